From an optimization exercise on the open Yosys and OpenROAD flow, aimed at a short achievable clock period and few clock cycles; shortcuts taken in it are not production practice. In this exercise RTL edits were held to simulation tests only and were not proved equivalent to the original. Order is by start time. A run may have started before the one above it ended, and the first run may already hold edits. Some runs may be left out. An edit can pass the tests and still lose a function that they never use. Power figures rest on the tool's default switching activity, not on a simulated workload.

### design.v
module scs_core (
    input  wire        clk,
    input  wire        rst,           
    input  wire [31:0] textsize,
    input  wire [31:0] datasize,
    input  wire [31:0] dataend,
    output wire        imem_en,
    output wire [31:0] imem_addr,
    input  wire [31:0] imem_rdata,
    output reg         dmem_en,
    output reg         dmem_we,
    output reg  [31:0] dmem_addr,
    output reg  [31:0] dmem_wdata,
    input  wire [31:0] dmem_rdata,
    output wire        halted,
    output wire        faulted,
    output reg  [2:0]  fault_kind,
    output reg  [31:0] fault_addr,
    output reg         warn_valid,
    output reg  [1:0]  warn_kind,
    output reg  [31:0] warn_addr,
    input  wire [4:0]  dbg_sel,
    output reg  [31:0] dbg_data
);
    localparam OP_ILLOP  = 6'd0;
    localparam OP_NOP    = 6'd1;
    localparam OP_LOAD   = 6'd2;
    localparam OP_STORE  = 6'd3;
    localparam OP_ADD    = 6'd4;
    localparam OP_SUB    = 6'd5;
    localparam OP_BRANCH = 6'd6;
    localparam OP_CALL   = 6'd7;
    localparam OP_RET    = 6'd8;
    localparam OP_PUSH   = 6'd9;
    localparam OP_POP    = 6'd10;
    localparam OP_HALT   = 6'd11;
    localparam CC_UNKNOWN  = 2'd0;
    localparam CC_ZERO     = 2'd1;
    localparam CC_POSITIVE = 2'd2;
    localparam CC_NEGATIVE = 2'd3;
    localparam F_NONE      = 3'd0;
    localparam F_ILLEGAL   = 3'd2;
    localparam F_CONDITION = 3'd3;
    localparam F_IMMEDIATE = 3'd4;
    localparam F_SEGTEXT   = 3'd5;
    localparam F_SEGDATA   = 3'd6;
    localparam F_SEGSTACK  = 3'd7;
    localparam W_HALT       = 2'd1;
    localparam W_PUSHSTATIC = 2'd2;
    localparam S_FETCH   = 2'd0;
    localparam S_DECODE  = 2'd1;
    localparam S_EXEC    = 2'd2;
    localparam S_STOPPED = 2'd3;
    reg [1:0]  state;
    reg [31:0] regs [0:15];
    reg [31:0] pc;
    reg [1:0]  cc;
    reg [31:0] ir;
    reg [31:0] ea_q;
    reg        halt_q;
    wire [31:0] sp = regs[15];
    function valid_data(input [31:0] v);
        valid_data = (v[31] == 1'b0) && (v < datasize);
    endfunction
    function [1:0] sign_of(input [31:0] v);
        if (v == 32'd0)
            sign_of = CC_ZERO;
        else if (v[31])
            sign_of = CC_NEGATIVE;
        else
            sign_of = CC_POSITIVE;
    endfunction
    wire pc_valid = (pc[31] == 1'b0) && (pc < textsize);
    assign imem_en   = (state == S_FETCH) && pc_valid;
    assign imem_addr = pc;
    wire [5:0]  d_op     = imem_rdata[5:0];
    wire        d_imm    = imem_rdata[6];
    wire        d_idx    = imem_rdata[7];
    wire [3:0]  d_rindex = imem_rdata[15:12];
    wire [31:0] d_offset = {{16{imem_rdata[31]}}, imem_rdata[31:16]};
    wire [31:0] d_abs    = {12'd0, imem_rdata[31:12]};
    wire [31:0] d_ea     = d_idx ? regs[d_rindex] + d_offset : d_abs;
    wire d_read_ea  = !d_imm && (d_op == OP_LOAD || d_op == OP_ADD ||
                                 d_op == OP_SUB  || d_op == OP_PUSH);
    wire d_read_top = (d_op == OP_RET) || (d_op == OP_POP);
    wire [5:0]  e_op   = ir[5:0];
    wire        e_imm  = ir[6];
    wire [3:0]  e_r    = ir[11:8];
    wire [31:0] e_immv = {{12{ir[31]}}, ir[31:12]};
    wire [31:0] pc_next = pc + 32'd1;
    wire [31:0] sp_dec  = sp - 32'd1;
    wire [31:0] sp_inc  = sp + 32'd1;
    wire push_ok = (sp != 32'd0) && valid_data(sp);
    wire pop_ok  = valid_data(sp_inc);
    wire ea_ok   = valid_data(ea_q);
    wire [31:0] operand = e_imm ? e_immv : dmem_rdata;
    wire        op_ok   = e_imm || ea_ok;
    reg cond_bad;
    reg jump;
    always @(*) begin
        cond_bad = 1'b0;
        jump     = 1'b0;
        if (e_r > 4'd6) begin
            cond_bad = 1'b1;
        end else if (e_r == 4'd0) begin
            jump = 1'b1;
        end else if (cc == CC_UNKNOWN) begin
            cond_bad = 1'b1;
        end else begin
            case (e_r)
                4'd1: jump = (cc == CC_ZERO);
                4'd2: jump = (cc != CC_ZERO);
                4'd3: jump = (cc == CC_POSITIVE);
                4'd4: jump = (cc == CC_POSITIVE) || (cc == CC_ZERO);
                4'd5: jump = (cc == CC_NEGATIVE);
                default: jump = (cc == CC_NEGATIVE) || (cc == CC_ZERO);
            endcase
        end
    end
    wire [31:0] add_res = regs[e_r] + operand;
    wire [31:0] sub_res = regs[e_r] - operand;
    reg        x_fault;
    reg [2:0]  x_kind;
    reg        x_wreg;
    reg [3:0]  x_wreg_idx;
    reg [31:0] x_wreg_val;
    reg        x_setcc;
    reg        x_wsp;
    reg [31:0] x_sp_val;
    reg        x_wmem;
    reg [31:0] x_wmem_addr;
    reg [31:0] x_wmem_val;
    reg        x_jump;
    reg [31:0] x_target;
    reg        x_halt;
    reg        x_warn_push;
    always @(*) begin
        x_fault     = 1'b0;
        x_kind      = F_NONE;
        x_wreg      = 1'b0;
        x_wreg_idx  = e_r;
        x_wreg_val  = 32'd0;
        x_setcc     = 1'b0;
        x_wsp       = 1'b0;
        x_sp_val    = sp;
        x_wmem      = 1'b0;
        x_wmem_addr = ea_q;
        x_wmem_val  = 32'd0;
        x_jump      = 1'b0;
        x_target    = ea_q;
        x_halt      = 1'b0;
        x_warn_push = 1'b0;
        case (e_op)
            OP_NOP: ;
            OP_LOAD: begin
                if (!op_ok) begin
                    x_fault = 1'b1; x_kind = F_SEGDATA;
                end else begin
                    x_wreg = 1'b1; x_wreg_val = operand; x_setcc = 1'b1;
                end
            end
            OP_STORE: begin
                if (e_imm) begin
                    x_fault = 1'b1; x_kind = F_IMMEDIATE;
                end else if (!ea_ok) begin
                    x_fault = 1'b1; x_kind = F_SEGDATA;
                end else begin
                    x_wmem = 1'b1; x_wmem_val = regs[e_r];
                end
            end
            OP_ADD, OP_SUB: begin
                if (!op_ok) begin
                    x_fault = 1'b1; x_kind = F_SEGDATA;
                end else begin
                    x_wreg = 1'b1; x_setcc = 1'b1;
                    x_wreg_val = (e_op == OP_ADD) ? add_res : sub_res;
                end
            end
            OP_BRANCH: begin
                if (e_imm) begin
                    x_fault = 1'b1; x_kind = F_IMMEDIATE;
                end else if (cond_bad) begin
                    x_fault = 1'b1; x_kind = F_CONDITION;
                end else begin
                    x_jump = jump;
                end
            end
            OP_CALL: begin
                if (e_imm) begin
                    x_fault = 1'b1; x_kind = F_IMMEDIATE;
                end else if (cond_bad) begin
                    x_fault = 1'b1; x_kind = F_CONDITION;
                end else if (jump) begin
                    if (!push_ok) begin
                        x_fault = 1'b1; x_kind = F_SEGSTACK;
                    end else begin
                        x_wmem = 1'b1; x_wmem_addr = sp; x_wmem_val = pc_next;
                        x_wsp = 1'b1; x_sp_val = sp_dec;
                        x_jump = 1'b1;
                    end
                end
            end
            OP_RET: begin
                if (!pop_ok) begin
                    x_fault = 1'b1; x_kind = F_SEGSTACK;
                end else begin
                    x_jump = 1'b1; x_target = dmem_rdata;
                    x_wsp = 1'b1; x_sp_val = sp_inc;
                end
            end
            OP_PUSH: begin
                if (!push_ok) begin
                    x_fault = 1'b1; x_kind = F_SEGSTACK;
                end else if (!op_ok) begin
                    x_fault = 1'b1; x_kind = F_SEGDATA;
                end else begin
                    x_wmem = 1'b1; x_wmem_addr = sp; x_wmem_val = operand;
                    x_wsp = 1'b1; x_sp_val = sp_dec;
                    x_warn_push = (sp_dec < dataend);
                end
            end
            OP_POP: begin
                if (e_imm) begin
                    x_fault = 1'b1; x_kind = F_IMMEDIATE;
                end else if (!pop_ok) begin
                    x_fault = 1'b1; x_kind = F_SEGSTACK;
                end else if (!ea_ok) begin
                    x_fault = 1'b1; x_kind = F_SEGDATA;
                end else begin
                    x_wmem = 1'b1; x_wmem_val = dmem_rdata;
                    x_wsp = 1'b1; x_sp_val = sp_inc;
                end
            end
            OP_HALT: begin
                x_halt = 1'b1;
            end
            default: begin
                x_fault = 1'b1; x_kind = F_ILLEGAL;
            end
        endcase
    end
    always @(*) begin
        dmem_en    = 1'b0;
        dmem_we    = 1'b0;
        dmem_addr  = 32'd0;
        dmem_wdata = 32'd0;
        if (state == S_DECODE) begin
            if (d_read_ea) begin
                dmem_en   = 1'b1;
                dmem_addr = d_ea;
            end else if (d_read_top) begin
                dmem_en   = 1'b1;
                dmem_addr = sp_inc;
            end
        end else if (state == S_EXEC) begin
            if (x_wmem) begin
                dmem_en    = 1'b1;
                dmem_we    = 1'b1;
                dmem_addr  = x_wmem_addr;
                dmem_wdata = x_wmem_val;
            end
        end
    end
    integer i;
    always @(posedge clk) begin
        if (rst) begin
            state      <= S_FETCH;
            for (i = 0; i < 15; i = i + 1)
                regs[i] <= 32'd0;
            regs[15]   <= datasize - 32'd1;
            pc         <= 32'd0;
            cc         <= CC_UNKNOWN;
            ir         <= 32'd0;
            ea_q       <= 32'd0;
            halt_q     <= 1'b0;
            fault_kind <= F_NONE;
            fault_addr <= 32'd0;
            warn_valid <= 1'b0;
            warn_kind  <= 2'd0;
            warn_addr  <= 32'd0;
        end else begin
            warn_valid <= 1'b0;
            case (state)
                S_FETCH: begin
                    if (!pc_valid) begin
                        fault_kind <= F_SEGTEXT;
                        fault_addr <= pc;
                        state      <= S_STOPPED;
                    end else begin
                        state <= S_DECODE;
                    end
                end
                S_DECODE: begin
                    ir    <= imem_rdata;
                    ea_q  <= d_ea;
                    state <= S_EXEC;
                end
                S_EXEC: begin
                    pc <= x_jump ? x_target : pc_next;
                    if (x_fault) begin
                        fault_kind <= x_kind;
                        fault_addr <= pc;
                        state      <= S_STOPPED;
                    end else begin
                        if (x_wreg)
                            regs[x_wreg_idx] <= x_wreg_val;
                        if (x_wsp)
                            regs[15] <= x_sp_val;
                        if (x_setcc)
                            cc <= sign_of(x_wreg_val);
                        if (x_halt) begin
                            halt_q     <= 1'b1;
                            warn_valid <= 1'b1;
                            warn_kind  <= W_HALT;
                            warn_addr  <= pc;
                            state      <= S_STOPPED;
                        end else begin
                            if (x_warn_push) begin
                                warn_valid <= 1'b1;
                                warn_kind  <= W_PUSHSTATIC;
                                warn_addr  <= pc;
                            end
                            state <= S_FETCH;
                        end
                    end
                end
                default: ;
            endcase
        end
    end
    assign halted  = halt_q;
    assign faulted = (fault_kind != F_NONE);
    always @(*) begin
        if (dbg_sel < 5'd16)
            dbg_data = regs[dbg_sel[3:0]];
        else if (dbg_sel == 5'd16)
            dbg_data = pc;
        else if (dbg_sel == 5'd17)
            dbg_data = {30'd0, cc};
        else
            dbg_data = 32'd0;
    end
endmodule
### run.sh
#!/bin/bash
# synth_recipe.tcl (not shown) runs the flow's synth.tcl, then flattens the netlist and writes it again
# the make line also repeats each setting of config.mk as NAME=value (left out here)
make -C /OpenROAD-flow-scripts/flow DESIGN_CONFIG=/design/flow/config.mk WORK_HOME=/design/flow/orfs CLKGATE_MAP_FILE= SYNTH_SCRIPT=/design/flow/synth_recipe.tcl finish
### config.mk
export PLATFORM = sky130hd
export DESIGN_NAME = scs_core
export DESIGN_NICKNAME = scs_core
export VERILOG_FILES = /design/flow/design.v
export SDC_FILE = /design/flow/constraint.sdc
export NUM_CORES = 4
export LEC_CHECK = 0
export CAP_MARGIN = 20
export CORE_MARGIN = 2
export CORE_UTILIZATION = 40
export PLACE_DENSITY = 0.6
export SLEW_MARGIN = 20
### constraint.sdc
create_clock -name core_clock -period 12.0 [get_ports {clk}]
set_input_delay 2.4000 -clock core_clock [delete_from_list [all_inputs] [get_ports {clk}]]
set_output_delay 2.4000 -clock core_clock [all_outputs]
set_load 0.01 [all_outputs]
==> metrics.yaml, run 1 <==
status: "finished clean"
clk_root_buffer_cell: "clkbuf_16"
antenna_found_initial: 15
grt_pass1_vias: 41647
cts_hold_buf: 0
report.final.hold_viol_count: 0
worstSkewPairLatency_ns: 0.71
clkSinkCount: 686
use_met2_pct: 51.7
design_area_sq_um: 58700
drc: 0
hold_slack_ns: 0.458
fin_tns_setup_ns: 0
initial_core_util_pct: 40.2
routabilityCongestion: 0.995
yosys_register_bits: 686
synth_edf_count: 512
max_slew.worst_pin.slew_ns: 1.22
cts_setup_buffers: 0
cts_buffer_depth: 3
cts.htree.levels: 3
overflow: 0
start_kind: "input port"
rows: 130
period_needed_ns: 10.67
synth-async-reset-ratio_pct: 0
nNetsFinal: 5253
die-height_microns: 359
synth_most_common_cell: "nor2_1"
fmax_mhz: 93.7
cts.repair.resized: 0
arrival_ns: 8.27
powerDensity_nw_per_um2: 157
routed_wl_microns: 231000
core_region_area_sq_um: 125000
drv_slew: 0
totalPowerFinal_uw: 9200
crit_required_ns: 9.60
clk_pin_slew_ns: 0.07
first_iter_violations: 6138
synth.distinct_cells: 93
critPathMaxFanout: 47
ir_drop_uv: 111
cts_tree: "built"
synth_common_cells: "nor2_1, edfxtp_1, mux4_2"
hp-class: "reg -> reg"
synth_area_sq_um: 50400
dp.cells: 6421
r2r_slack_ns: 4.29
synthFlopType: "edfxtp_1"
die_w_microns: 359
ys_seq_area_share_pct: 37.4
grt_max_degree: 86
max-slew-margin-rel_pct: 18.7
io_pins: 370
drt_pass1_iterations: 8
synth_top_area_share_pct: 30.5
grt_use_total_pct: 35.1
drive_gt1_share_pct: 17.1
grt_pass1_wl_microns: 321000
cts_made_buffers: 82
rsz0062_at_grt: "false"
synth_top_area_cell: "edfxtp_1"
drv_cap: 0
critPathKind: "in -> out"
drtAntennaViolNets: 0
viasPerCell: 6.64
vias: 43779
n_fill_cell: 11458
fin_cells: 6593
yosys_warnings: 1
wire_per_inst_microns: 35.1
dieArea_sq_um: 129000
fin_crit_sh_pct: 88.9
grtUsageMet3_pct: 12.1
clock_skew_ns: 0.0405
top_usage_layer: "met2"
syn-num-nets: 5053
port-buffer-count: 369
syn_inst: 4657
setup_viol: 0
synth_area_leaders: "edfxtp_1, mux4_2, dfxtp_1"
place_hpwl_microns: 162000
crit_path_end_kind: "output pin"
synth_area_per_cell_sq_um: 10.8
grtUsageMet1_pct: 44.8
syn_to_final_growth_pct: 16.6
power.leakage_uw: 0.0209
postPlaceCellArea_sq_um: 55800
[cells by family after synthesis]
group | synth area share, %
AO/OA/AOI/OAI | 9.97
adder cells (fa/ha/maj) | 5.72
flip-flops | 37.4
buffers and inverters | 4.38
multiplexers | 25.8
AND/OR/NAND/NOR | 13.2
XOR/XNOR | 3.46
[cell type report]
| type | instances | area (sq um) | area share, % |
|---|---|---|---|
| Tap cell | 1650 | 2060 | 3.51 |
| Timing Repair Buffer | 490 | 4650 | 7.92 |
| Antenna cell | 18 | 45.0 | 0.0767 |
| Multi-Input combinational cell | 3399 | 29500 | 50.2 |
| Clock buffer | 108 | 2310 | 3.93 |
| Inverter | 198 | 743 | 1.27 |
| Sequential cell | 686 | 18900 | 32.1 |
| Clock inverter | 44 | 568 | 0.967 |
[routing by layer]
layer / part of all wire (%) / wire, microns
met3: 14 / 31300
met5: 0.040 / 93
met1: 37 / 86100
met2: 42 / 97900
met4: 6.9 / 15900
[final timing paths]
path,from,to,depth (start not counted)
worst max-delay path,imem_rdata[12],dmem_addr[31],17
worst min-delay path,halt_q$_SDFFE_PP0P_,halt_q$_SDFFE_PP0P_,2
worst max register to register,ir[6]$_SDFFE_PP0P_,cc[1]$_SDFFE_PP0N_,23
worst min register to register,halt_q$_SDFFE_PP0P_,halt_q$_SDFFE_PP0P_,2
[report_power, final]
part	internal [uW]	switching (uW)	leakage (uW)
combinational	1310	2240	0.0128
clock	1580	1110	0.00139
sequential	2680	272	0.00668
total	5570	3620	0.0209
[critical path: stages]
cell	delay, ns
clkbuf_8	0.47
buf_4	0.37
mux4_2	0.53
mux4_2	0.49
ha_1	0.35
o21ai_0	0.24
o21bai_1	0.12
o21ai_0	0.46
a2111oi_0	0.25
buf_4	0.21
o2111ai_1	0.40
a31oi_1	0.24
or4_1	0.43
a31oi_1	0.20
xnor2_1	0.13
o21ai_0	0.30
clkdlybuf4s50_1	0.60
[layout by cell type, fill, tap and decap left out, types with 117 or more instances in the layout]
cell,synthesis,final
buf_4,2,117
clkdlybuf4s50_1,0,360
a21oi_1,186,183
edfxtp_1,512,512
nor2_1,871,866
mux4_2,480,480
o21ai_0,158,157
dfxtp_1,174,169
nand2_1,256,241
xnor2_1,129,129
ha_1,227,225
mux2i_1,197,197
inv_1,196,196
[sequential cells by signal (all words and copies together) (netlist names), named ones only]
| register | flops |
|---|---|
| warn_kind | 2 |
| cc | 2 |
| regs | 512 |
| pc | 32 |
| halt_q | 1 |
| ea_q | 32 |
| ir | 31 |
| state | 2 |
| fault_kind | 3 |
| warn_valid | 1 |
| fault_addr | 32 |
| warn_addr | 32 |
[per-stage QoR]
step / worst slack [ns] / util (%)
final: 1.33 / 46.9
after global routing: 1.10 / 46.9
after CTS: 1.46 / 46.8
after detailed placement: 1.48 / 44.5
after global placement: 1.47 / 44.5
after floorplan: 2.11 / -
Testbench counts, summed over its fixed seeds: cycles 175,227.
==> run 2: changes to the inputs <==
==> design.v (replaced) <==
module scs_core (
    input  wire        clk,
    input  wire        rst,           
    input  wire [31:0] textsize,
    input  wire [31:0] datasize,
    input  wire [31:0] dataend,
    output wire        imem_en,
    output wire [31:0] imem_addr,
    input  wire [31:0] imem_rdata,
    output reg         dmem_en,
    output reg         dmem_we,
    output reg  [31:0] dmem_addr,
    output reg  [31:0] dmem_wdata,
    input  wire [31:0] dmem_rdata,
    output wire        halted,
    output wire        faulted,
    output reg  [2:0]  fault_kind,
    output reg  [31:0] fault_addr,
    output reg         warn_valid,
    output reg  [1:0]  warn_kind,
    output reg  [31:0] warn_addr,
    input  wire [4:0]  dbg_sel,
    output reg  [31:0] dbg_data
);
    localparam OP_NOP    = 6'd1;
    localparam OP_LOAD   = 6'd2;
    localparam OP_STORE  = 6'd3;
    localparam OP_ADD    = 6'd4;
    localparam OP_SUB    = 6'd5;
    localparam OP_BRANCH = 6'd6;
    localparam OP_CALL   = 6'd7;
    localparam OP_RET    = 6'd8;
    localparam OP_PUSH   = 6'd9;
    localparam OP_POP    = 6'd10;
    localparam OP_HALT   = 6'd11;
    localparam CC_UNKNOWN  = 2'd0;
    localparam CC_ZERO     = 2'd1;
    localparam CC_POSITIVE = 2'd2;
    localparam CC_NEGATIVE = 2'd3;
    localparam F_NONE      = 3'd0;
    localparam F_ILLEGAL   = 3'd2;
    localparam F_CONDITION = 3'd3;
    localparam F_IMMEDIATE = 3'd4;
    localparam F_SEGTEXT   = 3'd5;
    localparam F_SEGDATA   = 3'd6;
    localparam F_SEGSTACK  = 3'd7;
    localparam W_HALT       = 2'd1;
    localparam W_PUSHSTATIC = 2'd2;
    function valid_data(input [31:0] v);
        valid_data = (v[31] == 1'b0) && (v < datasize);
    endfunction
    function [1:0] sign_of(input [31:0] v);
        if (v == 32'd0)
            sign_of = CC_ZERO;
        else if (v[31])
            sign_of = CC_NEGATIVE;
        else
            sign_of = CC_POSITIVE;
    endfunction
    reg [31:0] regs [0:15];
    reg [1:0]  cc;
    reg [31:0] pc_arch;
    reg        running;
    reg        halt_q;
    wire [31:0] sp     = regs[15];
    reg         sp_fv;
    reg  [31:0] sp_inc;
    reg  [31:0] sp_dec;
    reg         sp_pushok;     
    reg         sp_popok;      
    reg         sp_lowwarn;    
    reg        ras_v [0:3];
    reg [31:0] ras_a [0:3];        
    reg [31:0] ras_s [0:3];        
    reg [31:0] ras_d [0:3];
    reg [1:0]  ras_top;
    reg        d_valid;
    reg [31:0] d_pc;
    reg [31:0] pc_f;           
    reg        e_valid;
    reg [31:0] e_pc;
    reg [31:0] e_pcn;
    reg        e_vtext;
    reg        e_imm;
    reg [3:0]  e_r;
    reg [31:0] e_ea;
    reg        e_eaok;         
    reg [31:0] e_val;          
    reg        e_pred;         
    reg [31:0] e_ptgt;
    reg        e_nop, e_alu, e_store, e_branch, e_call, e_ret, e_push, e_pop, e_halt, e_ill;
    reg [1:0]  e_aluop;        
    reg        x_memalu;
    reg [1:0]  x_aluop;
    reg [3:0]  x_rd;
    reg [31:0] x_acc;
    reg        x_wr2;
    reg [31:0] x_waddr;
    reg        x_retmiss;
    reg        fwd_sel;        
    reg [31:0] fwd_d;
    reg        wb_v;           
    reg [31:0] wb_a;
    reg [31:0] wb_d;
    reg        wait_ret;       
    reg        redir_q;        
    reg [31:0] redir_tgt;
    wire e_immalu = e_alu && e_imm;
    wire e_memalu = e_alu && !e_imm;
    wire cond_bad = (e_r > 4'd6) || (e_r != 4'd0 && cc == CC_UNKNOWN);
    reg  jump_c;
    always @(*) begin
        case (e_r)
            4'd0: jump_c = 1'b1;
            4'd1: jump_c = (cc == CC_ZERO);
            4'd2: jump_c = (cc != CC_ZERO);
            4'd3: jump_c = (cc == CC_POSITIVE);
            4'd4: jump_c = (cc == CC_POSITIVE) || (cc == CC_ZERO);
            4'd5: jump_c = (cc == CC_NEGATIVE);
            4'd6: jump_c = (cc == CC_NEGATIVE) || (cc == CC_ZERO);
            default: jump_c = 1'b0;
        endcase
    end
    wire push_ok = sp_pushok;
    wire pop_ok  = sp_popok;
    wire ea_ok   = e_eaok;
    wire ras_hit = ras_v[ras_top] && (ras_s[ras_top] == sp);
    wire [31:0] ras_top_d = ras_d[ras_top];
    wire e_needcc = (e_branch || e_call) && (e_r != 4'd0);
    wire e_usesp  = e_call || e_ret || e_push || e_pop;
    wire e_port   = e_memalu || e_store || e_call || e_ret || e_push || e_pop;
    wire x_wr15   = x_memalu && (x_rd == 4'd15);
    wire e_preq;
    wire e_stall  = e_valid && ((e_needcc && x_memalu) ||
                                (e_usesp && (x_wr15 || !sp_fv)) ||
                                (e_preq && x_wr2 && wb_v));
    wire e_commit = e_valid && !e_stall;
    reg        f_fault;
    reg [2:0]  f_kind;
    always @(*) begin
        f_fault = 1'b0;
        f_kind  = F_NONE;
        if (!e_vtext) begin
            f_fault = 1'b1; f_kind = F_SEGTEXT;
        end else if (e_ill) begin
            f_fault = 1'b1; f_kind = F_ILLEGAL;
        end else if (e_alu) begin
            if (!e_imm && !ea_ok) begin f_fault = 1'b1; f_kind = F_SEGDATA; end
        end else if (e_store) begin
            if (e_imm)       begin f_fault = 1'b1; f_kind = F_IMMEDIATE; end
            else if (!ea_ok) begin f_fault = 1'b1; f_kind = F_SEGDATA; end
        end else if (e_branch) begin
            if (e_imm)         begin f_fault = 1'b1; f_kind = F_IMMEDIATE; end
            else if (cond_bad) begin f_fault = 1'b1; f_kind = F_CONDITION; end
        end else if (e_call) begin
            if (e_imm)                   begin f_fault = 1'b1; f_kind = F_IMMEDIATE; end
            else if (cond_bad)           begin f_fault = 1'b1; f_kind = F_CONDITION; end
            else if (jump_c && !push_ok) begin f_fault = 1'b1; f_kind = F_SEGSTACK; end
        end else if (e_ret) begin
            if (!pop_ok) begin f_fault = 1'b1; f_kind = F_SEGSTACK; end
        end else if (e_push) begin
            if (!push_ok)              begin f_fault = 1'b1; f_kind = F_SEGSTACK; end
            else if (!e_imm && !ea_ok) begin f_fault = 1'b1; f_kind = F_SEGDATA; end
        end else if (e_pop) begin
            if (e_imm)        begin f_fault = 1'b1; f_kind = F_IMMEDIATE; end
            else if (!pop_ok) begin f_fault = 1'b1; f_kind = F_SEGSTACK; end
            else if (!ea_ok)  begin f_fault = 1'b1; f_kind = F_SEGDATA; end
        end
    end
    wire e_ok      = e_commit && !f_fault;
    wire e_stop    = e_commit && (f_fault || e_halt);
    wire e_jump    = (e_branch || e_call) && jump_c;         
    wire e_call_t  = e_call && jump_c;
    wire e_retmiss = e_ok && e_ret && !ras_hit;
    reg        e_mis;
    reg [31:0] e_tgt;
    always @(*) begin
        e_mis = 1'b0;
        e_tgt = e_pcn;
        if (e_branch || e_call) begin
            e_mis = e_jump != e_pred;
            e_tgt = e_jump ? e_ea : e_pcn;
        end else if (e_ret) begin
            e_mis = !e_pred || (e_ptgt != ras_top_d);
            e_tgt = ras_top_d;
        end
    end
    wire e_redirect = e_ok && e_mis && !(e_ret && !ras_hit);
    wire e_fredir   = e_commit && e_mis;
    wire e_wmem = e_store || (e_call && e_jump) || (e_push && e_imm);
    wire [31:0] e_waddr = e_store ? e_ea : sp;
    wire [31:0] e_wdata = e_call ? e_pcn : e_val;
    wire e_rmem = e_memalu || (e_push && !e_imm) || e_pop || (e_ret && !ras_hit);
    wire [31:0] e_raddr = (e_pop || e_ret) ? sp_inc : e_ea;
    assign e_preq = e_valid && (e_rmem || e_wmem);
    wire e_spchg = e_call_t || e_ret || e_push || e_pop;
    wire e_wreg  = e_ok && (e_immalu || e_spchg);
    wire [3:0]  e_wreg_idx = e_immalu ? e_r : 4'd15;
    wire [31:0] e_wreg_val = e_immalu ? e_val :
                             (e_ret || e_pop) ? sp_inc : sp_dec;
    wire e_setcc = e_ok && e_immalu;
    wire [31:0] sp_nx = (e_ret || e_pop) ? sp_inc : sp_dec;    
    wire [31:0] md = fwd_sel ? fwd_d : dmem_rdata;
    reg  [31:0] x_res;
    always @(*) begin
        case (x_aluop)
            2'd1:    x_res = x_acc + md;
            2'd2:    x_res = x_acc - md;
            default: x_res = md;
        endcase
    end
    wire port_wb = wb_v && (!e_preq || x_wr2);
    wire port_e  = !port_wb && e_preq;
    always @(*) begin
        if (port_wb) begin
            dmem_en    = 1'b1;
            dmem_we    = 1'b1;
            dmem_addr  = wb_a;
            dmem_wdata = wb_d;
        end else begin
            dmem_en    = running && e_preq;
            dmem_we    = e_ok && e_wmem;
            dmem_addr  = e_wmem ? e_waddr : e_raddr;
            dmem_wdata = e_wdata;
        end
    end
    wire e_wport = port_e && e_ok && e_wmem;       
    wire fx_hit  = x_wr2 && (x_waddr == e_raddr);
    wire fb_hit  = wb_v && (wb_a == e_raddr);
    wire [31:0] iw      = imem_rdata;
    wire [5:0]  d_op    = iw[5:0];
    wire        d_imm   = iw[6];
    wire        d_idx   = iw[7];
    wire [3:0]  d_r     = iw[11:8];
    wire [3:0]  d_ri    = iw[15:12];
    wire [31:0] d_off   = {{16{iw[31]}}, iw[31:16]};
    wire [31:0] d_abs   = {12'd0, iw[31:12]};
    wire [31:0] d_immv  = {{12{iw[31]}}, iw[31:12]};
    wire d_load   = d_op == OP_LOAD;
    wire d_store  = d_op == OP_STORE;
    wire d_add    = d_op == OP_ADD;
    wire d_sub    = d_op == OP_SUB;
    wire d_branch = d_op == OP_BRANCH;
    wire d_call   = d_op == OP_CALL;
    wire d_ret    = d_op == OP_RET;
    wire d_push   = d_op == OP_PUSH;
    wire d_pop    = d_op == OP_POP;
    wire d_halt   = d_op == OP_HALT;
    wire d_nop    = d_op == OP_NOP;
    wire d_alu    = d_load || d_add || d_sub;
    wire d_ill    = !(d_nop || d_alu || d_store || d_branch || d_call ||
                      d_ret || d_push || d_pop || d_halt);
    reg [15:0] pend;
    always @(*) begin
        pend = 16'd0;
        if (e_valid && e_memalu) pend[e_r] = 1'b1;
        if (x_memalu)            pend[x_rd] = 1'b1;
        if (e_valid && e_spchg)  pend[15] = 1'b1;
    end
    wire d_rd_ri = d_idx;
    wire d_rd_r  = d_store || d_add || d_sub;
    wire d_haz   = (d_rd_ri && pend[d_ri]) || (d_rd_r && pend[d_r]);
    wire e_fwd = e_valid && e_immalu;
    wire [31:0] rf_ri = (e_fwd && e_r == d_ri) ? e_val : regs[d_ri];
    wire [31:0] rf_r  = (e_fwd && e_r == d_r)  ? e_val : regs[d_r];
    wire [31:0] d_ea = d_idx ? rf_ri + d_off : d_abs;
    wire        d_eaok = valid_data(d_ea);
    reg  [31:0] d_val;
    always @(*) begin
        if (d_imm && (d_load || d_push))
            d_val = d_immv;
        else if (d_imm && d_add)
            d_val = rf_r + d_immv;
        else if (d_imm && d_sub)
            d_val = rf_r - d_immv;
        else
            d_val = rf_r;
    end
    wire e_pop_now = e_valid && e_ret && ras_hit;
    wire [1:0]  ras_ptop = e_pop_now ? ras_top - 2'd1 : ras_top;
    wire        ras_pv   = ras_v[ras_ptop];
    wire [31:0] ras_pd   = ras_d[ras_ptop];
    wire d_pbc  = (d_branch || d_call) && !d_imm && !d_idx;
    wire d_pret = d_ret && ras_pv;
    wire d_pred = d_valid && (d_pbc || d_pret);
    wire [31:0] d_ptgt = d_pbc ? d_abs : ras_pd;
    wire flush_d = e_redirect || e_stop || e_retmiss;
    wire [31:0] f_base = redir_q ? redir_tgt : pc_f;
    assign imem_addr = e_fredir ? e_tgt : (d_pred ? d_ptgt : f_base);
    wire   hold_d    = d_valid && e_stall;
    assign imem_en   = running && !wait_ret && !hold_d;
    wire d_vtext = (d_pc[31] == 1'b0) && (d_pc < textsize);
    wire d_go    = d_valid && !flush_d && !d_haz && !e_stall;
    integer i;
    always @(posedge clk) begin
        if (rst) begin
            for (i = 0; i < 15; i = i + 1)
                regs[i] <= 32'd0;
            regs[15]   <= datasize - 32'd1;
            sp_fv      <= 1'b0;
            sp_inc     <= 32'd0;
            sp_dec     <= 32'd0;
            sp_pushok  <= 1'b0;
            sp_popok   <= 1'b0;
            sp_lowwarn <= 1'b0;
            cc         <= CC_UNKNOWN;
            pc_arch    <= 32'd0;
            running    <= 1'b1;
            halt_q     <= 1'b0;
            fault_kind <= F_NONE;
            fault_addr <= 32'd0;
            warn_valid <= 1'b0;
            warn_kind  <= 2'd0;
            warn_addr  <= 32'd0;
            for (i = 0; i < 4; i = i + 1) begin
                ras_v[i] <= 1'b0;
                ras_a[i] <= 32'd0;
                ras_s[i] <= 32'd0;
                ras_d[i] <= 32'd0;
            end
            ras_top    <= 2'd0;
            d_valid    <= 1'b0;
            d_pc       <= 32'd0;
            pc_f       <= 32'd0;
            e_valid    <= 1'b0;
            x_memalu   <= 1'b0;
            x_wr2      <= 1'b0;
            x_retmiss  <= 1'b0;
            fwd_sel    <= 1'b0;
            fwd_d      <= 32'd0;
            wb_v       <= 1'b0;
            wb_a       <= 32'd0;
            wb_d       <= 32'd0;
            wait_ret   <= 1'b0;
            redir_q    <= 1'b0;
            redir_tgt  <= 32'd0;
        end else begin
            warn_valid <= 1'b0;
            if (x_memalu)
                regs[x_rd] <= x_res;
            if (x_memalu && !e_setcc)
                cc <= sign_of(x_res);
            if (x_retmiss) begin
                redir_tgt <= md;
                redir_q   <= 1'b1;
                wait_ret  <= 1'b0;
                pc_arch   <= md;
            end else begin
                redir_q <= 1'b0;
            end
            if (x_memalu && x_rd == 4'd15) begin
                sp_fv <= 1'b0;
            end else if (e_wreg && e_wreg_idx == 4'd15) begin
                if (e_immalu) begin
                    sp_fv <= 1'b0;
                end else begin
                    sp_fv      <= 1'b1;
                    sp_inc     <= sp_nx + 32'd1;
                    sp_dec     <= sp_nx - 32'd1;
                    sp_pushok  <= (sp_nx != 32'd0) && valid_data(sp_nx);
                    sp_popok   <= valid_data(sp_nx + 32'd1);
                    sp_lowwarn <= (sp_nx - 32'd1) < dataend;
                end
            end else if (!sp_fv) begin
                sp_fv      <= 1'b1;
                sp_inc     <= sp + 32'd1;
                sp_dec     <= sp - 32'd1;
                sp_pushok  <= (sp != 32'd0) && valid_data(sp);
                sp_popok   <= valid_data(sp + 32'd1);
                sp_lowwarn <= (sp - 32'd1) < dataend;
            end
            if (x_wr2) begin
                wb_v <= !(e_wport && e_waddr == x_waddr);
                wb_a <= x_waddr;
                wb_d <= md;
            end else if (port_wb || (e_wport && e_waddr == wb_a)) begin
                wb_v <= 1'b0;
            end
            fwd_sel <= fx_hit || fb_hit;
            fwd_d   <= fx_hit ? md : wb_d;
            if (e_wreg)
                regs[e_wreg_idx] <= e_wreg_val;
            if (e_setcc)
                cc <= sign_of(e_val);
            x_memalu  <= e_ok && e_memalu;
            x_aluop   <= e_aluop;
            x_rd      <= e_r;
            x_acc     <= e_val;
            x_wr2     <= e_ok && ((e_push && !e_imm) || e_pop);
            x_waddr   <= e_push ? sp : e_ea;
            x_retmiss <= e_retmiss;
            if (e_retmiss)
                wait_ret <= 1'b1;
            if (e_commit) begin
                if (f_fault) begin
                    fault_kind <= f_kind;
                    fault_addr <= e_pc;
                    pc_arch    <= (f_kind == F_SEGTEXT) ? e_pc : e_pcn;
                    running    <= 1'b0;
                end else begin
                    if (!(e_ret && !ras_hit))
                        pc_arch <= ((e_branch || e_call) && e_jump) ? e_ea :
                                   e_ret ? ras_top_d : e_pcn;
                    if (e_halt) begin
                        halt_q     <= 1'b1;
                        running    <= 1'b0;
                        warn_valid <= 1'b1;
                        warn_kind  <= W_HALT;
                        warn_addr  <= e_pc;
                    end
                    if (e_push && sp_lowwarn) begin
                        warn_valid <= 1'b1;
                        warn_kind  <= W_PUSHSTATIC;
                        warn_addr  <= e_pc;
                    end
                end
            end
            if (e_ok) begin
                for (i = 0; i < 4; i = i + 1)
                    if ((e_store && ras_a[i] == e_ea) ||
                        (e_pop && ras_a[i] == e_ea) ||
                        ((e_push || e_call_t) && ras_a[i] == sp))
                        ras_v[i] <= 1'b0;
                if (e_call_t) begin
                    ras_v[ras_top + 2'd1] <= 1'b1;
                    ras_a[ras_top + 2'd1] <= sp;
                    ras_s[ras_top + 2'd1] <= sp_dec;
                    ras_d[ras_top + 2'd1] <= e_pcn;
                    ras_top <= ras_top + 2'd1;
                end else if (e_ret && ras_hit) begin
                    ras_v[ras_top] <= 1'b0;
                    ras_top <= ras_top - 2'd1;
                end
            end
            if (e_stop) begin
                e_valid <= 1'b0;
            end else if (!e_stall) begin
                e_valid <= d_go;
                e_pc    <= d_pc;
                e_pcn   <= d_pc + 32'd1;
                e_vtext <= d_vtext;
                e_imm   <= d_imm;
                e_r     <= d_r;
                e_ea    <= d_ea;
                e_eaok  <= d_eaok;
                e_val   <= d_val;
                e_pred  <= d_pred;
                e_ptgt  <= d_ptgt;
                e_nop   <= d_nop;
                e_alu   <= d_alu;
                e_store <= d_store;
                e_branch <= d_branch;
                e_call  <= d_call;
                e_ret   <= d_ret;
                e_push  <= d_push;
                e_pop   <= d_pop;
                e_halt  <= d_halt;
                e_ill   <= d_ill;
                e_aluop <= d_add ? 2'd1 : d_sub ? 2'd2 : 2'd0;
            end
            if (e_stop || !running) begin
                d_valid <= 1'b0;
            end else if (e_retmiss || wait_ret) begin
                d_valid <= 1'b0;
            end else if (hold_d) begin
            end else if (d_valid && d_haz && !flush_d) begin
                d_valid <= 1'b0;
                pc_f    <= d_pc;
            end else begin
                d_valid <= 1'b1;
                d_pc    <= imem_addr;
                pc_f    <= imem_addr + 32'd1;
            end
        end
    end
    wire drained = !wb_v && !x_wr2;
    assign halted  = halt_q && drained;
    assign faulted = (fault_kind != F_NONE) && drained;
    always @(*) begin
        if (dbg_sel < 5'd16)
            dbg_data = regs[dbg_sel[3:0]];
        else if (dbg_sel == 5'd16)
            dbg_data = pc_arch;
        else if (dbg_sel == 5'd17)
            dbg_data = {30'd0, cc};
        else
            dbg_data = 32'd0;
    end
endmodule
--- a/config.mk
+++ b/config.mk
@@ -5,8 +5,10 @@
 export SDC_FILE = /design/flow/constraint.sdc
 export NUM_CORES = 4
 export LEC_CHECK = 0
+export ABC_CLOCK_PERIOD_IN_PS = 5000
 export CAP_MARGIN = 20
 export CORE_MARGIN = 2
 export CORE_UTILIZATION = 40
 export PLACE_DENSITY = 0.6
+export SETUP_SLACK_MARGIN = 5
 export SLEW_MARGIN = 20
==> run 2 against run 1 <==
Clock-buffer cell count up 129. Area after synthesis up 110%. Clock power up 110%. Largest power group is now registers. Global-route usage up 6.9 points. Hold slack worse by 0.0037 ns. Highest routed layer unchanged. Cell area up 110%. Cell count up 120%. Sequential share of layout area up 1.3 points. Wire length up 150%. First-iteration DRC count rose to 3.0 times the previous value.
==> metrics.yaml, run 2 <==
clkSinkCount: 1527  # +120%
report.final.hold_viol_count: 0  # unchanged
powerDensity_nw_per_um2: 133  # -15%
rows: 186  # +43%
status: "finished clean"
place_ws_ns: 2.01  # +0.536 ns
syn_to_final_growth_pct: 22.0
period_needed_ns: 7.55  # -3.12 ns
antenna_found_initial: 55  # +40
place_hpwl_microns: 382000  # +140%
viasPerCell: 6.98  # +5.1%
hold_slack_ns: 0.455  # -0.00367 ns
p_int_uw: 10700  # +93%
rsz0062_at_grt: "true"
r2r_slack_ns: 4.74  # +0.45 ns
regMostFlops: "regs"
yosys_register_bits: 1527  # +120%
grt_pass1_vias: 91590  # +120%
cts_buffer_depth: 3  # unchanged
vias: 99128  # +130%
max_slew.worst_pin.slew_ns: 1.21  # -0.00532 ns
mostFrequentLayoutCell: "edfxtp_1"
layout_setup_ws_ns: 4.45  # +3.12 ns
clk_root_buffer_cell: "clkbuf_16"
grt_pass1_wl_microns: 765000  # +140%
largest_reg_flops: 512  # unchanged
io_pins: 370  # unchanged
n_fill_cell: 23431  # +100%
syn-num-nets: 10619  # +110%
overflow: 0  # unchanged
dieArea_sq_um: 262000  # +100%
yosys_warnings: 1  # unchanged
cts_made_buffers: 176  # +110%
critPathMaxFanout: 6  # -87%
wire_per_inst_microns: 40.4  # +15%
synth_common_cells: "edfxtp_1, nor2_1, nand2_1"
synth_top_area_cell: "edfxtp_1"
clk_pin_slew_ns: 0.06  # about the same
cpPeakStageDelay_ns: 0.51  # -0.09 ns
hp-class: "reg -> reg"
worst_path_most_repeated_cell: "buf_12"
fmax_mhz: 133  # +41%
die_w_microns: 512  # +43%
clock_skew_ns: 0.0854  # +0.0449 ns
cts_tree: "built"
drv_slew: 0  # unchanged
routed_wl_microns: 574000  # +150%
start_kind: "register"
path_delay_family: "buffers and inverters"
cts.htree.levels: 4  # +1
syn_inst: 10057  # +120%
core_region_area_sq_um: 257000  # +110%
crit_chain: "buf_12, buf_16, buf_4, mux4_2, xnor2_1, and4_2, and4_4, buf_12, nand2_8, buf_12, buf_8, buf_6, o311a_1, a31oi_2, a311oi_2, buf_4, o21ai_4, inv_2, buf_6"
clkPwrFrac_pct: 33.6  # +4.3 points
synthFlopType: "edfxtp_1"
nNetsFinal: 11192  # +110%
crit_path_end_kind: "output pin"
drc: 0  # unchanged
drv_cap: 0  # unchanged
power_frac_comb_pct: 28.4  # -10 points
drive_gt1_share_pct: 23.1  # +6.0 points
switching_share_pct: 35.7  # -3.7 points
initial_core_util_pct: 40.2  # about the same
grt_use_total_pct: 42.0  # +6.9 points
critPathSlowestCell: "mux4_2"
fin_tns_setup_ns: 0  # unchanged
drt_pass1_iterations: 9  # +1
pwr-share-seq_pct: 38.0  # +5.9 points
max-slew-margin-rel_pct: 19.2  # +0.44 points
ys_seq_area_share_pct: 40.7  # +3.3 points
drtAntennaViolNets: 0  # unchanged
ir_drop_uv: 166  # +49%
worstSkewPairLatency_ns: 0.89  # +0.18 ns
routabilityCongestion: 1.05  # +5.5%
setup_viol: 0  # unchanged
power.leakage_uw: 0.0481  # +130%
first_iter_violations: 18394  # +200%
synth_area_per_cell_sq_um: 10.3  # -5.0%
synth_area_leaders: "edfxtp_1, mux4_2, dfxtp_1"
critPathKind: "reg -> out"
p_sw_uw: 5980  # +65%
synth_top_area_share_pct: 33.4  # +2.9 points
synth_area_sq_um: 103000  # +110%
synth-async-reset-ratio_pct: 0  # unchanged
grt_max_degree: 125  # +45%
synth.distinct_cells: 100  # +7.5%
path_buf_inv: 10  # +6
synth_most_common_cell: "edfxtp_1"
fin_crit_sh_pct: 62.9  # -26 points
final_cell_mix: "edfxtp_1, nor2_1, nand2_1"
die-height_microns: 512  # +43%
synth_edf_count: 1149  # +120%
arrival_ns: 5.15  # -3.12 ns
crit_required_ns: 9.60  # about the same
port-buffer-count: 369  # unchanged
==> run 2: repair_timing <==
action,in CTS,in global routing
endpoints found under the setup margin,1566,262
hold buffers,0,0
cloned,55,12
resized for setup,1032,334
pin swaps,156,150
setup buffers,291,120
==> run 2: final cells by class <==
type	instances	area (sq um)	area share, %
tap	3384	4230	3.36
antenna	42	105	0.0834
clock inverter	87	918	0.729
multi-input combinational	7296	59800	47.4
sequential	1527	42100	33.4
timing repair inverter	1	6.26	0.00497
clock buffer	237	4880	3.87
timing repair buffer	1220	12400	9.83
inverter	408	1600	1.27
==> run 2: path summary, 6_finish.rpt <==
path / startpoint / end / cells after the start
setup reg to reg: e_pop$_DFFE_PP_ / sp_popok$_SDFFE_PP0P_ / 22
hold reg to reg: fault_addr[30]$_SDFFE_PP0P_ / fault_addr[30]$_SDFFE_PP0P_ / 2
setup / recovery: register / imem_addr[12] / 19
hold / removal: fault_addr[30]$_SDFFE_PP0P_ / fault_addr[30]$_SDFFE_PP0P_ / 2
==> run 2: worst reg2reg max path, delay by kind of cell, from the launching register on <==
family	cells	cell delay (ns)
XOR/XNOR	1	0.23
AND/OR/NAND/NOR	11	3.11
adder cells (fa/ha/maj)	1	0.31
flip-flops	1	0.58
AO/OA/AOI/OAI	7	1.96
buffers and inverters	2	1.01
==> run 2: logic make-up after synthesis <==
logic type / Yosys count / share of synthesized area (%)
compound gates: 2238 / 13.8
xor+xnor: 730 / 6.19
fa+ha+maj: 395 / 4.81
buf+inv: 1247 / 4.71
flops: 1527 / 40.7
mux: 1012 / 16.6
simple gates: 2908 / 13.2
==> run 2: per-stage QoR <==
step / cell area (sq um) / power, uW / utilization [%] / cells
CTS: 124000 / 16300 / 48.2 / 14028
global placement: 112000 / 10500 / 43.4 / 13358
finish: 126000 / 16700 / 49.0 / 14202
detailed placement: 112000 / 10500 / 43.4 / 13358
floorplan: 104000 / 8560 / - / 10057
global route: 126000 / 16900 / 49.0 / 14167
==> run 2: power groups by stage <==
| stage | registers [uW] | clock network, uW | logic [uW] |
|---|---|---|---|
| floorplan | 6240 | 0 | 2320 |
| global placement | 6420 | 0 | 4090 |
| detailed placement | 6430 | 0 | 4110 |
| CTS | 6320 | 5580 | 4390 |
| global route | 6350 | 5770 | 4820 |
| finish | 6350 | 5620 | 4760 |
==> run 2: layer usage <==
metal | up-vias | wire length, microns | global-route usage (%)
li1 | 39032 | - | -
met1 | 48898 | 199000 | 52.1
met2 | 9021 | 228000 | 57.7
met3 | 2157 | 93500 | 18.2
met4 | 20 | 53900 | 30.4
met5 | - | 254 | 0.292
Testbench counts for the RTL of run 2, summed over its fixed seeds: cycles 66,754.
==> run 3: changes to the inputs <==
--- a/design.v
+++ b/design.v
@@ -76,7 +76,7 @@
     reg [1:0]  ras_top;
     reg        d_valid;
     reg [31:0] d_pc;
-    reg [31:0] pc_f;           
+    reg [31:0] pc_q;           
     reg        e_valid;
     reg [31:0] e_pc;
     reg [31:0] e_pcn;
@@ -84,7 +84,6 @@
     reg        e_imm;
     reg [3:0]  e_r;
     reg [31:0] e_ea;
-    reg        e_eaok;         
     reg [31:0] e_val;          
     reg        e_pred;         
     reg [31:0] e_ptgt;
@@ -93,15 +92,14 @@
     reg        x_memalu;
     reg [1:0]  x_aluop;
     reg [3:0]  x_rd;
-    reg [31:0] x_acc;
     reg        x_wr2;
     reg [31:0] x_waddr;
     reg        x_retmiss;
     reg        fwd_sel;        
     reg [31:0] fwd_d;
-    reg        wb_v;           
-    reg [31:0] wb_a;
-    reg [31:0] wb_d;
+    reg        wbv [0:3];
+    reg [31:0] wba [0:3];
+    reg [31:0] wbd [0:3];
     reg        wait_ret;       
     reg        redir_q;        
     reg [31:0] redir_tgt;
@@ -123,17 +121,21 @@
     end
     wire push_ok = sp_pushok;
     wire pop_ok  = sp_popok;
-    wire ea_ok   = e_eaok;
+    wire ea_ok   = valid_data(e_ea);
     wire ras_hit = ras_v[ras_top] && (ras_s[ras_top] == sp);
     wire [31:0] ras_top_d = ras_d[ras_top];
     wire e_needcc = (e_branch || e_call) && (e_r != 4'd0);
     wire e_usesp  = e_call || e_ret || e_push || e_pop;
     wire e_port   = e_memalu || e_store || e_call || e_ret || e_push || e_pop;
     wire x_wr15   = x_memalu && (x_rd == 4'd15);
-    wire e_preq;
+    wire [2:0] wb_cnt = {2'd0, wbv[0]} + {2'd0, wbv[1]} + {2'd0, wbv[2]} + {2'd0, wbv[3]};
+    wire e_two    = (e_push && !e_imm) || e_pop;
+    wire e_wany   = e_store || e_call || (e_push && e_imm);
+    wire e_wbfull = (e_wany && (wb_cnt - {2'd0, wbv[0]} + {2'd0, x_wr2} > 3'd3)) ||
+                    (e_two && (wb_cnt + {2'd0, x_wr2} > 3'd3));
     wire e_stall  = e_valid && ((e_needcc && x_memalu) ||
                                 (e_usesp && (x_wr15 || !sp_fv)) ||
-                                (e_preq && x_wr2 && wb_v));
+                                e_wbfull);
     wire e_commit = e_valid && !e_stall;
     reg        f_fault;
     reg [2:0]  f_kind;
@@ -181,7 +183,7 @@
             e_mis = e_jump != e_pred;
             e_tgt = e_jump ? e_ea : e_pcn;
         end else if (e_ret) begin
-            e_mis = !e_pred || (e_ptgt != ras_top_d);
+            e_mis = !e_pred;
             e_tgt = ras_top_d;
         end
     end
@@ -189,10 +191,10 @@
     wire e_fredir   = e_commit && e_mis;
     wire e_wmem = e_store || (e_call && e_jump) || (e_push && e_imm);
     wire [31:0] e_waddr = e_store ? e_ea : sp;
-    wire [31:0] e_wdata = e_call ? e_pcn : e_val;
+    wire [31:0] e_sdata = (x_memalu && x_rd == e_r) ? x_res : regs[e_r];
+    wire [31:0] e_wdata = e_call ? e_pcn : e_store ? e_sdata : e_val;
     wire e_rmem = e_memalu || (e_push && !e_imm) || e_pop || (e_ret && !ras_hit);
     wire [31:0] e_raddr = (e_pop || e_ret) ? sp_inc : e_ea;
-    assign e_preq = e_valid && (e_rmem || e_wmem);
     wire e_spchg = e_call_t || e_ret || e_push || e_pop;
     wire e_wreg  = e_ok && (e_immalu || e_spchg);
     wire [3:0]  e_wreg_idx = e_immalu ? e_r : 4'd15;
@@ -201,6 +203,7 @@
     wire e_setcc = e_ok && e_immalu;
     wire [31:0] sp_nx = (e_ret || e_pop) ? sp_inc : sp_dec;    
     wire [31:0] md = fwd_sel ? fwd_d : dmem_rdata;
+    wire [31:0] x_acc = regs[x_rd];      
     reg  [31:0] x_res;
     always @(*) begin
         case (x_aluop)
@@ -209,24 +212,65 @@
             default: x_res = md;
         endcase
     end
-    wire port_wb = wb_v && (!e_preq || x_wr2);
-    wire port_e  = !port_wb && e_preq;
+    wire       e_rsp  = e_pop || e_ret;
+    wire       fx_hit = x_wr2 && (e_rsp ? (x_waddr == sp_inc) : (x_waddr == e_ea));
+    wire [3:0] fb_hit;
+    genvar g;
+    generate
+        for (g = 0; g < 4; g = g + 1) begin : g_fwd
+            assign fb_hit[g] = wbv[g] && (e_rsp ? (wba[g] == sp_inc) : (wba[g] == e_ea));
+        end
+    endgenerate
+    wire        e_hit   = fx_hit || (fb_hit != 4'd0);
+    wire [31:0] e_hitd  = fx_hit    ? md :
+                          fb_hit[3] ? wbd[3] :
+                          fb_hit[2] ? wbd[2] :
+                          fb_hit[1] ? wbd[1] : wbd[0];
+    wire port_e  = e_valid && e_rmem && !e_hit && !e_stall;
+    wire port_wb = wbv[0] && !port_e;
     always @(*) begin
-        if (port_wb) begin
-            dmem_en    = 1'b1;
-            dmem_we    = 1'b1;
-            dmem_addr  = wb_a;
-            dmem_wdata = wb_d;
-        end else begin
-            dmem_en    = running && e_preq;
-            dmem_we    = e_ok && e_wmem;
-            dmem_addr  = e_wmem ? e_waddr : e_raddr;
-            dmem_wdata = e_wdata;
+        dmem_en    = port_e || port_wb;
+        dmem_we    = port_wb;
+        dmem_addr  = port_wb ? wba[0] : e_raddr;
+        dmem_wdata = wbd[0];
+    end
+    wire e_enq = e_ok && e_wmem;
+    reg        nwv [0:3];
+    reg [31:0] nwa [0:3];
+    reg [31:0] nwd [0:3];
+    integer k;
+    reg [2:0] nfill;
+    always @(*) begin
+        for (k = 0; k < 4; k = k + 1) begin
+            if (port_wb) begin
+                nwv[k] = (k < 3) ? wbv[k + 1] : 1'b0;
+                nwa[k] = (k < 3) ? wba[k + 1] : 32'd0;
+                nwd[k] = (k < 3) ? wbd[k + 1] : 32'd0;
+            end else begin
+                nwv[k] = wbv[k];
+                nwa[k] = wba[k];
+                nwd[k] = wbd[k];
+            end
+        end
+        nfill = wb_cnt - {2'd0, port_wb};
+        if (x_wr2) begin
+            for (k = 0; k < 4; k = k + 1)
+                if (nfill == k) begin
+                    nwv[k] = 1'b1;
+                    nwa[k] = x_waddr;
+                    nwd[k] = md;
+                end
+            nfill = nfill + 3'd1;
+        end
+        if (e_enq) begin
+            for (k = 0; k < 4; k = k + 1)
+                if (nfill == k) begin
+                    nwv[k] = 1'b1;
+                    nwa[k] = e_waddr;
+                    nwd[k] = e_wdata;
+                end
         end
     end
-    wire e_wport = port_e && e_ok && e_wmem;       
-    wire fx_hit  = x_wr2 && (x_waddr == e_raddr);
-    wire fb_hit  = wb_v && (wb_a == e_raddr);
     wire [31:0] iw      = imem_rdata;
     wire [5:0]  d_op    = iw[5:0];
     wire        d_imm   = iw[6];
@@ -255,16 +299,17 @@
         pend = 16'd0;
         if (e_valid && e_memalu) pend[e_r] = 1'b1;
         if (x_memalu)            pend[x_rd] = 1'b1;
-        if (e_valid && e_spchg)  pend[15] = 1'b1;
     end
     wire d_rd_ri = d_idx;
-    wire d_rd_r  = d_store || d_add || d_sub;
+    wire d_rd_r  = d_imm && (d_add || d_sub);
     wire d_haz   = (d_rd_ri && pend[d_ri]) || (d_rd_r && pend[d_r]);
-    wire e_fwd = e_valid && e_immalu;
-    wire [31:0] rf_ri = (e_fwd && e_r == d_ri) ? e_val : regs[d_ri];
-    wire [31:0] rf_r  = (e_fwd && e_r == d_r)  ? e_val : regs[d_r];
+    wire e_fwd   = e_valid && e_immalu;
+    wire e_fwdsp = e_valid && (e_push || e_pop || e_ret || e_call_t);
+    wire [31:0] rf_ri = (e_fwd && e_r == d_ri) ? e_val :
+                        (e_fwdsp && d_ri == 4'd15) ? sp_nx : regs[d_ri];
+    wire [31:0] rf_r  = (e_fwd && e_r == d_r) ? e_val :
+                        (e_fwdsp && d_r == 4'd15) ? sp_nx : regs[d_r];
     wire [31:0] d_ea = d_idx ? rf_ri + d_off : d_abs;
-    wire        d_eaok = valid_data(d_ea);
     reg  [31:0] d_val;
     always @(*) begin
         if (d_imm && (d_load || d_push))
@@ -281,11 +326,12 @@
     wire        ras_pv   = ras_v[ras_ptop];
     wire [31:0] ras_pd   = ras_d[ras_ptop];
     wire d_pbc  = (d_branch || d_call) && !d_imm && !d_idx;
-    wire d_pret = d_ret && ras_pv;
+    wire d_pret = d_ret && ras_pv && !(e_valid && e_call);
     wire d_pred = d_valid && (d_pbc || d_pret);
     wire [31:0] d_ptgt = d_pbc ? d_abs : ras_pd;
     wire flush_d = e_redirect || e_stop || e_retmiss;
-    wire [31:0] f_base = redir_q ? redir_tgt : pc_f;
+    wire [31:0] d_pcn  = d_pc + 32'd1;
+    wire [31:0] f_base = redir_q ? redir_tgt : d_valid ? d_pcn : pc_q;
     assign imem_addr = e_fredir ? e_tgt : (d_pred ? d_ptgt : f_base);
     wire   hold_d    = d_valid && e_stall;
     assign imem_en   = running && !wait_ret && !hold_d;
@@ -321,16 +367,18 @@
             ras_top    <= 2'd0;
             d_valid    <= 1'b0;
             d_pc       <= 32'd0;
-            pc_f       <= 32'd0;
+            pc_q       <= 32'd0;
             e_valid    <= 1'b0;
             x_memalu   <= 1'b0;
             x_wr2      <= 1'b0;
             x_retmiss  <= 1'b0;
             fwd_sel    <= 1'b0;
             fwd_d      <= 32'd0;
-            wb_v       <= 1'b0;
-            wb_a       <= 32'd0;
-            wb_d       <= 32'd0;
+            for (i = 0; i < 4; i = i + 1) begin
+                wbv[i] <= 1'b0;
+                wba[i] <= 32'd0;
+                wbd[i] <= 32'd0;
+            end
             wait_ret   <= 1'b0;
             redir_q    <= 1'b0;
             redir_tgt  <= 32'd0;
@@ -369,15 +417,13 @@
                 sp_popok   <= valid_data(sp + 32'd1);
                 sp_lowwarn <= (sp - 32'd1) < dataend;
             end
-            if (x_wr2) begin
-                wb_v <= !(e_wport && e_waddr == x_waddr);
-                wb_a <= x_waddr;
-                wb_d <= md;
-            end else if (port_wb || (e_wport && e_waddr == wb_a)) begin
-                wb_v <= 1'b0;
+            for (i = 0; i < 4; i = i + 1) begin
+                wbv[i] <= nwv[i];
+                wba[i] <= nwa[i];
+                wbd[i] <= nwd[i];
             end
-            fwd_sel <= fx_hit || fb_hit;
-            fwd_d   <= fx_hit ? md : wb_d;
+            fwd_sel <= e_hit;
+            fwd_d   <= e_hitd;
             if (e_wreg)
                 regs[e_wreg_idx] <= e_wreg_val;
             if (e_setcc)
@@ -385,7 +431,6 @@
             x_memalu  <= e_ok && e_memalu;
             x_aluop   <= e_aluop;
             x_rd      <= e_r;
-            x_acc     <= e_val;
             x_wr2     <= e_ok && ((e_push && !e_imm) || e_pop);
             x_waddr   <= e_push ? sp : e_ea;
             x_retmiss <= e_retmiss;
@@ -437,12 +482,11 @@
             end else if (!e_stall) begin
                 e_valid <= d_go;
                 e_pc    <= d_pc;
-                e_pcn   <= d_pc + 32'd1;
+                e_pcn   <= d_pcn;
                 e_vtext <= d_vtext;
                 e_imm   <= d_imm;
                 e_r     <= d_r;
                 e_ea    <= d_ea;
-                e_eaok  <= d_eaok;
                 e_val   <= d_val;
                 e_pred  <= d_pred;
                 e_ptgt  <= d_ptgt;
@@ -465,15 +509,14 @@
             end else if (hold_d) begin
             end else if (d_valid && d_haz && !flush_d) begin
                 d_valid <= 1'b0;
-                pc_f    <= d_pc;
+                pc_q    <= d_pc;
             end else begin
                 d_valid <= 1'b1;
                 d_pc    <= imem_addr;
-                pc_f    <= imem_addr + 32'd1;
             end
         end
     end
-    wire drained = !wb_v && !x_wr2;
+    wire drained = !wbv[0] && !x_wr2;
     assign halted  = halt_q && drained;
     assign faulted = (fault_kind != F_NONE) && drained;
     always @(*) begin
--- a/config.mk
+++ b/config.mk
@@ -5,7 +5,7 @@
 export SDC_FILE = /design/flow/constraint.sdc
 export NUM_CORES = 4
 export LEC_CHECK = 0
-export ABC_CLOCK_PERIOD_IN_PS = 5000
+export ABC_CLOCK_PERIOD_IN_PS = 2500
 export CAP_MARGIN = 20
 export CORE_MARGIN = 2
 export CORE_UTILIZATION = 40
==> run 3 against run 2 <==
Sequential share of layout area decreased by 4.1 points. Non-clock buffer count up 55. Clock power increased by 14%. Flip-flop and latch count increased by 138. Combinational power rose by 23%. Critical path depth is 4 lower. Setup slack better by 0.19 ns. First-iteration DRC count up 36%. Utilization down 1.1 points. Global-route usage increased by 0.23 points. Maximum frequency rose by 2.6%. Clock skew is 0.019 ns higher.
==> metrics.yaml, run 3 <==
initial_core_util_pct: 40.1  # -0.086 points
n_fill_cell: 29275  # +25%
critPathCapture: "imem_addr[24]"
arrival_ns: 4.95  # -0.20 ns
largest_reg_flops: 512  # unchanged
design_area_sq_um: 151000  # +20%
status: "finished clean"
cp-startpoint: "regs[15][22]$_DFFE_PP_"
yosys_warnings: 7  # +6
place_hpwl_microns: 461000  # +21%
cts_tree: "built"
routed_wl_microns: 706000  # +23%
rsz0062_at_grt: "true"
synth-async-reset-ratio_pct: 0  # unchanged
fin_tns_setup_ns: 0  # unchanged
overflow: 0  # unchanged
antenna_found_initial: 91  # +65%
drc: 0  # unchanged
nNetsFinal: 14060  # +26%
synth_area_leaders: "edfxtp_1, mux4_2, dfxtp_1"
synth_top_area_cell: "edfxtp_1"
dp.cells: 17004  # +27%
period_needed_ns: 7.35  # -0.194 ns
ir_drop_uv: 115  # -31%
critPathMaxFanout: 16  # +10
port-buffer-count: 369  # unchanged
core_region_area_sq_um: 314000  # +22%
max_slew.worst_pin.slew_ns: 1.28  # +0.0652 ns
synth_edf_count: 1084  # -5.7%
dieArea_sq_um: 320000  # +22%
cts.htree.levels: 4  # unchanged
syn_to_final_growth_pct: 19.6
drive_gt1_share_pct: 21.1  # -2.0 points
start_kind: "register"
rows: 206  # +11%
wire_per_inst_microns: 39.5  # -2.3%
hp-class: "reg -> reg"
r2r_slack_ns: 4.95  # +0.21 ns
grt_use_total_pct: 42.2  # +0.23 points
drtAntennaViolNets: 0  # unchanged
cts_hold_buf: 0  # unchanged
power.leakage_uw: 0.0558  # +16%
ys_seq_area_share_pct: 35.0  # -5.7 points
first_iter_violations: 25099  # +36%
die-height_microns: 565  # +10%
rr_startpoint: "wbv[0]$_SDFF_PP0_"
routabilityCongestion: 1.06  # +0.59%
vias: 128060  # +29%
synth.distinct_cells: 117  # +17%
drv_slew: 0  # unchanged
drv_cap: 0  # unchanged
max-slew-margin-rel_pct: 13.9  # -5.2 points
postPlaceCellArea_sq_um: 134000  # +21%
synth_most_common_cell: "nor2_1"
critPathKind: "reg -> out"
synth_area_per_cell_sq_um: 9.53  # -7.2%
die_w_microns: 565  # +10%
fin_cells: 17868  # +26%
r2r_end: "wbd[0][29]$_SDFF_PP0_"
crit_path_end_kind: "output pin"
cts_buffer_depth: 4  # +1
cts_made_buffers: 199  # +13%
grt_pass1_wl_microns: 944000  # +23%
synth_top_area_share_pct: 25.8  # -7.6 points
fmax_mhz: 136  # +2.6%
post-route-util_pct: 48.0  # -1.1 points
regMostFlops: "regs"
final_cell_mix: "nor2_1, o21ai_0, edfxtp_1"
grt_pass1_vias: 114487  # +25%
grt_max_degree: 143  # +14%
clkSinkCount: 1665  # +9.0%
fin_crit_sh_pct: 61.3  # -1.6 points
viasPerCell: 7.17  # +2.7%
syn-num-nets: 13801  # +30%
worstSkewPairLatency_ns: 1.00  # +0.11 ns
synth_area_sq_um: 126000  # +22%
yosys_register_bits: 1665  # +9.0%
mostFrequentLayoutCell: "nor2_1"
synth_common_cells: "nor2_1, o21ai_0, edfxtp_1"
io_pins: 370  # unchanged
synthFlopType: "edfxtp_1"
clk_root_buffer_cell: "clkbuf_16"
syn_inst: 13227  # +32%
clock_skew_ns: 0.104  # +0.0189 ns
clk_pin_slew_ns: 0.07  # about the same
report.final.hold_viol_count: 0  # unchanged
setup_viol: 0  # unchanged
powerDensity_nw_per_um2: 126  # -4.8%
crit_required_ns: 9.60  # about the same
drt_pass1_iterations: 14  # +5
hold_slack_ns: 0.416  # -0.0385 ns
worstRegToRegCells: 31  # +41%
==> run 3: cell types whose count changed after synthesis, moves of 175 or more <==
| cell | delta |
|---|---|
| a21oi_1 | +254 |
| clkbuf_1 | +273 |
| dfxtp_1 | +203 |
| mux4_2 | +218 |
| nand3_1 | +456 |
| nor2_1 | +328 |
| o21ai_0 | +878 |
| o22ai_1 | -359 |
| o32ai_1 | +175 |
==> run 3: logic make-up (layout without fill, tap and decap cells) <==
logic type | Yosys count | after routing | synth area share [%]
AND/OR/NAND/NOR | 3917 | 3930 | 14.6
multiplexers | 1285 | 1287 | 17.8
XOR/XNOR | 739 | 739 | 5.15
flip-flops | 1665 | 1665 | 35.0
AO/OA/AOI/OAI | 3597 | 3601 | 18.1
adder cells (fa/ha/maj) | 407 | 407 | 4.07
other | 0 | 62 | 0
buffers and inverters | 1617 | 2017 | 5.19
==> run 3: per-layer routing <==
metal  vias up  global-route usage [%]  part of all wire (%)
met3      3178                    20.9                    18
met2     12222                    55.5                    38
met4        92                    34.6                    10
met5         -                    2.92                  0.32
met1     61683                    50.9                    34
li1      50885                       -                     -
==> run 3: power by group <==
| group | internal, uW | total (uW) | leakage [uW] | switching (uW) |
|---|---|---|---|---|
| combinational | 2050 | 5860 | 0.0368 | 3810 |
| clock | 3570 | 6390 | 0.00318 | 2820 |
| sequential | 6360 | 6780 | 0.0158 | 426 |
| total | 12000 | 19000 | 0.0558 | 7060 |
==> run 3: final cells by class <==
type	instances	area, sq um	area share, %
multi-input combinational	9964	79200	52.6
tap	4160	5200	3.45
timing repair buffer	1275	13900	9.20
clock buffer	261	5490	3.64
sequential	1665	44200	29.3
antenna	62	155	0.103
clock inverter	100	1010	0.673
inverter	381	1510	1.00
==> run 3: worst max-delay path, stage by stage (launching register included) <==
cell       delay (ns)
edfxtp_1         0.57
buf_4            0.51
inv_1            0.27
a2bb2oi_2        0.25
o2111ai_1        0.13
nor3_1           0.21
nand4_1          0.13
buf_6            0.18
nor2_4           0.13
buf_12           0.13
mux2_4           0.37
buf_6            0.14
and2_4           0.16
buf_4            0.13
a221o_2          0.46
buf_6            0.16
==> run 3: how the worst min path moves through the flow <==
| stage | end | depth (start not counted) | slack, ns | from |
|---|---|---|---|---|
| 4_1_cts | x_aluop[0]$_DFFE_PN_ | 0 | 0.42 | e_aluop[0]$_SDFFCE_PP1P_ |
| 2_1_floorplan | x_aluop[0]$_DFFE_PN_ | 0 | 0.40 | e_aluop[0]$_SDFFCE_PP1P_ |
| 3_3_place_gp | running$_SDFFE_PP1P_ | 2 | 0.43 | running$_SDFFE_PP1P_ |
| 6_report | x_aluop[0]$_DFFE_PN_ | 0 | 0.42 | e_aluop[0]$_SDFFCE_PP1P_ |
| 5_1_grt | x_aluop[0]$_DFFE_PN_ | 0 | 0.44 | e_aluop[0]$_SDFFCE_PP1P_ |
| 3_5_place_dp | running$_SDFFE_PP1P_ | 2 | 0.44 | running$_SDFFE_PP1P_ |
==> run 3: through the flow <==
stage | power (uW) | setup slack (ns)
6_report | 19000 | 4.65
5_1_grt | 19200 | 4.65
4_1_cts | 18400 | 4.68
3_5_place_dp | 11900 | 2.47
3_3_place_gp | 11900 | 2.44
2_1_floorplan | 9590 | 0.188
==> run 3: what timing repair did <==
item / 4_1_cts / 5_1_grt
endpoints found under the hold margin: 0 / 0
cloned: 69 / 19
endpoints found under the setup margin: 2122 / 1335
resized for setup: 1060 / 314
pin swaps: 156 / 132
setup buffers: 238 / 113
Testbench counts for the RTL of run 3, summed over its fixed seeds: cycles 61,951.
==> run 4: changes to the inputs <==
==> flow/run.sh (new file) <==
#!/bin/bash
set -euo pipefail
bash standard.sh synth > synth.log 2>&1
bash standard.sh finish \
    "BUFFER_PORTS_ARGS=-buffer_cell sky130_fd_sc_hd__buf_6" \
    MATCH_CELL_FOOTPRINT=0 \
    SETUP_SLACK_MARGIN=6 > layout.log 2>&1
==> standard.sh (new file) <==
#!/bin/bash
# synth_recipe.tcl (not shown) runs the flow's synth.tcl, then flattens the netlist and writes it again
# the make line also repeats each setting of config.mk as NAME=value (left out here)
make -C /OpenROAD-flow-scripts/flow DESIGN_CONFIG=/design/flow/config.mk WORK_HOME=/design/flow/orfs CLKGATE_MAP_FILE= SYNTH_SCRIPT=/design/flow/synth_recipe.tcl "${@:-finish}"
removed: run.sh
==> run 4 against run 3 <==
Still clean. Setup slack worse by 0.071 ns. Via count up 3.2%. Area after synthesis unchanged. Largest power group is now combinational cells.
==> metrics.yaml, run 4 <==
status: "finished clean"
largest_reg_flops: 512  # unchanged
rsz0062_at_grt: "true"
switching_share_pct: 37.7  # +0.58 points
syn_to_final_growth_pct: 26.8
report.final.hold_viol_count: 0  # unchanged
clkPwrFrac_pct: 31.8  # -1.8 points
overflow: 0  # unchanged
p_sw_uw: 7690  # +8.9%
r2r_slack_ns: 5.14  # +0.19 ns
critPathKind: "reg -> out"
fin_cells: 18229  # +2.0%
nNetsFinal: 14426  # +2.6%
port-buffer-count: 369  # unchanged
synth.distinct_cells: 117  # unchanged
yosys_register_bits: 1665  # unchanged
critPathSlowestCell: "mux4_2"
synth_area_leaders: "edfxtp_1, mux4_2, dfxtp_1"
synth_area_per_cell_sq_um: 9.53  # unchanged
n_fill_cell: 28362  # -3.1%
max_slew.worst_pin.slew_ns: 1.44  # +0.165 ns
rr_startpoint: "fwd_sel$_SDFF_PP0_"
synth_common_cells: "nor2_1, o21ai_0, edfxtp_1"
clkSinkCount: 1665  # unchanged
setup_viol: 0  # unchanged
crit_path_end_kind: "output pin"
drc: 0  # unchanged
multi_input_area_sq_um: 83300  # +5.2%
initial_core_util_pct: 40.1  # unchanged
ir_drop_uv: 136  # +18%
hp-class: "reg -> reg"
regMostFlops: "regs"
cts_buffer_depth: 4  # unchanged
syn-num-nets: 13801  # unchanged
critPathMaxFanout: 6  # -10
drive_gt1_share_pct: 28.9  # +7.8 points
mostFrequentLayoutCell: "nor2_1"
fmax_mhz: 135  # -0.96%
wire_per_inst_microns: 41.2  # +4.2%
period_needed_ns: 7.42  # +0.0714 ns
p_int_uw: 12700  # +6.3%
clk_pin_slew_ns: 0.06  # about the same
grt_pass1_vias: 116920  # +2.1%
worstSkewPairLatency_ns: 0.99  # about the same
max-slew-margin-rel_pct: 3.81  # -10 points
drv_slew: 0  # unchanged
clk_root_buffer_cell: "clkbuf_16"
cpPeakStageDelay_ns: 0.54  # -0.03 ns
crit_required_ns: 9.60  # about the same
drv_cap: 0  # unchanged
pwr-share-seq_pct: 33.4  # -2.2 points
drt_pass1_iterations: 17  # +3
arrival_ns: 5.02  # +0.07 ns
postPlaceCellArea_sq_um: 135000  # +0.18%
place_hpwl_microns: 474000  # +2.8%
cts_made_buffers: 204  # +2.5%
dieArea_sq_um: 320000  # unchanged
synth_top_area_cell: "edfxtp_1"
fin_tns_setup_ns: 0  # unchanged
syn_inst: 13227  # unchanged
routabilityCongestion: 1.06  # +0.24%
power.leakage_uw: 0.0597  # +6.9%
synthFlopType: "edfxtp_1"
grt_max_degree: 102  # -29%
die_w_microns: 565  # unchanged
viasPerCell: 7.25  # +1.2%
cts.htree.levels: 4  # unchanged
grt_use_total_pct: 44.3  # +2.1 points
first_iter_violations: 26556  # +5.8%
io_pins: 370  # unchanged
drtAntennaViolNets: 0  # unchanged
crit_chain: "buf_12, buf_4, mux4_2, xnor2_2, nand4_1, nor3_1, nand4_1, buf_6, nor3_4, buf_12, mux2i_1, o21ai_1, a211oi_2, nor2_1, a211o_1, and2_4, buf_6"
synth_most_common_cell: "nor2_1"
hold_start: "sp_inc[15]$_SDFFE_PP0P_"
cts_tree: "built"
dp.cells: 16978  # -0.15%
powerDensity_nw_per_um2: 128  # +1.2%
die-height_microns: 565  # unchanged
routed_wl_microns: 750000  # +6.3%
seq_area_sq_um: 44200  # about the same
synth_area_sq_um: 126000  # unchanged
post-route-util_pct: 50.9  # +2.9 points
final_cell_mix: "nor2_1, edfxtp_1, o21ai_0"
grt_pass1_wl_microns: 983000  # +4.2%
ys_seq_area_share_pct: 35.0  # unchanged
synth_top_area_share_pct: 25.8  # unchanged
start_kind: "register"
fin_crit_sh_pct: 61.9  # +0.59 points
synth-async-reset-ratio_pct: 0  # unchanged
core_region_area_sq_um: 314000  # unchanged
power_frac_comb_pct: 34.8  # +4.0 points
antenna_found_initial: 67  # -26%
synth_edf_count: 1084  # unchanged
rows: 206  # unchanged
vias: 132170  # +3.2%
design_area_sq_um: 160000  # +6.0%
yosys_warnings: 7  # unchanged
clock_skew_ns: 0.102  # -0.00207 ns
[run 4: stage by stage]
| step | worst slack (ns) | total power, uW | hold WS, ns |
|---|---|---|---|
| finish | 4.58 | 20400 | 0.456 |
| global route | 4.63 | 20500 | 0.481 |
| CTS | 4.81 | 19100 | 0.448 |
| detailed placement | 2.58 | 12000 | 0.439 |
| global placement | 2.61 | 12000 | 0.433 |
| floorplan | 0.176 | 9580 | 0.400 |
[run 4: final cells by class]
type / instances / area share, %
multi-input combinational: 9972 / 52.2
sequential: 1665 / 27.7
tap: 4160 / 3.26
inverter: 381 / 0.956
antenna: 49 / 0.0767
clock inverter: 99 / 0.667
clock buffer: 275 / 3.52
timing repair buffer: 1628 / 11.7
[run 4: repair_timing]
action,in CTS,in global routing
cloned,108,32
hold buffers,0,0
pin swaps,283,349
resized for setup,1357,937
setup buffers,435,253
endpoints found under the setup margin,2160,1427
[run 4: cells by family after synthesis]
group | synth area share [%]
simple gates | 14.6
compound gates | 18.1
flops | 35.0
fa+ha+maj | 4.07
buf+inv | 5.19
mux | 17.8
xor+xnor | 5.15
[run 4: path summary, 6_finish.rpt]
path / to / cells after the start
worst min register to register: sp_inc[15]$_SDFFE_PP0P_ / 2
worst min-delay path: sp_inc[15]$_SDFFE_PP0P_ / 2
worst max-delay path: imem_addr[0] / 17
worst max register to register: cc[1]$_SDFFE_PP0P_ / 22
[run 4: power by group through the flow]
stage	logic, uW	clock network (uW)	registers (uW)
after detailed placement	5070	0	6900
final	7110	6490	6810
after global routing	7100	6650	6800
after floorplan	2930	0	6650
after global placement	5080	0	6890
after CTS	5910	6430	6770
[run 4: per-layer routing]
metal  vias up  global-route usage [%]  wire [microns]
met4        68                    35.8           79200
met3      3487                    22.9          132000
li1      51642                       -               -
met5         -                    3.41            3330
met1     64127                    52.8          251000
met2     12846                    58.7          284000
[run 4: worst max-delay path, delay by kind of cell (launching register included)]
family / cells / cell delay [ns]
and+or+nand+nor: 6 / 1.14
buffers and inverters: 5 / 0.77
muxes: 2 / 0.76
AOI/OAI and AO/OA: 3 / 0.67
DFF: 1 / 0.38
xor gates and xnor gates: 1 / 0.28
==> run 5: changes to the inputs <==
--- a/design.v
+++ b/design.v
@@ -86,25 +86,32 @@
     reg [31:0] e_ea;
     reg [31:0] e_val;          
     reg        e_pred;         
+    reg        e_rhint;        
+    reg [1:0]  e_ccs;          
+    reg        e_late;         
     reg [31:0] e_ptgt;
     reg        e_nop, e_alu, e_store, e_branch, e_call, e_ret, e_push, e_pop, e_halt, e_ill;
     reg [1:0]  e_aluop;        
     reg        x_memalu;
     reg [1:0]  x_aluop;
+    reg        x_late;         
+    reg [31:0] x_imm;
     reg [3:0]  x_rd;
     reg        x_wr2;
     reg [31:0] x_waddr;
     reg        x_retmiss;
     reg        fwd_sel;        
     reg [31:0] fwd_d;
-    reg        wbv [0:3];
-    reg [31:0] wba [0:3];
-    reg [31:0] wbd [0:3];
+    localparam WBN = 6;
+    reg        wbv [0:WBN-1];
+    reg [31:0] wba [0:WBN-1];
+    reg [31:0] wbd [0:WBN-1];
     reg        wait_ret;       
     reg        redir_q;        
     reg [31:0] redir_tgt;
-    wire e_immalu = e_alu && e_imm;
-    wire e_memalu = e_alu && !e_imm;
+    wire e_immalu = e_alu && e_imm && !e_late;    
+    wire e_memalu = e_alu && !e_imm;              
+    wire e_xalu   = e_memalu || (e_alu && e_late);  
     wire cond_bad = (e_r > 4'd6) || (e_r != 4'd0 && cc == CC_UNKNOWN);
     reg  jump_c;
     always @(*) begin
@@ -128,11 +135,11 @@
     wire e_usesp  = e_call || e_ret || e_push || e_pop;
     wire e_port   = e_memalu || e_store || e_call || e_ret || e_push || e_pop;
     wire x_wr15   = x_memalu && (x_rd == 4'd15);
-    wire [2:0] wb_cnt = {2'd0, wbv[0]} + {2'd0, wbv[1]} + {2'd0, wbv[2]} + {2'd0, wbv[3]};
+    integer c;
     wire e_two    = (e_push && !e_imm) || e_pop;
     wire e_wany   = e_store || e_call || (e_push && e_imm);
-    wire e_wbfull = (e_wany && (wb_cnt - {2'd0, wbv[0]} + {2'd0, x_wr2} > 3'd3)) ||
-                    (e_two && (wb_cnt + {2'd0, x_wr2} > 3'd3));
+    wire e_wbfull = (e_wany && wbv[WBN-1] && x_wr2) ||
+                    (e_two && (wbv[WBN-1] || (wbv[WBN-2] && x_wr2)));
     wire e_stall  = e_valid && ((e_needcc && x_memalu) ||
                                 (e_usesp && (x_wr15 || !sp_fv)) ||
                                 e_wbfull);
@@ -191,9 +198,10 @@
     wire e_fredir   = e_commit && e_mis;
     wire e_wmem = e_store || (e_call && e_jump) || (e_push && e_imm);
     wire [31:0] e_waddr = e_store ? e_ea : sp;
-    wire [31:0] e_sdata = (x_memalu && x_rd == e_r) ? x_res : regs[e_r];
+    wire [31:0] e_rval  = (x_memalu && x_rd == e_r) ? x_res : regs[e_r];
+    wire [31:0] e_sdata = e_rval;
     wire [31:0] e_wdata = e_call ? e_pcn : e_store ? e_sdata : e_val;
-    wire e_rmem = e_memalu || (e_push && !e_imm) || e_pop || (e_ret && !ras_hit);
+    wire e_rmem = e_memalu || (e_push && !e_imm) || e_pop || e_ret;
     wire [31:0] e_raddr = (e_pop || e_ret) ? sp_inc : e_ea;
     wire e_spchg = e_call_t || e_ret || e_push || e_pop;
     wire e_wreg  = e_ok && (e_immalu || e_spchg);
@@ -203,30 +211,34 @@
     wire e_setcc = e_ok && e_immalu;
     wire [31:0] sp_nx = (e_ret || e_pop) ? sp_inc : sp_dec;    
     wire [31:0] md = fwd_sel ? fwd_d : dmem_rdata;
-    wire [31:0] x_acc = regs[x_rd];      
+    reg  [31:0] x_acc;
+    wire [31:0] x_opd = x_late ? x_imm : md;
     reg  [31:0] x_res;
     always @(*) begin
         case (x_aluop)
-            2'd1:    x_res = x_acc + md;
-            2'd2:    x_res = x_acc - md;
+            2'd1:    x_res = x_acc + x_opd;
+            2'd2:    x_res = x_acc - x_opd;
             default: x_res = md;
         endcase
     end
     wire       e_rsp  = e_pop || e_ret;
     wire       fx_hit = x_wr2 && (e_rsp ? (x_waddr == sp_inc) : (x_waddr == e_ea));
-    wire [3:0] fb_hit;
+    wire [WBN-1:0] fb_hit;
     genvar g;
     generate
-        for (g = 0; g < 4; g = g + 1) begin : g_fwd
+        for (g = 0; g < WBN; g = g + 1) begin : g_fwd
             assign fb_hit[g] = wbv[g] && (e_rsp ? (wba[g] == sp_inc) : (wba[g] == e_ea));
         end
     endgenerate
-    wire        e_hit   = fx_hit || (fb_hit != 4'd0);
-    wire [31:0] e_hitd  = fx_hit    ? md :
-                          fb_hit[3] ? wbd[3] :
-                          fb_hit[2] ? wbd[2] :
-                          fb_hit[1] ? wbd[1] : wbd[0];
-    wire port_e  = e_valid && e_rmem && !e_hit && !e_stall;
+    wire        e_hit   = fx_hit || (fb_hit != 0);
+    reg  [31:0] e_hitd;
+    always @(*) begin
+        e_hitd = wbd[0];
+        for (c = 1; c < WBN; c = c + 1)
+            if (fb_hit[c]) e_hitd = wbd[c];
+        if (fx_hit) e_hitd = md;
+    end
+    wire port_e  = e_valid && e_rmem && !e_rhint && !e_stall;
     wire port_wb = wbv[0] && !port_e;
     always @(*) begin
         dmem_en    = port_e || port_wb;
@@ -235,42 +247,51 @@
         dmem_wdata = wbd[0];
     end
     wire e_enq = e_ok && e_wmem;
-    reg        nwv [0:3];
-    reg [31:0] nwa [0:3];
-    reg [31:0] nwd [0:3];
+    reg        nwv [0:WBN-1];
+    reg [31:0] nwa [0:WBN-1];
+    reg [31:0] nwd [0:WBN-1];
     integer k;
-    reg [2:0] nfill;
+    reg [WBN-1:0] sv;       
+    reg [WBN-1:0] ff;       
     always @(*) begin
-        for (k = 0; k < 4; k = k + 1) begin
+        for (k = 0; k < WBN; k = k + 1) begin
             if (port_wb) begin
-                nwv[k] = (k < 3) ? wbv[k + 1] : 1'b0;
-                nwa[k] = (k < 3) ? wba[k + 1] : 32'd0;
-                nwd[k] = (k < 3) ? wbd[k + 1] : 32'd0;
+                nwv[k] = (k < WBN - 1) ? wbv[k + 1] : 1'b0;
+                nwa[k] = (k < WBN - 1) ? wba[k + 1] : 32'd0;
+                nwd[k] = (k < WBN - 1) ? wbd[k + 1] : 32'd0;
             end else begin
                 nwv[k] = wbv[k];
                 nwa[k] = wba[k];
                 nwd[k] = wbd[k];
             end
         end
-        nfill = wb_cnt - {2'd0, port_wb};
-        if (x_wr2) begin
-            for (k = 0; k < 4; k = k + 1)
-                if (nfill == k) begin
-                    nwv[k] = 1'b1;
-                    nwa[k] = x_waddr;
-                    nwd[k] = md;
-                end
-            nfill = nfill + 3'd1;
-        end
-        if (e_enq) begin
-            for (k = 0; k < 4; k = k + 1)
-                if (nfill == k) begin
-                    nwv[k] = 1'b1;
-                    nwa[k] = e_waddr;
-                    nwd[k] = e_wdata;
-                end
+        for (k = 0; k < WBN; k = k + 1)
+            sv[k] = nwv[k];
+        for (k = 0; k < WBN; k = k + 1)
+            ff[k] = !sv[k] && (k == 0 || sv[k - 1]);
+        for (k = 0; k < WBN; k = k + 1) begin
+            if (x_wr2 && ff[k]) begin
+                nwv[k] = 1'b1;
+                nwa[k] = x_waddr;
+                nwd[k] = md;
+            end
+            if (e_enq && (x_wr2 ? (k > 0 && ff[k - 1]) : ff[k])) begin
+                nwv[k] = 1'b1;
+                nwa[k] = e_waddr;
+                nwd[k] = e_wdata;
+            end
         end
     end
+    wire e_spstep = e_valid && (e_push || e_pop || e_ret || e_call_t);
+    wire [31:0] d_slot = !e_spstep ? sp + 32'd1 :
+                         (e_push || e_call) ? sp : sp + 32'd2;
+    wire d_spsafe = !x_wr15 && !(e_valid && e_immalu && e_r == 4'd15);
+    reg  d_slothit;
+    always @(*) begin
+        d_slothit = e_valid && e_two && ((e_push ? sp : e_ea) == d_slot);
+        for (c = 0; c < WBN; c = c + 1)
+            if (nwv[c] && nwa[c] == d_slot) d_slothit = 1'b1;
+    end
     wire [31:0] iw      = imem_rdata;
     wire [5:0]  d_op    = iw[5:0];
     wire        d_imm   = iw[6];
@@ -297,12 +318,14 @@
     reg [15:0] pend;
     always @(*) begin
         pend = 16'd0;
-        if (e_valid && e_memalu) pend[e_r] = 1'b1;
+        if (e_valid && e_xalu)   pend[e_r] = 1'b1;
         if (x_memalu)            pend[x_rd] = 1'b1;
     end
     wire d_rd_ri = d_idx;
     wire d_rd_r  = d_imm && (d_add || d_sub);
-    wire d_haz   = (d_rd_ri && pend[d_ri]) || (d_rd_r && pend[d_r]);
+    wire d_haz   = d_rd_ri && pend[d_ri];
+    wire d_late  = d_rd_r && pend[d_r];
+    wire d_rhint = (d_pop || d_ret) && d_spsafe && d_slothit;
     wire e_fwd   = e_valid && e_immalu;
     wire e_fwdsp = e_valid && (e_push || e_pop || e_ret || e_call_t);
     wire [31:0] rf_ri = (e_fwd && e_r == d_ri) ? e_val :
@@ -312,7 +335,7 @@
     wire [31:0] d_ea = d_idx ? rf_ri + d_off : d_abs;
     reg  [31:0] d_val;
     always @(*) begin
-        if (d_imm && (d_load || d_push))
+        if (d_imm && (d_load || d_push || d_late))
             d_val = d_immv;
         else if (d_imm && d_add)
             d_val = rf_r + d_immv;
@@ -321,18 +344,43 @@
         else
             d_val = rf_r;
     end
-    wire e_pop_now = e_valid && e_ret && ras_hit;
+    wire [31:0] z_or  = rf_r | d_immv;
+    wire [31:0] z_xor = rf_r ^ d_immv;
+    wire d_zero = (d_load || d_push) ? (d_immv == 32'd0) :
+                  d_sub ? (rf_r == d_immv) :
+                  (z_xor == {z_or[30:0], 1'b0});
+    wire [1:0] d_ccs = d_zero ? CC_ZERO : d_val[31] ? CC_NEGATIVE : CC_POSITIVE;
+    wire e_pop_now = e_valid && e_ret;
     wire [1:0]  ras_ptop = e_pop_now ? ras_top - 2'd1 : ras_top;
     wire        ras_pv   = ras_v[ras_ptop];
     wire [31:0] ras_pd   = ras_d[ras_ptop];
-    wire d_pbc  = (d_branch || d_call) && !d_imm && !d_idx;
+    wire       ccd_known = (e_valid && e_immalu) ||
+                           !((e_valid && e_xalu) || x_memalu);
+    wire [1:0] ccd       = (e_valid && e_immalu) ? e_ccs : cc;
+    reg  [15:0] jv;
+    always @(*) begin
+        jv = 16'hFFFF;
+        if (ccd_known && ccd != CC_UNKNOWN) begin
+            jv[1] = (ccd == CC_ZERO);
+            jv[2] = (ccd != CC_ZERO);
+            jv[3] = (ccd == CC_POSITIVE);
+            jv[4] = (ccd == CC_POSITIVE) || (ccd == CC_ZERO);
+            jv[5] = (ccd == CC_NEGATIVE);
+            jv[6] = (ccd == CC_NEGATIVE) || (ccd == CC_ZERO);
+        end
+    end
+    wire d_pbc  = (d_branch || d_call) && !d_imm && !d_idx && jv[d_r];
     wire d_pret = d_ret && ras_pv && !(e_valid && e_call);
     wire d_pred = d_valid && (d_pbc || d_pret);
     wire [31:0] d_ptgt = d_pbc ? d_abs : ras_pd;
     wire flush_d = e_redirect || e_stop || e_retmiss;
     wire [31:0] d_pcn  = d_pc + 32'd1;
     wire [31:0] f_base = redir_q ? redir_tgt : d_valid ? d_pcn : pc_q;
-    assign imem_addr = e_fredir ? e_tgt : (d_pred ? d_ptgt : f_base);
+    wire s_abs  = !e_fredir && d_valid && d_pbc;
+    wire s_ras  = !e_fredir && d_valid && d_pret;
+    wire s_base = !e_fredir && !d_pred;
+    assign imem_addr = ({32{e_fredir}} & e_tgt) | ({32{s_abs}} & d_abs) |
+                       ({32{s_ras}} & ras_pd) | ({32{s_base}} & f_base);
     wire   hold_d    = d_valid && e_stall;
     assign imem_en   = running && !wait_ret && !hold_d;
     wire d_vtext = (d_pc[31] == 1'b0) && (d_pc < textsize);
@@ -370,11 +418,14 @@
             pc_q       <= 32'd0;
             e_valid    <= 1'b0;
             x_memalu   <= 1'b0;
+            x_late     <= 1'b0;
+            x_acc      <= 32'd0;
+            x_imm      <= 32'd0;
             x_wr2      <= 1'b0;
             x_retmiss  <= 1'b0;
             fwd_sel    <= 1'b0;
             fwd_d      <= 32'd0;
-            for (i = 0; i < 4; i = i + 1) begin
+            for (i = 0; i < WBN; i = i + 1) begin
                 wbv[i] <= 1'b0;
                 wba[i] <= 32'd0;
                 wbd[i] <= 32'd0;
@@ -417,7 +468,7 @@
                 sp_popok   <= valid_data(sp + 32'd1);
                 sp_lowwarn <= (sp - 32'd1) < dataend;
             end
-            for (i = 0; i < 4; i = i + 1) begin
+            for (i = 0; i < WBN; i = i + 1) begin
                 wbv[i] <= nwv[i];
                 wba[i] <= nwa[i];
                 wbd[i] <= nwd[i];
@@ -428,8 +479,11 @@
                 regs[e_wreg_idx] <= e_wreg_val;
             if (e_setcc)
                 cc <= sign_of(e_val);
-            x_memalu  <= e_ok && e_memalu;
+            x_memalu  <= e_ok && e_xalu;
             x_aluop   <= e_aluop;
+            x_late    <= e_late;
+            x_acc     <= e_rval;
+            x_imm     <= e_val;
             x_rd      <= e_r;
             x_wr2     <= e_ok && ((e_push && !e_imm) || e_pop);
             x_waddr   <= e_push ? sp : e_ea;
@@ -479,7 +533,9 @@
             end
             if (e_stop) begin
                 e_valid <= 1'b0;
-            end else if (!e_stall) begin
+            end else if (e_stall) begin
+                e_rhint <= 1'b0;
+            end else begin
                 e_valid <= d_go;
                 e_pc    <= d_pc;
                 e_pcn   <= d_pcn;
@@ -489,6 +545,9 @@
                 e_ea    <= d_ea;
                 e_val   <= d_val;
                 e_pred  <= d_pred;
+                e_late  <= d_late;
+                e_ccs   <= d_ccs;
+                e_rhint <= d_rhint;
                 e_ptgt  <= d_ptgt;
                 e_nop   <= d_nop;
                 e_alu   <= d_alu;
@@ -519,14 +578,17 @@
     wire drained = !wbv[0] && !x_wr2;
     assign halted  = halt_q && drained;
     assign faulted = (fault_kind != F_NONE) && drained;
+    wire [17:0] dbg_oh;
+    genvar q;
+    generate
+        for (q = 0; q < 18; q = q + 1) begin : g_dbg
+            assign dbg_oh[q] = (dbg_sel == q);
+        end
+    endgenerate
+    integer j;
     always @(*) begin
-        if (dbg_sel < 5'd16)
-            dbg_data = regs[dbg_sel[3:0]];
-        else if (dbg_sel == 5'd16)
-            dbg_data = pc_arch;
-        else if (dbg_sel == 5'd17)
-            dbg_data = {30'd0, cc};
-        else
-            dbg_data = 32'd0;
+        dbg_data = ({32{dbg_oh[16]}} & pc_arch) | ({32{dbg_oh[17]}} & {30'd0, cc});
+        for (j = 0; j < 16; j = j + 1)
+            dbg_data = dbg_data | ({32{dbg_oh[j]}} & regs[j]);
     end
 endmodule
==> flow/run.sh (replaced) <==
#!/bin/bash
set -euo pipefail
bash standard.sh synth > synth.log 2>&1
bash standard.sh finish \
    "BUFFER_PORTS_ARGS=-buffer_cell sky130_fd_sc_hd__buf_6" \
    SETUP_SLACK_MARGIN=5.5 > layout.log 2>&1
--- a/config.mk
+++ b/config.mk
@@ -8,7 +8,7 @@
 export ABC_CLOCK_PERIOD_IN_PS = 2500
 export CAP_MARGIN = 20
 export CORE_MARGIN = 2
-export CORE_UTILIZATION = 40
+export CORE_UTILIZATION = 38
 export PLACE_DENSITY = 0.6
 export SETUP_SLACK_MARGIN = 5
 export SLEW_MARGIN = 20
==> run 5 against run 4 <==
Still clean on timing, DRC and antenna. Wire length up 8.2%. Global-route usage down 0.80 points. Die area up 11%. Clock power up 15%. Non-clock buffer count down 233. Utilization down 4.6 points. Clock-buffer cell count up 20. Synthesized cell count up 7.9%. First-iteration DRC count down 2.0%. Largest cell class unchanged.
==> metrics.yaml, run 5 <==
drv_cap: 0  # unchanged
start_kind: "input port"
max-slew-margin-rel_pct: 7.24  # +3.4 points
cts_made_buffers: 226  # +11%
r2r_slack_ns: 5.18  # +0.04 ns
pwr-share-seq_pct: 35.5  # +2.1 points
synth_compound_area_share_pct: 17.4  # -0.74 points
synth-async-reset-ratio_pct: 0  # unchanged
path_buf_inv: 5  # unchanged
reg_top3: "regs x512, wba x192, wbd x192"
path_delay_family: "compound AO/OA/AOI/OAI gates"
setup_viol: 0  # unchanged
syn-num-nets: 14867  # +7.7%
regMostFlops: "regs"
clk_root_buffer_cell: "clkbuf_16"
place_ws_ns: 2.65  # +0.0663 ns
clkPwrFrac_pct: 35.6  # +3.8 points
mostFrequentLayoutCell: "nand2_1"
final_cell_mix: "nand2_1, nor2_1, edfxtp_1"
die-height_microns: 596  # +5.3%
drt_pass1_iterations: 13  # -4
largest_reg_flops: 512  # unchanged
totalPowerFinal_uw: 21000  # +3.0%
drc: 0  # unchanged
synth_area_leaders: "edfxtp_1, dfxtp_1, mux4_2"
crit_path_end_kind: "output pin"
first_iter_violations: 26012  # -2.0%
synth_top_area_cell: "edfxtp_1"
cts_buffer_depth: 4  # unchanged
synth_edf_count: 1088  # +0.37%
rr_startpoint: "regs[15][22]$_DFFE_PP_"
fmax_mhz: 140  # +3.8%
fin_tns_setup_ns: 0  # unchanged
rsz0062_at_grt: "true"
drv_slew: 0  # unchanged
fin_crit_sh_pct: 59.6  # -2.2 points
post-route-util_pct: 46.3  # -4.6 points
wire_per_inst_microns: 41.5  # +0.93%
muxShareOfSynthArea_pct: 14.5  # -3.3 points
synth_top_area_share_pct: 24.6  # -1.2 points
yosys.area_share.adder_pct: 4.09  # +0.019 points
clk_pin_slew_ns: 0.06  # about the same
crit_chain: "buf_16, buf_16, nor2_4, a22o_1, a221oi_4, nor3_4, o21ai_1, inv_1, nor2_4, clkbuf_16, a221o_1, buf_6"
port-buffer-count: 369  # unchanged
viasPerCell: 7.07  # -2.5%
nNetsFinal: 15269  # +5.8%
switching_share_pct: 36.7  # -0.98 points
synth_common_cells: "nand2_1, nor2_1, edfxtp_1"
yosys_register_bits: 1860  # +12%
min_path_cells: 0  # -2
layout_setup_ws_ns: 4.85  # +0.270 ns
synth_area_sq_um: 133000  # +5.5%
ir_drop_uv: 120  # -12%
synth-xor-area-share_pct: 6.60  # +1.4 points
cts_hold_buf: 0  # unchanged
vias: 138238  # +4.6%
rows: 217  # +5.3%
overflow: 0  # unchanged
hp-class: "reg -> reg"
dp.cells: 18556  # +9.3%
synth_most_common_cell: "nand2_1"
synth_simple_gate_area_share_pct: 16.7  # +2.1 points
yosys_warnings: 9  # +2
grt_pass1_vias: 123342  # +5.5%
die_w_microns: 596  # +5.3%
max_slew.worst_pin.slew_ns: 1.39  # -0.0534 ns
syn_to_final_growth_pct: 21.4
period_needed_ns: 7.15  # -0.270 ns
hold_start: "e_aluop[1]$_SDFFCE_PP0P_"
cts_tree: "built"
status: "finished clean"
ys_seq_area_share_pct: 36.2  # +1.1 points
core_region_area_sq_um: 349000  # +11%
routed_wl_microns: 812000  # +8.2%
drive_gt1_share_pct: 22.4  # -6.5 points
fin_cells: 19548  # +7.2%
crit_required_ns: 9.60  # about the same
grt_max_degree: 146  # +43%
holdPathEnd: "x_aluop[1]$_DFFE_PN_"
place_hpwl_microns: 549000  # +16%
dieArea_sq_um: 355000  # +11%
arrival_ns: 4.75  # -0.27 ns
clkSinkCount: 1860  # +12%
synth_area_per_cell_sq_um: 9.32  # -2.2%
critPathSlowestCell: "nor2_4"
routabilityCongestion: 1.08  # +2.4%
grt_pass1_wl_microns: 1070000  # +8.7%
synthFlopType: "edfxtp_1"
powerDensity_nw_per_um2: 130  # +2.0%
clock_skew_ns: 0.0843  # -0.0180 ns
power.leakage_uw: 0.0596  # -0.14%
cpPeakStageDelay_ns: 0.36  # -0.18 ns
synth_comb_area_leader: "compound AO/OA/AOI/OAI gates"
synth.distinct_cells: 126  # +7.7%
antenna_found_initial: 93  # +39%
cts.htree.levels: 4  # unchanged
report.final.hold_viol_count: 0  # unchanged
drtAntennaViolNets: 0  # unchanged
worstRegToRegCells: 14  # -36%
io_pins: 370  # unchanged
initial_core_util_pct: 38.1  # -2.0 points
p_sw_uw: 7710  # +0.30%
worstSkewPairLatency_ns: 1.04  # +0.05 ns
r2r_end: "e_rhint$_SDFFCE_PP0P_"
power_frac_comb_pct: 28.9  # -5.9 points
p_int_uw: 13300  # +4.6%
critPathKind: "in -> out"
syn_inst: 14268  # +7.9%
critPathMaxFanout: 16  # +10
grt_use_total_pct: 43.5  # -0.80 points
==> run 5: changes by cell type in the layout (fill, tap and decap cells not counted), sizes merged, moves of 92 or more <==
cell,change
a21oi,+143
and2,+417
buf,-175
dfxtp,+191
inv,-94
mux2,+131
mux4,-170
nand2,+664
nand3,-376
nand4,+92
o21ai,-589
o22ai,+305
o32ai,-160
xnor2,+320
==> run 5: logic make-up (layout without fill, tap and decap cells) <==
logic type / Yosys count / after routing
and+or+nand+nor: 4750 / 4762
AOI/OAI and AO/OA: 3552 / 3552
DFF: 1860 / 1860
buffers and inverters: 1512 / 2087
muxes: 1163 / 1163
xor gates and xnor gates: 999 / 999
adders and majority gates: 432 / 432
other: 0 / 94
==> run 5: routing by layer <==
metal | vias to the layer above | routed length (microns) | global-route usage, % | share of wire, %
li1 | 54078 | - | - | -
met1 | 67449 | 274000 | 50.5 | 34
met2 | 12994 | 317000 | 59.4 | 39
met3 | 3661 | 133000 | 21.6 | 16
met4 | 56 | 86300 | 36.2 | 11
met5 | - | 2030 | 3.88 | 0.25
==> run 5: worst max-delay path by stage <==
| stage | start | end | cells past startpoint |
|---|---|---|---|
| after floorplan | datasize[25] | ras_a[2][0]$_SDFFCE_PN0P_ | 17 |
| after global placement | imem_rdata[13] | e_ea[31]$_SDFFCE_PN0P_ | 23 |
| after detailed placement | imem_rdata[13] | e_ea[31]$_SDFFCE_PN0P_ | 23 |
| after CTS | imem_rdata[4] | imem_addr[0] | 13 |
| after global routing | imem_rdata[9] | imem_addr[15] | 14 |
| final | imem_rdata[8] | imem_addr[22] | 12 |
==> run 5: layout make-up <==
type                            count  area, sq um
Antenna cell                       94          235
Clock buffer                      295         6270
Clock inverter                    118         1410
Fill cell                       33070       187000
Inverter                          279         1080
Multi-Input combinational cell  10908        83400
Sequential cell                  1860        48200
Tap cell                         4599         5750
Timing Repair Buffer             1395        15100
==> run 5: per-stage QoR <==
stage	instance area (sq um)	hold slack, ns
2_1_floorplan	133000	0.400
3_3_place_gp	143000	0.406
3_5_place_dp	143000	0.406
4_1_cts	157000	0.417
5_1_grt	161000	0.437
6_report	161000	0.417
==> run 5: timing repair <==
item / 4_1_cts / 5_1_grt
gates cloned: 43 / 18
endpoints found under the setup margin: 1928 / 720
resized for setup: 754 / 410
setup buffers: 223 / 200
pin swaps: 169 / 247
==> run 5: power groups by stage <==
stage	Combinational [uW]	Sequential [uW]	Clock, uW
finish	6080	7470	7490
global route	6060	7440	7650
CTS	5370	7410	7420
detailed placement	5000	7550	0
global placement	5000	7550	0
floorplan	2770	7280	0
Testbench counts for the RTL of run 5, summed over its fixed seeds: cycles 59,037.
==> run 6: changes to the inputs <==
--- a/design.v
+++ b/design.v
@@ -49,6 +49,25 @@
     function valid_data(input [31:0] v);
         valid_data = (v[31] == 1'b0) && (v < datasize);
     endfunction
+    function [31:0] ks_add(input [31:0] a, input [31:0] b, input cin);
+        reg [31:0] g, p, pp, gg;
+        integer n, d;
+        begin
+            p = a ^ b;
+            g = a & b;
+            g[0] = g[0] | (p[0] & cin);
+            pp = p;
+            for (d = 1; d < 32; d = d * 2) begin
+                gg = g;
+                for (n = d; n < 32; n = n + 1) begin
+                    g[n] = gg[n] | (pp[n] & gg[n - d]);
+                end
+                for (n = 31; n >= d; n = n - 1)
+                    pp[n] = pp[n] & pp[n - d];
+            end
+            ks_add = p ^ {g[30:0], cin};
+        end
+    endfunction
     function [1:0] sign_of(input [31:0] v);
         if (v == 32'd0)
             sign_of = CC_ZERO;
@@ -85,10 +104,14 @@
     reg [3:0]  e_r;
     reg [31:0] e_ea;
     reg [31:0] e_val;          
+    reg [31:0] e_imm32;        
     reg        e_pred;         
     reg        e_rhint;        
     reg [1:0]  e_ccs;          
-    reg        e_late;         
+    reg        e_late;
+    reg        e_jq;           
+    reg        e_jqv;
+    reg [15:0] jvq;            
     reg [31:0] e_ptgt;
     reg        e_nop, e_alu, e_store, e_branch, e_call, e_ret, e_push, e_pop, e_halt, e_ill;
     reg [1:0]  e_aluop;        
@@ -113,19 +136,19 @@
     wire e_memalu = e_alu && !e_imm;              
     wire e_xalu   = e_memalu || (e_alu && e_late);  
     wire cond_bad = (e_r > 4'd6) || (e_r != 4'd0 && cc == CC_UNKNOWN);
-    reg  jump_c;
-    always @(*) begin
-        case (e_r)
-            4'd0: jump_c = 1'b1;
-            4'd1: jump_c = (cc == CC_ZERO);
-            4'd2: jump_c = (cc != CC_ZERO);
-            4'd3: jump_c = (cc == CC_POSITIVE);
-            4'd4: jump_c = (cc == CC_POSITIVE) || (cc == CC_ZERO);
-            4'd5: jump_c = (cc == CC_NEGATIVE);
-            4'd6: jump_c = (cc == CC_NEGATIVE) || (cc == CC_ZERO);
-            default: jump_c = 1'b0;
+    function cond_met(input [1:0] c_cc, input [3:0] c);
+        case (c)
+            4'd0: cond_met = 1'b1;
+            4'd1: cond_met = (c_cc == CC_ZERO);
+            4'd2: cond_met = (c_cc != CC_ZERO);
+            4'd3: cond_met = (c_cc == CC_POSITIVE);
+            4'd4: cond_met = (c_cc == CC_POSITIVE) || (c_cc == CC_ZERO);
+            4'd5: cond_met = (c_cc == CC_NEGATIVE);
+            4'd6: cond_met = (c_cc == CC_NEGATIVE) || (c_cc == CC_ZERO);
+            default: cond_met = 1'b0;
         endcase
-    end
+    endfunction
+    wire jump_c = e_jq;
     wire push_ok = sp_pushok;
     wire pop_ok  = sp_popok;
     wire ea_ok   = valid_data(e_ea);
@@ -140,7 +163,7 @@
     wire e_wany   = e_store || e_call || (e_push && e_imm);
     wire e_wbfull = (e_wany && wbv[WBN-1] && x_wr2) ||
                     (e_two && (wbv[WBN-1] || (wbv[WBN-2] && x_wr2)));
-    wire e_stall  = e_valid && ((e_needcc && x_memalu) ||
+    wire e_stall  = e_valid && ((e_needcc && (x_memalu || !e_jqv)) ||
                                 (e_usesp && (x_wr15 || !sp_fv)) ||
                                 e_wbfull);
     wire e_commit = e_valid && !e_stall;
@@ -206,9 +229,11 @@
     wire e_spchg = e_call_t || e_ret || e_push || e_pop;
     wire e_wreg  = e_ok && (e_immalu || e_spchg);
     wire [3:0]  e_wreg_idx = e_immalu ? e_r : 4'd15;
-    wire [31:0] e_wreg_val = e_immalu ? e_val :
+    wire [31:0] e_wreg_val = e_immalu ? e_res :
                              (e_ret || e_pop) ? sp_inc : sp_dec;
     wire e_setcc = e_ok && e_immalu;
+    wire [31:0] e_res = (e_aluop == 2'd1) ? ks_add(e_val, e_imm32, 1'b0) :
+                        (e_aluop == 2'd2) ? ks_add(e_val, ~e_imm32, 1'b1) : e_val;
     wire [31:0] sp_nx = (e_ret || e_pop) ? sp_inc : sp_dec;    
     wire [31:0] md = fwd_sel ? fwd_d : dmem_rdata;
     reg  [31:0] x_acc;
@@ -216,8 +241,8 @@
     reg  [31:0] x_res;
     always @(*) begin
         case (x_aluop)
-            2'd1:    x_res = x_acc + x_opd;
-            2'd2:    x_res = x_acc - x_opd;
+            2'd1:    x_res = ks_add(x_acc, x_opd, 1'b0);
+            2'd2:    x_res = ks_add(x_acc, ~x_opd, 1'b1);
             default: x_res = md;
         endcase
     end
@@ -328,19 +353,15 @@
     wire d_rhint = (d_pop || d_ret) && d_spsafe && d_slothit;
     wire e_fwd   = e_valid && e_immalu;
     wire e_fwdsp = e_valid && (e_push || e_pop || e_ret || e_call_t);
-    wire [31:0] rf_ri = (e_fwd && e_r == d_ri) ? e_val :
+    wire [31:0] rf_ri = (e_fwd && e_r == d_ri) ? e_res :
                         (e_fwdsp && d_ri == 4'd15) ? sp_nx : regs[d_ri];
-    wire [31:0] rf_r  = (e_fwd && e_r == d_r) ? e_val :
+    wire [31:0] rf_r  = (e_fwd && e_r == d_r) ? e_res :
                         (e_fwdsp && d_r == 4'd15) ? sp_nx : regs[d_r];
-    wire [31:0] d_ea = d_idx ? rf_ri + d_off : d_abs;
+    wire [31:0] d_ea = d_idx ? ks_add(rf_ri, d_off, 1'b0) : d_abs;
     reg  [31:0] d_val;
     always @(*) begin
         if (d_imm && (d_load || d_push || d_late))
             d_val = d_immv;
-        else if (d_imm && d_add)
-            d_val = rf_r + d_immv;
-        else if (d_imm && d_sub)
-            d_val = rf_r - d_immv;
         else
             d_val = rf_r;
     end
@@ -349,27 +370,13 @@
     wire d_zero = (d_load || d_push) ? (d_immv == 32'd0) :
                   d_sub ? (rf_r == d_immv) :
                   (z_xor == {z_or[30:0], 1'b0});
-    wire [1:0] d_ccs = d_zero ? CC_ZERO : d_val[31] ? CC_NEGATIVE : CC_POSITIVE;
+    wire d_neg = (d_load || d_push) ? d_immv[31] : rf_r[31];
+    wire [1:0] d_ccs = d_zero ? CC_ZERO : d_neg ? CC_NEGATIVE : CC_POSITIVE;
     wire e_pop_now = e_valid && e_ret;
     wire [1:0]  ras_ptop = e_pop_now ? ras_top - 2'd1 : ras_top;
     wire        ras_pv   = ras_v[ras_ptop];
     wire [31:0] ras_pd   = ras_d[ras_ptop];
-    wire       ccd_known = (e_valid && e_immalu) ||
-                           !((e_valid && e_xalu) || x_memalu);
-    wire [1:0] ccd       = (e_valid && e_immalu) ? e_ccs : cc;
-    reg  [15:0] jv;
-    always @(*) begin
-        jv = 16'hFFFF;
-        if (ccd_known && ccd != CC_UNKNOWN) begin
-            jv[1] = (ccd == CC_ZERO);
-            jv[2] = (ccd != CC_ZERO);
-            jv[3] = (ccd == CC_POSITIVE);
-            jv[4] = (ccd == CC_POSITIVE) || (ccd == CC_ZERO);
-            jv[5] = (ccd == CC_NEGATIVE);
-            jv[6] = (ccd == CC_NEGATIVE) || (ccd == CC_ZERO);
-        end
-    end
-    wire d_pbc  = (d_branch || d_call) && !d_imm && !d_idx && jv[d_r];
+    wire d_pbc  = (d_branch || d_call) && !d_imm && !d_idx && jvq[d_r];
     wire d_pret = d_ret && ras_pv && !(e_valid && e_call);
     wire d_pred = d_valid && (d_pbc || d_pret);
     wire [31:0] d_ptgt = d_pbc ? d_abs : ras_pd;
@@ -385,6 +392,25 @@
     assign imem_en   = running && !wait_ret && !hold_d;
     wire d_vtext = (d_pc[31] == 1'b0) && (d_pc < textsize);
     wire d_go    = d_valid && !flush_d && !d_haz && !e_stall;
+    wire        ne_load   = !e_stall;                  
+    wire        ne_valid  = !e_stop && (ne_load ? (d_valid && !flush_d) : e_valid);
+    wire [3:0]  ne_r      = ne_load ? d_r : e_r;
+    wire        ne_immalu = ne_load ? (d_alu && d_imm && !d_late) : e_immalu;
+    wire        ne_xalu   = ne_load ? (d_alu && (!d_imm || d_late)) : e_xalu;
+    wire [1:0]  ne_ccs    = ne_load ? d_ccs : e_ccs;
+    wire        nx_memalu = e_ok && e_xalu;
+    wire        ccx       = x_memalu && !e_setcc;
+    wire [1:0]  n_cc      = e_setcc ? sign_of(e_res) : cc;
+    wire        nd_known  = (ne_valid && ne_immalu) ||
+                            !((ne_valid && ne_xalu) || nx_memalu || ccx);
+    wire [1:0]  nd_cc     = (ne_valid && ne_immalu) ? ne_ccs : n_cc;
+    reg  [15:0] n_jv;
+    integer v;
+    always @(*) begin
+        for (v = 0; v < 16; v = v + 1)
+            n_jv[v] = !nd_known || nd_cc == CC_UNKNOWN || v > 6 ||
+                      cond_met(nd_cc, v);
+    end
     integer i;
     always @(posedge clk) begin
         if (rst) begin
@@ -398,6 +424,9 @@
             sp_popok   <= 1'b0;
             sp_lowwarn <= 1'b0;
             cc         <= CC_UNKNOWN;
+            e_jq       <= 1'b0;
+            e_jqv      <= 1'b0;
+            jvq        <= 16'hFFFF;
             pc_arch    <= 32'd0;
             running    <= 1'b1;
             halt_q     <= 1'b0;
@@ -478,7 +507,10 @@
             if (e_wreg)
                 regs[e_wreg_idx] <= e_wreg_val;
             if (e_setcc)
-                cc <= sign_of(e_val);
+                cc <= sign_of(e_res);
+            e_jq  <= cond_met(n_cc, ne_r);
+            e_jqv <= !ccx;
+            jvq  <= n_jv;
             x_memalu  <= e_ok && e_xalu;
             x_aluop   <= e_aluop;
             x_late    <= e_late;
@@ -547,6 +579,7 @@
                 e_pred  <= d_pred;
                 e_late  <= d_late;
                 e_ccs   <= d_ccs;
+                e_imm32 <= d_immv;
                 e_rhint <= d_rhint;
                 e_ptgt  <= d_ptgt;
                 e_nop   <= d_nop;
--- a/config.mk
+++ b/config.mk
@@ -8,7 +8,7 @@
 export ABC_CLOCK_PERIOD_IN_PS = 2500
 export CAP_MARGIN = 20
 export CORE_MARGIN = 2
-export CORE_UTILIZATION = 38
+export CORE_UTILIZATION = 35
 export PLACE_DENSITY = 0.6
 export SETUP_SLACK_MARGIN = 5
 export SLEW_MARGIN = 20
==> run 6 against run 5 <==
Clock skew up 0.090 ns. Synthesized cell count up 0.84%. Clock power down 2.7%. Non-clock buffer count fell by 57. Combinational power grew 7.4%. Via count shrank 2.7%. Sequential share of layout area increased by 0.37 points. Hold slack better by 0.048 ns. Flip-flop and latch count increased by 28.
==> metrics.yaml, run 6 <==
reg_top3: "regs x512, wba x192, wbd x192"
initial_core_util_pct: 35.2  # -2.9 points
cp-startpoint: "dbg_sel[0]"
synth_top_area_share_pct: 24.9  # +0.33 points
io_pins: 370  # unchanged
clk_pin_slew_ns: 0.06  # about the same
critPathCapture: "dbg_data[13]"
max_slew.worst_pin.slew_ns: 1.35  # -0.0440 ns
power.leakage_uw: 0.0605  # +1.5%
nNetsFinal: 15379  # +0.72%
min_path_cells: 2  # +2
core_region_area_sq_um: 379000  # +8.8%
viasPerCell: 6.72  # -5.0%
yosys_warnings: 9  # unchanged
r2r_end: "sp_popok$_SDFFE_PP0P_"
yosys_register_bits: 1888  # +1.5%
drc: 0  # unchanged
crit_path_end_kind: "output pin"
grt_pass1_vias: 121943  # -1.1%
clk_root_buffer_cell: "clkbuf_16"
cts_hold_buf: 0  # unchanged
grt_pass1_wl_microns: 1040000  # -2.4%
arrival_ns: 4.68  # -0.07 ns
cts_tree: "built"
rsz0062_at_grt: "true"
drt_pass1_iterations: 9  # -4
drv_slew: 0  # unchanged
cts_made_buffers: 226  # unchanged
final_cell_mix: "nor2_1, nand2_1, edfxtp_1"
syn-num-nets: 15019  # +1.0%
largest_reg_flops: 512  # unchanged
place_hpwl_microns: 540000  # -1.6%
cts_buffer_depth: 4  # unchanged
drive_gt1_share_pct: 21.4  # -0.99 points
syn_to_final_growth_pct: 21.2
critPathMaxFanout: 32  # +16
r2r_slack_ns: 5.13  # -0.05 ns
hp-class: "reg -> reg"
synth.distinct_cells: 122  # -3.2%
synth_area_leaders: "edfxtp_1, dfxtp_1, mux4_2"
synth_area_sq_um: 134000  # +0.50%
worstRegToRegCells: 15  # +1
mostFrequentLayoutCell: "nor2_1"
drtAntennaViolNets: 0  # unchanged
syn_inst: 14388  # +0.84%
overflow: 0  # unchanged
ys_seq_area_share_pct: 36.6  # +0.39 points
worstSkewPairLatency_ns: 1.07  # +0.03 ns
synth-async-reset-ratio_pct: 0  # unchanged
drv_cap: 0  # unchanged
dieArea_sq_um: 387000  # +9.1%
rr_startpoint: "regs[15][19]$_DFFE_PP_"
post-route-util_pct: 42.7  # -3.6 points
synth_top_area_cell: "edfxtp_1"
cts.htree.levels: 4  # unchanged
grt_max_degree: 166  # +14%
antenna_found_initial: 83  # -11%
ir_drop_uv: 141  # +18%
fin_crit_sh_pct: 59.0  # -0.60 points
clkSinkCount: 1888  # +1.5%
hold_start: "running$_SDFFE_PP1P_"
fin_tns_setup_ns: 0  # unchanged
synth_most_common_cell: "nor2_1"
critPathKind: "in -> out"
period_needed_ns: 7.08  # -0.0720 ns
setup_viol: 0  # unchanged
routabilityCongestion: 1.09  # +0.57%
synth_area_per_cell_sq_um: 9.29  # -0.34%
powerDensity_nw_per_um2: 132  # +1.3%
die-height_microns: 622  # +4.4%
synthFlopType: "edfxtp_1"
synth_edf_count: 1108  # +1.8%
report.final.hold_viol_count: 0  # unchanged
first_iter_violations: 24475  # -5.9%
port-buffer-count: 369  # unchanged
crit_required_ns: 9.60  # about the same
rows: 226  # +4.1%
start_kind: "input port"
status: "finished clean"
vias: 134456  # -2.7%
routed_wl_microns: 783000  # -3.6%
max-slew-margin-rel_pct: 9.97  # +2.7 points
clock_skew_ns: 0.174  # +0.0897 ns
synth_common_cells: "nor2_1, nand2_1, edfxtp_1"
die_w_microns: 622  # +4.4%
regMostFlops: "regs"
n_fill_cell: 37029  # +12%
fmax_mhz: 141  # +1.0%
wire_per_inst_microns: 39.1  # -5.8%
grt_use_total_pct: 38.5  # -5.0 points
run 6: power by group:
group | internal [uW] | switching (uW)
clock network | 4080 | 3220
logic | 2150 | 4370
registers | 7130 | 420
total | 13400 | 8010
run 6: area by class of cell:
class,instances,area [sq um],area share [%]
inverters,451,1790,1.11
clock buffers,304,6370,3.94
flip-flops and latches,1888,48900,30.2
clock inverters,113,1200,0.743
diodes,63,158,0.0974
repair buffers,1338,14400,8.92
well taps,5016,6280,3.88
multi-input cells,10843,82800,51.1
run 6: metal layers:
layer / vias up / wire length [microns] / global-route usage, %
li1: 54332 / - / -
met1: 65823 / 275000 / 46.7
met2: 11512 / 307000 / 52.7
met3: 2737 / 119000 / 16.0
met4: 52 / 80900 / 32.0
met5: - / 1180 / 1.11
run 6: how the worst min path moves through the flow:
stage | endpoint | slack [ns]
after floorplan | x_rd[2]$_DFFE_PN_ | 0.42
after detailed placement | x_aluop[1]$_DFFE_PN_ | 0.44
after CTS | running$_SDFFE_PP1P_ | 0.46
after global placement | x_aluop[1]$_DFFE_PN_ | 0.44
final | running$_SDFFE_PP1P_ | 0.46
after global routing | fault_addr[19]$_SDFFE_PP0P_ | 0.49
run 6: worst max-delay path, stage by stage:
cell and delay, ns:
buf_16 0.11, buf_4 0.12, nor3_4 0.04, and3_2 0.22
buf_12 0.21, a222oi_1 0.28, and3_1 0.22, nand4_1 0.64
buf_6 0.38
run 6: cell families (layout without fill, tap and decap cells):
| logic type | Yosys count | in the layout | share of synthesized area (%) |
|---|---|---|---|
| xor+xnor | 987 | 987 | 6.47 |
| other cells | 0 | 63 | 0 |
| simple gates | 4536 | 4551 | 15.3 |
| mux | 1208 | 1208 | 14.7 |
| compound gates | 3632 | 3632 | 17.7 |
| flops | 1888 | 1888 | 36.6 |
| buf+inv | 1672 | 2206 | 4.84 |
| fa+ha+maj | 465 | 465 | 4.38 |
run 6: through the flow:
step           instance area [sq um]  std cells  worst slack [ns]  total power [uW]  hold slack, ns
2_1_floorplan                 134000      14388            0.0731             10400           0.421
3_3_place_gp                  144000      19076              2.45             13200           0.442
3_5_place_dp                  144000      19077              2.33             13200           0.441
4_1_cts                       159000      19778              5.08             20700           0.462
5_1_grt                       162000      19988              4.97             21600           0.488
6_report                      162000      20016              4.92             21400           0.465
run 6: what timing repair did:
action / CTS / global route
setup buffers: 233 / 162
gates cloned: 51 / 11
resized for setup: 716 / 303
pin swaps: 198 / 191
endpoints found under the setup margin: 2189 / 1184
Testbench counts for the RTL of run 6, summed over its fixed seeds: cycles 59,215.
==> run 7: changes to the inputs <==
==> run.sh (new file) <==
#!/bin/bash
# synth_recipe.tcl (not shown) runs the flow's synth.tcl, then flattens the netlist and writes it again
# the make line also repeats each setting of config.mk as NAME=value (left out here)
make -C /OpenROAD-flow-scripts/flow DESIGN_CONFIG=/design/flow/config.mk WORK_HOME=/design/flow/orfs CLKGATE_MAP_FILE= SYNTH_SCRIPT=/design/flow/synth_recipe.tcl finish
removed: flow/run.sh
removed: standard.sh
==> run 7 against run 6 <==
Cell count shrank 0.29%. First-iteration DRC count shrank 3.5%. Critical path depth grew 4. Clock skew shrank 0.0052 ns. Total power grew 0.66%. Hold slack lost 0.0096 ns. Maximum frequency shrank 1.7%. Wire length shrank 0.23%. Critical path type unchanged. Critical endpoint is now imem_addr[9]. Largest cell class unchanged. Largest power group is now the clock network.
==> metrics.yaml, run 7 <==
status: "finished clean"
synthFlopType: "edfxtp_1"
rsz0062_at_grt: "true"
switching_share_pct: 37.0  # -0.48 points
wire_per_inst_microns: 39.1  # about the same
cts_hold_buf: 0  # unchanged
post-route-util_pct: 41.9  # -0.77 points
final_cell_mix: "nor2_1, nand2_1, edfxtp_1"
min_path_cells: 2  # unchanged
hold_slack_ns: 0.455  # -0.00963 ns
viasPerCell: 6.69  # -0.35%
initial_core_util_pct: 35.2  # unchanged
synth.distinct_cells: 122  # unchanged
arrival_ns: 4.80  # +0.12 ns
fmax_mhz: 139  # -1.7%
core_region_area_sq_um: 379000  # unchanged
reg_top3: "regs x512, wba x192, wbd x192"
power_frac_comb_pct: 29.5  # -1.0 points
antenna_found_initial: 88  # +6.0%
clk_root_buffer_cell: "clkbuf_16"
ys_seq_area_share_pct: 36.6  # unchanged
syn_to_final_growth_pct: 19.0
drtAntennaViolNets: 0  # unchanged
hp-class: "reg -> reg"
p_int_uw: 13600  # +1.4%
drv_slew: 0  # unchanged
grt_pass1_wl_microns: 1040000  # -0.62%
drt_pass1_iterations: 12  # +3
cts_made_buffers: 223  # -1.3%
clkSinkCount: 1888  # unchanged
clkPwrFrac_pct: 35.4  # +1.3 points
power.leakage_uw: 0.0590  # -2.4%
synth-async-reset-ratio_pct: 0  # unchanged
drv_cap: 0  # unchanged
yosys_register_bits: 1888  # unchanged
overflow: 0  # unchanged
critPathMaxFanout: 6  # -81%
synth_top_area_cell: "edfxtp_1"
grt_max_degree: 174  # +4.8%
drc: 0  # unchanged
report.final.hold_viol_count: 0  # unchanged
synth_area_per_cell_sq_um: 9.29  # unchanged
routabilityCongestion: 1.10  # +1.4%
synth_most_common_cell: "nor2_1"
critPathKind: "in -> out"
pwr-share-seq_pct: 35.1  # -0.2 points
grt_use_total_pct: 38.4  # -0.13 points
largest_reg_flops: 512  # unchanged
die-height_microns: 622  # unchanged
dp.cells: 19103  # +0.14%
rows: 226  # unchanged
worstRegToRegCells: 29  # +14
setup_viol: 0  # unchanged
synth_area_leaders: "edfxtp_1, dfxtp_1, mux4_2"
synth_top_area_share_pct: 24.9  # unchanged
nNetsFinal: 15279  # -0.65%
worstSkewPairLatency_ns: 1.06  # about the same
crit_required_ns: 9.60  # about the same
powerDensity_nw_per_um2: 135  # +2.5%
fin_crit_sh_pct: 60.0  # +1.0 points
regMostFlops: "regs"
clock_skew_ns: 0.169  # -0.00524 ns
syn-num-nets: 15019  # unchanged
grt_pass1_vias: 120418  # -1.3%
cts_tree: "built"
first_iter_violations: 23624  # -3.5%
place_hpwl_microns: 547000  # +1.3%
synth_area_sq_um: 134000  # unchanged
dieArea_sq_um: 387000  # unchanged
routed_wl_microns: 781000  # -0.23%
max-slew-margin-rel_pct: 7.07  # -2.9 points
syn_inst: 14388  # unchanged
die_w_microns: 622  # unchanged
clk_pin_slew_ns: 0.06  # about the same
synth_common_cells: "nor2_1, nand2_1, edfxtp_1"
port-buffer-count: 369  # unchanged
synth_edf_count: 1108  # unchanged
fin_tns_setup_ns: 0  # unchanged
crit_path_end_kind: "output pin"
drive_gt1_share_pct: 18.1  # -3.4 points
p_sw_uw: 7960  # -0.62%
start_kind: "input port"
ir_drop_uv: 135  # -4.4%
vias: 133585  # -0.65%
cts_buffer_depth: 4  # unchanged
yosys_warnings: 9  # unchanged
max_slew.worst_pin.slew_ns: 1.36  # +0.00969 ns
place_ws_ns: 1.78  # -0.545 ns
cts.htree.levels: 4  # unchanged
io_pins: 370  # unchanged
fin_cells: 19957  # -0.29%
period_needed_ns: 7.20  # +0.122 ns
mostFrequentLayoutCell: "nor2_1"
layout_setup_ws_ns: 4.80  # -0.122 ns
run 7: cell counts after synthesis:
No cell type changed its count.
run 7: path summary, 6_finish.rpt:
check                                    from                           to  slack, ns
setup / recovery                imem_rdata[9]                 imem_addr[9]       4.80
hold / removal    fault_addr[18]$_SDFFE_PP0P_  fault_addr[18]$_SDFFE_PP0P_       0.46
setup reg to reg           e_val[0]$_DFFE_PP_            jvq[6]$_SDFF_PP1_       5.06
hold reg to reg   fault_addr[18]$_SDFFE_PP0P_  fault_addr[18]$_SDFFE_PP0P_       0.46
run 7: cell type report:
class	instances	area (sq um)
repair buffers	1243	12100
flip-flops and latches	1888	48900
clock buffers	280	6060
multi-input cells	10841	81800
fillers	37246	220000
inverters	451	1760
clock inverters	132	1820
well taps	5016	6280
diodes	106	265
run 7: through the flow:
step           power [uW]  instance area (sq um)
2_1_floorplan       10400                 134000
3_5_place_dp        13200                 144000
6_report            21500                 159000
5_1_grt             21700                 159000
3_3_place_gp        13200                 144000
4_1_cts             20900                 156000
run 7: kinds of logic after synthesis:
kind of cell / synth area share (%)
AND/OR/NAND/NOR: 15.3
XOR/XNOR: 6.47
buffers and inverters: 4.84
flip-flops: 36.6
AO/OA/AOI/OAI: 17.7
multiplexers: 14.7
adder cells (fa/ha/maj): 4.38
run 7: metal layers:
metal | routed length (microns) | track usage, %
met1 | 278000 | 47.3
met2 | 305000 | 52.6
met3 | 115000 | 14.5
met4 | 83200 | 32.5
met5 | 587 | 0
run 7: timing repair:
action	4_1_cts	5_1_grt
setup endpoints to repair	2553	1155
resized for setup	659	302
pin swaps	92	123
hold endpoints to repair	0	0
setup buffers	147	141
cloned	36	9
run 7: worst max-delay path, stage by stage:
cell and delay, ns:
buf_16 0.16, buf_6 0.13, mux2i_1 0.18, a21oi_1 0.09, nor2_1 0.12, a21oi_2 0.07, o21ai_2 0.20, buf_4 0.15
nor2_4 0.05, buf_8 0.16, a22oi_2 0.47, o211ai_1 0.33, buf_2 0.24
run 7: power by group through the flow:
stage / combinational (uW) / clock [uW] / sequential (uW)
floorplan: 3020 / 0 / 7420
global placement: 5520 / 0 / 7650
detailed placement: 5520 / 0 / 7660
CTS: 5760 / 7580 / 7510
global route: 6370 / 7810 / 7540
finish: 6350 / 7610 / 7550
==> run 8: changes to the inputs <==
--- a/design.v
+++ b/design.v
@@ -68,6 +68,17 @@
             ks_add = p ^ {g[30:0], cin};
         end
     endfunction
+    function sum_zero(input [31:0] x, input [31:0] y, input sub);
+        reg [31:0] o, e;
+        begin
+            o = x | y;
+            e = x ^ y;
+            sum_zero = sub ? (x == ~y) : (e == {o[30:0], 1'b0});
+        end
+    endfunction
+    function [1:0] cc_of(input z, input n);
+        cc_of = z ? CC_ZERO : n ? CC_NEGATIVE : CC_POSITIVE;
+    endfunction
     function [1:0] sign_of(input [31:0] v);
         if (v == 32'd0)
             sign_of = CC_ZERO;
@@ -153,7 +164,9 @@
     wire pop_ok  = sp_popok;
     wire ea_ok   = valid_data(e_ea);
     wire ras_hit = ras_v[ras_top] && (ras_s[ras_top] == sp);
-    wire [31:0] ras_top_d = ras_d[ras_top];
+    reg        rq_av, rq_bv;
+    reg [31:0] rq_ad, rq_bd;
+    wire [31:0] ras_top_d = rq_ad;
     wire e_needcc = (e_branch || e_call) && (e_r != 4'd0);
     wire e_usesp  = e_call || e_ret || e_push || e_pop;
     wire e_port   = e_memalu || e_store || e_call || e_ret || e_push || e_pop;
@@ -234,6 +247,10 @@
     wire e_setcc = e_ok && e_immalu;
     wire [31:0] e_res = (e_aluop == 2'd1) ? ks_add(e_val, e_imm32, 1'b0) :
                         (e_aluop == 2'd2) ? ks_add(e_val, ~e_imm32, 1'b1) : e_val;
+    wire e_rzero = (e_aluop == 2'd1) ? sum_zero(e_val, e_imm32, 1'b0) :
+                   (e_aluop == 2'd2) ? sum_zero(e_val, ~e_imm32, 1'b1) :
+                   (e_val == 32'd0);
+    wire e_rneg  = e_res[31];
     wire [31:0] sp_nx = (e_ret || e_pop) ? sp_inc : sp_dec;    
     wire [31:0] md = fwd_sel ? fwd_d : dmem_rdata;
     reg  [31:0] x_acc;
@@ -246,6 +263,9 @@
             default: x_res = md;
         endcase
     end
+    wire x_zero = (x_aluop == 2'd1) ? sum_zero(x_acc, x_opd, 1'b0) :
+                  (x_aluop == 2'd2) ? sum_zero(x_acc, ~x_opd, 1'b1) :
+                  (md == 32'd0);
     wire       e_rsp  = e_pop || e_ret;
     wire       fx_hit = x_wr2 && (e_rsp ? (x_waddr == sp_inc) : (x_waddr == e_ea));
     wire [WBN-1:0] fb_hit;
@@ -373,9 +393,8 @@
     wire d_neg = (d_load || d_push) ? d_immv[31] : rf_r[31];
     wire [1:0] d_ccs = d_zero ? CC_ZERO : d_neg ? CC_NEGATIVE : CC_POSITIVE;
     wire e_pop_now = e_valid && e_ret;
-    wire [1:0]  ras_ptop = e_pop_now ? ras_top - 2'd1 : ras_top;
-    wire        ras_pv   = ras_v[ras_ptop];
-    wire [31:0] ras_pd   = ras_d[ras_ptop];
+    wire        ras_pv   = e_pop_now ? rq_bv : rq_av;
+    wire [31:0] ras_pd   = e_pop_now ? rq_bd : rq_ad;
     wire d_pbc  = (d_branch || d_call) && !d_imm && !d_idx && jvq[d_r];
     wire d_pret = d_ret && ras_pv && !(e_valid && e_call);
     wire d_pred = d_valid && (d_pbc || d_pret);
@@ -400,16 +419,52 @@
     wire [1:0]  ne_ccs    = ne_load ? d_ccs : e_ccs;
     wire        nx_memalu = e_ok && e_xalu;
     wire        ccx       = x_memalu && !e_setcc;
-    wire [1:0]  n_cc      = e_setcc ? sign_of(e_res) : cc;
+    wire [1:0]  n_cc_p    = e_setcc ? cc_of(e_rzero, 1'b0) : cc;
+    wire [1:0]  n_cc_n    = e_setcc ? cc_of(e_rzero, 1'b1) : cc;
+    wire [1:0]  n_cc      = e_rneg ? n_cc_n : n_cc_p;
     wire        nd_known  = (ne_valid && ne_immalu) ||
                             !((ne_valid && ne_xalu) || nx_memalu || ccx);
-    wire [1:0]  nd_cc     = (ne_valid && ne_immalu) ? ne_ccs : n_cc;
-    reg  [15:0] n_jv;
+    wire        ne_own    = ne_valid && ne_immalu;
+    wire [1:0]  nd_cc_p   = ne_own ? ne_ccs : n_cc_p;
+    wire [1:0]  nd_cc_n   = ne_own ? ne_ccs : n_cc_n;
+    reg  [15:0] n_jv_p, n_jv_n;
     integer v;
     always @(*) begin
-        for (v = 0; v < 16; v = v + 1)
-            n_jv[v] = !nd_known || nd_cc == CC_UNKNOWN || v > 6 ||
-                      cond_met(nd_cc, v);
+        for (v = 0; v < 16; v = v + 1) begin
+            n_jv_p[v] = !nd_known || nd_cc_p == CC_UNKNOWN || v > 6 ||
+                        cond_met(nd_cc_p, v);
+            n_jv_n[v] = !nd_known || nd_cc_n == CC_UNKNOWN || v > 6 ||
+                        cond_met(nd_cc_n, v);
+        end
+    end
+    wire [15:0] n_jv = e_rneg ? n_jv_n : n_jv_p;
+    wire e_jq_p = cond_met(n_cc_p, ne_r);
+    wire e_jq_n = cond_met(n_cc_n, ne_r);
+    reg        rn_v [0:3];
+    reg [31:0] rn_d [0:3];
+    reg [1:0]  rn_top;
+    integer r;
+    always @(*) begin
+        for (r = 0; r < 4; r = r + 1) begin
+            rn_v[r] = ras_v[r];
+            rn_d[r] = ras_d[r];
+        end
+        rn_top = ras_top;
+        if (e_ok) begin
+            for (r = 0; r < 4; r = r + 1)
+                if ((e_store && ras_a[r] == e_ea) ||
+                    (e_pop && ras_a[r] == e_ea) ||
+                    ((e_push || e_call_t) && ras_a[r] == sp))
+                    rn_v[r] = 1'b0;
+            if (e_call_t) begin
+                rn_v[ras_top + 2'd1] = 1'b1;
+                rn_d[ras_top + 2'd1] = e_pcn;
+                rn_top = ras_top + 2'd1;
+            end else if (e_ret && ras_hit) begin
+                rn_v[ras_top] = 1'b0;
+                rn_top = ras_top - 2'd1;
+            end
+        end
     end
     integer i;
     always @(posedge clk) begin
@@ -442,6 +497,10 @@
                 ras_d[i] <= 32'd0;
             end
             ras_top    <= 2'd0;
+            rq_av      <= 1'b0;
+            rq_bv      <= 1'b0;
+            rq_ad      <= 32'd0;
+            rq_bd      <= 32'd0;
             d_valid    <= 1'b0;
             d_pc       <= 32'd0;
             pc_q       <= 32'd0;
@@ -467,7 +526,7 @@
             if (x_memalu)
                 regs[x_rd] <= x_res;
             if (x_memalu && !e_setcc)
-                cc <= sign_of(x_res);
+                cc <= cc_of(x_zero, x_res[31]);
             if (x_retmiss) begin
                 redir_tgt <= md;
                 redir_q   <= 1'b1;
@@ -507,8 +566,8 @@
             if (e_wreg)
                 regs[e_wreg_idx] <= e_wreg_val;
             if (e_setcc)
-                cc <= sign_of(e_res);
-            e_jq  <= cond_met(n_cc, ne_r);
+                cc <= cc_of(e_rzero, e_rneg);
+            e_jq  <= e_rneg ? e_jq_n : e_jq_p;
             e_jqv <= !ccx;
             jvq  <= n_jv;
             x_memalu  <= e_ok && e_xalu;
@@ -546,22 +605,18 @@
                     end
                 end
             end
-            if (e_ok) begin
-                for (i = 0; i < 4; i = i + 1)
-                    if ((e_store && ras_a[i] == e_ea) ||
-                        (e_pop && ras_a[i] == e_ea) ||
-                        ((e_push || e_call_t) && ras_a[i] == sp))
-                        ras_v[i] <= 1'b0;
-                if (e_call_t) begin
-                    ras_v[ras_top + 2'd1] <= 1'b1;
-                    ras_a[ras_top + 2'd1] <= sp;
-                    ras_s[ras_top + 2'd1] <= sp_dec;
-                    ras_d[ras_top + 2'd1] <= e_pcn;
-                    ras_top <= ras_top + 2'd1;
-                end else if (e_ret && ras_hit) begin
-                    ras_v[ras_top] <= 1'b0;
-                    ras_top <= ras_top - 2'd1;
-                end
+            for (i = 0; i < 4; i = i + 1) begin
+                ras_v[i] <= rn_v[i];
+                ras_d[i] <= rn_d[i];
+            end
+            ras_top <= rn_top;
+            rq_av   <= rn_v[rn_top];
+            rq_ad   <= rn_d[rn_top];
+            rq_bv   <= rn_v[rn_top - 2'd1];
+            rq_bd   <= rn_d[rn_top - 2'd1];
+            if (e_ok && e_call_t) begin
+                ras_a[ras_top + 2'd1] <= sp;
+                ras_s[ras_top + 2'd1] <= sp_dec;
             end
             if (e_stop) begin
                 e_valid <= 1'b0;
==> flow/run.sh (new file) <==
#!/bin/bash
set -euo pipefail
bash standard.sh synth > synth.log 2>&1
bash standard.sh finish \
    "BUFFER_PORTS_ARGS=-buffer_cell sky130_fd_sc_hd__buf_6" \
    SETUP_SLACK_MARGIN=5.5 > layout.log 2>&1
==> standard.sh (new file) <==
#!/bin/bash
# synth_recipe.tcl (not shown) runs the flow's synth.tcl, then flattens the netlist and writes it again
# the make line also repeats each setting of config.mk as NAME=value (left out here)
make -C /OpenROAD-flow-scripts/flow DESIGN_CONFIG=/design/flow/config.mk WORK_HOME=/design/flow/orfs CLKGATE_MAP_FILE= SYNTH_SCRIPT=/design/flow/synth_recipe.tcl "${@:-finish}"
removed: run.sh
==> run 8 against run 7 <==
The layout now fails its checks (capacitance limit, slew limit). Total power rose by 0.17%. Cell count rose by 3.9%. Via count up 3.9%. Area after synthesis grew 2.4%. Highest routed layer unchanged.
==> metrics.yaml, run 8 <==
regMostFlops: "regs"
status: "failed layout checks"
synth_area_leaders: "edfxtp_1, dfxtp_1, mux4_2"
routed_wl_microns: 769000  # -1.6%
yosys_register_bits: 1952  # +3.4%
final_cell_mix: "nand2_1, nor2_1, edfxtp_1"
post-route-util_pct: 42.4  # +0.49 points
max_slew.worst_pin.slew_ns: 1.60  # +0.242 ns
viasPerCell: 6.69  # about the same
synth_area_sq_um: 137000  # +2.4%
synth_most_common_cell: "nand2_1"
cts_hold_buf: 0  # unchanged
worstSkewPairLatency_ns: 1.03  # -0.03 ns
fin_crit_sh_pct: 62.5  # +2.5 points
nNetsFinal: 16000  # +4.7%
die-height_microns: 629  # +1.2%
setup_viol: 0  # unchanged
crit_path_end_kind: "register"
wire_per_inst_microns: 37.1  # -5.3%
cpPeakStageDelay_ns: 0.68  # +0.21 ns
grt_use_total_pct: 36.6  # -1.8 points
drv_slew: 21  # +21
mostFrequentLayoutCell: "nand2_1"
syn_inst: 15086  # +4.9%
initial_core_util_pct: 35.2  # -0.059 points
clk_root_buffer_cell: "clkbuf_16"
ys_seq_area_share_pct: 35.7  # -0.87 points
vias: 138847  # +3.9%
synthFlopType: "edfxtp_1"
power_frac_comb_pct: 28.6  # -0.9 points
dieArea_sq_um: 396000  # +2.3%
drc: 0  # unchanged
max-slew-margin-rel_pct: -6.68  # -14 points
drtAntennaViolNets: 0  # unchanged
routabilityCongestion: 1.08  # -2.3%
cts_buffer_depth: 4  # unchanged
cts_tree: "built"
die_w_microns: 629  # +1.2%
start_kind: "register"
seq_area_sq_um: 48900  # -0.11%
critPathKind: "reg -> reg"
clk_pin_slew_ns: 0.07  # about the same
io_pins: 370  # unchanged
clkPwrFrac_pct: 35.7  # +0.3 points
critPathSlowestCell: "edfxtp_1"
so.violations: "capacitance limit, slew limit"
cts_made_buffers: 233  # +4.5%
rsz0062_at_grt: "true"
fin_tns_setup_ns: 0  # unchanged
fmax_mhz: 133  # -3.9%
antenna_found_initial: 80  # -9.1%
multi_input_area_sq_um: 85700  # +4.8%
p_int_uw: 13600  # +0.26%
clkSinkCount: 1952  # +3.4%
ir_drop_uv: 150  # +11%
synth_top_area_cell: "edfxtp_1"
largest_reg_flops: 512  # unchanged
drive_gt1_share_pct: 19.4  # +1.3 points
cts.htree.levels: 4  # unchanged
critPathMaxFanout: 10  # +4
clock_skew_ns: 0.0838  # -0.0849 ns
reg_top3: "regs x512, wba x192, wbd x192"
syn_to_final_growth_pct: 20.6
overflow: 0  # unchanged
grt_max_degree: 159  # -8.6%
pwr-share-seq_pct: 35.6  # +0.5 points
crit_required_ns: 12.95  # +3.35 ns
drv_cap: 2  # +2
synth-async-reset-ratio_pct: 0  # unchanged
power.leakage_uw: 0.0612  # +3.7%
period_needed_ns: 7.50  # +0.295 ns
synth_area_per_cell_sq_um: 9.07  # -2.4%
grt_pass1_vias: 125586  # +4.3%
synth_common_cells: "nand2_1, nor2_1, clkbuf_1"
arrival_ns: 8.45  # +3.65 ns
syn-num-nets: 15791  # +5.1%
n_fill_cell: 38127  # +2.4%
synth_top_area_share_pct: 21.4  # -3.5 points
yosys_warnings: 13  # +4
drt_pass1_iterations: 14  # +2
grt_pass1_wl_microns: 1030000  # -0.96%
rows: 229  # +1.3%
core_region_area_sq_um: 389000  # +2.5%
place_hpwl_microns: 515000  # -5.8%
port-buffer-count: 369  # unchanged
synth.distinct_cells: 107  # -12%
p_sw_uw: 7960  # about the same
switching_share_pct: 37.0  # -0.055 points
first_iter_violations: 25409  # +7.6%
synth_edf_count: 976  # -12%
hp-class: "reg -> reg"
report.final.hold_viol_count: 0  # unchanged
powerDensity_nw_per_um2: 131  # -3.4%
[run 8: cell types whose count changed in the layout (fill, tap and decap cells not counted), moves of 80 or more]
cell	previous run	this run
edfxtp_1	1108	976
buf_6	44	463
nand2_1	1390	1694
mux2i_1	449	592
mux4_2	588	502
clkdlybuf4s50_1	268	0
dfxtp_1	764	964
nor2_1	1532	1322
xor2_1	440	520
and2_1	148	337
[run 8: layer usage]
layer  track usage (%)  routed length [microns]
met4              29.2                    77500
met3              16.3                   122000
met5              1.73                     1910
met2              50.6                   303000
met1              43.6                   265000
[run 8: cell families (layout without fill, tap and decap cells)]
| kind of cell | Yosys count | in the layout | synth area share [%] |
|---|---|---|---|
| DFF | 1952 | 1952 | 35.7 |
| adders and majority gates | 538 | 538 | 4.95 |
| AOI/OAI and AO/OA | 3631 | 3632 | 17.1 |
| and+or+nand+nor | 4862 | 4873 | 16.2 |
| other | 0 | 48 | 0 |
| xor gates and xnor gates | 1126 | 1126 | 7.22 |
| buffers and inverters | 1715 | 2114 | 4.81 |
| muxes | 1262 | 1262 | 14.0 |
[run 8: path summary, 6_finish.rpt]
path	startpoint	to	slack [ns]	depth (start not counted)
worst max-delay path	e_val[15]$_DFFE_PP_	jvq[5]$_SDFF_PP1_	4.50	31
worst min-delay path	sp_inc[27]$_SDFFE_PP0P_	sp_inc[27]$_SDFFE_PP0P_	0.45	2
worst max register to register	e_val[15]$_DFFE_PP_	jvq[5]$_SDFF_PP1_	4.50	31
worst min register to register	sp_inc[27]$_SDFFE_PP0P_	sp_inc[27]$_SDFFE_PP0P_	0.45	2
[run 8: cell type report]
type / count / share of cell area, %
Antenna cell: 48 / 0.0728
Clock buffer: 297 / 3.90
Clock inverter: 140 / 0.980
Inverter: 394 / 0.963
Multi-Input combinational cell: 11431 / 52.0
Sequential cell: 1952 / 29.6
Tap cell: 5197 / 3.94
Timing Repair Buffer: 1281 / 8.50
Timing Repair inverter: 2 / 0.0129
[run 8: per-stage QoR]
step / total power, uW / hold WS (ns) / cell area, sq um / instances / setup WS [ns]
detailed placement: 13100 / 0.440 / 148000 / 19869 / 2.63
finish: 21500 / 0.446 / 165000 / 20742 / 4.50
CTS: 20900 / 0.447 / 162000 / 20560 / 4.73
global placement: 13100 / 0.433 / 148000 / 19867 / 2.58
global route: 21800 / 0.460 / 165000 / 20706 / 4.49
floorplan: 10600 / 0.424 / 138000 / 15086 / 4.57
[run 8: worst max-delay path, delay by kind of cell (launching register included)]
kind | cells | cell delay [ns]
AOI/OAI and AO/OA | 13 | 2.53
and+or+nand+nor | 10 | 2.02
adders and majority gates | 3 | 1.02
DFF | 1 | 0.68
xor gates and xnor gates | 2 | 0.50
buffers and inverters | 2 | 0.40
muxes | 1 | 0.25
[run 8: power groups by stage]
stage	Sequential [uW]	Clock [uW]	Combinational, uW
after global routing	7670	7920	6200
after global placement	7790	0	5360
after CTS	7640	7660	5640
after floorplan	7530	0	3040
final	7680	7700	6160
after detailed placement	7790	0	5350
[run 8: what timing repair did]
| item | in CTS | in global routing |
|---|---|---|
| cloned | 56 | 15 |
| endpoints found under the setup margin | 1371 | 1296 |
| endpoints found under the hold margin | 0 | 0 |
| pin swaps | 179 | 179 |
| resized for setup | 591 | 305 |
| setup buffers | 198 | 118 |
Testbench counts for the RTL of run 8, summed over its fixed seeds: cycles 59,215.
==> run 9: changes to the inputs <==
--- a/design.v
+++ b/design.v
@@ -119,6 +119,7 @@
     reg        e_pred;         
     reg        e_rhint;        
     reg [1:0]  e_ccs;          
+    reg        e_ccg;          
     reg        e_late;
     reg        e_jq;           
     reg        e_jqv;
@@ -385,12 +386,14 @@
         else
             d_val = rf_r;
     end
-    wire [31:0] z_or  = rf_r | d_immv;
-    wire [31:0] z_xor = rf_r ^ d_immv;
+    wire [31:0] rf_rg = (e_fwdsp && d_r == 4'd15) ? sp_nx : regs[d_r];
+    wire        d_ccg = (d_load || d_push) || !(e_fwd && e_r == d_r);
+    wire [31:0] z_or  = rf_rg | d_immv;
+    wire [31:0] z_xor = rf_rg ^ d_immv;
     wire d_zero = (d_load || d_push) ? (d_immv == 32'd0) :
-                  d_sub ? (rf_r == d_immv) :
+                  d_sub ? (rf_rg == d_immv) :
                   (z_xor == {z_or[30:0], 1'b0});
-    wire d_neg = (d_load || d_push) ? d_immv[31] : rf_r[31];
+    wire d_neg = (d_load || d_push) ? d_immv[31] : rf_rg[31];
     wire [1:0] d_ccs = d_zero ? CC_ZERO : d_neg ? CC_NEGATIVE : CC_POSITIVE;
     wire e_pop_now = e_valid && e_ret;
     wire        ras_pv   = e_pop_now ? rq_bv : rq_av;
@@ -422,7 +425,8 @@
     wire [1:0]  n_cc_p    = e_setcc ? cc_of(e_rzero, 1'b0) : cc;
     wire [1:0]  n_cc_n    = e_setcc ? cc_of(e_rzero, 1'b1) : cc;
     wire [1:0]  n_cc      = e_rneg ? n_cc_n : n_cc_p;
-    wire        nd_known  = (ne_valid && ne_immalu) ||
+    wire        ne_ccg    = ne_load ? d_ccg : e_ccg;
+    wire        nd_known  = (ne_valid && ne_immalu) ? ne_ccg :
                             !((ne_valid && ne_xalu) || nx_memalu || ccx);
     wire        ne_own    = ne_valid && ne_immalu;
     wire [1:0]  nd_cc_p   = ne_own ? ne_ccs : n_cc_p;
@@ -634,6 +638,7 @@
                 e_pred  <= d_pred;
                 e_late  <= d_late;
                 e_ccs   <= d_ccs;
+                e_ccg   <= d_ccg;
                 e_imm32 <= d_immv;
                 e_rhint <= d_rhint;
                 e_ptgt  <= d_ptgt;
==> flow/run.sh (replaced) <==
#!/bin/bash
set -euo pipefail
bash standard.sh synth > synth.log 2>&1
bash standard.sh finish \
    "BUFFER_PORTS_ARGS=-buffer_cell sky130_fd_sc_hd__buf_6" \
    "IO_CONSTRAINTS=$PWD/flow/io.tcl" \
    SETUP_SLACK_MARGIN=5.5 > layout.log 2>&1
==> flow/io.tcl (new file) <==
# Pin sides: each group of ports joined by combinational paths
# (dbg_sel -> dbg_data, imem_rdata -> imem_addr) sits together near the
# middle of one edge, and the data memory port has an edge of its own.
set_io_pin_constraint -group -order -pin_names {dbg_data[0] dbg_data[1] dbg_data[2] dbg_data[3] dbg_data[4] dbg_data[5] dbg_data[6] dbg_data[7] dbg_data[8] dbg_data[9] dbg_data[10] dbg_data[11] dbg_data[12] dbg_data[13] dbg_data[14] dbg_data[15] dbg_sel[0] dbg_sel[1] dbg_sel[2] dbg_sel[3] dbg_sel[4] dbg_data[16] dbg_data[17] dbg_data[18] dbg_data[19] dbg_data[20] dbg_data[21] dbg_data[22] dbg_data[23] dbg_data[24] dbg_data[25] dbg_data[26] dbg_data[27] dbg_data[28] dbg_data[29] dbg_data[30] dbg_data[31]} -region left:250-380
set_io_pin_constraint -pin_names {imem_rdata[*] imem_addr[*] imem_en} -region bottom:150-480
set_io_pin_constraint -pin_names {dmem_en dmem_we dmem_addr[*] dmem_wdata[*] dmem_rdata[*]} -region right:*
==> run 9 against run 8 <==
Highest routed layer unchanged. Critical path depth fell by 15. The run now finishes clean. Wire length is 13% higher. Sequential power increased by 2%. First-iteration DRC count grew 2.0%. Global-route usage increased by 5.0 points.
==> metrics.yaml, run 9 <==
status: "finished clean"
design_area_sq_um: 168000  # +1.7%
initial_core_util_pct: 35.2  # about the same
wire_per_inst_microns: 41.0  # +11%
top_layer_used: "met5"
yosys_warnings: 13  # unchanged
met3_length_microns: 117000  # -3.6%
arrival_ns: 4.75  # -3.70 ns
rows: 229  # unchanged
grt_max_degree: 172  # +8.2%
postPlaceCellArea_sq_um: 149000  # +0.49%
clk_root_buffer_cell: "clkbuf_16"
final_cell_mix: "nand2_1, nor2_1, edfxtp_1"
drt_pass1_iterations: 22  # +8
drc: 0  # unchanged
grt_pass1_vias: 129031  # +2.7%
cts_tree: "built"
cts_buffer_depth: 4  # unchanged
drive_gt1_share_pct: 20.9  # +1.5 points
ys_seq_area_share_pct: 35.7  # about the same
clkSinkCount: 1953  # +0.051%
ir_drop_uv: 127  # -15%
syn_to_final_growth_pct: 22.5
synth_common_cells: "nand2_1, nor2_1, a21oi_1"
syn-num-nets: 16049  # +1.6%
n_fill_cell: 38100  # -0.071%
drv_slew: 0  # -100%
drtAntennaViolNets: 0  # unchanged
synth_most_common_cell: "nand2_1"
grt_use_total_pct: 41.6  # +5.0 points
yosys_register_bits: 1953  # +0.051%
synth_edf_count: 977  # +0.10%
cts_hold_buf: 0  # unchanged
hold_start: "sp_inc[26]$_SDFFE_PP0P_"
synth.distinct_cells: 122  # +14%
setup_viol: 0  # unchanged
first_iter_violations: 25918  # +2.0%
start_kind: "register"
rr_startpoint: "fwd_sel$_SDFF_PP0_"
die-height_microns: 629  # about the same
port-buffer-count: 369  # unchanged
critPathMaxFanout: 13  # +3
report.final.hold_viol_count: 0  # unchanged
synth-async-reset-ratio_pct: 0  # unchanged
crit_path_end_kind: "output pin"
cts.htree.levels: 4  # unchanged
clk_pin_slew_ns: 0.06  # about the same
io_pins: 370  # unchanged
synth_area_leaders: "edfxtp_1, dfxtp_1, mux4_2"
worstSkewPairLatency_ns: 1.06  # +0.03 ns
critPathKind: "reg -> out"
fin_tns_setup_ns: 0  # unchanged
crit_required_ns: 9.60  # -3.35 ns
core_region_area_sq_um: 389000  # unchanged
largest_reg_flops: 512  # unchanged
dieArea_sq_um: 396000  # about the same
synthFlopType: "edfxtp_1"
grt_pass1_wl_microns: 1140000  # +11%
drv_cap: 0  # -2
synth_area_per_cell_sq_um: 8.92  # -1.6%
routabilityCongestion: 1.10  # +2.2%
wl_met1_microns: 299000  # +13%
cts_made_buffers: 234  # +0.43%
max_slew.worst_pin.slew_ns: 1.36  # -0.234 ns
crit_chain: "buf_4, clkinvlp_4, ha_1, nor3b_4, a211o_2, and4_1, buf_4, o21ai_4, buf_4, nand2_4, buf_12, buf_12, buf_16, o221ai_4, buf_12, buf_6"
viasPerCell: 6.75  # +0.82%
fmax_mhz: 140  # +4.8%
critPathSlowestCell: "a211o_2"
routed_wl_microns: 868000  # +13%
cp-startpoint: "e_r[0]$_DFFE_PP_"
route.met2.wl_microns: 345000  # +14%
hold_slack_ns: 0.446  # +0.000197 ns
nNetsFinal: 16420  # +2.6%
hp-class: "reg -> reg"
fin_crit_sh_pct: 59.6  # -2.9 points
mostFrequentLayoutCell: "nand2_1"
period_needed_ns: 7.15  # -0.344 ns
rsz0062_at_grt: "true"
post-route-util_pct: 43.1  # +0.70 points
max-slew-margin-rel_pct: 9.13  # +16 points
die_w_microns: 629  # about the same
vias: 142895  # +2.9%
path_delay_family: "buffers and inverters"
path_buf_inv: 9  # +7
syn_inst: 15344  # +1.7%
clock_skew_ns: 0.0996  # +0.0158 ns
cpPeakStageDelay_ns: 0.42  # -0.26 ns
totalPowerFinal_uw: 22400  # +3.8%
regMostFlops: "regs"
synth_top_area_share_pct: 21.4  # about the same
place_hpwl_microns: 602000  # +17%
overflow: 0  # unchanged
power.leakage_uw: 0.0628  # +2.7%
powerDensity_nw_per_um2: 133  # +2.1%
reg_top3: "regs x512, wba x192, wbd x192"
synth_top_area_cell: "edfxtp_1"
antenna_found_initial: 83  # +3.8%
synth_area_sq_um: 137000  # about the same
-- run 9: changes by cell type after synthesis, sizes merged, moves of 56 or more --
cell,change
mux2i,-233
nor2,+161
and3,+149
a21oi,+148
o21ai,+139
and2,-117
nand2,+109
nand3,+84
o211ai,-56
-- run 9: layout make-up --
cell class / instances / area, sq um / share of cell area [%]
multi-input combinational: 11706 / 87000 / 51.9
sequential: 1953 / 48900 / 29.2
timing repair buffer: 1429 / 15600 / 9.32
clock buffer: 330 / 6700 / 4.00
tap: 5197 / 6500 / 3.88
inverter: 390 / 1580 / 0.943
clock inverter: 109 / 1180 / 0.703
antenna: 58 / 145 / 0.0866
timing repair inverter: 1 / 8.76 / 0.00522
-- run 9: repair_timing --
action | CTS | global route
pin swaps | 202 | 165
setup buffers | 278 | 130
cloned | 57 | 13
resized for setup | 741 | 315
setup endpoints to repair | 1965 | 1192
-- run 9: metrics by stage --
step | setup slack, ns | instances
6_report | 4.85 | 21173
5_1_grt | 4.88 | 21135
4_1_cts | 4.87 | 20970
3_5_place_dp | 2.78 | 20196
3_3_place_gp | 2.74 | 20193
2_1_floorplan | 2.57 | 15344
-- run 9: metal layers --
metal | vias to the layer above | track usage [%]
met2 | 12479 | 58.5
met4 | 50 | 39.2
met1 | 69561 | 49.0
li1 | 57138 | -
met5 | - | 2.10
met3 | 3667 | 14.6
-- run 9: power by group --
part	switching (uW)	total, uW	internal, uW
registers	514	7800	7290
logic	4700	6940	2240
clock network	3380	7610	4230
-- run 9: worst min-delay path, delay by kind of cell, from the launching register on --
kind / cells / cell delay (ns)
compound gates: 1 / 0.05
flops: 1 / 0.30
simple gates: 1 / 0.05
-- run 9: path summary, 6_finish.rpt --
kind / endpoint / slack, ns / depth (start not counted)
max: imem_addr[18] / 4.85 / 16
min: sp_inc[26]$_SDFFE_PP0P_ / 0.45 / 2
max reg2reg: wbd[5][29]$_SDFFE_PP0P_ / 5.22 / 21
min reg2reg: sp_inc[26]$_SDFFE_PP0P_ / 0.45 / 2
-- run 9: kinds of logic after synthesis --
logic type	synth area share (%)
AO/OA/AOI/OAI	17.4
XOR/XNOR	7.19
adder cells (fa/ha/maj)	4.95
buffers and inverters	4.85
flip-flops	35.7
multiplexers	12.6
AND/OR/NAND/NOR	17.3
Testbench counts for the RTL of run 9, summed over its fixed seeds: cycles 59,216.
==> run 10: changes to the inputs <==
--- a/config.mk
+++ b/config.mk
@@ -6,9 +6,9 @@
 export NUM_CORES = 4
 export LEC_CHECK = 0
 export ABC_CLOCK_PERIOD_IN_PS = 2500
-export CAP_MARGIN = 20
+export CAP_MARGIN = 40
 export CORE_MARGIN = 2
 export CORE_UTILIZATION = 35
 export PLACE_DENSITY = 0.6
 export SETUP_SLACK_MARGIN = 5
-export SLEW_MARGIN = 20
+export SLEW_MARGIN = 40
==> run 10 against run 9 <==
Still clean on timing, DRC and antenna. Utilization shrank 0.086 points. Cell area down 0.20%. Clock power decreased by 3.0%. Sequential power is essentially flat. Area after synthesis did not move. Setup slack improved by 0.0014 ns. Largest cell class unchanged. Largest power group unchanged.
==> metrics.yaml, run 10 <==
status: "finished clean"
grt_max_degree: 172  # unchanged
synth_area_leaders: "edfxtp_1, dfxtp_1, mux4_2"
routabilityCongestion: 1.10  # unchanged
antenna_found_initial: 70  # -16%
first_iter_violations: 25721  # -0.76%
pwr-share-seq_pct: 35.1  # +0.2 points
io_pins: 370  # unchanged
cts_made_buffers: 233  # -0.43%
port-buffer-count: 369  # unchanged
clkPwrFrac_pct: 33.3  # -0.8 points
syn_to_final_growth_pct: 22.2
initial_core_util_pct: 35.2  # unchanged
setup_viol: 0  # unchanged
max-slew-margin-rel_pct: 28.6  # +19 points
core_region_area_sq_um: 389000  # unchanged
overflow: 0  # unchanged
place_hpwl_microns: 605000  # +0.36%
path_delay_family: "simple AND/OR/NAND/NOR gates"
fin_crit_sh_pct: 59.6  # about the same
ys_seq_area_share_pct: 35.7  # unchanged
report.final.hold_viol_count: 0  # unchanged
die_w_microns: 629  # unchanged
fin_cells: 21110  # -0.30%
final_cell_mix: "nand2_1, nor2_1, edfxtp_1"
vias: 141991  # -0.63%
dp.cells: 20222  # +0.13%
drtAntennaViolNets: 0  # unchanged
viasPerCell: 6.73  # -0.34%
rsz0062_at_grt: "true"
synthFlopType: "edfxtp_1"
p_sw_uw: 8590  # about the same
path_buf_inv: 4  # -5
cts_buffer_depth: 4  # unchanged
syn-num-nets: 16049  # unchanged
hp-class: "reg -> reg"
drive_gt1_share_pct: 20.8  # -0.083 points
switching_share_pct: 38.8  # +0.34 points
period_needed_ns: 7.15  # -0.00143 ns
drt_pass1_iterations: 12  # -45%
start_kind: "input port"
synth_common_cells: "nand2_1, nor2_1, a21oi_1"
yosys_register_bits: 1953  # unchanged
p_int_uw: 13600  # -1.5%
cpPeakStageDelay_ns: 0.33  # -0.09 ns
cts_tree: "built"
arrival_ns: 4.75  # about the same
syn_inst: 15344  # unchanged
cts.htree.levels: 4  # unchanged
synth_edf_count: 977  # unchanged
reg_top3: "regs x512, wba x192, wbd x192"
mostFrequentLayoutCell: "nand2_1"
clkSinkCount: 1953  # unchanged
totalPowerFinal_uw: 22100  # -0.97%
nNetsFinal: 16386  # -0.21%
synth_most_common_cell: "nand2_1"
worstSkewPairLatency_ns: 1.09  # +0.03 ns
powerDensity_nw_per_um2: 132  # -0.77%
cts_hold_buf: 0  # unchanged
synth_area_sq_um: 137000  # unchanged
ir_drop_uv: 146  # +15%
crit_chain: "buf_6, or2_4, nor2_4, nand2_4, nor3_4, o211ai_1, a21oi_2, buf_4, nand3_4, buf_12, o32a_1, o21ai_4, buf_6"
max_slew.worst_pin.slew_ns: 1.07  # -0.297 ns
synth.distinct_cells: 122  # unchanged
rows: 229  # unchanged
wire_per_inst_microns: 41.0  # about the same
synth-async-reset-ratio_pct: 0  # unchanged
power.leakage_uw: 0.0626  # -0.37%
synth_top_area_share_pct: 21.4  # unchanged
critPathSlowestCell: "or2_4"
grt_pass1_wl_microns: 1140000  # -0.22%
synth_top_area_cell: "edfxtp_1"
regMostFlops: "regs"
fmax_mhz: 140  # about the same
hold_slack_ns: 0.447  # +0.00127 ns
dieArea_sq_um: 396000  # unchanged
grt_use_total_pct: 41.5  # -0.089 points
clk_pin_slew_ns: 0.06  # about the same
yosys_warnings: 13  # unchanged
fin_tns_setup_ns: 0  # unchanged
routed_wl_microns: 866000  # -0.24%
clk_root_buffer_cell: "clkbuf_16"
drv_slew: 0  # unchanged
drv_cap: 0  # unchanged
worst_path_most_repeated_cell: "buf_6"
crit_path_end_kind: "output pin"
clock_skew_ns: 0.156  # +0.0563 ns
largest_reg_flops: 512  # unchanged
grt_pass1_vias: 128666  # -0.28%
critPathKind: "in -> out"
die-height_microns: 629  # unchanged
power_frac_comb_pct: 31.5  # +0.4 points
crit_required_ns: 9.60  # about the same
drc: 0  # unchanged
critPathMaxFanout: 10  # -3
synth_area_per_cell_sq_um: 8.92  # unchanged
post-route-util_pct: 43.0  # -0.086 points
## run 10: repair_timing
item,CTS,global route
gates resized for setup,684,278
setup buffers,230,114
pin swaps,183,141
endpoints found under the setup margin,1870,822
gates cloned,51,16
## run 10: cells by family (layout without fill, tap and decap cells)
kind of cell / Yosys count / after routing / synth area share, %
simple gates: 5225 / 5238 / 17.3
compound gates: 3743 / 3743 / 17.4
flops: 1953 / 1953 / 35.7
buf+inv: 1702 / 2216 / 4.85
xor+xnor: 1117 / 1117 / 7.19
mux: 1066 / 1066 / 12.6
fa+ha+maj: 538 / 538 / 4.95
other cells: 0 / 42 / 0
## run 10: cell type report
type,instances,area (sq um)
Antenna cell,42,105
Clock buffer,311,6440
Clock inverter,114,1140
Fill cell,38139,222000
Inverter,390,1570
Multi-Input combinational cell,11702,87200
Sequential cell,1953,48900
Tap cell,5197,6500
Timing Repair Buffer,1400,15400
Timing Repair inverter,1,8.76
## run 10: worst paths after layout
check | start | slack [ns] | endpoint | depth (start not counted)
worst max-delay path | imem_rdata[5] | 4.85 | imem_addr[30] | 13
worst min-delay path | sp_inc[25]$_SDFFE_PP0P_ | 0.45 | sp_inc[25]$_SDFFE_PP0P_ | 2
worst max register to register | fwd_sel$_SDFF_PP0_ | 5.26 | wbd[5][29]$_SDFFE_PP0P_ | 21
worst min register to register | sp_inc[25]$_SDFFE_PP0P_ | 0.45 | sp_inc[25]$_SDFFE_PP0P_ | 2
## run 10: stage by stage
stage / setup WS (ns) / cell area (sq um)
final: 4.85 / 167000
after global routing: 4.87 / 167000
after CTS: 4.89 / 164000
after detailed placement: 2.84 / 150000
after global placement: 2.74 / 149000
after floorplan: 2.57 / 138000
## run 10: layer usage
| layer | vias to the layer above | track usage (%) | part of all wire (%) |
|---|---|---|---|
| met5 | - | 1.14 | 0.14 |
| met4 | 40 | 39.9 | 12 |
| met3 | 3459 | 14.9 | 14 |
| met2 | 12094 | 58.1 | 40 |
| met1 | 69363 | 48.7 | 34 |
| li1 | 57035 | - | - |
## run 10: tightest hold or removal path, stage by stage, from the launching register on
cell	delay, ns
dfxtp_1	0.31
nand2_1	0.05
a21oi_1	0.05
## run 10: power by group through the flow
stage	logic (uW)	clock network [uW]	registers (uW)
after floorplan	3080	0	7590
after global placement	5910	0	7890
after detailed placement	5930	0	7880
after CTS	6370	7330	7730
after global routing	6970	7600	7770
final	6980	7380	7780

## re-timing with driven ports
The results above use ideal ports. As a check the final layouts listed here were re-extracted and re-timed, cells and wires unchanged. Step 1 (the two cells are an assumption about what drives the block):
set clk [get_ports {clk}]
set_driving_cell -lib_cell sky130_fd_sc_hd__clkbuf_16 $clk
set_driving_cell -lib_cell sky130_fd_sc_hd__buf_2 [delete_from_list [all_inputs] $clk]
Step 2, shift: input delay + t, output delay - t, t = (earliest + latest rising clock arrival at the registers) / 2. This alone moves slack from input paths to output paths. a / b / c = ideal / step 1 / step 2; a / b = the first two.
run	t, ns	slack for setup (ns)	hold slack, ns	worst setup path at the end	worst register clock-pin slew, ns
run 1	0.758	1.331 / 1.268 / 1.268	0.458 / 0.458 / 0.458	input to output	0.07 / 0.07
run 2	0.953	4.455 / 4.228 / 3.275	0.455 / 0.455 / 0.455	input to register	0.07 / 0.07
run 3	1.066	4.649 / 4.529 / 3.804	0.416 / 0.416 / 0.416	input to register	0.07 / 0.07
run 4	1.051	4.577 / 4.460 / 3.923	0.456 / 0.456 / 0.456	input to register	0.07 / 0.07
run 5	1.127	4.847 / 4.316 / 3.539	0.417 / 0.417 / 0.417	input to register	0.07 / 0.07
run 6	1.092	4.919 / 4.671 / 3.679	0.465 / 0.465 / 0.465	input to register	0.07 / 0.07
run 7	1.089	4.798 / 4.390 / 3.465	0.455 / 0.455 / 0.455	input to register	0.07 / 0.07
run 8	1.111	4.503 / 4.503 / 3.393	0.446 / 0.446 / 0.446	input to register	0.08 / 0.08
run 9	1.127	4.847 / 4.635 / 3.889	0.446 / 0.446 / 0.446	input to register	0.08 / 0.08
run 10	1.133	4.849 / 4.613 / 3.970	0.447 / 0.447 / 0.447	input to register	0.08 / 0.08
For run 7, which loses most, drivers alone change the setup slack by -0.408 ns; drivers and shift together by -1.333 ns.
